This design comes from an exercise in tuning for small area on the open sky130 flow, not from production work.
At most, simulation tests tie the RTL to the original design; equivalence was not proved.
Runs are listed by start time; runs that overlapped did not see each other's results, and the first one shown may already differ from the original design.
The series may have gaps, and a smaller design here may also do less where the tests do not look.
No functional check of the RTL was part of runs 9 and 10.
Power figures rest on the tool's default switching activity, not on a simulated workload.

==> flow/design.v <==
module sscs_core (
    input  wire        clk,
    input  wire        rst,
    input  wire        cmd_valid,
    input  wire [2:0]  cmd_op,
    input  wire [3:0]  cmd_idx,
    input  wire [15:0] cmd_data,
    output wire        cmd_ready,
    input  wire        intr,
    input  wire [3:0]  dbg_idx,
    output wire [15:0] dbg_rdata,
    output reg         halted,
    output wire        running,
    output reg  [2:0]  stop,
    output reg  [2:0]  stop_kind,
    output wire        mem_req,
    output wire        mem_we,
    output wire [11:0] mem_addr,
    output wire [15:0] mem_wdata,
    input  wire [15:0] mem_rdata,
    input  wire        mem_ack,
    output wire        trace_valid,
    output wire [15:0] trace_pc,
    output wire [15:0] trace_word,
    output wire [2:0]  trace_fault,
    output wire        out_valid,
    output wire        out_end,
    output wire [7:0]  out_data
);
    localparam F_SEG = 3'd1, F_ARITH = 3'd4, F_DIV0 = 3'd5, F_UNK = 3'd6;
    localparam [4:0]
        S_IDLE  = 5'd0,  S_SYNC  = 5'd1,  S_SSYNC = 5'd2,  S_SRW   = 5'd3,
        S_FM    = 5'd4,  S_FREQ  = 5'd5,  S_DEC   = 5'd6,  S_LDM   = 5'd7,
        S_CHK   = 5'd8,  S_WR    = 5'd9,  S_SH    = 5'd10, S_MPREP = 5'd11,
        S_MUL   = 5'd12, S_DCMP  = 5'd13, S_DWR   = 5'd14, S_ZT    = 5'd15,
        S_TRACE = 5'd16, S_TW    = 5'd17, S_PC    = 5'd18, S_MREQ  = 5'd19,
        S_MSYNC = 5'd20, S_LDW   = 5'd21, S_PREQ  = 5'd22, S_PSYNC = 5'd23,
        S_INC   = 5'd24, S_END   = 5'd25;
    reg [15:0] xr [0:10];
    reg [15:0] R, M, IR;
    reg [3:0]  p, J;
    reg [4:0]  state;
    reg        V, run, intr_pend, F;
    reg        C, Dly, Z, Q, abit, abn;
    wire p0  = (p == 4'd0);
    wire p15 = (p == 4'd15);
    wire pJ  = (p == J);
    wire [5:0] op = IR[5:0];
    wire [2:0] op1 = IR[8:6];
    wire [2:0] op2 = IR[11:9];
    wire o_hlt = op == 6'd0,  o_hcf = op == 6'd1;
    wire o_add = op == 6'd2 || op == 6'd3;
    wire o_sub = op == 6'd4 || op == 6'd5;
    wire o_mul = op == 6'd6 || op == 6'd7;
    wire o_div = op == 6'd8 || op == 6'd9;
    wire o_mod = op == 6'd10 || op == 6'd11;
    wire o_and = op == 6'd15 || op == 6'd16;
    wire o_or  = op == 6'd17 || op == 6'd18;
    wire o_xor = op == 6'd19 || op == 6'd20;
    wire o_not = op == 6'd23;
    wire o_sl  = op == 6'd24 || op == 6'd25;
    wire o_sr  = op == 6'd26 || op == 6'd27;
    wire o_teq = op == 6'd30, o_tlt = op == 6'd31, o_tgt = op == 6'd33;
    wire o_b   = op == 6'd40, o_bal = op == 6'd41, o_br = op == 6'd42;
    wire o_beqz = op == 6'd43, o_bnez = op == 6'd44;
    wire o_ld  = op == 6'd50, o_ldl = op == 6'd51, o_st = op == 6'd52, o_stl = op == 6'd53;
    wire o_cpy = op == 6'd55, o_cpym = op == 6'd56, o_ret = op == 6'd61;
    wire o_prn = op == 6'd62, o_nop = op == 6'd63;
    wire o_cmp = o_teq | o_tlt | o_tgt;
    wire o_imm = op == 6'd3 || op == 6'd5 || op == 6'd7 || op == 6'd9 || op == 6'd11 ||
                 op == 6'd16 || op == 6'd18 || op == 6'd20 || op == 6'd25 || op == 6'd27 ||
                 o_stl || o_cpym;
    wire o_ldm = o_add | o_sub | o_mul | o_div | o_mod | o_and | o_or | o_xor | o_sl | o_sr |
                 o_cmp | o_ld | o_st | o_stl | o_cpy | o_cpym | o_prn;
    wire o_known = o_ldm | o_hlt | o_hcf | o_not | o_b | o_bal | o_br | o_beqz | o_bnez |
                   o_ldl | o_ret | o_nop;
    reg [3:0] ridx;
    always @* begin
        case (state)
            S_IDLE:  ridx = dbg_idx;
            S_FM, S_TRACE: ridx = 4'd10;
            S_LDM:   ridx = {1'b0, op2};
            S_ZT:    ridx = 4'd7;
            S_SH:    ridx = 4'd0;
            S_WR:    ridx = o_bal ? 4'd10 : {1'b0, op1};
            S_PC:    ridx = o_br ? {1'b0, op1} : o_ret ? 4'd9 : 4'd10;
            default: ridx = {1'b0, op1};
        endcase
    end
    reg [15:0] rm;
    integer k;
    always @* begin
        rm = 16'd0;
        for (k = 0; k < 11; k = k + 1)
            if (V && ridx == k) rm = rm | xr[k];
    end
    wire [31:0] rot = {rm, rm} << p;
    wire [15:0] rd = rot[31:16];
    wire a = rm[0];
    reg [4:0] ioff;
    always @* begin
        if (state == S_LDW || state == S_SRW) ioff = 5'd0;
        else if (state == S_LDM && !o_prn) ioff = 5'd9;
        else ioff = 5'd6;
    end
    wire [4:0] iidx = {1'b0, p} + ioff;
    wire immbit = iidx[4] ? 1'b0 : IR[iidx[3:0]];
    wire T = p0 ? (abit & (state == S_DCMP || state == S_DWR)) : Dly;
    reg X, Y, sub, cin;
    wire src = (state == S_LDM && (o_imm || o_prn)) ? immbit : a;
    always @* begin
        X = a; Y = M[0]; sub = 1'b0; cin = 1'b0;
        case (state)
            S_FM, S_LDM: begin X = src; Y = 1'b0; cin = 1'b1; end
            S_INC:       begin X = M[0]; Y = 1'b0; cin = 1'b1; end
            S_CHK:       begin sub = !o_add; end
            S_WR:        begin sub = o_sub; if (o_bal) Y = (p == 4'd1); end
            S_SH:        begin Y = a; end
            S_MUL:       begin X = T; Y = abit & M[0]; end
            S_DCMP, S_DWR: begin X = T; sub = 1'b1; end
            S_PC:        begin Y = (p == 4'd1); end
            default: ;
        endcase
    end
    wire yi = Y ^ sub;
    wire cc = p0 ? (cin | sub) : C;
    wire sum = X ^ yi ^ cc;
    wire cout = (X & yi) | (X & cc) | (yi & cc);
    reg        wen;
    reg [3:0]  wdst;
    reg        wbit;
    always @* begin
        wen = 1'b0; wdst = 4'd0; wbit = 1'b0;
        case (state)
            S_WR: begin
                wen = 1'b1;
                if (op == 6'd4 && !Q) wdst = {1'b0, op1};
                else if (o_cmp) wdst = 4'd7;
                else if (o_cpy) wdst = {1'b0, op1};
                else if (o_bal) wdst = 4'd9;
                if (o_add | o_bal) wbit = sum;
                else if (o_sub) wbit = !Q & sum;
                else if (o_and) wbit = a & M[0];
                else if (o_or) wbit = a | M[0];
                else if (o_xor) wbit = a ^ M[0];
                else if (o_not) wbit = !a;
                else if (o_sl | o_sr) wbit = !Q & a;
                else if (o_cmp) wbit = p0 & Q;
                else if (o_cpy) wbit = M[0];
                else if (o_ldl) wbit = immbit;
                else wbit = R[0];
            end
            S_SH: begin
                wen = 1'b1;
                wbit = o_sl ? sum : (!p15 & rm[1]);
            end
            S_DWR: begin
                wen = o_div & pJ;
                wbit = Q;
            end
            S_PC: begin
                wen = 1'b1; wdst = 4'd10;
                if (o_b | o_bal) wbit = immbit;
                else if (o_beqz) wbit = Z ? sum : immbit;
                else if (o_bnez) wbit = Z ? immbit : sum;
                else if (o_br | o_ret) wbit = a;
                else wbit = sum;
            end
            S_LDW, S_SRW: begin
                wen = 1'b1; wdst = J; wbit = immbit;
            end
            default: ;
        endcase
    end
    integer r;
    always @(posedge clk) begin
        for (r = 0; r < 11; r = r + 1)
            xr[r] <= {((!V || (wen && wdst == r)) ? (V & wbit) : xr[r][0]), xr[r][15:1]};
    end
    reg rin;
    always @* begin
        case (state)
            S_MPREP: rin = 1'b0;
            S_MUL:   rin = sum;
            S_DWR:   rin = Q ? sum : T;
            default: rin = R[0];
        endcase
    end
    always @(posedge clk) R <= {rin, R[15:1]};
    wire pass = state == S_SRW || state == S_FM || state == S_LDM || state == S_CHK ||
                state == S_WR || state == S_SH || state == S_MPREP || state == S_MUL ||
                state == S_DCMP || state == S_DWR || state == S_ZT || state == S_PC ||
                state == S_LDW || state == S_INC;
    reg min;
    always @* begin
        case (state)
            S_FM, S_LDM: min = src;
            S_INC:       min = sum;
            default:     min = M[0];
        endcase
    end
    always @(posedge clk) if (pass) M <= {min, M[15:1]};
    wire hi12 = p[3] & p[2];
    wire qacc = (p0 ? 1'b0 : Q) | (hi12 & sum);
    wire zacc_base = p0 ? 1'b0 : Z;
    reg  zbit;
    always @* begin
        case (state)
            S_LDM:   zbit = src;
            S_CHK:   zbit = a ^ M[0];
            S_ZT:    zbit = a;
            default: zbit = 1'b0;
        endcase
    end
    wire znext = zacc_base | zbit;
    wire segfin = qacc | cout;           
    assign cmd_ready   = state == S_IDLE;
    assign running     = 1'b0;
    assign dbg_rdata   = rd;
    assign mem_req     = (state == S_FREQ && !Q) || state == S_MREQ || state == S_PREQ;
    assign mem_we      = state == S_MREQ && (o_st || o_stl);
    assign mem_addr    = M[11:0];
    assign mem_wdata   = rd;
    assign trace_valid = state == S_TRACE;
    assign trace_pc    = rd;
    assign trace_word  = IR;
    assign trace_fault = F ? stop_kind : 3'd0;
    assign out_valid   = state == S_PREQ && mem_ack;
    assign out_end     = mem_rdata[15:8] == 8'd0;
    assign out_data    = mem_rdata[15:8];
    task fault;
        input [2:0] kind;
        begin
            halted <= 1'b1; stop <= 3'd5; stop_kind <= kind; F <= 1'b1;
            state <= S_TRACE;
        end
    endtask
    always @(posedge clk) begin
        C   <= cout;
        Dly <= (state == S_MUL || state == S_DCMP || state == S_DWR) ? R[0] : a;
        if (state == S_LDM || state == S_CHK || state == S_ZT) Z <= znext;
        if ((state == S_MPREP && p0) || ((state == S_MUL || state == S_DWR) && pJ)) abn <= rm[15];
        if ((state == S_MPREP || state == S_MUL || state == S_DWR) && p15) abit <= (pJ && state != S_MPREP) ? rm[15] : abn;
        if (state == S_IDLE) J <= cmd_idx;
        if (state == S_IDLE) IR <= cmd_data;
        if (rst) begin
            state <= S_IDLE; p <= 4'd0; V <= 1'b0;
            halted <= 1'b1; stop <= 3'd4; stop_kind <= 3'd0;
            run <= 1'b0; intr_pend <= 1'b0;
        end else begin
            p <= p + 4'd1;
            if (!V && p15) V <= 1'b1;
            if (intr && state != S_IDLE && state != S_END) intr_pend <= 1'b1;
            case (state)
            S_IDLE: begin
                if (cmd_valid) begin
                    case (cmd_op)
                    3'd1: begin run <= 1'b0; state <= S_SYNC; end
                    3'd2: begin run <= 1'b1; state <= S_SYNC; end
                    3'd3: begin halted <= 1'b0; stop <= 3'd0; stop_kind <= 3'd0; end
                    3'd4: state <= S_SSYNC;
                    default: ;
                    endcase
                end
            end
            S_SYNC:  if (p15) begin F <= 1'b0; state <= S_FM; end
            S_SSYNC: if (p15) state <= S_SRW;
            S_SRW:   if (p15) state <= S_IDLE;
            S_FM: begin
                Q <= p15 ? segfin : qacc;
                if (p15) state <= S_FREQ;
            end
            S_FREQ: begin
                if (Q) begin
                    IR <= 16'd0;
                    fault(F_SEG);
                end else if (mem_ack) begin
                    IR <= mem_rdata;
                    state <= S_DEC;
                end
            end
            S_DEC: if (p15) begin
                J <= {1'b0, op1};
                if (o_hlt) begin halted <= 1'b1; stop <= 3'd1; stop_kind <= 3'd0; state <= S_TRACE; end
                else if (o_hcf) begin halted <= 1'b1; stop <= 3'd2; stop_kind <= 3'd0; state <= S_TRACE; end
                else if (!o_known) fault(F_UNK);
                else if (o_bal || o_ldl || o_not) state <= S_WR;
                else if (o_beqz || o_bnez) state <= S_ZT;
                else if (o_ldm) state <= S_LDM;
                else state <= S_TRACE;
            end
            S_LDM: begin
                if (o_sl || o_sr) Q <= (p0 ? 1'b0 : Q) | ((p[3] | p[2]) & src);
                else Q <= qacc;
                if (p15) begin
                    J <= M[4:1];
                    if (o_add || o_sub || o_cmp) state <= S_CHK;
                    else if (o_mul) state <= S_MPREP;
                    else if (o_div || o_mod) begin
                        if (!znext) fault(F_DIV0); else state <= S_MPREP;
                    end
                    else if (o_ld) begin
                        J <= {1'b0, op1};
                        if (segfin) fault(F_SEG); else state <= S_TRACE;
                    end
                    else if (o_cpym) begin J <= {1'b0, op1}; state <= S_TRACE; end
                    else if (o_st) begin
                        if (segfin) fault(F_SEG); else state <= S_MREQ;
                    end
                    else if (o_stl) state <= S_MREQ;
                    else if (o_prn) state <= S_PREQ;
                    else state <= S_WR;
                end
            end
            S_CHK: if (p15) begin
                if (o_add) begin
                    if (cout) fault(F_ARITH); else state <= S_WR;
                end else begin
                    if (o_sub) Q <= !cout;
                    else if (o_teq) Q <= !znext;
                    else if (o_tlt) Q <= !cout;
                    else Q <= cout & znext;
                    state <= S_WR;
                end
            end
            S_WR: if (p15) begin
                if ((o_sl || o_sr) && !Q && J != 4'd0) state <= S_SH;
                else state <= S_TRACE;
            end
            S_SH: if (p15) begin
                J <= J - 4'd1;
                if (J == 4'd1) state <= S_TRACE;
            end
            S_MPREP: begin
                Q <= 1'b0;
                if (p15) begin
                    J <= 4'd15;
                    state <= o_mul ? S_MUL : S_DCMP;
                end
            end
            S_MUL: begin
                if (p15) begin
                    J <= J - 4'd1;
                    if (J == 4'd0) begin
                        if (Q | R[0] | cout) fault(F_ARITH); else state <= S_WR;
                    end
                    else Q <= Q | R[0] | cout;
                end
            end
            S_DCMP: if (p15) begin
                Q <= R[0] | cout;
                state <= S_DWR;
            end
            S_DWR: if (p15) begin
                J <= J - 4'd1;
                if (J == 4'd0) state <= o_mod ? S_WR : S_TRACE;
                else state <= S_DCMP;
            end
            S_ZT:    if (p15) state <= S_TRACE;
            S_TRACE: state <= S_TW;
            S_TW: if (p15) begin
                if (F && op == 6'd0) state <= S_END;
                else state <= S_PC;
            end
            S_PC: if (p15) begin
                if ((o_ld || o_cpym) && !F) state <= S_MREQ;
                else state <= S_END;
            end
            S_MREQ: if (mem_ack) begin
                if (o_st || o_stl) state <= S_TRACE;
                else begin IR <= mem_rdata; state <= S_MSYNC; end
            end
            S_MSYNC: if (p15) state <= S_LDW;
            S_LDW:   if (p15) state <= S_END;
            S_PREQ: if (mem_ack) begin
                if (mem_rdata[15:8] == 8'd0) state <= S_TRACE;
                else state <= S_PSYNC;
            end
            S_PSYNC: if (p15) state <= S_INC;
            S_INC: begin
                Q <= p15 ? segfin : qacc;
                if (p15) begin
                    if (segfin) fault(F_SEG); else state <= S_PREQ;
                end
            end
            S_END: begin
                intr_pend <= 1'b0;
                if (intr || intr_pend) begin
                    halted <= 1'b1;
                    if (!halted) stop <= 3'd3;
                end
                if (run && !halted && !intr && !intr_pend) state <= S_SYNC;
                else begin run <= 1'b0; state <= S_IDLE; end
            end
            default: state <= S_IDLE;
            endcase
        end
    end
endmodule
==> flow/run.sh <==
#!/bin/bash
# synth_recipe.tcl (not shown) runs the flow's synth.tcl, then flattens the netlist and writes it again
# the make line also repeats each setting of config.mk as NAME=value (left out here)
make -C /OpenROAD-flow-scripts/flow DESIGN_CONFIG=/design/flow/config.mk WORK_HOME=/design/flow/orfs CLKGATE_MAP_FILE= SYNTH_SCRIPT=/design/flow/synth_recipe.tcl finish
==> flow/config.mk <==
export PLATFORM = sky130hd
export DESIGN_NAME = sscs_core
export DESIGN_NICKNAME = sscs_core
export VERILOG_FILES = /design/flow/design.v
export SDC_FILE = /design/flow/constraint.sdc
export NUM_CORES = 4
export LEC_CHECK = 0
export CAP_MARGIN = 20
export CORE_MARGIN = 2
export CORE_UTILIZATION = 30
export SLEW_MARGIN = 20
==> flow/constraint.sdc <==
create_clock -name core_clock -period 12.0 [get_ports {clk}]
set_input_delay 2.4000 -clock core_clock [delete_from_list [all_inputs] [get_ports {clk}]]
set_output_delay 2.4000 -clock core_clock [all_outputs]
set_load 0.01 [all_outputs]
==> results of run 1 <==
## layout make-up
type,instances,area (um^2),share of cell area
Clock buffer,41,813.3,0.05176
Clock inverter,10,91.34,0.005813
Inverter,29,108.9,0.006927
Multi-Input combinational cell,1077,6939,0.4416
Sequential cell,254,5295,0.3370
Tap cell,585,732.0,0.04658
Timing Repair Buffer,182,1734,0.1104
## critical path: stages
cell and delay, ns:
clkdlybuf4s50_1 0.53, or3b_1 0.38, o22ai_1 0.34, a21oi_1 0.18, a21o_1 0.52, nand2_1 0.61, o22ai_1 0.17, nor4_2 0.61
mux2i_1 0.25, a221o_1 0.42, mux2i_1 0.21, mux2i_1 0.15, clkdlybuf4s50_1 0.52
## kinds of logic after synthesis
group	Yosys count
xor+xnor	18
simple gates	499
buf+inv	187
other cells	1
compound gates	456
mux	90
fa+ha+maj	13
flops	254
## synthesized netlist by cell type, types with 6 or more instances
cell type	count	share of area
dfxtp_1	233	0.35
nand2_1	156	0.044
nor2_1	114	0.032
a21oi_1	101	0.038
o21ai_0	77	0.029
mux2i_1	68	0.052
buf_4	59	0.034
nand3_1	59	0.022
clkbuf_1	49	0.014
nor3_1	41	0.016
a31oi_1	35	0.017
buf_2	27	0.010
inv_1	26	0.0074
o211ai_1	26	0.015
edfxtp_1	21	0.048
o22ai_1	21	0.0099
nor2b_1	20	0.0095
nand4_1	17	0.0080
a211oi_1	16	0.0091
buf_1	16	0.0045
mux2_2	15	0.013
o31ai_1	15	0.0085
a22oi_1	14	0.0080
a32oi_1	14	0.0093
nand2b_1	14	0.0066
xnor2_1	14	0.0093
a221oi_1	12	0.0080
and2_1	12	0.0057
ha_1	11	0.010
o221ai_1	11	0.0073
a21o_1	9	0.0051
and3_1	9	0.0043
a221o_1	8	0.0061
a311oi_1	8	0.0053
nor4_1	8	0.0038
o2111ai_1	8	0.0053
o32ai_1	8	0.0053
buf_6	7	0.0060
mux4_2	7	0.012
o21ai_1	7	0.0027
a32o_1	6	0.0045
or2_2	6	0.0028
or3_1	6	0.0028
## worst max path at each step
stage                          start             to
after detailed placement  dbg_idx[3]  mem_wdata[12]
after global routing      dbg_idx[2]   mem_wdata[1]
after floorplan           dbg_idx[2]  mem_wdata[15]
final                     dbg_idx[2]   mem_wdata[1]
after global placement    dbg_idx[3]   mem_wdata[4]
after CTS                 dbg_idx[2]   mem_wdata[1]
## through the flow
| stage | util | hold WS, ns | std cells | worst slack [ns] |
|---|---|---|---|---|
| after detailed placement | 0.3423 | 0.3121 | 2127 | 2.437 |
| final | 0.3632 | 0.3232 | 2178 | 2.306 |
| after floorplan | - | 0.3096 | 1518 | 4.225 |
| after CTS | 0.3632 | 0.3124 | 2178 | 2.429 |
| after global placement | 0.3423 | 0.3143 | 2127 | 2.461 |
| after global routing | 0.3632 | 0.3244 | 2178 | 2.094 |
## flip-flops by register name (all words and copies together), names as in the netlist
name	flops
J	4
stop_kind	3
halted	1
V	1
Q	1
F	1
C	1
xr	176
abn	1
M	16
Z	1
state	5
IR	16
abit	1
R	16
Dly	1
stop	3
run	1
intr_pend	1
p	4
## power by group
part	internal (mW)	switching [mW]
sequential	0.978	0.119
combinational	0.909	1.46
clock	0.474	0.362
## layer usage
layer,vias to the layer above,routed length (um),global-route usage
met4,0,1352,0.06777
met3,98,3711,0.03281
met2,624,21890,0.3273
li1,5714,-,-
met5,-,0,0
met1,6068,22090,0.2942
==> impl_metrics.toml, run 1 <==
[logic_synthesis]
ys.flop_type = "dfxtp_1"
synth_comb_area_leader = "compound AO/OA/AOI/OAI gates"
yosys.area_share.simple = 0.1840
ys_seq_elements = 254
synth_xor_xnor_area_share = 0.01193
synth_warnings = 2
seq_area_frac_synth = 0.4007
synth-compound-area-share = 0.2371
syn_nets = 1579
synth_fa_ha_area_frac = 0.01344
syn_area_per_cell_um2 = 8.706
synthMuxAreaShare = 0.07622
syn_inst = 1518
synth_area_um2 = 13220
synth-async-reset-ratio = 0
synth.distinct_cells = 99
synth_edf_count = 21

[die]
initial_core_util = 0.3054
dieArea_um2 = 45740
core_area_um2 = 43270
io_pins = 149
die_x_um = 213.9
chipHeight_um = 213.9
rows = 76

[cts]
post-cts-setup-buffers = 0
clk_pin_slew_ns = 0.06
h-tree-depth = 1
postCtsHoldBufs = 0
cts_max_path_buffers = 3
clock_sinks = 254
cts_tree = "built"
cts_made_buffers = 28
root_buffer = "clkbuf_16"
clock_latency_ns = 0.59
cts-resized-gates = 0

[drt]
wl_um = 49040
vias = 12500
drt_iter0_markers = 1376
wl_per_cell_um = 22.52
drcViolationCount = 0
viasPerCell = 5.741
dr.pass1.iters = 5
ant_nets = 0

[pwr]
power_mw = 4.301
power.leakage_nw = 5.512
cellPowerDensity_nw_per_um2 = 273.7
ir_worst_vdd_uv = 196.2

[global_routing]
grt_max_degree = 48
grt_pass1_vias = 11710
globalRouteTotalUtil = 0.2092
grt_first_pass_wirelength_um = 73360
antenna_found_initial = 0
gr-total-overflow = 0

[worst_setup_path]
arrival_ns = 7.29
ff2ff_path_depth = 27
worst_setup_path_end_kind = "primary output"
r2r_slack_ns = 4.04
startpoint_type = "primary input"
reg2reg_from = "state[0]"
critPathMaxFanout = 20
rr_endpoint = "state[0]"
required_ns = 9.60
critical_path_class = "primary input to primary output"

[timing]
period_minus_slack_ns = 9.694
rsz0062_at_grt = "false"
fin_worst_skew_ns = 0.03742
finalCritPeriodShare = 0.8078
fmax_mhz = 103.2
hold_viol = 0
maxSlewViolCount = 0
tightest_slew_ns = 1.056
setup_tns_ns = 0
relSlewSlack = 0.2960
setup_viol = 0

[placement]
placedInstanceArea_um2 = 14810
port-buffer-count = 147
place_hpwl_um = 36190
place.gp.congestion = 0.9425

[worst_hold_path]
hold_path_depth = 0
hp-start = "xr[4][2]"
hold_end = "xr[4][1]"
min_path_type = "flip-flop to flip-flop"

[layout]
fin_nets = 1633
diodes = 0
design_area_um2 = 15710
area_growth_pct = 18.91
layout_commonest_cell = "dfxtp_1"
final_layout_size_suffix_gt1_frac = 0.08726
num-fill-cells = 4432
final_cell_mix = "233 x dfxtp_1, 156 x nand2_1, 147 x clkdlybuf4s50_1"

[outcome]
status = "timing/DRC/antenna clean"

[job]
cap_viol_max_count = 0
==> run 2, diff against run 1 <==
--- a/flow/config.mk
+++ b/flow/config.mk
@@ -5,7 +5,9 @@
 export SDC_FILE = /design/flow/constraint.sdc
 export NUM_CORES = 4
 export LEC_CHECK = 0
+export ABC_AREA = 1
 export CAP_MARGIN = 20
 export CORE_MARGIN = 2
 export CORE_UTILIZATION = 30
+export CTS_BUF_LIST = sky130_fd_sc_hd__clkbuf_4
 export SLEW_MARGIN = 20
==> impl_metrics.toml, run 2 <==
[global_routing]
grt_pass1_vias = 12230
grt_first_pass_wirelength_um = 73150
antenna_found_initial = 4
globalRouteTotalUtil = 0.2186
grt_max_degree = 47
gr-total-overflow = 0

[placement]
preCtsSetupSlack_ns = 3.317
place_hpwl_um = 35970
port-buffer-count = 147
place_inst = 2289
place.gp.congestion = 0.9448
placedInstanceArea_um2 = 14100

[drt]
wl_per_cell_um = 19.78
drcViolationCount = 0
viasPerCell = 5.196
dr.pass1.iters = 6
drt_iter0_markers = 1047
vias = 12490
wl_um = 47540
ant_nets = 0

[die]
dieArea_um2 = 43300
chipHeight_um = 208.1
initial_core_util = 0.3046
die_x_um = 208.1
rows = 74
io_pins = 149
core_area_um2 = 41020

[timing]
maxSlewViolCount = 0
period_minus_slack_ns = 8.829
fin_worst_skew_ns = 0.03977
rsz0062_at_grt = "false"
tightest_slew_ns = 1.011
setup_slack_ns = 3.171
finalCritPeriodShare = 0.7358
setup_viol = 0
hold_viol = 0
relSlewSlack = 0.3263
fmax_mhz = 113.3
holdWs_ns = 0.3177
setup_tns_ns = 0

[worst_setup_path]
critical_path_class = "primary input to primary output"
worst_setup_path_end_kind = "primary output"
arrival_ns = 6.43
required_ns = 9.60
ff2ff_path_depth = 26
rr_endpoint = "state[2]"
endpoint = "dbg_rdata[6]"
startpoint_type = "primary input"
reg2reg_from = "state[2]"
critPathMaxFanout = 15
crit_start = "dbg_idx[3]"
r2r_slack_ns = 5.60

[layout]
layout_commonest_cell = "nand2_1"
multi_input_area_um2 = 5714
layout.area.seq_um2 = 5295
fin_util = 0.3635
final_cells = 2404
largest_register_ffs = 176
design_area_um2 = 14910
final_cell_mix = "281 x nand2_1, 248 x nand3_1, 233 x dfxtp_1"
area_growth_pct = 19.32
fin_nets = 1888
top_register = "xr"
final_layout_size_suffix_gt1_frac = 0.09621
num-fill-cells = 4452

[logic_synthesis]
yosysMostFrequentCell = "nand2_1"
seq_area_frac_synth = 0.4238
syn_area_per_cell_um2 = 7.358
synth_area_leaders = "dfxtp_1 37%, nand3_1 9.9%, nand2_1 8.4%, inv_1 6.3%, nor2_1 5.3%"
syn_nets = 1759
ys.flop_type = "dfxtp_1"
yosysTopAreaCellShare = 0.3733
ys_seq_elements = 254
synth_edf_count = 21
synth.distinct_cells = 59
ys_top_cells_by_count = "281 x nand2_1, 248 x nand3_1, 233 x dfxtp_1"
synth_area_um2 = 12490
synth-async-reset-ratio = 0
synth_warnings = 2
yosysTopAreaCell = "dfxtp_1"
syn_inst = 1698

[cts]
root_buffer = "clkbuf_4"
postCtsHoldBufs = 0
cts-resized-gates = 0
cts_made_buffers = 67
post-cts-setup-buffers = 0
h-tree-depth = 3
clock_latency_ns = 0.71
cts_tree = "built"
clk_pin_slew_ns = 0.06
clock_sinks = 254
cts_max_path_buffers = 3

[pwr]
ir_worst_vdd_uv = 88.50
power.leakage_nw = 6.365
cellPowerDensity_nw_per_um2 = 179.8
power_mw = 2.681

[outcome]
status = "timing/DRC/antenna clean"

[worst_hold_path]
min_path_type = "flip-flop to flip-flop"
hp-start = "R[1]"

[job]
cap_viol_max_count = 0
[run 2: cell count changes after synthesis, sizes merged, moves of 18 or more]
cell    before  now
nand2      157  292
inv         27  223
buf        109   76
mux2i       68    7
a31oi       35   17
nand4       17   36
clkbuf      49   26
a21oi      103   58
nor2       116  199
nor2b       20    0
nand3       59  258
[run 2: worst min path at each step]
stage / to / slack [ns] / cells after the start
after floorplan: R[0] / 0.31 / 0
after global placement: R[0] / 0.31 / 0
after detailed placement: R[11] / 0.31 / 0
after CTS: R[14] / 0.30 / 0
after global routing: R[14] / 0.32 / 0
final: R[0] / 0.32 / 0
[run 2: layout make-up]
| type | count | share of cell area |
|---|---|---|
| timing repair buffer | 162 | 0.1065 |
| clock buffer | 87 | 0.04381 |
| inverter | 228 | 0.05741 |
| clock inverter | 26 | 0.008980 |
| tap | 532 | 0.04465 |
| multi-input combinational | 1114 | 0.3833 |
| antenna | 1 | 0.0001679 |
| sequential | 254 | 0.3552 |
[run 2: worst max-delay path: stages]
cell	delay, ns
clkdlybuf4s50_1	0.46
a21oi_1	0.24
nand4_1	0.21
a21oi_2	0.80
nand2_1	0.18
inv_1	0.46
nand2_1	0.13
nand3_1	0.12
nor3_1	0.07
nand3_1	0.11
nand3_1	0.11
nand3_1	0.20
nand3_1	0.11
nand2_1	0.23
clkdlybuf4s50_1	0.60
[run 2: power by group]
group	total (mW)	internal, mW	switching [mW]
clock network	0.720	0.345	0.375
registers	0.994	0.915	0.0790
logic	0.967	0.339	0.628
[run 2: kinds of logic (layout without fill, tap and decap cells)]
family | Yosys count | after routing | share of synthesized area
simple gates | 829 | 829 | 0.3045
xor+xnor | 6 | 6 | 0.004206
mux | 8 | 8 | 0.006509
other cells | 1 | 2 | 0.0003001
buf+inv | 330 | 503 | 0.1193
fa+ha+maj | 13 | 13 | 0.01422
flops | 254 | 254 | 0.4238
compound gates | 257 | 257 | 0.1272
[run 2: metal layers]
metal	vias up	global-route usage	share of wire
li1	5931	-	-
met1	5826	0.2929	0.45
met2	619	0.3426	0.43
met3	110	0.04860	0.086
met4	6	0.08435	0.035
met5	-	0	0.00082
==> run 3, diff against run 2 <==
==> flow/flow/run.sh (new file) <==
#!/bin/bash
# Own layout flow: the standard flow, with two changes:
#  - synthesis maps logic with an area-oriented ABC script (flow/area.abc); everything
#    before ABC (and so every register, its name and its cell) is the standard synthesis;
#  - port buffers use the smallest buffer cell.
set -uo pipefail
W=$(pwd)
F=$W/flow
{
  head -n 1 synth_recipe.tcl
  echo "proc abc {args} { set i [lsearch \$args -script]; if {\$i >= 0} { lset args [expr {\$i + 1}] $F/area.abc }; yosys abc {*}\$args }"
  tail -n +2 synth_recipe.tcl
} > own_synth.tcl
sed -e "s#SYNTH_SCRIPT=[^ ]*#SYNTH_SCRIPT=$W/own_synth.tcl 'BUFFER_PORTS_ARGS=-buffer_cell sky130_fd_sc_hd__buf_1'#" standard.sh > own_standard.sh
bash own_standard.sh > own_flow.log 2>&1
status=$?
tail -n 20 own_flow.log
exit $status
==> flow/flow/area.abc (new file) <==
strash
&get -n
&fraig -x
&put
dc2
strash
dch -f
amap
strash
dc2
dch -f
amap
strash
dc2
dch -f
amap
==> flow/standard.sh (new file) <==
#!/bin/bash
# synth_recipe.tcl (not shown) runs the flow's synth.tcl, then flattens the netlist and writes it again
# the make line also repeats each setting of config.mk as NAME=value (left out here)
make -C /OpenROAD-flow-scripts/flow DESIGN_CONFIG=/design/flow/config.mk WORK_HOME=/design/flow/orfs CLKGATE_MAP_FILE= SYNTH_SCRIPT=/design/flow/synth_recipe.tcl "${@:-finish}"
--- a/flow/config.mk
+++ b/flow/config.mk
@@ -5,9 +5,7 @@
 export SDC_FILE = /design/flow/constraint.sdc
 export NUM_CORES = 4
 export LEC_CHECK = 0
-export ABC_AREA = 1
 export CAP_MARGIN = 20
 export CORE_MARGIN = 2
 export CORE_UTILIZATION = 30
-export CTS_BUF_LIST = sky130_fd_sc_hd__clkbuf_4
 export SLEW_MARGIN = 20
removed: flow/run.sh
==> impl_metrics.toml, run 3 <==
[worst_setup_path]
required_ns = 9.60
ff2ff_path_depth = 26
arrival_ns = 6.52
critPathMaxFanout = 16
r2r_slack_ns = 3.63
rr_endpoint = "stop[1]"
critical_path_class = "flip-flop to primary output"
cp_cell_sequence = "clkinv_1, nand2_1, nor2_1, nand2_1, o21ai_0, or3_1, nor3_1, a21oi_1, o2111ai_1, clkinv_1, nor3_2, buf_4, a222oi_1, nand4_1, a21oi_1, o22a_1, o22a_1, o22ai_1, buf_1"
reg2reg_from = "state[3]"
cp_slowest_stage_delay_ns = 0.76
startpoint_type = "flip-flop"
worst_setup_path_end_kind = "primary output"
crit_path_top_delay_cell = "o2111ai_1"

[logic_synthesis]
yosysTopAreaCellShare = 0.4390
yosys.area_share.simple = 0.1650
synthMuxAreaShare = 0
ys_seq_elements = 254
synth_area_leaders = "dfxtp_1 44%, nor2_1 6.6%, edfxtp_1 5.9%, clkinv_1 4.2%, o22a_1 4.0%"
synth_comb_area_leader = "compound AO/OA/AOI/OAI gates"
synth-compound-area-share = 0.2405
yosysTopAreaCell = "dfxtp_1"
synth_warnings = 2
yosysMostFrequentCell = "dfxtp_1"
ys.flop_type = "dfxtp_1"
synth_fa_ha_area_frac = 0.01672
synth.distinct_cells = 48
ys_top_cells_by_count = "233 x dfxtp_1, 186 x nor2_1, 118 x clkinv_1"
synth_edf_count = 21
syn_nets = 1232
syn_area_per_cell_um2 = 9.074
seq_area_frac_synth = 0.4984
syn_inst = 1171
synth_xor_xnor_area_share = 0
synth_area_um2 = 10630
synth-async-reset-ratio = 0

[layout]
multi_input_area_um2 = 4553
final_layout_size_suffix_gt1_frac = 0.05781
area_growth_pct = 16.97
layout_commonest_cell = "dfxtp_1"
layout.area.seq_um2 = 5295
num-fill-cells = 3603
fin_nets = 1373
fin_util = 0.3580
largest_register_ffs = 176
final_cell_mix = "233 x dfxtp_1, 185 x nor2_1, 147 x buf_1"
top_register = "xr"

[cts]
clock_latency_ns = 0.54
clock_sinks = 254
clk_pin_slew_ns = 0.06
cts_tree = "built"
post-cts-setup-buffers = 0
postCtsHoldBufs = 0
cts_made_buffers = 26
root_buffer = "clkbuf_16"
h-tree-depth = 1
cts_max_path_buffers = 3
cts-resized-gates = 0

[die]
io_pins = 149
dieArea_um2 = 36940
initial_core_util = 0.3061
chipHeight_um = 192.2
die_x_um = 192.2
core_area_um2 = 34710
rows = 68

[drt]
wl_per_cell_um = 20.18
viasPerCell = 5.578
met1_length_um = 15830
met2_length_um = 16090
drt_iter0_markers = 956
drcViolationCount = 0
ant_nets = 0
dr.pass1.iters = 5
wl_met3_um = 3208
top_layer = "met4"
vias = 9979
wl_um = 36110

[timing]
fmax_mhz = 112.1
rsz0062_at_grt = "false"
tightest_slew_ns = 1.044
setup_viol = 0
setup_tns_ns = 0
finalCritPeriodShare = 0.7436
setup_slack_ns = 3.077
hold_viol = 0
period_minus_slack_ns = 8.923
maxSlewViolCount = 0
fin_worst_skew_ns = 0.02424
relSlewSlack = 0.3030

[job]
cap_viol_max_count = 0

[global_routing]
grt_pass1_vias = 9453
globalRouteTotalUtil = 0.1930
gr-total-overflow = 0
antenna_found_initial = 1
grt_first_pass_wirelength_um = 55600
grt_max_degree = 33

[outcome]
status = "timing/DRC/antenna clean"

[worst_hold_path]
hp-start = "R[12]"
hold_end = "R[11]"
hold_path_depth = 0
min_path_type = "flip-flop to flip-flop"

[pwr]
power.leakage_nw = 4.195
ir_worst_vdd_uv = 116.2
cellPowerDensity_nw_per_um2 = 222.3

[placement]
place.gp.congestion = 0.9967
preCtsSetupSlack_ns = 3.675
port-buffer-count = 147
place_hpwl_um = 26770
-- run 3: cell count changes after synthesis, sizes merged, moves of 48 or more --
cell    previous run  this run
nand3            258        22
o22a               0        48
clkinv             5       118
o21ai             90        40
inv              223         0
nand2            292        65
-- run 3: power breakdown --
| part | switching [mW] | internal, mW |
|---|---|---|
| logic | 0.585 | 0.272 |
| clock network | 0.344 | 0.471 |
| registers | 0.117 | 0.974 |
-- run 3: final cells by class --
class,instances,area share
Timing Repair Buffer,166,0.05587
Multi-Input combinational cell,746,0.3664
Antenna cell,2,0.0004027
Sequential cell,254,0.4261
Clock buffer,32,0.05748
Clock inverter,16,0.01238
Inverter,118,0.03564
Tap cell,455,0.04581
-- run 3: logic make-up after synthesis --
| family | after synthesis |
|---|---|
| AND/OR/NAND/NOR | 393 |
| AO/OA/AOI/OAI | 339 |
| flip-flops | 254 |
| buffers and inverters | 171 |
| adder cells (fa/ha/maj) | 13 |
| other | 1 |
-- run 3: how the worst max path moves through the flow --
stage	from	to	slack, ns
6_report	state[3]	mem_wdata[1]	3.08
5_1_grt	state[3]	trace_pc[1]	2.77
4_1_cts	state[3]	mem_wdata[1]	3.14
3_5_place_dp	dbg_idx[1]	mem_wdata[7]	3.67
3_3_place_gp	dbg_idx[1]	mem_wdata[1]	3.69
2_1_floorplan	dbg_idx[0]	mem_wdata[3]	3.83
-- run 3: per-stage QoR --
stage / hold slack, ns / cells / power [mW] / area [um^2]
2_1_floorplan: 0.3096 / 1171 / 1.665 / 10630
6_report: 0.3200 / 1789 / 2.762 / 12430
3_5_place_dp: 0.3121 / 1739 / 1.948 / 11550
4_1_cts: 0.3201 / 1787 / 2.766 / 12420
5_1_grt: 0.3336 / 1787 / 2.911 / 12420
3_3_place_gp: 0.3117 / 1739 / 1.951 / 11550
-- run 3: routing by layer --
metal / vias to the layer above / GRT usage
met5: - / 0
li1: 4652 / -
met3: 57 / 0.04129
met1: 4790 / 0.2656
met4: 0 / 0.06019
met2: 480 / 0.3009
-- run 3: critical path: cells and delay by family, from the launching register on --
family,cells,cell delay [ns]
AO/OA/AOI/OAI,8,2.22
buffers and inverters,4,1.32
AND/OR/NAND/NOR,7,1.82
flip-flops,1,0.60
==> run 4, diff against run 3 <==
==> flow/flow/run.sh (replaced) <==
#!/bin/bash
# Own layout flow: the standard flow (standard.sh), with these changes:
#  - synthesis maps logic with an area-oriented ABC script (flow/area.abc); everything
#    before ABC (and so every register, its name and its cell) is the standard synthesis;
#  - extra ORFS make variables from flow/make_args (one per line): smaller port buffers
#    and clock-tree settings.
set -uo pipefail
W=$(pwd)
F=$W/flow
{
  head -n 1 synth_recipe.tcl
  echo "proc abc {args} { set i [lsearch \$args -script]; if {\$i >= 0} { lset args [expr {\$i + 1}] $F/area.abc }; yosys abc {*}\$args }"
  tail -n +2 synth_recipe.tcl
} > own_synth.tcl
extra=""
while IFS= read -r line; do
  [[ -z "$line" || "$line" == \#* ]] && continue
  extra="$extra $(printf '%q' "$line")"
done < "$F/make_args"
std=$(cat standard.sh)
own=${std//"SYNTH_SCRIPT=$W/synth_recipe.tcl"/"SYNTH_SCRIPT=$W/own_synth.tcl$extra"}
if [[ "$own" == "$std" ]]; then echo "standard.sh has no SYNTH_SCRIPT=$W/synth_recipe.tcl" >&2; exit 1; fi
printf '%s\n' "$own" > own_standard.sh
bash own_standard.sh > own_flow.log 2>&1
status=$?
tail -n 20 own_flow.log
exit $status
==> flow/flow/make_args (new file) <==
BUFFER_PORTS_ARGS=-buffer_cell sky130_fd_sc_hd__buf_1
MIN_BUF_CELL_AND_PORTS=sky130_fd_sc_hd__buf_1 A X
CTS_ARGS=-sink_clustering_enable -repair_clock_nets -dont_use_dummy_load -buf_list {sky130_fd_sc_hd__clkbuf_4 sky130_fd_sc_hd__clkbuf_8}
==> impl_metrics.toml, run 4 <==
[timing]
tightest_slew_ns = 1.020
finalCritPeriodShare = 0.7257
setup_viol = 0
holdWs_ns = 0.3010
relSlewSlack = 0.3192
hold_viol = 0
maxSlewViolCount = 0
setup_tns_ns = 0
period_minus_slack_ns = 8.708
fin_worst_skew_ns = 0.05505
fmax_mhz = 114.8
rsz0062_at_grt = "false"

[global_routing]
met1_usage = 0.2714
grt_busiest_layer = "met2"
antenna_found_initial = 0
globalRouteTotalUtil = 0.2018
gr-total-overflow = 0
globalRouteMet3Util = 0.03938
met2_usage = 0.3141
grt_pass1_vias = 9679
grt_max_degree = 33
grt_first_pass_wirelength_um = 56770

[logic_synthesis]
synth_warnings = 2
syn_inst = 1171
yosysTopAreaCellShare = 0.4474
yosysMostFrequentCell = "dfxtp_1"
syn_area_per_cell_um2 = 8.904
synth-async-reset-ratio = 0
synth_edf_count = 21
synth_area_leaders = "dfxtp_1 45%, nor2_1 6.7%, edfxtp_1 6.0%, clkinv_1 4.2%, o22a_1 4.0%"
syn_nets = 1232
ys.flop_type = "dfxtp_1"
synth_area_um2 = 10430
yosysTopAreaCell = "dfxtp_1"
seq_area_frac_synth = 0.5079
ys_seq_elements = 254
synth.distinct_cells = 48
ys_top_cells_by_count = "233 x dfxtp_1, 186 x nor2_1, 118 x clkinv_1"

[worst_setup_path]
critical_path_class = "flip-flop to primary output"
arrival_ns = 6.31
required_ns = 9.60
crit_start = "state[3]"
ff2ff_path_depth = 29
worst_setup_path_end_kind = "primary output"
startpoint_type = "flip-flop"
reg2reg_from = "state[4]"
critPathMaxFanout = 10

[cts]
cts_tree = "built"
postCtsHoldBufs = 0
root_buffer = "clkbuf_8"
clock_latency_ns = 0.56
cts_made_buffers = 42
cts-resized-gates = 0
clock_sinks = 254
clk_pin_slew_ns = 0.06
cts_max_path_buffers = 3
post-cts-setup-buffers = 0
h-tree-depth = 2

[layout]
fin_nets = 1388
largest_register_ffs = 176
diodes = 0
area_growth_pct = 16.36
top_register = "xr"
final_cell_mix = "233 x dfxtp_1, 185 x nor2_1, 147 x buf_1"
layout_commonest_cell = "dfxtp_1"
final_layout_size_suffix_gt1_frac = 0.05509

[outcome]
status = "timing/DRC/antenna clean"

[drt]
vias = 10010
drt_iter0_markers = 1076
ant_nets = 0
dr.pass1.iters = 5
viasPerCell = 5.622
wl_per_cell_um = 20.80
wl_um = 37020
drcViolationCount = 0

[worst_hold_path]
hold_path_depth = 0
min_path_type = "flip-flop to flip-flop"
hp-start = "R[1]"

[placement]
place_hpwl_um = 27260
port-buffer-count = 147
place.gp.congestion = 1.003

[die]
dieArea_um2 = 36260
initial_core_util = 0.3033
io_pins = 149
chipHeight_um = 190.4
rows = 68
core_area_um2 = 34370
die_x_um = 190.4

[job]
cap_viol_max_count = 0

[pwr]
ir_worst_vdd_uv = 105.3
power.leakage_nw = 4.064
cellPowerDensity_nw_per_um2 = 211.9
run 4: changes by cell type after synthesis:
cell / before / now
buf_1: 0 / 53
buf_4: 53 / 0
run 4: kinds of logic (layout without fill, tap and decap cells):
kind of cell               after synthesis  after routing  share of synthesized area
buffers and inverters                  171            325                    0.06156
and+or+nand+nor                        393            393                     0.1681
AOI/OAI and AO/OA                      339            339                     0.2450
DFF                                    254            254                     0.5079
other                                    1              1                  0.0003597
adders and majority gates               13             13                    0.01704
run 4: cell type report:
class | instances | area, um^2
Clock buffer | 42 | 578.1
Sequential cell | 254 | 5295
Fill cell | 3582 | 22240
Multi-Input combinational cell | 746 | 4559
Tap cell | 455 | 569.3
Timing Repair Buffer | 165 | 686.9
Inverter | 118 | 442.9
run 4: critical path, stage by stage (launching register included):
cell,delay (ns)
dfxtp_1,0.39
clkinv_1,0.18
nand3_1,0.21
nor3_1,0.48
clkinv_1,0.55
nor2_1,0.34
a222oi_1,0.16
o2111ai_1,0.39
clkinv_1,0.41
nor3_2,0.65
buf_4,0.31
a222oi_1,0.12
nand4_1,0.50
a21oi_1,0.19
o22a_1,0.24
o22a_1,0.22
o22ai_1,0.23
buf_1,0.19
run 4: metrics by stage:
step	area, um^2	cells	setup slack (ns)	utilization	power (mW)
6_report	12130	1780	3.292	0.3529	2.571
5_1_grt	12130	1780	2.983	0.3529	2.710
4_1_cts	12130	1780	3.457	0.3529	2.572
3_5_place_dp	11550	1738	3.556	0.3361	1.956
3_3_place_gp	11550	1738	3.402	0.3359	1.962
2_1_floorplan	10430	1171	3.848	-	1.646
run 4: where the power goes:
part / internal (mW) / switching (mW) / leakage, nW
sequential: 0.975 / 0.113 / 2.08
clock: 0.308 / 0.304 / 0.302
combinational: 0.272 / 0.598 / 1.68
run 4: metal layers:
| layer | wire length (um) | up-vias |
|---|---|---|
| li1 | - | 4656 |
| met4 | 1511 | 0 |
| met3 | 2782 | 101 |
| met1 | 16370 | 4797 |
| met2 | 16360 | 454 |
| met5 | 0 | - |
run 4: worst paths after layout:
check	endpoint	slack, ns
max	dbg_rdata[1]	3.29
min	R[0]	0.30
max reg2reg	state[0]	3.92
min reg2reg	R[0]	0.30
==> run 5, diff against run 4 <==
==> flow/flow/make_args (replaced) <==
BUFFER_PORTS_ARGS=-buffer_cell sky130_fd_sc_hd__buf_1
MIN_BUF_CELL_AND_PORTS=sky130_fd_sc_hd__buf_1 A X
CTS_ARGS=-sink_clustering_enable -repair_clock_nets -dont_use_dummy_load -buf_list sky130_fd_sc_hd__clkbuf_8 -sink_clustering_size 20 -sink_clustering_max_diameter 80
==> impl_metrics.toml, run 5 <==
[cts]
cts_made_buffers = 18
clock_latency_ns = 0.55
root_buffer = "clkbuf_8"
postCtsHoldBufs = 0
h-tree-depth = 1
post-cts-setup-buffers = 0
cts-resized-gates = 0
clock_sinks = 254
cts_max_path_buffers = 3
clk_pin_slew_ns = 0.12
cts_tree = "built"

[timing]
rsz0062_at_grt = "false"
fin_worst_skew_ns = 0.04758
period_minus_slack_ns = 8.754
maxSlewViolCount = 0
setup_viol = 0
setup_tns_ns = 0
tightest_slew_ns = 1.044
holdWs_ns = 0.3018
hold_viol = 0
fmax_mhz = 114.2
relSlewSlack = 0.3028
setup_slack_ns = 3.246
finalCritPeriodShare = 0.7295

[drt]
wl_per_cell_um = 21.01
drt_iter0_markers = 1148
drcViolationCount = 0
viasPerCell = 5.645
ant_nets = 0
wl_um = 36890
dr.pass1.iters = 6
vias = 9913

[die]
dieArea_um2 = 36260
chipHeight_um = 190.4
rows = 68
die_x_um = 190.4
io_pins = 149
core_area_um2 = 34370
initial_core_util = 0.3033

[worst_hold_path]
hold_path_depth = 0
min_path_type = "flip-flop to flip-flop"
hp-start = "R[7]"

[placement]
port-buffer-count = 147
place.gp.congestion = 1.003
place_hpwl_um = 27260
preCtsSetupSlack_ns = 3.556
place_inst = 1738

[worst_setup_path]
critPathMaxFanout = 10
startpoint_type = "flip-flop"
ff2ff_path_depth = 30
required_ns = 9.60
crit_path_top_delay_cell = "nor3_2"
crit_start = "state[3]"
arrival_ns = 6.35
reg2reg_from = "state[2]"
cp_slowest_stage_delay_ns = 0.64
cp_common_cell = "clkinv_1"
critical_path_class = "flip-flop to primary output"
cp_cell_sequence = "clkinv_1, nand3_1, nor3_1, clkinv_1, nor2_1, a222oi_1, o2111ai_1, clkinv_1, nor3_2, buf_4, a222oi_1, nand4_1, a21oi_1, o22a_1, o22a_1, o22ai_1, buf_1"
worst_setup_path_end_kind = "primary output"

[logic_synthesis]
ys_top_cells_by_count = "233 x dfxtp_1, 186 x nor2_1, 118 x clkinv_1"
ys_seq_elements = 254
seq_area_frac_synth = 0.5079
synth.distinct_cells = 48
synth-async-reset-ratio = 0
syn_inst = 1171
synth_warnings = 2
synth_edf_count = 21
yosysTopAreaCellShare = 0.4474
syn_nets = 1232
yosysTopAreaCell = "dfxtp_1"
ys.flop_type = "dfxtp_1"
yosysMostFrequentCell = "dfxtp_1"
synth_area_um2 = 10430
syn_area_per_cell_um2 = 8.904
synth_area_leaders = "dfxtp_1 45%, nor2_1 6.7%, edfxtp_1 6.0%, clkinv_1 4.2%, o22a_1 4.0%"

[pwr]
ir_worst_vdd_uv = 102.5
power_mw = 2.358
cellPowerDensity_nw_per_um2 = 199.8
power.leakage_nw = 3.891

[layout]
final_cell_mix = "233 x dfxtp_1, 185 x nor2_1, 147 x buf_1"
layout_commonest_cell = "dfxtp_1"
area_growth_pct = 13.19
multi_input_area_um2 = 4559
layout.area.seq_um2 = 5295
largest_register_ffs = 176
fin_nets = 1364
final_cells = 1756
final_layout_size_suffix_gt1_frac = 0.03766
num-fill-cells = 3608
top_register = "xr"
diodes = 0

[global_routing]
grt_first_pass_wirelength_um = 56470
grt_max_degree = 33
grt_pass1_vias = 9415
gr-total-overflow = 0
globalRouteTotalUtil = 0.2005
antenna_found_initial = 0

[job]
cap_viol_max_count = 0

[outcome]
status = "timing/DRC/antenna clean"
==> run 5: per-layer routing <==
layer / up-vias / share of wire / GRT usage
li1: 4602 / - / -
met1: 4738 / 0.44 / 0.2768
met2: 478 / 0.44 / 0.3162
met3: 95 / 0.078 / 0.03110
met4: 0 / 0.037 / 0.07275
met5: - / 0 / 0
==> run 5: worst paths after layout <==
check | slack [ns] | end
max | 3.25 | dbg_rdata[1]
max reg2reg | 3.85 | stop[1]
min | 0.30 | R[6]
min reg2reg | 0.30 | R[6]
==> run 5: final cells by class <==
type	count	share of cell area
clock buffer	18	0.02099
inverter	118	0.03753
multi-input combinational	746	0.3863
sequential	254	0.4487
tap	455	0.04824
timing repair buffer	165	0.05821
==> run 5: stage by stage <==
stage,util,cell area [um^2]
finish,0.3433,11800
CTS,0.3433,11800
global route,0.3433,11800
global placement,0.3359,11550
floorplan,-,10430
detailed placement,0.3361,11550
==> run 5: critical path, delay by kind of cell, from the launching register on <==
kind                   cells  cell delay [ns]
AO/OA/AOI/OAI              7             1.54
buffers and inverters      5             1.63
flip-flops                 1             0.41
AND/OR/NAND/NOR            5             2.18
==> run 5: power by group <==
| group | switching, mW | internal, mW |
|---|---|---|
| clock | 0.264 | 0.136 |
| combinational | 0.600 | 0.272 |
| sequential | 0.113 | 0.973 |
| total | 0.977 | 1.38 |
==> run 5: cell families after synthesis <==
logic type	after synthesis	share of synthesized area
flip-flops	254	0.5079
AO/OA/AOI/OAI	339	0.2450
other	1	0.0003597
AND/OR/NAND/NOR	393	0.1681
buffers and inverters	171	0.06156
adder cells (fa/ha/maj)	13	0.01704
==> run 6, diff against run 5 <==
==> flow/flow/make_args (replaced) <==
BUFFER_PORTS_ARGS=-buffer_cell sky130_fd_sc_hd__buf_1
MIN_BUF_CELL_AND_PORTS=sky130_fd_sc_hd__buf_1 A X
CTS_ARGS=-sink_clustering_enable -repair_clock_nets -dont_use_dummy_load -buf_list sky130_fd_sc_hd__clkbuf_4 -root_buf sky130_fd_sc_hd__clkbuf_8 -sink_clustering_size 10 -sink_clustering_max_diameter 40
==> impl_metrics.toml, run 6 <==
[layout]
final_layout_size_suffix_gt1_frac = 0.05367
fin_nets = 1386
num-fill-cells = 3613
top_register = "xr"
layout_commonest_cell = "dfxtp_1"
layout.area.seq_um2 = 5295
final_cell_mix = "233 x dfxtp_1, 185 x nor2_1, 147 x buf_1"
multi_input_area_um2 = 4559
largest_register_ffs = 176
final_cells = 1779
area_growth_pct = 14.02

[pwr]
ir_worst_vdd_uv = 102.4
p_switching_mw = 0.9898
p_sw_frac = 0.4110
clkPwrFrac = 0.187
cellPowerDensity_nw_per_um2 = 202.6
power.leakage_nw = 3.959
internal_power_mw = 1.418
power.share.combinational = 0.362
pwr-share-seq = 0.451

[cts]
cts_tree = "built"
cts_max_path_buffers = 3
clk_pin_slew_ns = 0.09
post-cts-setup-buffers = 0
clock_latency_ns = 0.58
cts-resized-gates = 0
postCtsHoldBufs = 0
h-tree-depth = 2
clock_sinks = 254
root_buffer = "clkbuf_8"
cts_made_buffers = 40

[logic_synthesis]
synth_warnings = 2
synth_area_leaders = "dfxtp_1 45%, nor2_1 6.7%, edfxtp_1 6.0%, clkinv_1 4.2%, o22a_1 4.0%"
ys.flop_type = "dfxtp_1"
yosysMostFrequentCell = "dfxtp_1"
synth.distinct_cells = 48
synth-async-reset-ratio = 0
syn_area_per_cell_um2 = 8.904
seq_area_frac_synth = 0.5079
ys_top_cells_by_count = "233 x dfxtp_1, 186 x nor2_1, 118 x clkinv_1"
ys_seq_elements = 254
synth_edf_count = 21
synth_area_um2 = 10430
syn_nets = 1232
yosysTopAreaCellShare = 0.4474
yosysTopAreaCell = "dfxtp_1"
syn_inst = 1171

[drt]
vias = 10010
drt_iter0_markers = 1013
drcViolationCount = 0
dr.pass1.iters = 6
viasPerCell = 5.628
wl_per_cell_um = 20.75
ant_nets = 0
wl_um = 36910

[outcome]
status = "timing/DRC/antenna clean"

[placement]
place_inst = 1738
place_hpwl_um = 27260
port-buffer-count = 147
place.gp.congestion = 1.003

[die]
die_x_um = 190.4
dieArea_um2 = 36260
initial_core_util = 0.3033
rows = 68
chipHeight_um = 190.4
io_pins = 149
core_area_um2 = 34370

[timing]
hold_viol = 0
tightest_slew_ns = 1.067
holdWs_ns = 0.2670
setup_viol = 0
finalCritPeriodShare = 0.7257
fin_worst_skew_ns = 0.1001
fmax_mhz = 114.8
setup_tns_ns = 0
period_minus_slack_ns = 8.709
rsz0062_at_grt = "false"
maxSlewViolCount = 0
relSlewSlack = 0.2879

[global_routing]
grt_max_degree = 33
grt_first_pass_wirelength_um = 56540
gr-total-overflow = 0
grt_pass1_vias = 9643
globalRouteTotalUtil = 0.2013
antenna_found_initial = 1

[worst_setup_path]
worst_setup_path_end_kind = "primary output"
cp_cell_sequence = "clkinv_1, nor3_1, clkinv_1, nor2_1, a222oi_1, o2111ai_1, clkinv_1, nor3_2, buf_4, a222oi_1, nand4_1, a21oi_1, o22a_1, o22a_1, o22ai_1, buf_1"
critical_path_class = "flip-flop to primary output"
arrival_ns = 6.31
crit_buf_inv = 5
cp_slowest_stage_delay_ns = 0.67
startpoint_type = "flip-flop"
crit_path_top_delay_cell = "nor3_2"
cp_top_family = "simple AND/OR/NAND/NOR gates"
required_ns = 9.60
cp_common_cell = "clkinv_1"
critPathMaxFanout = 10

[worst_hold_path]
min_path_type = "flip-flop to flip-flop"

[job]
cap_viol_max_count = 0
-- run 6: cells by family after synthesis --
| group | Yosys count | share of synthesized area |
|---|---|---|
| simple gates | 393 | 0.1681 |
| other cells | 1 | 0.0003597 |
| flops | 254 | 0.5079 |
| fa+ha+maj | 13 | 0.01704 |
| compound gates | 339 | 0.2450 |
| buf+inv | 171 | 0.06156 |
-- run 6: power groups by stage --
stage	Combinational [mW]	Sequential, mW	Clock (mW)
floorplan	0.570	1.08	0
global placement	0.856	1.11	0
detailed placement	0.851	1.10	0
CTS	0.856	1.09	0.464
global route	0.954	1.10	0.496
finish	0.872	1.09	0.450
-- run 6: per-stage QoR --
step	total power, mW	util	setup WS (ns)	instance area [um^2]
6_report	2.408	0.3458	3.291	11890
5_1_grt	2.549	0.3458	2.953	11890
4_1_cts	2.407	0.3457	3.459	11880
3_5_place_dp	1.956	0.3361	3.556	11550
3_3_place_gp	1.962	0.3359	3.402	11550
2_1_floorplan	1.646	-	3.848	10430
-- run 6: path summary, 6_finish.rpt --
path / from / to / slack (ns) / depth (start not counted)
setup reg to reg: state[2] / stop[1] / 3.88 / 28
hold / removal: R[7] / R[6] / 0.27 / 0
setup / recovery: state[1] / dbg_rdata[1] / 3.29 / 16
hold reg to reg: R[7] / R[6] / 0.27 / 0
-- run 6: area by class of cell --
type	count	area share
Tap cell	455	0.04789
Clock buffer	40	0.02789
Timing Repair Buffer	165	0.05778
Antenna cell	1	0.0002105
Sequential cell	254	0.4454
Multi-Input combinational cell	746	0.3835
Inverter	118	0.03726
-- run 6: per-layer routing --
metal	global-route usage	vias to the layer above	part of all wire
met3	0.03993	102	0.086
met4	0.08646	0	0.041
met1	0.2714	4729	0.43
met5	0	-	0
met2	0.3127	524	0.44
li1	-	4658	-
==> run 7, diff against run 6 <==
--- a/flow/design.v
+++ b/flow/design.v
@@ -41,7 +41,7 @@
     reg [3:0]  p, J;
     reg [4:0]  state;
     reg        V, run, intr_pend, F;
-    reg        C, Dly, Z, Q, abit, abn;
+    reg        C, Dly, Z, Q, abit;
     wire p0  = (p == 4'd0);
     wire p15 = (p == 4'd15);
     wire pJ  = (p == J);
@@ -71,7 +71,7 @@
                  op == 6'd16 || op == 6'd18 || op == 6'd20 || op == 6'd25 || op == 6'd27 ||
                  o_stl || o_cpym;
     wire o_ldm = o_add | o_sub | o_mul | o_div | o_mod | o_and | o_or | o_xor | o_sl | o_sr |
-                 o_cmp | o_ld | o_st | o_stl | o_cpy | o_cpym | o_prn;
+                 o_cmp | o_ld | o_st | o_stl | o_cpy | o_cpym | o_prn | o_ldl | o_not;
     wire o_known = o_ldm | o_hlt | o_hcf | o_not | o_b | o_bal | o_br | o_beqz | o_bnez |
                    o_ldl | o_ret | o_nop;
     reg [3:0] ridx;
@@ -100,14 +100,14 @@
     reg [4:0] ioff;
     always @* begin
         if (state == S_LDW || state == S_SRW) ioff = 5'd0;
-        else if (state == S_LDM && !o_prn) ioff = 5'd9;
+        else if (state == S_LDM && !o_prn && !o_ldl) ioff = 5'd9;
         else ioff = 5'd6;
     end
     wire [4:0] iidx = {1'b0, p} + ioff;
     wire immbit = iidx[4] ? 1'b0 : IR[iidx[3:0]];
     wire T = p0 ? (abit & (state == S_DCMP || state == S_DWR)) : Dly;
     reg X, Y, sub, cin;
-    wire src = (state == S_LDM && (o_imm || o_prn)) ? immbit : a;
+    wire src = (state == S_LDM && (o_imm || o_prn || o_ldl)) ? immbit : a;
     always @* begin
         X = a; Y = M[0]; sub = 1'b0; cin = 1'b0;
         case (state)
@@ -146,8 +146,7 @@
                 else if (o_not) wbit = !a;
                 else if (o_sl | o_sr) wbit = !Q & a;
                 else if (o_cmp) wbit = p0 & Q;
-                else if (o_cpy) wbit = M[0];
-                else if (o_ldl) wbit = immbit;
+                else if (o_cpy | o_ldl) wbit = M[0];
                 else wbit = R[0];
             end
             S_SH: begin
@@ -218,7 +217,7 @@
     assign running     = 1'b0;
     assign dbg_rdata   = rd;
     assign mem_req     = (state == S_FREQ && !Q) || state == S_MREQ || state == S_PREQ;
-    assign mem_we      = state == S_MREQ && (o_st || o_stl);
+    assign mem_we      = state == S_MREQ && IR[2];
     assign mem_addr    = M[11:0];
     assign mem_wdata   = rd;
     assign trace_valid = state == S_TRACE;
@@ -237,10 +236,10 @@
     endtask
     always @(posedge clk) begin
         C   <= cout;
-        Dly <= (state == S_MUL || state == S_DCMP || state == S_DWR) ? R[0] : a;
+        Dly <= R[0];
         if (state == S_LDM || state == S_CHK || state == S_ZT) Z <= znext;
-        if ((state == S_MPREP && p0) || ((state == S_MUL || state == S_DWR) && pJ)) abn <= rm[15];
-        if ((state == S_MPREP || state == S_MUL || state == S_DWR) && p15) abit <= (pJ && state != S_MPREP) ? rm[15] : abn;
+        else if ((state == S_MPREP && p0) || ((state == S_MUL || state == S_DWR) && pJ)) Z <= rm[15];
+        if ((state == S_MPREP || state == S_MUL || state == S_DWR) && p15) abit <= (pJ && state != S_MPREP) ? rm[15] : Z;
         if (state == S_IDLE) J <= cmd_idx;
         if (state == S_IDLE) IR <= cmd_data;
         if (rst) begin
@@ -284,7 +283,7 @@
                 if (o_hlt) begin halted <= 1'b1; stop <= 3'd1; stop_kind <= 3'd0; state <= S_TRACE; end
                 else if (o_hcf) begin halted <= 1'b1; stop <= 3'd2; stop_kind <= 3'd0; state <= S_TRACE; end
                 else if (!o_known) fault(F_UNK);
-                else if (o_bal || o_ldl || o_not) state <= S_WR;
+                else if (o_bal) state <= S_WR;
                 else if (o_beqz || o_bnez) state <= S_ZT;
                 else if (o_ldm) state <= S_LDM;
                 else state <= S_TRACE;
==> impl_metrics.toml, run 7 <==
[outcome]
status = "timing/DRC/antenna clean"

[layout]
fin_util = 0.3452
fin_nets = 1372
top_register = "xr"
final_layout_size_suffix_gt1_frac = 0.05730
layout_commonest_cell = "dfxtp_1"
final_cells = 1764
final_cell_mix = "233 x dfxtp_1, 186 x nor2_1, 147 x buf_1"
largest_register_ffs = 176
area_growth_pct = 14.44
diodes = 0
design_area_um2 = 11840

[cts]
postCtsHoldBufs = 0
cts_max_path_buffers = 3
cts-resized-gates = 0
h-tree-depth = 2
root_buffer = "clkbuf_8"
clock_latency_ns = 0.56
post-cts-setup-buffers = 0
cts_tree = "built"
clock_sinks = 253
clk_pin_slew_ns = 0.10
cts_made_buffers = 39

[drt]
dr.pass1.iters = 9
drcViolationCount = 0
viasPerCell = 5.601
wl_per_cell_um = 20.31
vias = 9880
wl_um = 35830
ant_nets = 0
drt_iter0_markers = 1055

[die]
initial_core_util = 0.3017
core_area_um2 = 34290
chipHeight_um = 189.7
dieArea_um2 = 35980
io_pins = 149
die_x_um = 189.7
rows = 68

[pwr]
p_sw_frac = 0.4108
clkPwrFrac = 0.186
p_switching_mw = 0.9768
power.share.combinational = 0.360
pwr-share-seq = 0.454
internal_power_mw = 1.401
power.leakage_nw = 3.911
cellPowerDensity_nw_per_um2 = 200.9
ir_worst_vdd_uv = 95.02
power_mw = 2.378

[timing]
relSlewSlack = 0.2749
setup_slack_ns = 2.648
tightest_slew_ns = 1.088
holdWs_ns = 0.2781
hold_viol = 0
setup_tns_ns = 0
setup_viol = 0
fmax_mhz = 106.9
finalCritPeriodShare = 0.7793
period_minus_slack_ns = 9.352
fin_worst_skew_ns = 0.09342
maxSlewViolCount = 0
rsz0062_at_grt = "false"

[worst_setup_path]
crit_path_top_delay_cell = "o211ai_1"
critPathMaxFanout = 16
arrival_ns = 6.95
cp_common_cell = "clkinv_1"
cp_slowest_stage_delay_ns = 0.82
critical_path_class = "flip-flop to primary output"
startpoint_type = "flip-flop"
required_ns = 9.60
cp_cell_sequence = "clkinv_1, nand3_1, nor3_1, buf_4, clkinv_1, nand2_1, nor4_1, and3_1, nor2_1, o21a_1, o211ai_1, clkinv_1, nor3_2, buf_4, a22oi_1, nand2_1, a221oi_1, nand3_1, o22ai_1, o22a_1, o22a_1, o22ai_1, buf_1"
ff2ff_path_depth = 27
worst_setup_path_end_kind = "primary output"

[logic_synthesis]
synth_edf_count = 20
synth-async-reset-ratio = 0
syn_area_per_cell_um2 = 8.971
yosysTopAreaCell = "dfxtp_1"
ys_seq_elements = 253
seq_area_frac_synth = 0.5090
yosysTopAreaCellShare = 0.4509
syn_nets = 1214
synth_warnings = 2
synth_area_leaders = "dfxtp_1 45%, nor2_1 6.8%, edfxtp_1 5.8%, clkinv_1 4.0%, o22a_1 3.8%"
synth_area_um2 = 10340
synth.distinct_cells = 52
ys_top_cells_by_count = "233 x dfxtp_1, 187 x nor2_1, 110 x clkinv_1"
ys.flop_type = "dfxtp_1"
yosysMostFrequentCell = "dfxtp_1"
syn_inst = 1153

[job]
cap_viol_max_count = 0

[global_routing]
grt_max_degree = 30
grt_pass1_vias = 9329
antenna_found_initial = 0
gr-total-overflow = 0
grt_first_pass_wirelength_um = 55280
globalRouteTotalUtil = 0.1957

[placement]
place_hpwl_um = 26320
preCtsSetupSlack_ns = 3.278
place_inst = 1725
placedInstanceArea_um2 = 11500
port-buffer-count = 147
place.gp.congestion = 1.029

[worst_hold_path]
hold_path_depth = 0
min_path_type = "flip-flop to flip-flop"
==> run 7: changes by cell type in the layout (fill, tap and decap cells not counted), moves of 5 or more <==
cell	change
clkinv_1	-8
a2111oi_0	+7
nand4_1	-7
nand2_1	-6
buf_4	+5
nor3_1	+5
==> run 7: per-layer routing <==
layer / GRT usage / part of all wire / vias up
met2: 0.3118 / 0.45 / 481
met1: 0.2657 / 0.44 / 4682
li1: - / - / 4616
met4: 0.07871 / 0.039 / 0
met3: 0.03025 / 0.077 / 101
met5: 0 / 0 / -
==> run 7: cells by family after synthesis <==
group / share of synthesized area
and+or+nand+nor: 0.1678
AOI/OAI and AO/OA: 0.2465
DFF: 0.5090
buffers and inverters: 0.05915
adders and majority gates: 0.01718
other: 0.0003625
==> run 7: final cells by class <==
cell class              instances  area [um^2]
fillers                      3549        22450
repair buffers                170        724.4
inverters                     110        412.9
well taps                     455        569.3
flip-flops and latches        253         5265
multi-input cells             737         4542
clock buffers                  39        324.1
==> run 7: worst paths after layout <==
kind	end	startpoint	slack (ns)
setup / recovery	dbg_rdata[0]	state[3]	2.65
hold / removal	R[14]	R[15]	0.28
setup reg to reg	stop[1]	state[3]	3.22
hold reg to reg	R[14]	R[15]	0.28
==> run 7: power groups by stage <==
stage | Clock, mW | Combinational, mW | Sequential (mW)
2_1_floorplan | 0 | 0.549 | 1.07
3_3_place_gp | 0 | 0.836 | 1.09
3_5_place_dp | 0 | 0.834 | 1.10
4_1_cts | 0.459 | 0.838 | 1.08
5_1_grt | 0.492 | 0.936 | 1.09
6_report | 0.442 | 0.856 | 1.08
==> run 7: worst max-delay path, delay by kind of cell, from the launching register on <==
family                 cells  cell delay [ns]
buffers and inverters      6             1.83
AOI/OAI and AO/OA          8             2.06
DFF                        1             0.67
and+or+nand+nor            9             1.86
==> run 8, diff against run 7 <==
--- a/flow/config.mk
+++ b/flow/config.mk
@@ -5,7 +5,7 @@
 export SDC_FILE = /design/flow/constraint.sdc
 export NUM_CORES = 4
 export LEC_CHECK = 0
-export CAP_MARGIN = 20
+export CAP_MARGIN = 5
 export CORE_MARGIN = 2
 export CORE_UTILIZATION = 30
-export SLEW_MARGIN = 20
+export SLEW_MARGIN = 5
==> impl_metrics.toml, run 8 <==
[job]
cap_viol_max_count = 0

[logic_synthesis]
synth-async-reset-ratio = 0
synth_area_leaders = "dfxtp_1 45%, nor2_1 6.8%, edfxtp_1 5.8%, clkinv_1 4.0%, o22a_1 3.8%"
ys_seq_elements = 253
synth_area_um2 = 10340
synth_edf_count = 20
yosysTopAreaCellShare = 0.4509
syn_nets = 1214
yosysTopAreaCell = "dfxtp_1"
ys_top_cells_by_count = "233 x dfxtp_1, 187 x nor2_1, 110 x clkinv_1"
synth-compound-area-share = 0.2465
synth_warnings = 2
syn_inst = 1153
seq_area_frac_synth = 0.5090
synth.distinct_cells = 52
synthMuxAreaShare = 0
ys.flop_type = "dfxtp_1"
synth_comb_area_leader = "compound AO/OA/AOI/OAI gates"
synth_fa_ha_area_frac = 0.01718
yosys.area_share.simple = 0.1678
syn_area_per_cell_um2 = 8.971
synth_xor_xnor_area_share = 0
yosysMostFrequentCell = "dfxtp_1"

[timing]
relSlewSlack = 0.1803
period_minus_slack_ns = 9.278
finalCritPeriodShare = 0.7731
setup_tns_ns = 0
tightest_slew_ns = 1.223
setup_slack_ns = 2.722
fmax_mhz = 107.8
setup_viol = 0
hold_viol = 0
fin_worst_skew_ns = 0.09438
rsz0062_at_grt = "false"
maxSlewViolCount = 0

[drt]
vias = 9878
dr.pass1.iters = 6
wl_per_cell_um = 20.29
wl_um = 35790
drt_iter0_markers = 1087
viasPerCell = 5.600
drcViolationCount = 0
ant_nets = 0

[cts]
cts-resized-gates = 0
clk_pin_slew_ns = 0.10
cts_made_buffers = 39
cts_tree = "built"
post-cts-setup-buffers = 0
clock_latency_ns = 0.56
postCtsHoldBufs = 0
clock_sinks = 253
h-tree-depth = 2
root_buffer = "clkbuf_8"
cts_max_path_buffers = 3

[worst_setup_path]
required_ns = 9.60
crit_path_top_delay_cell = "o211ai_1"
rr_endpoint = "stop[1]"
critical_path_class = "flip-flop to primary output"
endpoint = "dbg_rdata[0]"
r2r_slack_ns = 3.30
startpoint_type = "flip-flop"
ff2ff_path_depth = 27
crit_buf_inv = 6
worstSetupPathDepth = 23
cp_cell_sequence = "clkinv_1, nand3_1, nor3_1, buf_4, clkinv_1, nand2_1, nor4_1, and3_1, nor2_1, o21a_1, o211ai_1, clkinv_1, nor3_2, buf_4, a22oi_1, nand2_1, a221oi_1, nand3_1, o22ai_1, o22a_1, o22a_1, o22ai_1, buf_1"
reg2reg_from = "state[3]"
arrival_ns = 6.88
critPathMaxFanout = 16
cp_slowest_stage_delay_ns = 0.76
cp_common_cell = "clkinv_1"
crit_start = "state[3]"
worst_setup_path_end_kind = "primary output"
cp_top_family = "compound AO/OA/AOI/OAI gates"

[layout]
area_growth_pct = 14.32
layout_commonest_cell = "dfxtp_1"
top_register = "xr"
largest_register_ffs = 176
design_area_um2 = 11830
final_layout_size_suffix_gt1_frac = 0.05730
fin_nets = 1372
diodes = 0
final_cell_mix = "233 x dfxtp_1, 186 x nor2_1, 147 x buf_1"
num-fill-cells = 3550

[die]
die_x_um = 189.7
rows = 68
io_pins = 149
chipHeight_um = 189.7
initial_core_util = 0.3017
dieArea_um2 = 35980
core_area_um2 = 34290

[global_routing]
grt_max_degree = 30
grt_pass1_vias = 9329
met1_usage = 0.2657
gr-total-overflow = 0
globalRouteTotalUtil = 0.1957
globalRouteMet3Util = 0.03025
grt_first_pass_wirelength_um = 55280
grt_busiest_layer = "met2"
met2_usage = 0.3118
antenna_found_initial = 0

[worst_hold_path]
hp-start = "R[15]"
min_path_type = "flip-flop to flip-flop"

[pwr]
power_mw = 2.375
cellPowerDensity_nw_per_um2 = 200.9
ir_worst_vdd_uv = 95.33
power.leakage_nw = 3.912

[placement]
port-buffer-count = 147
place_hpwl_um = 26320
place.gp.congestion = 1.029
placedInstanceArea_um2 = 11500
preCtsSetupSlack_ns = 3.278

[outcome]
status = "timing/DRC/antenna clean"
[run 8: cell counts after synthesis]
Identical to the previous run, type by type.
[run 8: kinds of logic (layout without fill, tap and decap cells)]
family,after synthesis,after routing
other,1,1
adders and majority gates,13,13
and+or+nand+nor,388,388
DFF,253,253
AOI/OAI and AO/OA,335,335
buffers and inverters,163,319
[run 8: report_power, final]
group / total (mW) / switching [mW] / internal [mW]
sequential: 1.08 / 0.108 / 0.970
combinational: 0.853 / 0.591 / 0.262
clock: 0.444 / 0.275 / 0.169
[run 8: how the worst min path moves through the flow]
stage | end | slack (ns) | cells after the start
after global placement | R[10] | 0.31 | 0
after global routing | R[3] | 0.28 | 0
after CTS | R[14] | 0.27 | 0
after floorplan | R[0] | 0.31 | 0
after detailed placement | R[3] | 0.31 | 0
final | R[14] | 0.28 | 0
[run 8: metrics by stage]
step,hold slack [ns],cells,utilization
6_report,0.2799,1764,0.3449
5_1_grt,0.2773,1764,0.3449
4_1_cts,0.2697,1764,0.3449
3_5_place_dp,0.3121,1725,0.3354
3_3_place_gp,0.3113,1725,0.3354
2_1_floorplan,0.3096,1153,-
[run 8: layer usage]
metal	wire length, um	part of all wire
met1	15860	0.44
met2	16040	0.45
met3	2446	0.068
met4	1444	0.040
met5	0	0
[run 8: area by class of cell]
type,count,area (um^2),share of cell area
repair buffers,170,724.4,0.06126
well taps,455,569.3,0.04814
multi-input cells,737,4529,0.3830
inverters,110,412.9,0.03492
flip-flops and latches,253,5265,0.4452
clock buffers,39,324.1,0.02740
==> run 9, diff against run 8 <==
--- a/flow/design.v
+++ b/flow/design.v
@@ -227,6 +227,9 @@
     assign out_valid   = state == S_PREQ && mem_ack;
     assign out_end     = mem_rdata[15:8] == 8'd0;
     assign out_data    = mem_rdata[15:8];
+    wire ir_fault = state == S_FREQ && Q;
+    wire ir_en = state == S_IDLE || ir_fault || (mem_ack && (state == S_FREQ || (state == S_MREQ && !IR[2])));
+    wire [15:0] ir_d = state == S_IDLE ? cmd_data : (mem_rdata & {16{!ir_fault}});
     task fault;
         input [2:0] kind;
         begin
@@ -241,7 +244,7 @@
         else if ((state == S_MPREP && p0) || ((state == S_MUL || state == S_DWR) && pJ)) Z <= rm[15];
         if ((state == S_MPREP || state == S_MUL || state == S_DWR) && p15) abit <= (pJ && state != S_MPREP) ? rm[15] : Z;
         if (state == S_IDLE) J <= cmd_idx;
-        if (state == S_IDLE) IR <= cmd_data;
+        if (ir_en) IR <= ir_d;
         if (rst) begin
             state <= S_IDLE; p <= 4'd0; V <= 1'b0;
             halted <= 1'b1; stop <= 3'd4; stop_kind <= 3'd0;
@@ -252,6 +255,10 @@
             if (intr && state != S_IDLE && state != S_END) intr_pend <= 1'b1;
             case (state)
             S_IDLE: begin
+                if (intr) begin
+                    halted <= 1'b1;
+                    if (!halted) stop <= 3'd3;
+                end
                 if (cmd_valid) begin
                     case (cmd_op)
                     3'd1: begin run <= 1'b0; state <= S_SYNC; end
@@ -271,10 +278,8 @@
             end
             S_FREQ: begin
                 if (Q) begin
-                    IR <= 16'd0;
                     fault(F_SEG);
                 end else if (mem_ack) begin
-                    IR <= mem_rdata;
                     state <= S_DEC;
                 end
             end
@@ -367,7 +372,7 @@
             end
             S_MREQ: if (mem_ack) begin
                 if (o_st || o_stl) state <= S_TRACE;
-                else begin IR <= mem_rdata; state <= S_MSYNC; end
+                else state <= S_MSYNC;
             end
             S_MSYNC: if (p15) state <= S_LDW;
             S_LDW:   if (p15) state <= S_END;
==> flow/flow/area.abc (replaced) <==
strash
&get -n
&fraig -x
&put
dc2
strash
dch -f
amap
strash
dch -f
map -a
strash
dc2
dch -f
amap
==> flow/flow/make_args (replaced) <==
BUFFER_PORTS_ARGS=-buffer_cell sky130_fd_sc_hd__buf_1
MIN_BUF_CELL_AND_PORTS=sky130_fd_sc_hd__buf_1 A X
CTS_ARGS=-sink_clustering_enable -repair_clock_nets -dont_use_dummy_load -buf_list sky130_fd_sc_hd__clkbuf_8 -sink_clustering_size 16 -sink_clustering_max_diameter 70
==> impl_metrics.toml, run 9 <==
[outcome]
status = "timing/DRC/antenna clean"

[layout]
final_layout_size_suffix_gt1_frac = 0.04277
diodes = 0
top_register = "xr"
largest_register_ffs = 176
design_area_um2 = 11810
fin_nets = 1349
fin_util = 0.3445
num-fill-cells = 3552
final_cell_mix = "217 x dfxtp_1, 170 x nor2_1, 147 x buf_1"
area_growth_pct = 13.87
layout_commonest_cell = "dfxtp_1"

[drt]
viasPerCell = 5.553
wl_um = 34440
wl_per_cell_um = 19.78
ant_nets = 0
drt_iter0_markers = 1045
drcViolationCount = 0
vias = 9668
dr.pass1.iters = 5

[worst_setup_path]
critical_path_class = "flip-flop to primary output"
cp_common_cell = "o22ai_1"
crit_path_top_delay_cell = "a2111oi_1"
critPathMaxFanout = 16
cp_cell_sequence = "clkinv_1, nand4_1, or2_0, nor2_1, clkinv_1, a221oi_1, nor2_1, a2111oi_2, nor3_2, a22o_1, a221oi_1, nand2_1, a2111oi_1, clkinv_1, o22ai_1, o22ai_1, o22ai_1, o22ai_1, buf_1"
worst_setup_path_end_kind = "primary output"
required_ns = 9.60
r2r_slack_ns = 3.07
rr_endpoint = "stop_kind[1]"
reg2reg_from = "IR[2]"
cp_slowest_stage_delay_ns = 0.93
startpoint_type = "flip-flop"
ff2ff_path_depth = 27
arrival_ns = 7.31

[cts]
cts_made_buffers = 22
h-tree-depth = 1
clk_pin_slew_ns = 0.09
postCtsHoldBufs = 0
root_buffer = "clkbuf_8"
cts-resized-gates = 0
clock_latency_ns = 0.55
post-cts-setup-buffers = 0
cts_max_path_buffers = 3
clock_sinks = 253
cts_tree = "built"

[job]
cap_viol_max_count = 0

[placement]
place_hpwl_um = 25990
preCtsSetupSlack_ns = 2.677
placedInstanceArea_um2 = 11510
place.gp.congestion = 0.9639
port-buffer-count = 147

[pwr]
cellPowerDensity_nw_per_um2 = 206.8
power.leakage_nw = 4.010
ir_worst_vdd_uv = 93.52
power_mw = 2.443

[logic_synthesis]
yosysTopAreaCell = "dfxtp_1"
synth.distinct_cells = 54
synth_area_leaders = "dfxtp_1 42%, edfxtp_1 10%, nor2_1 6.2%, clkinv_1 3.8%, o22ai_1 3.6%"
yosysMostFrequentCell = "dfxtp_1"
ys_seq_elements = 253
syn_nets = 1212
synth_edf_count = 36
ys_top_cells_by_count = "217 x dfxtp_1, 171 x nor2_1, 104 x clkinv_1"
synth-async-reset-ratio = 0
synth_area_um2 = 10370
synth_warnings = 2
seq_area_frac_synth = 0.5229
ys.flop_type = "dfxtp_1"
syn_inst = 1151
yosysTopAreaCellShare = 0.4187
syn_area_per_cell_um2 = 9.014

[timing]
fmax_mhz = 103.0
period_minus_slack_ns = 9.713
setup_slack_ns = 2.287
finalCritPeriodShare = 0.8094
maxSlewViolCount = 0
setup_tns_ns = 0
hold_viol = 0
setup_viol = 0
rsz0062_at_grt = "false"
relSlewSlack = 0.2157
tightest_slew_ns = 1.174
fin_worst_skew_ns = 0.05429

[worst_hold_path]
min_path_type = "flip-flop to flip-flop"
hp-start = "xr[5][14]"
hold_path_depth = 0
hold_end = "xr[5][13]"

[die]
io_pins = 149
rows = 68
core_area_um2 = 34290
chipHeight_um = 190.0
initial_core_util = 0.3026
die_x_um = 190.0
dieArea_um2 = 36090

[global_routing]
globalRouteTotalUtil = 0.1875
gr-total-overflow = 0
grt_max_degree = 25
met1_usage = 0.2758
grt_busiest_layer = "met2"
grt_pass1_vias = 9060
grt_first_pass_wirelength_um = 53020
globalRouteMet3Util = 0.02527
antenna_found_initial = 0
met2_usage = 0.2890
-- run 9: changes by cell type after synthesis, moves of 15 or more --
| cell | before | now |
|---|---|---|
| nand2_1 | 59 | 78 |
| edfxtp_1 | 20 | 36 |
| o22a_1 | 45 | 5 |
| nor3_1 | 58 | 43 |
| o22ai_1 | 28 | 60 |
| nor2_1 | 187 | 171 |
| dfxtp_1 | 233 | 217 |
-- run 9: stage by stage --
stage | cells | hold slack [ns]
6_report | 1741 | 0.2840
5_1_grt | 1741 | 0.2938
4_1_cts | 1741 | 0.3012
3_5_place_dp | 1719 | 0.3121
3_3_place_gp | 1719 | 0.3104
2_1_floorplan | 1151 | 0.3096
-- run 9: worst max path at each step --
| stage | from | end | slack, ns | cells past startpoint |
|---|---|---|---|---|
| final | IR[2] | trace_pc[8] | 2.29 | 19 |
| after global routing | IR[2] | mem_wdata[4] | 1.64 | 19 |
| after CTS | IR[2] | trace_pc[5] | 2.34 | 19 |
| after detailed placement | dbg_idx[0] | trace_pc[5] | 2.68 | 13 |
| after global placement | dbg_idx[0] | trace_pc[5] | 2.94 | 13 |
| after floorplan | dbg_idx[0] | xr[0][15] | 2.97 | 17 |
-- run 9: where the power goes --
part | internal, mW | switching, mW | leakage (nW)
clock | 0.164 | 0.265 | 0.158
sequential | 1.00 | 0.125 | 2.10
combinational | 0.272 | 0.616 | 1.76
-- run 9: cells by family after synthesis --
logic type | after synthesis | synth area share
AO/OA/AOI/OAI | 344 | 0.2376
adder cells (fa/ha/maj) | 13 | 0.01712
buffers and inverters | 157 | 0.05680
flip-flops | 253 | 0.5229
other | 1 | 0.0003614
AND/OR/NAND/NOR | 383 | 0.1652
-- run 9: layer usage --
| metal | wire length, um | share of wire |
|---|---|---|
| met1 | 16060 | 0.47 |
| met2 | 14810 | 0.43 |
| met5 | 0 | 0 |
| met4 | 910 | 0.026 |
| met3 | 2665 | 0.077 |
-- run 9: area by class of cell --
cell class                 count  area [um^2]  share of cell area
clock buffer                  22        302.8             0.02563
multi-input combinational    741         4432              0.3751
tap                          455        569.3             0.04819
inverter                     104        390.4             0.03304
sequential                   253         5425              0.4592
timing repair buffer         166        694.4             0.05878
-- run 9: critical path, delay by kind of cell, from the launching register on --
family                 cells  cell delay, ns
flip-flops                 1            0.53
AO/OA/AOI/OAI              9            3.72
buffers and inverters      4            1.13
AND/OR/NAND/NOR            6            1.38
==> run 10, diff against run 9 <==
==> flow/flow/make_args (replaced) <==
BUFFER_PORTS_ARGS=-buffer_cell sky130_fd_sc_hd__buf_1
MIN_BUF_CELL_AND_PORTS=sky130_fd_sc_hd__buf_1 A X
CTS_ARGS=-sink_clustering_enable -repair_clock_nets -dont_use_dummy_load -buf_list sky130_fd_sc_hd__clkbuf_4 -root_buf sky130_fd_sc_hd__clkbuf_8 -sink_clustering_size 10 -sink_clustering_max_diameter 40
==> impl_metrics.toml, run 10 <==
[outcome]
status = "timing/DRC/antenna clean"

[worst_hold_path]
hold_path_depth = 0
min_path_type = "flip-flop to flip-flop"
hp-start = "xr[5][14]"

[timing]
relSlewSlack = 0.2494
tightest_slew_ns = 1.120
hold_viol = 0
setup_tns_ns = 0
period_minus_slack_ns = 9.647
maxSlewViolCount = 0
setup_viol = 0
fmax_mhz = 103.7
finalCritPeriodShare = 0.8039
rsz0062_at_grt = "false"
fin_worst_skew_ns = 0.05662
holdWs_ns = 0.2831

[layout]
fin_nets = 1366
top_register = "xr"
area_growth_pct = 14.07
final_cell_mix = "217 x dfxtp_1, 170 x nor2_1, 147 x buf_1"
diodes = 0
layout_commonest_cell = "dfxtp_1"
final_layout_size_suffix_gt1_frac = 0.05526
num-fill-cells = 3559
design_area_um2 = 11840
largest_register_ffs = 176

[drt]
vias = 9708
ant_nets = 0
viasPerCell = 5.522
drt_iter0_markers = 996
dr.pass1.iters = 7
wl_um = 34420
wl_per_cell_um = 19.58
drcViolationCount = 0

[worst_setup_path]
startpoint_type = "flip-flop"
crit_start = "IR[2]"
arrival_ns = 7.25
worst_setup_path_end_kind = "primary output"
cp_slowest_stage_delay_ns = 0.90
crit_path_top_delay_cell = "a2111oi_1"
critical_path_class = "flip-flop to primary output"
required_ns = 9.60
cp_common_cell = "o22ai_1"
reg2reg_from = "IR[2]"
ff2ff_path_depth = 27
worstSetupPathDepth = 19
cp_cell_sequence = "clkinv_1, nand4_1, or2_0, nor2_1, clkinv_1, a221oi_1, nor2_1, a2111oi_2, nor3_2, a22o_1, a221oi_1, nand2_1, a2111oi_1, clkinv_1, o22ai_1, o22ai_1, o22ai_1, o22ai_1, buf_1"
crit_buf_inv = 4
cp_top_family = "compound AO/OA/AOI/OAI gates"
critPathMaxFanout = 16

[logic_synthesis]
yosysMostFrequentCell = "dfxtp_1"
syn_nets = 1212
synth-async-reset-ratio = 0
synth.distinct_cells = 54
synth_area_leaders = "dfxtp_1 42%, edfxtp_1 10%, nor2_1 6.2%, clkinv_1 3.8%, o22ai_1 3.6%"
ys_seq_elements = 253
syn_inst = 1151
synth_area_um2 = 10370
synth_edf_count = 36
yosysTopAreaCellShare = 0.4187
seq_area_frac_synth = 0.5229
yosysTopAreaCell = "dfxtp_1"
ys_top_cells_by_count = "217 x dfxtp_1, 171 x nor2_1, 104 x clkinv_1"
syn_area_per_cell_um2 = 9.014
synth_warnings = 2
ys.flop_type = "dfxtp_1"

[global_routing]
grt_max_degree = 25
gr-total-overflow = 0
globalRouteTotalUtil = 0.1892
grt_pass1_vias = 9241
grt_first_pass_wirelength_um = 53010
antenna_found_initial = 0

[cts]
cts_tree = "built"
post-cts-setup-buffers = 0
cts_max_path_buffers = 3
h-tree-depth = 2
clock_latency_ns = 0.53
cts-resized-gates = 0
cts_made_buffers = 39
clock_sinks = 253
root_buffer = "clkbuf_8"
postCtsHoldBufs = 0
clk_pin_slew_ns = 0.09

[die]
rows = 68
die_x_um = 190.0
io_pins = 149
dieArea_um2 = 36090
core_area_um2 = 34290
chipHeight_um = 190.0
initial_core_util = 0.3026

[placement]
place_hpwl_um = 25990
port-buffer-count = 147
place.gp.congestion = 0.9639
placedInstanceArea_um2 = 11510

[pwr]
cellPowerDensity_nw_per_um2 = 207.6
ir_worst_vdd_uv = 114.9
power.leakage_nw = 4.044

[job]
cap_viol_max_count = 0
==> run 10: cell types whose count changed in the layout (fill, tap and decap cells not counted), sizes merged <==
| cell | delta |
|---|---|
| clkbuf | +17 |
==> run 10: cell families (layout without fill, tap and decap cells) <==
group / count (synthesis) / after routing / share of synthesized area
simple gates: 383 / 383 / 0.1652
compound gates: 344 / 344 / 0.2376
flops: 253 / 253 / 0.5229
buf+inv: 157 / 309 / 0.05680
fa+ha+maj: 13 / 13 / 0.01712
other cells: 1 / 1 / 0.0003614
==> run 10: power by group <==
| part | total, mW | internal (mW) | switching [mW] |
|---|---|---|---|
| sequential | 1.13 | 1.00 | 0.125 |
| combinational | 0.889 | 0.272 | 0.617 |
| clock | 0.440 | 0.169 | 0.272 |
| total | 2.46 | 1.44 | 1.01 |
==> run 10: worst paths after layout <==
kind,endpoint,slack [ns]
max reg2reg,stop_kind[1],3.05
min reg2reg,xr[5][13],0.28
max,trace_pc[8],2.35
min,xr[5][13],0.28
==> run 10: final cells by class <==
cell class | instances | area (um^2) | area share
tap | 455 | 569.3 | 0.04810
timing repair buffer | 166 | 694.4 | 0.05867
sequential | 253 | 5425 | 0.4584
multi-input combinational | 741 | 4432 | 0.3745
clock buffer | 39 | 324.1 | 0.02738
inverter | 104 | 390.4 | 0.03298
==> run 10: metal layers <==
metal  routed length, um  global-route usage  share of wire
met5                   0                   0              0
met2               14600              0.2827           0.42
met3                2801             0.03985          0.081
met1               16040              0.2704           0.47
met4                 978             0.06291          0.028
==> run 10: metrics by stage <==
stage	power [mW]	utilization	instances	setup slack, ns
after detailed placement	2.013	0.3357	1719	2.677
final	2.457	0.3452	1758	2.353
after CTS	2.456	0.3452	1758	2.389
after global routing	2.604	0.3452	1758	1.681
after global placement	2.018	0.3357	1719	2.940
after floorplan	1.691	-	1151	2.971
==> run 10: worst reg2reg max path, delay by kind of cell, from the launching register on <==
family | cells | cell delay (ns)
flops | 1 | 0.53
compound gates | 10 | 3.86
fa+ha+maj | 1 | 0.46
simple gates | 11 | 2.69
buf+inv | 5 | 1.29
==> run 11, diff against run 10 <==
--- a/flow/design.v
+++ b/flow/design.v
@@ -230,169 +230,111 @@
     wire ir_fault = state == S_FREQ && Q;
     wire ir_en = state == S_IDLE || ir_fault || (mem_ack && (state == S_FREQ || (state == S_MREQ && !IR[2])));
     wire [15:0] ir_d = state == S_IDLE ? cmd_data : (mem_rdata & {16{!ir_fault}});
-    task fault;
-        input [2:0] kind;
-        begin
-            halted <= 1'b1; stop <= 3'd5; stop_kind <= kind; F <= 1'b1;
-            state <= S_TRACE;
-        end
-    endtask
+    wire f_seg  = (state == S_FREQ && Q) ||
+                  (p15 && segfin && ((state == S_LDM && (o_ld || o_st)) || state == S_INC));
+    wire f_unk  = state == S_DEC && p15 && !o_known;
+    wire f_div0 = state == S_LDM && p15 && (o_div || o_mod) && !znext;
+    wire f_ar   = p15 && ((state == S_CHK && o_add && cout) ||
+                          (state == S_MUL && J == 4'd0 && (Q | R[0] | cout)));
+    wire do_fault = f_seg | f_unk | f_div0 | f_ar;
+    wire [2:0] fkind = {f_ar | f_div0 | f_unk, f_unk, f_seg | f_div0};
+    wire halt_intr = intr && (state == S_IDLE || state == S_SSYNC || state == S_SRW) ||
+                     state == S_END && (intr || intr_pend);
+    wire hlt = state == S_DEC && p15 && o_hlt;
+    wire hcf = state == S_DEC && p15 && o_hcf;
+    wire clr = state == S_IDLE && cmd_valid && cmd_op == 3'd3;
     always @(posedge clk) begin
         C   <= cout;
         Dly <= R[0];
         if (state == S_LDM || state == S_CHK || state == S_ZT) Z <= znext;
         else if ((state == S_MPREP && p0) || ((state == S_MUL || state == S_DWR) && pJ)) Z <= rm[15];
         if ((state == S_MPREP || state == S_MUL || state == S_DWR) && p15) abit <= (pJ && state != S_MPREP) ? rm[15] : Z;
-        if (state == S_IDLE) J <= cmd_idx;
         if (ir_en) IR <= ir_d;
+        if (state == S_IDLE) J <= cmd_idx;
+        else if (p15) begin
+            if (state == S_LDM) J <= (o_ld || o_cpym) ? {1'b0, op1} : M[4:1];
+            else if (state == S_MPREP) J <= 4'd15;
+            else if (state == S_SH || state == S_MUL || state == S_DWR) J <= J - 4'd1;
+        end
+        case (state)
+            S_FM, S_INC: Q <= p15 ? segfin : qacc;
+            S_LDM:   Q <= (o_sl || o_sr) ? ((p0 ? 1'b0 : Q) | ((p[3] | p[2]) & src)) : qacc;
+            S_CHK:   if (p15) Q <= o_teq ? !znext : o_tgt ? (cout & znext) : !cout;
+            S_MPREP: Q <= 1'b0;
+            S_MUL, S_DCMP: if (p15) Q <= (Q && state == S_MUL) | R[0] | cout;
+            default: ;
+        endcase
+        if (state == S_SYNC) F <= 1'b0;
+        else if (do_fault) F <= 1'b1;
         if (rst) begin
-            state <= S_IDLE; p <= 4'd0; V <= 1'b0;
             halted <= 1'b1; stop <= 3'd4; stop_kind <= 3'd0;
+        end else if (clr) begin
+            halted <= 1'b0; stop <= 3'd0; stop_kind <= 3'd0;
+        end else begin
+            if (halt_intr || hlt || hcf || do_fault) halted <= 1'b1;
+            if (do_fault) stop <= 3'd5;
+            else if (hlt) stop <= 3'd1;
+            else if (hcf) stop <= 3'd2;
+            else if (halt_intr && !halted) stop <= 3'd3;
+            if (do_fault) stop_kind <= fkind;
+            else if (hlt || hcf) stop_kind <= 3'd0;
+        end
+        if (rst) begin
+            state <= S_IDLE; p <= 4'd0; V <= 1'b0;
             run <= 1'b0; intr_pend <= 1'b0;
         end else begin
             p <= p + 4'd1;
             if (!V && p15) V <= 1'b1;
-            if (intr && state != S_IDLE && state != S_END) intr_pend <= 1'b1;
+            if (state == S_END) intr_pend <= 1'b0;
+            else if (intr && state != S_IDLE && state != S_SSYNC && state != S_SRW) intr_pend <= 1'b1;
             case (state)
-            S_IDLE: begin
-                if (intr) begin
-                    halted <= 1'b1;
-                    if (!halted) stop <= 3'd3;
-                end
-                if (cmd_valid) begin
-                    case (cmd_op)
-                    3'd1: begin run <= 1'b0; state <= S_SYNC; end
-                    3'd2: begin run <= 1'b1; state <= S_SYNC; end
-                    3'd3: begin halted <= 1'b0; stop <= 3'd0; stop_kind <= 3'd0; end
-                    3'd4: state <= S_SSYNC;
-                    default: ;
-                    endcase
-                end
+            S_IDLE: if (cmd_valid) begin
+                if (cmd_op == 3'd1 || cmd_op == 3'd2) begin run <= cmd_op[1]; state <= S_SYNC; end
+                else if (cmd_op == 3'd4) state <= S_SSYNC;
             end
-            S_SYNC:  if (p15) begin F <= 1'b0; state <= S_FM; end
+            S_SYNC:  if (p15) state <= S_FM;
             S_SSYNC: if (p15) state <= S_SRW;
             S_SRW:   if (p15) state <= S_IDLE;
-            S_FM: begin
-                Q <= p15 ? segfin : qacc;
-                if (p15) state <= S_FREQ;
-            end
-            S_FREQ: begin
-                if (Q) begin
-                    fault(F_SEG);
-                end else if (mem_ack) begin
-                    state <= S_DEC;
-                end
-            end
+            S_FM:    if (p15) state <= S_FREQ;
+            S_FREQ:  if (Q) state <= S_TRACE; else if (mem_ack) state <= S_DEC;
             S_DEC: if (p15) begin
-                J <= {1'b0, op1};
-                if (o_hlt) begin halted <= 1'b1; stop <= 3'd1; stop_kind <= 3'd0; state <= S_TRACE; end
-                else if (o_hcf) begin halted <= 1'b1; stop <= 3'd2; stop_kind <= 3'd0; state <= S_TRACE; end
-                else if (!o_known) fault(F_UNK);
-                else if (o_bal) state <= S_WR;
+                if (o_bal) state <= S_WR;
                 else if (o_beqz || o_bnez) state <= S_ZT;
                 else if (o_ldm) state <= S_LDM;
                 else state <= S_TRACE;
             end
-            S_LDM: begin
-                if (o_sl || o_sr) Q <= (p0 ? 1'b0 : Q) | ((p[3] | p[2]) & src);
-                else Q <= qacc;
-                if (p15) begin
-                    J <= M[4:1];
-                    if (o_add || o_sub || o_cmp) state <= S_CHK;
-                    else if (o_mul) state <= S_MPREP;
-                    else if (o_div || o_mod) begin
-                        if (!znext) fault(F_DIV0); else state <= S_MPREP;
-                    end
-                    else if (o_ld) begin
-                        J <= {1'b0, op1};
-                        if (segfin) fault(F_SEG); else state <= S_TRACE;
-                    end
-                    else if (o_cpym) begin J <= {1'b0, op1}; state <= S_TRACE; end
-                    else if (o_st) begin
-                        if (segfin) fault(F_SEG); else state <= S_MREQ;
-                    end
-                    else if (o_stl) state <= S_MREQ;
-                    else if (o_prn) state <= S_PREQ;
-                    else state <= S_WR;
-                end
-            end
-            S_CHK: if (p15) begin
-                if (o_add) begin
-                    if (cout) fault(F_ARITH); else state <= S_WR;
-                end else begin
-                    if (o_sub) Q <= !cout;
-                    else if (o_teq) Q <= !znext;
-                    else if (o_tlt) Q <= !cout;
-                    else Q <= cout & znext;
-                    state <= S_WR;
-                end
+            S_LDM: if (p15) begin
+                if (o_add || o_sub || o_cmp) state <= S_CHK;
+                else if (o_mul || ((o_div || o_mod) && znext)) state <= S_MPREP;
+                else if ((o_st && !segfin) || o_stl) state <= S_MREQ;
+                else if (o_prn) state <= S_PREQ;
+                else if (o_div || o_mod || o_ld || o_st || o_cpym) state <= S_TRACE;
+                else state <= S_WR;
             end
+            S_CHK:   if (p15) state <= (o_add && cout) ? S_TRACE : S_WR;
             S_WR: if (p15) begin
                 if ((o_sl || o_sr) && !Q && J != 4'd0) state <= S_SH;
                 else state <= S_TRACE;
             end
-            S_SH: if (p15) begin
-                J <= J - 4'd1;
-                if (J == 4'd1) state <= S_TRACE;
-            end
-            S_MPREP: begin
-                Q <= 1'b0;
-                if (p15) begin
-                    J <= 4'd15;
-                    state <= o_mul ? S_MUL : S_DCMP;
-                end
-            end
-            S_MUL: begin
-                if (p15) begin
-                    J <= J - 4'd1;
-                    if (J == 4'd0) begin
-                        if (Q | R[0] | cout) fault(F_ARITH); else state <= S_WR;
-                    end
-                    else Q <= Q | R[0] | cout;
-                end
-            end
-            S_DCMP: if (p15) begin
-                Q <= R[0] | cout;
-                state <= S_DWR;
-            end
+            S_SH:    if (p15 && J == 4'd1) state <= S_TRACE;
+            S_MPREP: if (p15) state <= o_mul ? S_MUL : S_DCMP;
+            S_MUL:   if (p15 && J == 4'd0) state <= (Q | R[0] | cout) ? S_TRACE : S_WR;
+            S_DCMP:  if (p15) state <= S_DWR;
             S_DWR: if (p15) begin
-                J <= J - 4'd1;
                 if (J == 4'd0) state <= o_mod ? S_WR : S_TRACE;
                 else state <= S_DCMP;
             end
             S_ZT:    if (p15) state <= S_TRACE;
             S_TRACE: state <= S_TW;
-            S_TW: if (p15) begin
-                if (F && op == 6'd0) state <= S_END;
-                else state <= S_PC;
-            end
-            S_PC: if (p15) begin
-                if ((o_ld || o_cpym) && !F) state <= S_MREQ;
-                else state <= S_END;
-            end
-            S_MREQ: if (mem_ack) begin
-                if (o_st || o_stl) state <= S_TRACE;
-                else state <= S_MSYNC;
-            end
+            S_TW:    if (p15) state <= (F && op == 6'd0) ? S_END : S_PC;
+            S_PC:    if (p15) state <= ((o_ld || o_cpym) && !F) ? S_MREQ : S_END;
+            S_MREQ:  if (mem_ack) state <= (o_st || o_stl) ? S_TRACE : S_MSYNC;
             S_MSYNC: if (p15) state <= S_LDW;
             S_LDW:   if (p15) state <= S_END;
-            S_PREQ: if (mem_ack) begin
-                if (mem_rdata[15:8] == 8'd0) state <= S_TRACE;
-                else state <= S_PSYNC;
-            end
+            S_PREQ:  if (mem_ack) state <= (mem_rdata[15:8] == 8'd0) ? S_TRACE : S_PSYNC;
             S_PSYNC: if (p15) state <= S_INC;
-            S_INC: begin
-                Q <= p15 ? segfin : qacc;
-                if (p15) begin
-                    if (segfin) fault(F_SEG); else state <= S_PREQ;
-                end
-            end
+            S_INC:   if (p15) state <= segfin ? S_TRACE : S_PREQ;
             S_END: begin
-                intr_pend <= 1'b0;
-                if (intr || intr_pend) begin
-                    halted <= 1'b1;
-                    if (!halted) stop <= 3'd3;
-                end
                 if (run && !halted && !intr && !intr_pend) state <= S_SYNC;
                 else begin run <= 1'b0; state <= S_IDLE; end
             end
==> flow/flow/make_args (replaced) <==
BUFFER_PORTS_ARGS=-buffer_cell sky130_fd_sc_hd__buf_1
MIN_BUF_CELL_AND_PORTS=sky130_fd_sc_hd__buf_1 A X
CTS_ARGS=-sink_clustering_enable -repair_clock_nets -dont_use_dummy_load -buf_list sky130_fd_sc_hd__clkbuf_8 -sink_clustering_size 16 -sink_clustering_max_diameter 70
==> impl_metrics.toml, run 11 <==
[logic_synthesis]
syn_nets = 1129
yosysMostFrequentCell = "dfxtp_1"
synth_edf_count = 39
synth_area_leaders = "dfxtp_1 43%, edfxtp_1 12%, nor2_1 5.8%, o22ai_1 4.2%, a222oi_1 3.7%"
synth-async-reset-ratio = 0
yosysTopAreaCell = "dfxtp_1"
yosysTopAreaCellShare = 0.4274
syn_inst = 1068
seq_area_frac_synth = 0.5442
synth_warnings = 2
synth.distinct_cells = 52
synth_area_um2 = 10020
ys.flop_type = "dfxtp_1"
syn_area_per_cell_um2 = 9.386
ys_top_cells_by_count = "214 x dfxtp_1, 154 x nor2_1, 86 x clkinv_1"
ys_seq_elements = 253

[global_routing]
gr-total-overflow = 0
grt_pass1_vias = 8881
globalRouteTotalUtil = 0.1856
grt_first_pass_wirelength_um = 51450
antenna_found_initial = 0
grt_max_degree = 30

[cts]
h-tree-depth = 1
clk_pin_slew_ns = 0.10
clock_latency_ns = 0.56
clock_sinks = 253
cts-resized-gates = 0
postCtsHoldBufs = 0
root_buffer = "clkbuf_8"
cts_max_path_buffers = 3
cts_made_buffers = 21
cts_tree = "built"
post-cts-setup-buffers = 0

[drt]
wl_um = 33420
vias = 9132
drcViolationCount = 0
viasPerCell = 5.548
wl_per_cell_um = 20.31
drt_iter0_markers = 970
dr.pass1.iters = 5
ant_nets = 0

[die]
chipHeight_um = 186.8
die_x_um = 186.8
dieArea_um2 = 34890
initial_core_util = 0.3066
io_pins = 149
rows = 66
core_area_um2 = 32700

[job]
cap_viol_max_count = 0

[pwr]
ir_worst_vdd_uv = 110.0
cellPowerDensity_nw_per_um2 = 207.4
power.leakage_nw = 3.827
power_mw = 2.373

[worst_setup_path]
reg2reg_from = "state[3]"
cp_cell_sequence = "clkinv_1, nand3_1, nor2_2, buf_4, clkinv_1, nand2_1, nor4_1, nor2_1, o21ai_0, clkinv_1, nor3_2, a222oi_1, nand2_1, a2111oi_0, buf_4, clkinv_1, o22ai_1, o22ai_1, o22ai_1, o22ai_1, buf_1"
worstSetupPathDepth = 21
critPathMaxFanout = 29
worst_setup_path_end_kind = "primary output"
required_ns = 9.60
startpoint_type = "flip-flop"
ff2ff_path_depth = 30
crit_path_top_delay_cell = "nor3_2"
rr_endpoint = "stop[2]"
r2r_slack_ns = 3.07
arrival_ns = 7.14
cp_slowest_stage_delay_ns = 1.07
crit_start = "state[3]"
critical_path_class = "flip-flop to primary output"
endpoint = "mem_wdata[13]"
cp_top_family = "simple AND/OR/NAND/NOR gates"
crit_buf_inv = 7

[timing]
setup_tns_ns = 0
fmax_mhz = 104.8
fin_worst_skew_ns = 0.09214
hold_viol = 0
tightest_slew_ns = 1.222
finalCritPeriodShare = 0.7952
relSlewSlack = 0.1812
period_minus_slack_ns = 9.543
setup_viol = 0
maxSlewViolCount = 0
rsz0062_at_grt = "false"

[layout]
diodes = 0
layout_commonest_cell = "dfxtp_1"
final_cells = 1646
final_layout_size_suffix_gt1_frac = 0.04568
area_growth_pct = 14.13
top_register = "xr"
fin_nets = 1267
final_cell_mix = "214 x dfxtp_1, 153 x nor2_1, 147 x buf_1"
largest_register_ffs = 176

[outcome]
status = "timing/DRC/antenna clean"

[worst_hold_path]
hp-start = "xr[1][2]"
min_path_type = "flip-flop to flip-flop"

[placement]
place.gp.congestion = 0.9874
port-buffer-count = 147
place_hpwl_um = 25210
place_inst = 1625
==> run 11: changes by cell type after synthesis, sizes merged, moves of 5 or more <==
cell	before	now
a211oi	23	30
a21oi	43	27
a222oi	32	37
a22oi	35	21
clkinv	104	86
nand2	78	61
nand4	11	16
nor2	171	154
nor3	43	51
o21ai	47	38
o221ai	14	3
o22ai	60	68
==> run 11: area by class of cell <==
cell class / instances / area [um^2]
well taps: 442 / 553.0
inverters: 86 / 322.8
clock buffers: 21 / 289.0
repair buffers: 168 / 709.4
fillers: 3421 / 21260
multi-input cells: 676 / 4111
flip-flops and latches: 253 / 5455
==> run 11: through the flow <==
step	util	cell area (um^2)	setup WS, ns	hold WS, ns
2_1_floorplan	-	10020	3.791	0.3096
3_3_place_gp	0.3410	11150	3.222	0.3099
3_5_place_dp	0.3410	11150	3.034	0.3121
4_1_cts	0.3499	11440	2.482	0.2572
5_1_grt	0.3499	11440	1.786	0.2787
6_report	0.3499	11440	2.457	0.2719
==> run 11: worst min-delay path by stage <==
stage | to | slack (ns) | depth (start not counted)
finish | xr[1][1] | 0.27 | 0
global route | xr[1][1] | 0.28 | 0
CTS | xr[1][1] | 0.26 | 0
detailed placement | R[8] | 0.31 | 0
global placement | R[5] | 0.31 | 0
floorplan | R[0] | 0.31 | 0
==> run 11: cell families after synthesis <==
kind of cell	Yosys count	share of synthesized area
other cells	1	0.0003741
flops	253	0.5442
fa+ha+maj	13	0.01772
compound gates	315	0.2297
buf+inv	139	0.05205
simple gates	347	0.1560
==> run 11: metal layers <==
metal	routed length (um)	global-route usage	vias up
met5	0	0	-
met1	13560	0.2322	4344
li1	-	-	4274
met2	16120	0.3208	435
met4	1411	0.07418	0
met3	2327	0.02708	79
==> run 11: worst register-to-register path: cells and delay by family, from the launching register on <==
| kind | cells | cell delay [ns] |
|---|---|---|
| simple gates | 13 | 3.68 |
| compound gates | 8 | 2.08 |
| buf+inv | 8 | 2.00 |
| fa+ha+maj | 1 | 0.63 |
| flops | 1 | 0.48 |
==> run 11: power breakdown <==
group | switching (mW) | internal (mW) | leakage [nW]
Clock | 0.256 | 0.156 | 0.151
Sequential | 0.103 | 0.999 | 2.10
Combinational | 0.596 | 0.262 | 1.58
Total | 0.955 | 1.42 | 3.83
==> run 12, diff against run 11 <==
--- a/flow/design.v
+++ b/flow/design.v
@@ -9,7 +9,7 @@
     input  wire        intr,
     input  wire [3:0]  dbg_idx,
     output wire [15:0] dbg_rdata,
-    output reg         halted,
+    output wire        halted,
     output wire        running,
     output reg  [2:0]  stop,
     output reg  [2:0]  stop_kind,
@@ -99,7 +99,7 @@
     wire a = rm[0];
     reg [4:0] ioff;
     always @* begin
-        if (state == S_LDW || state == S_SRW) ioff = 5'd0;
+        if (state == S_LDW) ioff = 5'd0;
         else if (state == S_LDM && !o_prn && !o_ldl) ioff = 5'd9;
         else ioff = 5'd6;
     end
@@ -138,16 +138,10 @@
                 else if (o_cmp) wdst = 4'd7;
                 else if (o_cpy) wdst = {1'b0, op1};
                 else if (o_bal) wdst = 4'd9;
-                if (o_add | o_bal) wbit = sum;
-                else if (o_sub) wbit = !Q & sum;
-                else if (o_and) wbit = a & M[0];
-                else if (o_or) wbit = a | M[0];
-                else if (o_xor) wbit = a ^ M[0];
-                else if (o_not) wbit = !a;
-                else if (o_sl | o_sr) wbit = !Q & a;
-                else if (o_cmp) wbit = p0 & Q;
-                else if (o_cpy | o_ldl) wbit = M[0];
-                else wbit = R[0];
+                wbit = ((o_add | o_bal | (o_sub & !Q)) & sum) |
+                       (o_and & a & M[0]) | (o_or & (a | M[0])) | (o_xor & (a ^ M[0])) |
+                       (o_not & !a) | ((o_sl | o_sr) & !Q & a) | (o_cmp & p0 & Q) |
+                       ((o_cpy | o_ldl) & M[0]) | ((o_mul | o_mod) & R[0]);
             end
             S_SH: begin
                 wen = 1'b1;
@@ -165,7 +159,7 @@
                 else if (o_br | o_ret) wbit = a;
                 else wbit = sum;
             end
-            S_LDW, S_SRW: begin
+            S_LDW: begin
                 wen = 1'b1; wdst = J; wbit = immbit;
             end
             default: ;
@@ -213,6 +207,7 @@
     end
     wire znext = zacc_base | zbit;
     wire segfin = qacc | cout;           
+    assign halted      = stop != 3'd0;
     assign cmd_ready   = state == S_IDLE;
     assign running     = 1'b0;
     assign dbg_rdata   = rd;
@@ -238,7 +233,7 @@
                           (state == S_MUL && J == 4'd0 && (Q | R[0] | cout)));
     wire do_fault = f_seg | f_unk | f_div0 | f_ar;
     wire [2:0] fkind = {f_ar | f_div0 | f_unk, f_unk, f_seg | f_div0};
-    wire halt_intr = intr && (state == S_IDLE || state == S_SSYNC || state == S_SRW) ||
+    wire halt_intr = intr && (state == S_IDLE || state == S_SSYNC) ||
                      state == S_END && (intr || intr_pend);
     wire hlt = state == S_DEC && p15 && o_hlt;
     wire hcf = state == S_DEC && p15 && o_hcf;
@@ -267,11 +262,10 @@
         if (state == S_SYNC) F <= 1'b0;
         else if (do_fault) F <= 1'b1;
         if (rst) begin
-            halted <= 1'b1; stop <= 3'd4; stop_kind <= 3'd0;
+            stop <= 3'd4; stop_kind <= 3'd0;
         end else if (clr) begin
-            halted <= 1'b0; stop <= 3'd0; stop_kind <= 3'd0;
+            stop <= 3'd0; stop_kind <= 3'd0;
         end else begin
-            if (halt_intr || hlt || hcf || do_fault) halted <= 1'b1;
             if (do_fault) stop <= 3'd5;
             else if (hlt) stop <= 3'd1;
             else if (hcf) stop <= 3'd2;
@@ -286,15 +280,14 @@
             p <= p + 4'd1;
             if (!V && p15) V <= 1'b1;
             if (state == S_END) intr_pend <= 1'b0;
-            else if (intr && state != S_IDLE && state != S_SSYNC && state != S_SRW) intr_pend <= 1'b1;
+            else if (intr && state != S_IDLE && state != S_SSYNC) intr_pend <= 1'b1;
             case (state)
             S_IDLE: if (cmd_valid) begin
                 if (cmd_op == 3'd1 || cmd_op == 3'd2) begin run <= cmd_op[1]; state <= S_SYNC; end
                 else if (cmd_op == 3'd4) state <= S_SSYNC;
             end
             S_SYNC:  if (p15) state <= S_FM;
-            S_SSYNC: if (p15) state <= S_SRW;
-            S_SRW:   if (p15) state <= S_IDLE;
+            S_SSYNC: if (p15) state <= S_LDW;
             S_FM:    if (p15) state <= S_FREQ;
             S_FREQ:  if (Q) state <= S_TRACE; else if (mem_ack) state <= S_DEC;
             S_DEC: if (p15) begin
==> flow/flow/make_args (replaced) <==
BUFFER_PORTS_ARGS=-buffer_cell sky130_fd_sc_hd__buf_1
MIN_BUF_CELL_AND_PORTS=sky130_fd_sc_hd__buf_1 A X
CTS_ARGS=-sink_clustering_enable -repair_clock_nets -dont_use_dummy_load -buf_list sky130_fd_sc_hd__clkbuf_16 -sink_clustering_size 30 -sink_clustering_max_diameter 100
==> impl_metrics.toml, run 12 <==
[die]
dieArea_um2 = 34800
initial_core_util = 0.3057
io_pins = 149
die_x_um = 186.5
chipHeight_um = 186.5
rows = 66
core_area_um2 = 32700

[drt]
ant_nets = 0
dr.pass1.iters = 5
drcViolationCount = 0
wl_um = 32310
viasPerCell = 5.497
vias = 9004
drt_iter0_markers = 936
wl_per_cell_um = 19.73

[logic_synthesis]
syn_inst = 1070
syn_area_per_cell_um2 = 9.343
synth-compound-area-share = 0.2328
ys.flop_type = "dfxtp_1"
synth_area_leaders = "dfxtp_1 43%, edfxtp_1 12%, nor2_1 6.0%, o22ai_1 4.0%, clkinv_1 3.3%"
yosysTopAreaCell = "dfxtp_1"
synth_fa_ha_area_frac = 0.01652
synth.distinct_cells = 52
synth-async-reset-ratio = 0
synthMuxAreaShare = 0
synth_comb_area_leader = "compound AO/OA/AOI/OAI gates"
ys_top_cells_by_count = "213 x dfxtp_1, 159 x nor2_1, 88 x clkinv_1"
yosys.area_share.simple = 0.1537
synth_edf_count = 39
syn_nets = 1130
synth_xor_xnor_area_share = 0
synth_warnings = 2
yosysMostFrequentCell = "dfxtp_1"
synth_area_um2 = 9997
seq_area_frac_synth = 0.5437
ys_seq_elements = 252
yosysTopAreaCellShare = 0.4265

[global_routing]
globalRouteTotalUtil = 0.1798
gr-total-overflow = 0
grt_max_degree = 31
grt_first_pass_wirelength_um = 50250
grt_pass1_vias = 8714
antenna_found_initial = 0

[worst_setup_path]
endpoint = "mem_wdata[1]"
cp_cell_sequence = "buf_1, a2111oi_0, nand3_1, nor3_2, a22o_1, a221o_1, a2111oi_1, buf_4, clkinv_1, o22ai_1, o22a_1, nor2_1, a21oi_1, o22ai_1, buf_1"
required_ns = 9.60
rr_endpoint = "stop_kind[2]"
critical_path_class = "primary input to primary output"
r2r_slack_ns = 3.32
worst_setup_path_end_kind = "primary output"
cp_slowest_stage_delay_ns = 1.02
crit_path_top_delay_cell = "a2111oi_0"
startpoint_type = "primary input"
crit_start = "dbg_idx[3]"
arrival_ns = 6.71
critPathMaxFanout = 16
reg2reg_from = "state[1]"
ff2ff_path_depth = 28

[pwr]
power.leakage_nw = 3.852
ir_worst_vdd_uv = 141.9
cellPowerDensity_nw_per_um2 = 209.5

[layout]
top_register = "xr"
area_growth_pct = 14.39
final_layout_size_suffix_gt1_frac = 0.03763
num-fill-cells = 3423
fin_nets = 1258
final_cell_mix = "213 x dfxtp_1, 158 x nor2_1, 147 x buf_1"
layout_commonest_cell = "dfxtp_1"
diodes = 0
largest_register_ffs = 176

[cts]
root_buffer = "clkbuf_16"
postCtsHoldBufs = 0
clock_latency_ns = 0.50
clock_sinks = 252
cts_tree = "built"
post-cts-setup-buffers = 0
clk_pin_slew_ns = 0.10
cts_max_path_buffers = 3
cts-resized-gates = 0
cts_made_buffers = 13
h-tree-depth = 1

[timing]
period_minus_slack_ns = 9.106
holdWs_ns = 0.3037
fmax_mhz = 109.8
relSlewSlack = 0.1638
hold_viol = 0
setup_tns_ns = 0
setup_slack_ns = 2.894
rsz0062_at_grt = "false"
finalCritPeriodShare = 0.7588
maxSlewViolCount = 0
tightest_slew_ns = 1.223
fin_worst_skew_ns = 0.06497
setup_viol = 0

[placement]
preCtsSetupSlack_ns = 3.103
place_hpwl_um = 24570
place.gp.congestion = 0.9724
port-buffer-count = 147

[worst_hold_path]
min_path_type = "flip-flop to flip-flop"
hp-start = "xr[2][15]"

[job]
cap_viol_max_count = 0

[outcome]
status = "timing/DRC/antenna clean"
run 12: kinds of logic (layout without fill, tap and decap cells):
logic type,Yosys count,in the layout
other,1,1
DFF,252,252
adders and majority gates,12,12
buffers and inverters,141,267
and+or+nand+nor,343,343
AOI/OAI and AO/OA,321,321
run 12: metal layers:
metal | share of wire | GRT usage
met3 | 0.064 | 0.02633
met1 | 0.43 | 0.2355
met2 | 0.46 | 0.3007
met4 | 0.042 | 0.06807
met5 | 0 | 0
run 12: per-stage QoR:
step                        util  cells  instance area (um^2)  total power, mW
after floorplan                -   1070                  9997            1.637
after global placement    0.3398   1625                 11110            1.944
after detailed placement  0.3398   1625                 11110            1.943
after CTS                 0.3497   1638                 11440            2.389
after global routing      0.3497   1638                 11440            2.526
final                     0.3497   1638                 11440            2.396
run 12: final cells by class:
class,instances,area (um^2),share of cell area
timing repair buffer,166,694.4,0.06072
multi-input combinational,677,4098,0.3583
tap,442,553.0,0.04836
inverter,88,330.3,0.02888
clock buffer,13,325.3,0.02845
sequential,252,5435,0.4753
run 12: where the power goes:
part | switching [mW] | internal, mW
combinational | 0.584 | 0.257
clock | 0.256 | 0.196
sequential | 0.0997 | 1.00
run 12: how the worst min path moves through the flow:
| stage | end | slack [ns] | cells past startpoint |
|---|---|---|---|
| 3_5_place_dp | R[13] | 0.31 | 0 |
| 6_report | xr[2][14] | 0.30 | 0 |
| 3_3_place_gp | R[10] | 0.31 | 0 |
| 2_1_floorplan | R[0] | 0.31 | 0 |
| 4_1_cts | xr[2][14] | 0.30 | 0 |
| 5_1_grt | xr[2][14] | 0.28 | 0 |
run 12: worst max-delay path: cells and delay by family:
family	cells	cell delay, ns
AO/OA/AOI/OAI	8	2.15
buffers and inverters	4	0.65
AND/OR/NAND/NOR	3	1.50
==> run 13, diff against run 12 <==
==> flow/flow/make_args (replaced) <==
BUFFER_PORTS_ARGS=-buffer_cell sky130_fd_sc_hd__buf_1
MIN_BUF_CELL_AND_PORTS=sky130_fd_sc_hd__buf_1 A X
CTS_ARGS=-sink_clustering_enable -repair_clock_nets -dont_use_dummy_load -buf_list sky130_fd_sc_hd__clkbuf_8 -sink_clustering_size 16 -sink_clustering_max_diameter 70
==> impl_metrics.toml, run 13 <==
[logic_synthesis]
synth_edf_count = 39
synth-async-reset-ratio = 0
synth.distinct_cells = 52
syn_inst = 1070
synth_area_um2 = 9997
seq_area_frac_synth = 0.5437
synth_warnings = 2
yosysMostFrequentCell = "dfxtp_1"
synth_area_leaders = "dfxtp_1 43%, edfxtp_1 12%, nor2_1 6.0%, o22ai_1 4.0%, clkinv_1 3.3%"
ys_seq_elements = 252
syn_nets = 1130
yosysTopAreaCell = "dfxtp_1"
ys.flop_type = "dfxtp_1"
syn_area_per_cell_um2 = 9.343
yosysTopAreaCellShare = 0.4265
ys_top_cells_by_count = "213 x dfxtp_1, 159 x nor2_1, 88 x clkinv_1"

[cts]
postCtsHoldBufs = 0
cts_made_buffers = 21
clk_pin_slew_ns = 0.11
root_buffer = "clkbuf_8"
post-cts-setup-buffers = 0
cts_max_path_buffers = 3
cts_tree = "built"
cts-resized-gates = 0
clock_latency_ns = 0.56
h-tree-depth = 1
clock_sinks = 252

[placement]
place.gp.congestion = 0.9724
place_hpwl_um = 24570
placedInstanceArea_um2 = 11110
port-buffer-count = 147
preCtsSetupSlack_ns = 3.103

[drt]
wl_um = 32580
vias = 9013
wl_per_cell_um = 19.79
viasPerCell = 5.476
drcViolationCount = 0
dr.pass1.iters = 8
drt_iter0_markers = 924
ant_nets = 0

[die]
dieArea_um2 = 34800
initial_core_util = 0.3057
die_x_um = 186.5
core_area_um2 = 32700
rows = 66
chipHeight_um = 186.5
io_pins = 149

[job]
cap_viol_max_count = 0

[timing]
period_minus_slack_ns = 9.217
fin_worst_skew_ns = 0.05616
hold_viol = 0
finalCritPeriodShare = 0.7681
setup_tns_ns = 0
maxSlewViolCount = 0
relSlewSlack = 0.1392
holdWs_ns = 0.3158
fmax_mhz = 108.5
setup_viol = 0
tightest_slew_ns = 1.259
setup_slack_ns = 2.783
rsz0062_at_grt = "false"

[pwr]
cellPowerDensity_nw_per_um2 = 207.5
ir_worst_vdd_uv = 136.7
power.leakage_nw = 3.843

[global_routing]
antenna_found_initial = 0
grt_pass1_vias = 8784
grt_max_degree = 31
globalRouteTotalUtil = 0.1808
gr-total-overflow = 0
grt_first_pass_wirelength_um = 50560

[layout]
area_growth_pct = 14.03
layout_commonest_cell = "dfxtp_1"
fin_nets = 1266
final_cell_mix = "213 x dfxtp_1, 158 x nor2_1, 147 x buf_1"
largest_register_ffs = 176
diodes = 0
final_layout_size_suffix_gt1_frac = 0.04402
design_area_um2 = 11400
top_register = "xr"
num-fill-cells = 3440

[worst_hold_path]
hold_path_depth = 0
min_path_type = "flip-flop to flip-flop"

[worst_setup_path]
cp_common_cell = "clkinv_1"
startpoint_type = "flip-flop"
ff2ff_path_depth = 29
crit_path_top_delay_cell = "dfxtp_1"
cp_cell_sequence = "clkinv_1, nor2_1, clkinv_1, nor2_1, clkinv_1, nand3_1, nor4_1, a221oi_1, o21ai_0, buf_4, clkinv_1, nor3_2, buf_4, a222oi_1, nand2_1, a2111oi_1, buf_4, clkinv_1, o22ai_1, o22a_1, nor2_1, a21oi_1, o22ai_1, buf_1"
arrival_ns = 6.82
cp_slowest_stage_delay_ns = 0.50
critical_path_class = "flip-flop to primary output"
worst_setup_path_end_kind = "primary output"
required_ns = 9.60
critPathMaxFanout = 9

[outcome]
status = "timing/DRC/antenna clean"
## run 13: stage by stage
| stage | util | std cells | power, mW |
|---|---|---|---|
| after global routing | 0.3486 | 1646 | 2.498 |
| after floorplan | - | 1070 | 1.637 |
| after global placement | 0.3398 | 1625 | 1.944 |
| after detailed placement | 0.3398 | 1625 | 1.943 |
| after CTS | 0.3486 | 1646 | 2.362 |
| final | 0.3486 | 1646 | 2.365 |
## run 13: area by class of cell
| class | count | area, um^2 | area share |
|---|---|---|---|
| clock buffers | 21 | 289.0 | 0.02535 |
| repair buffers | 166 | 694.4 | 0.06092 |
| flip-flops and latches | 252 | 5435 | 0.4768 |
| well taps | 442 | 553.0 | 0.04851 |
| inverters | 88 | 330.3 | 0.02898 |
| multi-input cells | 677 | 4098 | 0.3595 |
## run 13: path summary, 6_finish.rpt
kind	from	end	slack [ns]
worst max-delay path	state[0]	mem_wdata[1]	2.78
worst min-delay path	R[3]	R[2]	0.32
worst max register to register	state[1]	stop_kind[2]	3.24
worst min register to register	R[3]	R[2]	0.32
## run 13: worst max-delay path: cells and delay by family, from the launching register on
family                 cells  cell delay (ns)
AO/OA/AOI/OAI              8             2.07
buffers and inverters      9             2.21
flip-flops                 1             0.50
AND/OR/NAND/NOR            7             1.46
## run 13: where the power goes
group          total [mW]  switching, mW  internal, mW
Combinational       0.846          0.589         0.257
Clock               0.416          0.259         0.157
Sequential           1.10         0.0997          1.00
## run 13: kinds of logic after synthesis
| group | after synthesis | share of synthesized area |
|---|---|---|
| other | 1 | 0.0003751 |
| DFF | 252 | 0.5437 |
| buffers and inverters | 141 | 0.05294 |
| and+or+nand+nor | 343 | 0.1537 |
| AOI/OAI and AO/OA | 321 | 0.2328 |
| adders and majority gates | 12 | 0.01652 |
## run 13: layer usage
metal,global-route usage,routed length (um)
met1,0.2354,14150
met2,0.3011,14930
met3,0.02990,2203
met4,0.06929,1289
met5,0,0
==> run 14, diff against run 13 <==
--- a/flow/config.mk
+++ b/flow/config.mk
@@ -7,5 +7,5 @@
 export LEC_CHECK = 0
 export CAP_MARGIN = 5
 export CORE_MARGIN = 2
-export CORE_UTILIZATION = 30
+export CORE_UTILIZATION = 60
 export SLEW_MARGIN = 5
==> impl_metrics.toml, run 14 <==
[outcome]
status = "timing/DRC/antenna clean"

[worst_setup_path]
crit_path_top_delay_cell = "nor3_2"
reg2reg_from = "state[0]"
required_ns = 9.60
crit_start = "state[4]"
startpoint_type = "flip-flop"
critPathMaxFanout = 16
cp_cell_sequence = "clkinv_1, nand3_1, nor2_1, clkinv_1, nand3_1, nor4_1, a221oi_1, o21ai_0, clkinv_1, nor3_2, a222oi_1, and4_1, nor2_1, a21oi_1, o22a_1, nor2_1, a21oi_1, o22ai_1, buf_1"
worst_setup_path_end_kind = "primary output"
arrival_ns = 6.91
critical_path_class = "flip-flop to primary output"
cp_slowest_stage_delay_ns = 1.01

[placement]
placedInstanceArea_um2 = 10790
place.gp.congestion = 1.006
port-buffer-count = 147
place_hpwl_um = 23510

[timing]
fmax_mhz = 107.4
period_minus_slack_ns = 9.312
setup_viol = 0
hold_viol = 0
relSlewSlack = 0.1556
fin_worst_skew_ns = 0.04391
finalCritPeriodShare = 0.7760
setup_tns_ns = 0
rsz0062_at_grt = "false"
tightest_slew_ns = 1.260
maxSlewViolCount = 0

[cts]
cts_tree = "built"
post-cts-setup-buffers = 0
clock_latency_ns = 0.56
h-tree-depth = 1
clk_pin_slew_ns = 0.09
cts-resized-gates = 0
clock_sinks = 252
postCtsHoldBufs = 0
cts_max_path_buffers = 3
cts_made_buffers = 21
root_buffer = "clkbuf_8"

[die]
io_pins = 149
chipHeight_um = 133.1
dieArea_um2 = 17710
core_area_um2 = 16410
die_x_um = 133.1
rows = 47
initial_core_util = 0.6093

[worst_hold_path]
min_path_type = "flip-flop to flip-flop"
hp-start = "xr[2][14]"

[layout]
final_cell_mix = "213 x dfxtp_1, 158 x nor2_1, 147 x buf_1"
largest_register_ffs = 176
area_growth_pct = 10.83
layout_commonest_cell = "dfxtp_1"
num-fill-cells = 1308
design_area_um2 = 11080
multi_input_area_um2 = 4078
top_register = "xr"
layout.area.seq_um2 = 5435
diodes = 0
fin_nets = 1263
final_layout_size_suffix_gt1_frac = 0.03830

[drt]
wl_um = 31840
vias = 9333
ant_nets = 0
drcViolationCount = 0
wl_per_cell_um = 22.41
drt_iter0_markers = 1191
viasPerCell = 6.568
dr.pass1.iters = 8

[logic_synthesis]
ys_top_cells_by_count = "213 x dfxtp_1, 159 x nor2_1, 88 x clkinv_1"
yosysMostFrequentCell = "dfxtp_1"
synth_warnings = 2
ys_seq_elements = 252
seq_area_frac_synth = 0.5437
synth-compound-area-share = 0.2328
synth_fa_ha_area_frac = 0.01652
synth_edf_count = 39
syn_nets = 1130
synth_area_um2 = 9997
yosysTopAreaCellShare = 0.4265
yosysTopAreaCell = "dfxtp_1"
yosys.area_share.simple = 0.1537
syn_inst = 1070
synth_area_leaders = "dfxtp_1 43%, edfxtp_1 12%, nor2_1 6.0%, o22ai_1 4.0%, clkinv_1 3.3%"
syn_area_per_cell_um2 = 9.343
synth_comb_area_leader = "compound AO/OA/AOI/OAI gates"
ys.flop_type = "dfxtp_1"
synthMuxAreaShare = 0
synth_xor_xnor_area_share = 0
synth-async-reset-ratio = 0
synth.distinct_cells = 52

[global_routing]
grt_max_degree = 30
globalRouteTotalUtil = 0.3457
antenna_found_initial = 0
grt_pass1_vias = 8723
gr-total-overflow = 0
grt_first_pass_wirelength_um = 47470

[job]
cap_viol_max_count = 0

[pwr]
power.leakage_nw = 3.823
cellPowerDensity_nw_per_um2 = 211.7
ir_worst_vdd_uv = 167.0
-- run 14: cell counts after synthesis --
No cell type changed its count.
-- run 14: logic make-up after synthesis --
logic type	Yosys count
fa+ha+maj	12
flops	252
other cells	1
compound gates	321
simple gates	343
buf+inv	141
-- run 14: power by group --
part           total [mW]  leakage (nW)  switching [mW]  internal (mW)
Sequential           1.11          2.09           0.104           1.00
Clock               0.411         0.151           0.255          0.157
Combinational       0.828          1.58           0.575          0.253
Total                2.35          3.82           0.933           1.41
-- run 14: path summary, 6_finish.rpt --
kind	to	slack (ns)	cells after the start
setup / recovery	mem_wdata[6]	2.69	19
hold / removal	xr[2][13]	0.32	0
setup reg to reg	stop_kind[2]	3.48	28
hold reg to reg	xr[2][13]	0.32	0
-- run 14: critical path: cells and delay by family (launching register included) --
kind | cells | cell delay [ns]
compound gates | 7 | 2.07
simple gates | 8 | 2.52
buf+inv | 4 | 1.20
flops | 1 | 0.56
-- run 14: area by class of cell --
class,count,area share
clock buffer,21,0.02609
inverter,88,0.02981
multi-input combinational,677,0.3680
sequential,252,0.4906
tap,220,0.02484
timing repair buffer,163,0.06064
-- run 14: metal layers --
layer | wire [um] | global-route usage | part of all wire | up-vias
li1 | - | - | - | 4252
met1 | 11870 | 0.4029 | 0.37 | 4408
met2 | 15550 | 0.6025 | 0.49 | 551
met3 | 2474 | 0.05096 | 0.078 | 122
met4 | 1937 | 0.2085 | 0.061 | 0
met5 | 0 | 0 | 0 | -
-- run 14: metrics by stage --
| stage | utilization | total power [mW] | instances | hold slack (ns) | setup slack [ns] |
|---|---|---|---|---|---|
| floorplan | - | 1.637 | 1070 | 0.3096 | 3.492 |
| global placement | 0.6577 | 1.922 | 1400 | 0.3095 | 3.424 |
| detailed placement | 0.6577 | 1.917 | 1400 | 0.3128 | 3.402 |
| CTS | 0.6753 | 2.322 | 1421 | 0.3129 | 2.877 |
| global route | 0.6753 | 2.449 | 1421 | 0.3192 | 2.300 |
| finish | 0.6753 | 2.346 | 1421 | 0.3197 | 2.688 |
==> run 15, diff against run 14 <==
--- a/flow/design.v
+++ b/flow/design.v
@@ -71,7 +71,7 @@
                  op == 6'd16 || op == 6'd18 || op == 6'd20 || op == 6'd25 || op == 6'd27 ||
                  o_stl || o_cpym;
     wire o_ldm = o_add | o_sub | o_mul | o_div | o_mod | o_and | o_or | o_xor | o_sl | o_sr |
-                 o_cmp | o_ld | o_st | o_stl | o_cpy | o_cpym | o_prn | o_ldl | o_not;
+                 o_cmp | o_ld | o_st | o_stl | o_cpy | o_cpym | o_prn | o_ldl | o_not | o_beqz | o_bnez;
     wire o_known = o_ldm | o_hlt | o_hcf | o_not | o_b | o_bal | o_br | o_beqz | o_bnez |
                    o_ldl | o_ret | o_nop;
     reg [3:0] ridx;
@@ -79,8 +79,7 @@
         case (state)
             S_IDLE:  ridx = dbg_idx;
             S_FM, S_TRACE: ridx = 4'd10;
-            S_LDM:   ridx = {1'b0, op2};
-            S_ZT:    ridx = 4'd7;
+            S_LDM:   ridx = (o_beqz || o_bnez) ? 4'd7 : {1'b0, op2};
             S_SH:    ridx = 4'd0;
             S_WR:    ridx = o_bal ? 4'd10 : {1'b0, op1};
             S_PC:    ridx = o_br ? {1'b0, op1} : o_ret ? 4'd9 : 4'd10;
@@ -201,7 +200,6 @@
         case (state)
             S_LDM:   zbit = src;
             S_CHK:   zbit = a ^ M[0];
-            S_ZT:    zbit = a;
             default: zbit = 1'b0;
         endcase
     end
@@ -241,7 +239,7 @@
     always @(posedge clk) begin
         C   <= cout;
         Dly <= R[0];
-        if (state == S_LDM || state == S_CHK || state == S_ZT) Z <= znext;
+        if (state == S_LDM || state == S_CHK) Z <= znext;
         else if ((state == S_MPREP && p0) || ((state == S_MUL || state == S_DWR) && pJ)) Z <= rm[15];
         if ((state == S_MPREP || state == S_MUL || state == S_DWR) && p15) abit <= (pJ && state != S_MPREP) ? rm[15] : Z;
         if (ir_en) IR <= ir_d;
@@ -292,7 +290,6 @@
             S_FREQ:  if (Q) state <= S_TRACE; else if (mem_ack) state <= S_DEC;
             S_DEC: if (p15) begin
                 if (o_bal) state <= S_WR;
-                else if (o_beqz || o_bnez) state <= S_ZT;
                 else if (o_ldm) state <= S_LDM;
                 else state <= S_TRACE;
             end
@@ -301,7 +298,7 @@
                 else if (o_mul || ((o_div || o_mod) && znext)) state <= S_MPREP;
                 else if ((o_st && !segfin) || o_stl) state <= S_MREQ;
                 else if (o_prn) state <= S_PREQ;
-                else if (o_div || o_mod || o_ld || o_st || o_cpym) state <= S_TRACE;
+                else if (o_div || o_mod || o_ld || o_st || o_cpym || o_beqz || o_bnez) state <= S_TRACE;
                 else state <= S_WR;
             end
             S_CHK:   if (p15) state <= (o_add && cout) ? S_TRACE : S_WR;
@@ -317,7 +314,6 @@
                 if (J == 4'd0) state <= o_mod ? S_WR : S_TRACE;
                 else state <= S_DCMP;
             end
-            S_ZT:    if (p15) state <= S_TRACE;
             S_TRACE: state <= S_TW;
             S_TW:    if (p15) state <= (F && op == 6'd0) ? S_END : S_PC;
             S_PC:    if (p15) state <= ((o_ld || o_cpym) && !F) ? S_MREQ : S_END;
==> flow/flow/area.abc (replaced) <==
strash
&get -n
&fraig -x
&put
dc2
strash
&get -n
&deepsyn -T 60
&put
dch -f
amap
strash
&get -n
&deepsyn -T 60
&put
dch -f
amap
==> impl_metrics.toml, run 15 <==
[timing]
period_minus_slack_ns = 10.77
fmax_mhz = 92.84
fin_worst_skew_ns = 0.03746
finalCritPeriodShare = 0.8976
rsz0062_at_grt = "false"
setup_viol = 0
relSlewSlack = 0.07305
maxSlewViolCount = 0
setup_tns_ns = 0
hold_viol = 0
tightest_slew_ns = 1.383

[worst_setup_path]
cp_slowest_stage_delay_ns = 1.00
critPathMaxFanout = 16
crit_path_top_delay_cell = "nor3_2"
cp_top_family = "simple AND/OR/NAND/NOR gates"
required_ns = 9.60
cp_cell_sequence = "clkinv_1, nor2_1, clkinv_1, nor2_1, clkinv_1, nand2_1, or2_0, a31oi_1, a21oi_1, nand2_1, o221ai_1, clkinv_1, nor3_2, a22oi_1, nand4_1, clkinv_1, o22ai_1, o22a_1, o22a_1, o22a_1, buf_1"
worst_setup_path_end_kind = "primary output"
arrival_ns = 8.37
cp_common_cell = "clkinv_1"
crit_buf_inv = 6
critical_path_class = "flip-flop to primary output"
startpoint_type = "flip-flop"

[die]
rows = 47
dieArea_um2 = 17770
die_x_um = 133.3
io_pins = 149
core_area_um2 = 16470
chipHeight_um = 133.3
initial_core_util = 0.6092

[cts]
clock_sinks = 252
clock_latency_ns = 0.53
clk_pin_slew_ns = 0.09
cts_tree = "built"
postCtsHoldBufs = 0
root_buffer = "clkbuf_8"
cts_max_path_buffers = 3
post-cts-setup-buffers = 0
h-tree-depth = 1
cts-resized-gates = 0
cts_made_buffers = 20

[logic_synthesis]
ys_top_cells_by_count = "213 x dfxtp_1, 171 x nor2_1, 99 x clkinv_1"
seq_area_frac_synth = 0.5418
ys.flop_type = "dfxtp_1"
yosysMostFrequentCell = "dfxtp_1"
synth-async-reset-ratio = 0
yosysTopAreaCell = "dfxtp_1"
synth_area_um2 = 10030
ys_seq_elements = 252
synth_warnings = 2
yosysTopAreaCellShare = 0.4251
syn_inst = 1058
synth.distinct_cells = 51
synth_edf_count = 39
syn_area_per_cell_um2 = 9.481
synth_area_leaders = "dfxtp_1 43%, edfxtp_1 12%, nor2_1 6.4%, o22a_1 5.3%, a222oi_1 3.9%"
syn_nets = 1118

[outcome]
status = "timing/DRC/antenna clean"

[global_routing]
grt_max_degree = 24
grt_pass1_vias = 8926
grt_first_pass_wirelength_um = 49260
gr-total-overflow = 0
antenna_found_initial = 0
globalRouteTotalUtil = 0.3560

[layout]
top_register = "xr"
final_cell_mix = "213 x dfxtp_1, 170 x nor2_1, 147 x buf_1"
fin_nets = 1251
num-fill-cells = 1356
largest_register_ffs = 176
area_growth_pct = 10.77
diodes = 0
final_cells = 1409
layout_commonest_cell = "dfxtp_1"
final_layout_size_suffix_gt1_frac = 0.03953

[pwr]
internal_power_mw = 1.426
power.leakage_nw = 3.913
cellPowerDensity_nw_per_um2 = 215.1
ir_worst_vdd_uv = 149.9
power.share.combinational = 0.370
p_switching_mw = 0.9639
p_sw_frac = 0.4034
clkPwrFrac = 0.168
pwr-share-seq = 0.463

[placement]
place_hpwl_um = 23620
place_inst = 1389
place.gp.congestion = 1.076
port-buffer-count = 147

[worst_hold_path]
min_path_type = "flip-flop to flip-flop"

[job]
cap_viol_max_count = 0

[drt]
wl_um = 32310
wl_per_cell_um = 22.93
ant_nets = 0
dr.pass1.iters = 8
viasPerCell = 6.515
drcViolationCount = 0
vias = 9179
drt_iter0_markers = 1058
==> run 15: changes by cell type in the layout (fill, tap and decap cells not counted), sizes merged, moves of 8 or more <==
cell and delta:
a21oi -13, clkinv +11, nand2 -9, nor2 +12
nor4 -8, o22a +50, o22ai -51
==> run 15: path summary, 6_finish.rpt <==
check	startpoint	to	slack [ns]	cells past startpoint
worst max-delay path	state[1]	dbg_rdata[10]	1.23	21
worst min-delay path	R[6]	R[5]	0.33	0
worst max register to register	state[1]	stop[2]	1.63	33
worst min register to register	R[6]	R[5]	0.33	0
==> run 15: metrics by stage <==
step           worst slack (ns)  power [mW]    util  cell area [um^2]  hold slack [ns]
3_3_place_gp              2.214       1.980  0.6581             10840           0.3103
2_1_floorplan             4.251       1.677       -             10030           0.3096
6_report                  1.229       2.390  0.6748             11110           0.3280
4_1_cts                   1.541       2.367  0.6748             11110           0.3314
5_1_grt                  0.9066       2.510  0.6748             11110           0.3357
3_5_place_dp              2.019       1.981  0.6581             10840           0.3121
==> run 15: logic make-up after synthesis <==
kind of cell	synth area share
AND/OR/NAND/NOR	0.1518
adder cells (fa/ha/maj)	0.01647
AO/OA/AOI/OAI	0.2326
flip-flops	0.5418
other	0.0003738
buffers and inverters	0.05688
==> run 15: area by class of cell <==
cell class	count	area, um^2	area share
inverters	99	371.6	0.03345
flip-flops and latches	252	5435	0.4892
clock buffers	20	275.3	0.02477
well taps	220	275.3	0.02477
repair buffers	164	679.4	0.06115
multi-input cells	654	4074	0.3667
==> run 15: power by group through the flow <==
stage / clock network, mW / logic, mW / registers [mW]
after floorplan: 0 / 0.574 / 1.10
after global placement: 0 / 0.859 / 1.12
final: 0.400 / 0.883 / 1.11
after detailed placement: 0 / 0.859 / 1.12
after global routing: 0.434 / 0.956 / 1.12
after CTS: 0.401 / 0.861 / 1.10
==> run 15: layer usage <==
layer | wire, um | track usage
met1 | 12130 | 0.4301
met5 | 0 | 0
met2 | 15780 | 0.6154
met4 | 1744 | 0.1767
met3 | 2645 | 0.06126
==> run 16, diff against run 15 <==
--- a/flow/config.mk
+++ b/flow/config.mk
@@ -7,5 +7,5 @@
 export LEC_CHECK = 0
 export CAP_MARGIN = 5
 export CORE_MARGIN = 2
-export CORE_UTILIZATION = 60
+export CORE_UTILIZATION = 75
 export SLEW_MARGIN = 5
==> impl_metrics.toml, run 16 <==
[logic_synthesis]
synth_area_leaders = "dfxtp_1 43%, edfxtp_1 12%, nor2_1 6.4%, o22a_1 5.3%, a222oi_1 3.9%"
seq_area_frac_synth = 0.5418
syn_inst = 1058
yosysTopAreaCell = "dfxtp_1"
syn_nets = 1118
synth-async-reset-ratio = 0
yosysMostFrequentCell = "dfxtp_1"
synth_warnings = 2
synth_edf_count = 39
ys_seq_elements = 252
synth_area_um2 = 10030
ys_top_cells_by_count = "213 x dfxtp_1, 171 x nor2_1, 99 x clkinv_1"
synth.distinct_cells = 51
ys.flop_type = "dfxtp_1"
syn_area_per_cell_um2 = 9.481
yosysTopAreaCellShare = 0.4251

[cts]
cts_max_path_buffers = 3
post-cts-setup-buffers = 0
h-tree-depth = 1
clock_latency_ns = 0.53
cts_made_buffers = 19
clock_sinks = 252
cts-resized-gates = 0
root_buffer = "clkbuf_8"
clk_pin_slew_ns = 0.11
cts_tree = "built"
postCtsHoldBufs = 0

[placement]
placedInstanceArea_um2 = 10730
place_hpwl_um = 24310
place.gp.congestion = 1.223
port-buffer-count = 147
place_inst = 1345
preCtsSetupSlack_ns = 3.168

[worst_hold_path]
min_path_type = "flip-flop to flip-flop"
hold_path_depth = 0

[layout]
layout_commonest_cell = "dfxtp_1"
largest_register_ffs = 176
fin_nets = 1250
top_register = "xr"
diodes = 0
area_growth_pct = 9.630
final_cells = 1364
final_cell_mix = "213 x dfxtp_1, 170 x nor2_1, 147 x buf_1"
final_layout_size_suffix_gt1_frac = 0.03114
design_area_um2 = 11000
fin_util = 0.8370

[worst_setup_path]
arrival_ns = 7.55
endpoint = "dbg_rdata[5]"
ff2ff_path_depth = 34
crit_start = "state[1]"
rr_endpoint = "stop[2]"
worst_setup_path_end_kind = "primary output"
required_ns = 9.60
reg2reg_from = "state[1]"
critPathMaxFanout = 16
startpoint_type = "flip-flop"
r2r_slack_ns = 2.54
critical_path_class = "flip-flop to primary output"

[timing]
period_minus_slack_ns = 9.951
relSlewSlack = 0.2782
setup_tns_ns = 0
tightest_slew_ns = 1.055
holdWs_ns = 0.3356
finalCritPeriodShare = 0.8292
hold_viol = 0
maxSlewViolCount = 0
fin_worst_skew_ns = 0.02282
setup_slack_ns = 2.049
fmax_mhz = 100.5
setup_viol = 0
rsz0062_at_grt = "false"

[drt]
ant_nets = 0
dr.pass1.iters = 9
wl_per_cell_um = 25.93
drt_iter0_markers = 1704
drcViolationCount = 0
wl_um = 35370
viasPerCell = 7.320
vias = 9985

[die]
initial_core_util = 0.7635
core_area_um2 = 13140
io_pins = 149
die_x_um = 119.7
dieArea_um2 = 14320
rows = 42
chipHeight_um = 119.7

[global_routing]
grt_pass1_vias = 9639
globalRouteTotalUtil = 0.4894
grt_max_degree = 27
grt_first_pass_wirelength_um = 53860
antenna_found_initial = 0
gr-total-overflow = 0

[outcome]
status = "timing/DRC/antenna clean"

[pwr]
ir_worst_vdd_uv = 172.0
power_mw = 2.412
power.leakage_nw = 3.895
cellPowerDensity_nw_per_um2 = 219.4

[job]
cap_viol_max_count = 0
==> run 16: cell counts after synthesis <==
Identical to the previous run, type by type.
==> run 16: routing by layer <==
metal	GRT usage	part of all wire
met4	0.3868	0.099
met2	0.7614	0.44
met3	0.1416	0.13
met1	0.5659	0.33
met5	0.003676	0
==> run 16: cell type report <==
class | instances | area (um^2)
multi-input cells | 654 | 4029
inverters | 99 | 371.6
fillers | 777 | 2141
repair buffers | 164 | 679.4
clock buffers | 19 | 261.5
well taps | 176 | 220.2
flip-flops and latches | 252 | 5435
==> run 16: worst min path at each step <==
| stage | startpoint | to |
|---|---|---|
| 2_1_floorplan | R[1] | R[0] |
| 3_3_place_gp | R[7] | R[6] |
| 3_5_place_dp | R[5] | R[4] |
| 4_1_cts | R[4] | R[3] |
| 5_1_grt | R[4] | R[3] |
| 6_report | R[7] | R[6] |
==> run 16: logic make-up after synthesis <==
group	Yosys count	share of synthesized area
adders and majority gates	12	0.01647
AOI/OAI and AO/OA	299	0.2326
other	1	0.0003738
and+or+nand+nor	342	0.1518
DFF	252	0.5418
buffers and inverters	152	0.05688
==> run 16: critical path: stages (launching register included) <==
cell and delay [ns]:
dfxtp_1 0.57, clkinv_1 0.38, nor2_1 0.31, clkinv_1 0.15, nor2_1 0.42, clkinv_1 0.45
nand2_1 0.19, or2_0 0.20, a31oi_1 0.08, a21oi_1 0.41, nand2_1 0.10, o221ai_1 0.63
clkinv_1 0.45, nor3_1 0.42, buf_4 0.35, a22oi_1 0.17, nand4_1 0.30, clkinv_1 0.26
o22ai_1 0.39, o22a_1 0.23, o22a_1 0.17, o22a_1 0.20, buf_1 0.18
==> run 16: power by group <==
group	internal [mW]	switching, mW	total [mW]
Combinational	0.267	0.623	0.890
Clock	0.143	0.255	0.398
Sequential	1.01	0.116	1.12
Total	1.42	0.995	2.41
==> run 17, diff against run 16 <==
==> flow/config.mk (replaced) <==
export PLATFORM = sky130hd
export DESIGN_NAME = sscs_core
export DESIGN_NICKNAME = sscs_core
export VERILOG_FILES = /design/flow/design.v
export SDC_FILE = /design/flow/constraint.sdc
export NUM_CORES = 4
export LEC_CHECK = 0
export CAP_MARGIN = 0
export CORE_MARGIN = 2
export CORE_UTILIZATION = 60
export SLEW_MARGIN = 0
==> impl_metrics.toml, run 17 <==
[placement]
preCtsSetupSlack_ns = 2.019
port-buffer-count = 147
place.gp.congestion = 1.076
place_inst = 1389
place_hpwl_um = 23620

[timing]
maxSlewViolCount = 0
finalCritPeriodShare = 0.8976
rsz0062_at_grt = "false"
holdWs_ns = 0.3280
hold_viol = 0
relSlewSlack = 0.07305
setup_slack_ns = 1.229
tightest_slew_ns = 1.383
fin_worst_skew_ns = 0.03746
setup_tns_ns = 0
period_minus_slack_ns = 10.77
setup_viol = 0
fmax_mhz = 92.84

[layout]
layout_commonest_cell = "dfxtp_1"
final_cell_mix = "213 x dfxtp_1, 170 x nor2_1, 147 x buf_1"
layout.area.seq_um2 = 5435
multi_input_area_um2 = 4074
largest_register_ffs = 176
top_register = "xr"
area_growth_pct = 10.77
diodes = 0
final_cells = 1409
fin_nets = 1251
final_layout_size_suffix_gt1_frac = 0.03953
num-fill-cells = 1356

[drt]
viasPerCell = 6.515
drt_iter0_markers = 1058
ant_nets = 0
dr.pass1.iters = 8
wl_um = 32310
wl_per_cell_um = 22.93
vias = 9179
drcViolationCount = 0

[pwr]
ir_worst_vdd_uv = 149.9
power.leakage_nw = 3.913
power_mw = 2.390
cellPowerDensity_nw_per_um2 = 215.1

[die]
chipHeight_um = 133.3
core_area_um2 = 16470
die_x_um = 133.3
initial_core_util = 0.6092
dieArea_um2 = 17770
rows = 47
io_pins = 149

[worst_setup_path]
arrival_ns = 8.37
required_ns = 9.60
critical_path_class = "flip-flop to primary output"
worst_setup_path_end_kind = "primary output"
startpoint_type = "flip-flop"
critPathMaxFanout = 16

[global_routing]
grt_pass1_vias = 8926
globalRouteTotalUtil = 0.3560
grt_first_pass_wirelength_um = 49260
antenna_found_initial = 0
gr-total-overflow = 0
grt_max_degree = 24

[cts]
cts-resized-gates = 0
post-cts-setup-buffers = 0
postCtsHoldBufs = 0
clock_latency_ns = 0.53
root_buffer = "clkbuf_8"
clk_pin_slew_ns = 0.09
cts_tree = "built"
clock_sinks = 252
h-tree-depth = 1
cts_made_buffers = 20
cts_max_path_buffers = 3

[logic_synthesis]
syn_inst = 1058
seq_area_frac_synth = 0.5418
syn_area_per_cell_um2 = 9.481
yosysTopAreaCell = "dfxtp_1"
synth_area_leaders = "dfxtp_1 43%, edfxtp_1 12%, nor2_1 6.4%, o22a_1 5.3%, a222oi_1 3.9%"
yosysMostFrequentCell = "dfxtp_1"
synth.distinct_cells = 51
synth_edf_count = 39
synth_warnings = 2
syn_nets = 1118
ys_top_cells_by_count = "213 x dfxtp_1, 171 x nor2_1, 99 x clkinv_1"
yosysTopAreaCellShare = 0.4251
ys_seq_elements = 252
synth-async-reset-ratio = 0
synth_area_um2 = 10030
ys.flop_type = "dfxtp_1"

[outcome]
status = "timing/DRC/antenna clean"

[worst_hold_path]
min_path_type = "flip-flop to flip-flop"

[job]
cap_viol_max_count = 0
[run 17: changes by cell type in the layout (fill, tap and decap cells not counted), sizes merged]
cell / before / now
clkbuf: 19 / 20
[run 17: area by class of cell]
cell class	instances	share of cell area
clock buffers	20	0.02477
inverters	99	0.03345
multi-input cells	654	0.3667
flip-flops and latches	252	0.4892
well taps	220	0.02477
repair buffers	164	0.06115
[run 17: path summary, 6_finish.rpt]
| path | from | endpoint | slack (ns) | depth (start not counted) |
|---|---|---|---|---|
| setup / recovery | state[1] | dbg_rdata[10] | 1.23 | 21 |
| hold / removal | R[6] | R[5] | 0.33 | 0 |
| setup reg to reg | state[1] | stop[2] | 1.63 | 33 |
| hold reg to reg | R[6] | R[5] | 0.33 | 0 |
[run 17: worst max-delay path: stages, from the launching register on]
cell and delay, ns:
dfxtp_1 0.65, clkinv_1 0.53, nor2_1 0.44, clkinv_1 0.21, nor2_1 0.64, clkinv_1 0.56, nand2_1 0.21, or2_0 0.20
a31oi_1 0.09, a21oi_1 0.35, nand2_1 0.09, o221ai_1 0.66, clkinv_1 0.40, nor3_2 1.00, a22oi_1 0.22, nand4_1 0.33
clkinv_1 0.29, o22ai_1 0.26, o22a_1 0.19, o22a_1 0.20, o22a_1 0.18, buf_1 0.17
[run 17: where the power goes]
| group | switching [mW] | internal [mW] |
|---|---|---|
| clock network | 0.250 | 0.150 |
| logic | 0.614 | 0.269 |
| registers | 0.0996 | 1.01 |
[run 17: metal layers]
layer	up-vias	wire length [um]	global-route usage
met3	134	2645	0.06126
li1	4181	-	-
met4	0	1744	0.1767
met1	4327	12130	0.4301
met2	537	15780	0.6154
met5	-	0	0
[run 17: kinds of logic after synthesis]
family	Yosys count	synth area share
buffers and inverters	152	0.05688
other	1	0.0003738
and+or+nand+nor	342	0.1518
AOI/OAI and AO/OA	299	0.2326
DFF	252	0.5418
adders and majority gates	12	0.01647
[run 17: through the flow]
stage / util / instance area [um^2]
CTS: 0.6748 / 11110
finish: 0.6748 / 11110
detailed placement: 0.6581 / 10840
floorplan: - / 10030
global route: 0.6748 / 11110
global placement: 0.6581 / 10840
==> run 18, diff against run 17 <==
==> flow/design.v: back to that of run 12 <==
--- a/flow/config.mk
+++ b/flow/config.mk
@@ -5,7 +5,7 @@
 export SDC_FILE = /design/flow/constraint.sdc
 export NUM_CORES = 4
 export LEC_CHECK = 0
-export CAP_MARGIN = 0
+export CAP_MARGIN = 5
 export CORE_MARGIN = 2
 export CORE_UTILIZATION = 60
-export SLEW_MARGIN = 0
+export SLEW_MARGIN = 5
==> impl_metrics.toml, run 18 <==
[pwr]
pwr-share-seq = 0.479
p_sw_frac = 0.3984
ir_worst_vdd_uv = 170.1
power_mw = 2.329
power.share.combinational = 0.349
p_switching_mw = 0.9281
power.leakage_nw = 3.792
cellPowerDensity_nw_per_um2 = 211.6
internal_power_mw = 1.401
clkPwrFrac = 0.172

[cts]
h-tree-depth = 1
cts-resized-gates = 0
postCtsHoldBufs = 0
cts_made_buffers = 20
clock_sinks = 252
post-cts-setup-buffers = 0
clock_latency_ns = 0.54
root_buffer = "clkbuf_8"
cts_tree = "built"
clk_pin_slew_ns = 0.09
cts_max_path_buffers = 3

[logic_synthesis]
ys_seq_elements = 252
ys_top_cells_by_count = "213 x dfxtp_1, 136 x nor2_1, 89 x clkinv_1"
seq_area_frac_synth = 0.5466
syn_nets = 1085
synth_area_um2 = 9943
yosysMostFrequentCell = "dfxtp_1"
synth-async-reset-ratio = 0
synth_warnings = 2
synth_edf_count = 39
ys.flop_type = "dfxtp_1"
syn_inst = 1025
syn_area_per_cell_um2 = 9.701
yosysTopAreaCellShare = 0.4288
synth.distinct_cells = 50
synth_area_leaders = "dfxtp_1 43%, edfxtp_1 12%, o22a_1 5.6%, nor2_1 5.1%, a222oi_1 3.5%"
yosysTopAreaCell = "dfxtp_1"

[layout]
num-fill-cells = 1347
area_growth_pct = 10.70
final_cell_mix = "213 x dfxtp_1, 147 x buf_1, 136 x nor2_1"
fin_nets = 1215
design_area_um2 = 11010
top_register = "xr"
layout_commonest_cell = "dfxtp_1"
final_layout_size_suffix_gt1_frac = 0.03903
diodes = 0
largest_register_ffs = 176

[worst_hold_path]
hp-start = "R[12]"
min_path_type = "flip-flop to flip-flop"
hold_end = "R[11]"
hold_path_depth = 0

[die]
io_pins = 149
core_area_um2 = 16410
initial_core_util = 0.6060
die_x_um = 132.7
chipHeight_um = 132.7
rows = 47
dieArea_um2 = 17620

[drt]
drcViolationCount = 0
drt_iter0_markers = 1110
vias = 9011
viasPerCell = 6.563
wl_um = 30780
ant_nets = 0
dr.pass1.iters = 6
wl_per_cell_um = 22.41

[worst_setup_path]
rr_endpoint = "state[1]"
required_ns = 9.60
critPathMaxFanout = 21
crit_path_top_delay_cell = "nor3_2"
worst_setup_path_end_kind = "primary output"
startpoint_type = "flip-flop"
critical_path_class = "flip-flop to primary output"
reg2reg_from = "state[2]"
arrival_ns = 7.29
cp_cell_sequence = "clkinv_1, nand3_1, nor2_1, buf_4, clkinv_1, nand2_1, o41ai_1, clkinv_1, o221ai_1, clkinv_1, nor3_2, a22o_1, a221oi_1, nand4_1, clkinv_1, o22ai_1, o22a_1, o22a_1, o22a_1, buf_1"
cp_common_cell = "clkinv_1"
r2r_slack_ns = 3.04
cp_slowest_stage_delay_ns = 1.03
ff2ff_path_depth = 28

[timing]
finalCritPeriodShare = 0.8078
maxSlewViolCount = 0
holdWs_ns = 0.3125
hold_viol = 0
rsz0062_at_grt = "false"
relSlewSlack = 0.1682
period_minus_slack_ns = 9.694
setup_viol = 0
fmax_mhz = 103.2
setup_tns_ns = 0
fin_worst_skew_ns = 0.03623
tightest_slew_ns = 1.235

[placement]
placedInstanceArea_um2 = 10730
place_hpwl_um = 22740
port-buffer-count = 147
place.gp.congestion = 1.073

[global_routing]
grt_max_degree = 23
globalRouteTotalUtil = 0.3437
grt_first_pass_wirelength_um = 47800
gr-total-overflow = 0
antenna_found_initial = 0
grt_pass1_vias = 8766

[job]
cap_viol_max_count = 0

[outcome]
status = "timing/DRC/antenna clean"
-- run 18: cell count changes after synthesis, moves of 4 or more --
cell | before | now
nor2_1 | 171 | 136
nand2_1 | 53 | 41
nor3_1 | 47 | 59
clkinv_1 | 99 | 89
o21ai_0 | 37 | 28
o22ai_1 | 13 | 19
a21oi_1 | 25 | 29
a222oi_1 | 39 | 35
a22o_1 | 16 | 20
o32ai_1 | 6 | 2
-- run 18: cell families after synthesis --
logic type               after synthesis  synth area share
AO/OA/AOI/OAI                        306            0.2391
buffers and inverters                142           0.05361
AND/OR/NAND/NOR                      312            0.1437
adder cells (fa/ha/maj)               12           0.01661
other                                  1         0.0003771
flip-flops                           252            0.5466
-- run 18: worst max-delay path by stage --
stage / slack (ns) / from / cells after the start / to
after floorplan: 4.12 / dbg_idx[1] / 14 / mem_wdata[8]
after global placement: 3.29 / dbg_idx[1] / 15 / dbg_rdata[0]
after detailed placement: 3.12 / state[2] / 20 / dbg_rdata[4]
after CTS: 2.58 / state[2] / 20 / trace_pc[15]
after global routing: 1.82 / state[2] / 20 / dbg_rdata[11]
final: 2.31 / state[2] / 20 / trace_pc[15]
-- run 18: cell type report --
type                       instances  area (um^2)  share of cell area
timing repair buffer             161        656.9             0.05968
sequential                       252         5435              0.4938
tap                              220        275.3             0.02501
clock buffer                      20        275.3             0.02501
inverter                          89        334.1             0.03035
multi-input combinational        631         4030              0.3661
-- run 18: metal layers --
| metal | routed length [um] | part of all wire | up-vias | GRT usage |
|---|---|---|---|---|
| li1 | - | - | 4103 | - |
| met3 | 2405 | 0.078 | 137 | 0.05977 |
| met4 | 1678 | 0.055 | 0 | 0.1685 |
| met5 | 0 | 0 | - | 0 |
| met2 | 14830 | 0.48 | 539 | 0.5823 |
| met1 | 11870 | 0.39 | 4232 | 0.4252 |
-- run 18: per-stage QoR --
step           setup WS (ns)  utilization  instances
4_1_cts                2.581       0.6709       1373
5_1_grt                1.816       0.6709       1373
2_1_floorplan          4.123            -       1025
6_report               2.306       0.6709       1373
3_3_place_gp           3.294       0.6541       1353
3_5_place_dp           3.120       0.6541       1353
-- run 18: worst max-delay path, delay by kind of cell (launching register included) --
kind | cells | cell delay, ns
compound gates | 8 | 2.42
buf+inv | 7 | 2.06
simple gates | 5 | 1.78
flops | 1 | 0.52
-- run 18: power groups by stage --
stage	Clock (mW)	Sequential, mW	Combinational (mW)
2_1_floorplan	0	1.10	0.534
3_3_place_gp	0	1.13	0.789
3_5_place_dp	0	1.13	0.788
4_1_cts	0.406	1.11	0.791
5_1_grt	0.434	1.13	0.881
6_report	0.401	1.11	0.814

-- static timing again, ports no longer ideal --
Ports are ideal in the flow. The routed layouts listed here were re-timed in OpenROAD. Step 1, drivers: a clkbuf_16 drives clk and a buf_2 each remaining input, both assumed. Step 2 adds t to the input delays and takes it off the output delays; t is the mean of the earliest and latest rising clock arrival at the registers after step 1. Input paths then give back, and output paths get back, about the clock's delay inside the block. Three values: ideal ports, drivers, drivers and shift; two values: the first two.
| run | t (ns) | slack for setup (ns) | worst register clock-pin slew, ns |
|---|---|---|---|
| run 1 | 0.627 | 2.306 / 2.275 / 2.275 | 0.07 / 0.07 |
| run 2 | 0.746 | 3.171 / 3.134 / 3.134 | 0.07 / 0.07 |
| run 3 | 0.579 | 3.077 / 3.027 / 3.606 | 0.07 / 0.07 |
| run 4 | 0.582 | 3.292 / 3.247 / 3.350 | 0.06 / 0.06 |
| run 5 | 0.579 | 3.246 / 3.196 / 3.398 | 0.12 / 0.12 |
| run 6 | 0.573 | 3.291 / 3.245 / 3.328 | 0.10 / 0.10 |
| run 7 | 0.553 | 2.648 / 2.604 / 3.157 | 0.10 / 0.10 |
| run 8 | 0.557 | 2.722 / 2.678 / 3.194 | 0.11 / 0.11 |
| run 9 | 0.573 | 2.287 / 2.244 / 2.548 | 0.10 / 0.10 |
| run 10 | 0.553 | 2.353 / 2.310 / 2.594 | 0.11 / 0.11 |
| run 11 | 0.562 | 2.457 / 2.413 / 2.975 | 0.10 / 0.10 |
| run 12 | 0.518 | 2.894 / 2.861 / 2.870 | 0.12 / 0.12 |
| run 13 | 0.575 | 2.783 / 2.740 / 2.881 | 0.11 / 0.11 |
| run 14 | 0.578 | 2.688 / 2.643 / 3.145 | 0.10 / 0.10 |
| run 15 | 0.551 | 1.229 / 1.189 / 1.626 | 0.10 / 0.10 |
| run 16 | 0.548 | 2.049 / 2.014 / 2.545 | 0.11 / 0.11 |
| run 17 | 0.551 | 1.229 / 1.189 / 1.626 | 0.10 / 0.10 |
| run 18 | 0.565 | 2.306 / 2.259 / 2.824 | 0.10 / 0.10 |
After both steps setup and hold are still met in every run listed. The setup slack of run 2, which loses most, moves by -0.037 ns with the drivers and by -0.037 ns with both steps.
